This design comes from an exercise in tuning for small area, a short achievable clock period and few clock cycles on the open sky130 flow, not from production work. Function was checked by simulation only, so behaviour that the tests miss may differ from the original. Runs are listed by start time; runs that overlapped did not see each other's results, and the first one shown may already differ from the original design. Some runs may be left out. An edit can pass the tests and still lose a function that they never use.

==> flow/design.v <==
module pong_physics (
    input  wire        clk,
    input  wire        rst,
    input  wire        cmd_valid,
    input  wire [39:0] cmd,
    output wire        cmd_ready,
    output reg         resp_valid,
    output reg  [15:0] resp,
    input  wire        tick_req
);
    localparam signed [15:0] INIT_SPEED      = 16'sd3072;
    localparam signed [15:0] SERVE_X_LEFT    = 16'sd256;
    localparam signed [15:0] SERVE_X_RIGHT   = 16'sd16128;
    localparam signed [15:0] SERVE_Y         = 16'sd4096;
    localparam signed [15:0] PADDLE_INIT_POS = 16'sd512;
    localparam signed [15:0] PADDLE_X0       = 16'sd1;
    localparam signed [15:0] PADDLE_X1       = 16'sd126;
    localparam signed [15:0] X_LIMIT         = 16'sd16384;
    localparam signed [15:0] Y_LIMIT         = 16'sd8192;
    localparam signed [15:0] SPIN_GAIN       = 16'sd24;
    localparam signed [15:0] ENGLISH_GAIN    = 16'sd48;
    localparam [7:0] OP_NOP     = 8'h00;
    localparam [7:0] OP_TICKON  = 8'h01;
    localparam [7:0] OP_TICKOFF = 8'h02;
    localparam [7:0] OP_STEP    = 8'h10;
    localparam [7:0] OP_BOUNCE  = 8'h11;
    localparam [7:0] OP_WALLS   = 8'h12;
    localparam [7:0] OP_TICK    = 8'h13;
    localparam [7:0] OP_SERVE   = 8'h14;
    localparam [7:0] OP_RDB     = 8'h18;
    localparam [7:0] OP_WRB     = 8'h19;
    localparam [7:0] OP_SETY    = 8'h20;
    localparam [7:0] OP_GETY    = 8'h21;
    localparam [7:0] OP_RDP     = 8'h28;
    localparam [7:0] OP_WRP     = 8'h29;
    localparam [7:0] OP_REGPT   = 8'h30;
    localparam [7:0] OP_CHKPT   = 8'h31;
    localparam [7:0] OP_RDSC    = 8'h38;
    localparam [2:0] S_IDLE  = 3'd0;
    localparam [2:0] S_EXEC  = 3'd1;
    localparam [2:0] S_TSTEP = 3'd2;
    localparam [2:0] S_TB0   = 3'd3;
    localparam [2:0] S_TB1   = 3'd4;
    localparam [2:0] S_TWALL = 3'd5;
    reg signed [15:0] px, py, vx, vy, spin;
    reg signed [15:0] pad_pos0, pad_pos1, pad_vel0, pad_vel1;
    reg        [7:0]  score0, score1;
    reg               tick_en;
    reg [2:0]  state;
    reg [39:0] cmd_q;
    reg        tick_pend;
    reg        tick_from_cmd;
    assign cmd_ready = (state == S_IDLE) && !tick_pend && !rst;
    wire [7:0]  op   = cmd_q[39:32];
    wire [7:0]  opa  = cmd_q[31:24];
    wire [7:0]  opb  = cmd_q[23:16];
    wire signed [15:0] imm = cmd_q[15:0];
    wire        sel  = cmd_q[24];
    wire signed [15:0] st_spin = spin - (spin / 16'sd384);
    wire signed [15:0] st_dv   = st_spin / 16'sd48;
    wire signed [15:0] st_vy1  = (vx > 16'sd0) ? (vy + st_dv) : (vy - st_dv);
    wire signed [15:0] st_vy   = st_vy1 - (st_vy1 / 16'sd192);
    wire signed [15:0] st_px   = px + (vx / 16'sd64);
    wire signed [15:0] st_py   = py + (st_vy / 16'sd64);
    reg bsel;
    always @(*) begin
        case (state)
            S_TB0:   bsel = 1'b0;
            S_TB1:   bsel = 1'b1;
            default: bsel = sel;
        endcase
    end
    wire signed [15:0] b_pos  = bsel ? pad_pos1 : pad_pos0;
    wire signed [15:0] b_vel  = bsel ? pad_vel1 : pad_vel0;
    wire signed [15:0] b_lane = bsel ? PADDLE_X1 : PADDLE_X0;
    wire signed [15:0] b_bx   = px / 16'sd128;
    wire signed [15:0] b_by   = py / 16'sd128;
    wire signed [15:0] b_top  = (b_pos >>> 4) - 16'sd4;
    wire signed [15:0] b_off  = b_by - b_top;
    wire               b_hit  = (b_bx == b_lane) && (b_off >= 16'sd0) && (b_off < 16'sd8);
    reg signed [15:0] b_mag;
    always @(*) begin
        case (b_off[2:0])
            3'd0, 3'd7: b_mag = 16'sd768;
            3'd1, 3'd6: b_mag = 16'sd1536;
            3'd2, 3'd5: b_mag = 16'sd2304;
            default:    b_mag = 16'sd3072;
        endcase
    end
    wire signed [15:0] b_kick  = b_off[2] ? b_mag : -b_mag;
    wire signed [15:0] b_sum   = (vy * 16'sd3) + b_kick;
    wire signed [15:0] b_blend = b_sum / 16'sd4;
    wire signed [15:0] b_vy    = b_blend + (b_vel * ENGLISH_GAIN);
    wire signed [15:0] b_vx    = -vx;
    wire signed [15:0] b_px    = bsel ? (px - 16'sd128) : (px + 16'sd128);
    wire signed [15:0] b_spin  = bsel ? (spin - b_vel * SPIN_GAIN) : (spin + b_vel * SPIN_GAIN);
    wire w_left  = (px < 16'sd0);
    wire w_right = !w_left && (px >= X_LIMIT);
    wire w_hexit = w_left || w_right;
    wire signed [15:0] w_vy0 = w_hexit ? 16'sd0 : vy;
    wire w_top   = (py < 16'sd0);
    wire w_bot   = !w_top && (py >= Y_LIMIT);
    wire signed [15:0] w_py  = w_top ? -py :
                               w_bot ? (16'sd8191 - {3'b000, py[12:0]}) : py;
    wire signed [15:0] w_vy  = (w_top || w_bot) ? -w_vy0 : w_vy0;
    wire signed [15:0] w_px  = w_left ? SERVE_X_RIGHT : w_right ? SERVE_X_LEFT : px;
    wire signed [15:0] w_vx  = w_left ? -INIT_SPEED : w_right ? INIT_SPEED : vx;
    wire signed [15:0] w_spin = w_hexit ? 16'sd0 : spin;
    wire               w_bounced = w_top || w_bot;
    wire       no_pend  = !score0[7] && !score1[7];
    wire [7:0] score0_inc = (score0 + 8'd1) | 8'h80;
    wire [7:0] score1_inc = (score1 + 8'd1) | 8'h80;
    wire signed [15:0] s_pos   = sel ? pad_pos1 : pad_pos0;
    wire signed [15:0] s_vel   = sel ? pad_vel1 : pad_vel0;
    wire signed [15:0] s_delta = imm - s_pos;
    wire signed [15:0] s_sum   = (s_vel * 16'sd3) + s_delta;
    wire signed [15:0] s_newv  = s_sum / 16'sd4;
    reg [15:0] rdb_val, rdp_val;
    always @(*) begin
        case (opa)
            8'd0:    rdb_val = px;
            8'd1:    rdb_val = py;
            8'd2:    rdb_val = vx;
            8'd3:    rdb_val = vy;
            8'd4:    rdb_val = spin;
            default: rdb_val = 16'h0000;
        endcase
        case (opb)
            8'd0:    rdp_val = s_pos;
            8'd1:    rdp_val = s_vel;
            8'd2:    rdp_val = sel ? PADDLE_X1 : PADDLE_X0;
            default: rdp_val = 16'h0000;
        endcase
    end
    always @(posedge clk) begin
        if (rst) begin
            px            <= SERVE_X_LEFT;
            py            <= SERVE_Y;
            vx            <= INIT_SPEED;
            vy            <= 16'sd0;
            spin          <= 16'sd0;
            pad_pos0      <= PADDLE_INIT_POS;
            pad_pos1      <= PADDLE_INIT_POS;
            pad_vel0      <= 16'sd0;
            pad_vel1      <= 16'sd0;
            score0        <= 8'h00;
            score1        <= 8'h00;
            tick_en       <= 1'b0;
            state         <= S_IDLE;
            cmd_q         <= 40'd0;
            tick_pend     <= 1'b0;
            tick_from_cmd <= 1'b0;
            resp_valid    <= 1'b0;
            resp          <= 16'h0000;
        end else begin
            resp_valid <= 1'b0;
            if (state != S_IDLE && tick_req)
                tick_pend <= 1'b1;
            case (state)
                S_IDLE: begin
                    if (tick_pend) begin
                        tick_pend <= 1'b0;
                        if (tick_en) begin
                            tick_from_cmd <= 1'b0;
                            state         <= S_TSTEP;
                        end
                    end else if (cmd_valid) begin
                        cmd_q     <= cmd;
                        state     <= S_EXEC;
                        tick_pend <= tick_req;
                    end else if (tick_req && tick_en) begin
                        tick_from_cmd <= 1'b0;
                        state         <= S_TSTEP;
                    end
                end
                S_EXEC: begin
                    resp  <= 16'h0000;
                    state <= S_IDLE;
                    resp_valid <= 1'b1;
                    case (op)
                        OP_TICKON:  tick_en <= 1'b1;
                        OP_TICKOFF: tick_en <= 1'b0;
                        OP_STEP: begin
                            spin <= st_spin;
                            vy   <= st_vy;
                            px   <= st_px;
                            py   <= st_py;
                        end
                        OP_BOUNCE: begin
                            if (b_hit) begin
                                vx   <= b_vx;
                                px   <= b_px;
                                spin <= b_spin;
                                vy   <= b_vy;
                                resp <= 16'h0001;
                            end
                        end
                        OP_WALLS: begin
                            px   <= w_px;
                            py   <= w_py;
                            vx   <= w_vx;
                            vy   <= w_vy;
                            spin <= w_spin;
                            if (no_pend && w_left)  score1 <= score1_inc;
                            if (no_pend && w_right) score0 <= score0_inc;
                            resp <= {15'd0, w_bounced};
                        end
                        OP_TICK: begin
                            resp_valid    <= 1'b0;
                            tick_from_cmd <= 1'b1;
                            state         <= S_TSTEP;
                        end
                        OP_SERVE: begin
                            score0[7] <= 1'b0;
                            score1[7] <= 1'b0;
                            px   <= score1[7] ? SERVE_X_RIGHT : SERVE_X_LEFT;
                            vx   <= score1[7] ? -INIT_SPEED : INIT_SPEED;
                            py   <= SERVE_Y;
                            vy   <= 16'sd0;
                            spin <= 16'sd0;
                            pad_pos0 <= PADDLE_INIT_POS;
                            pad_pos1 <= PADDLE_INIT_POS;
                            pad_vel0 <= 16'sd0;
                            pad_vel1 <= 16'sd0;
                        end
                        OP_RDB: resp <= rdb_val;
                        OP_WRB: begin
                            case (opa)
                                8'd0: px   <= imm;
                                8'd1: py   <= imm;
                                8'd2: vx   <= imm;
                                8'd3: vy   <= imm;
                                8'd4: spin <= imm;
                                default: ;
                            endcase
                        end
                        OP_SETY: begin
                            if (sel) begin
                                pad_vel1 <= s_newv;
                                pad_pos1 <= imm;
                            end else begin
                                pad_vel0 <= s_newv;
                                pad_pos0 <= imm;
                            end
                        end
                        OP_GETY: resp <= s_pos >>> 4;
                        OP_RDP:  resp <= rdp_val;
                        OP_WRP: begin
                            if (opb == 8'd0) begin
                                if (sel) pad_pos1 <= imm; else pad_pos0 <= imm;
                            end else if (opb == 8'd1) begin
                                if (sel) pad_vel1 <= imm; else pad_vel0 <= imm;
                            end
                        end
                        OP_REGPT: begin
                            if (no_pend) begin
                                if (sel) score1 <= score1_inc;
                                else     score0 <= score0_inc;
                            end
                        end
                        OP_CHKPT: resp <= {14'd0, score1[7], score0[7]};
                        OP_RDSC:  resp <= {8'd0, sel ? score1 : score0};
                        default: ;   
                    endcase
                end
                S_TSTEP: begin
                    spin  <= st_spin;
                    vy    <= st_vy;
                    px    <= st_px;
                    py    <= st_py;
                    state <= S_TB0;
                end
                S_TB0, S_TB1: begin
                    if (b_hit) begin
                        vx   <= b_vx;
                        px   <= b_px;
                        spin <= b_spin;
                        vy   <= b_vy;
                    end
                    state <= (state == S_TB0) ? S_TB1 : S_TWALL;
                end
                S_TWALL: begin
                    px   <= w_px;
                    py   <= w_py;
                    vx   <= w_vx;
                    vy   <= w_vy;
                    spin <= w_spin;
                    if (no_pend && w_left)  score1 <= score1_inc;
                    if (no_pend && w_right) score0 <= score0_inc;
                    state <= S_IDLE;
                    if (tick_from_cmd) begin
                        resp_valid <= 1'b1;
                        resp       <= 16'h0000;
                    end
                end
                default: state <= S_IDLE;
            endcase
        end
    end
endmodule
==> flow/run.sh <==
#!/bin/bash
# synth_recipe.tcl (not shown) runs the flow's synth.tcl, then flattens the netlist and writes it again
# the make line also repeats each setting of config.mk as NAME=value (left out here)
make -C /OpenROAD-flow-scripts/flow DESIGN_CONFIG=/design/flow/config.mk WORK_HOME=/design/flow/orfs CLKGATE_MAP_FILE= SYNTH_SCRIPT=/design/flow/synth_recipe.tcl finish
==> flow/config.mk <==
export PLATFORM = sky130hd
export DESIGN_NAME = pong_physics
export DESIGN_NICKNAME = pong_physics
export VERILOG_FILES = /design/flow/design.v
export SDC_FILE = /design/flow/constraint.sdc
export NUM_CORES = 4
export LEC_CHECK = 0
export CAP_MARGIN = 20
export CORE_MARGIN = 2
export CORE_UTILIZATION = 40
export SLEW_MARGIN = 20
==> flow/constraint.sdc <==
create_clock -name core_clock -period 30.0 [get_ports {clk}]
set_input_delay 6.0000 -clock core_clock [delete_from_list [all_inputs] [get_ports {clk}]]
set_output_delay 6.0000 -clock core_clock [all_outputs]
set_load 0.01 [all_outputs]
==> results of run 1 <==
==> worst register-to-register path: cells and delay by family (launching register included) <==
family                     cells  cell delay (ps)
DFF                            1              470
AOI/OAI and AO/OA             66            14670
buffers and inverters          4              380
xor gates and xnor gates       4              730
adders and majority gates      8             2150
muxes                          5              930
and+or+nand+nor               23             5450
==> per-stage QoR <==
step	hold WS [ps]	std cells	utilization, %	setup slack, ps	instance area (sq um)
3_5_place_dp	444	4749	42.7	5390	29400
6_report	451	4800	44.1	5110	30400
5_1_grt	467	4799	44.1	2490	30300
4_1_cts	453	4798	44.1	5320	30300
2_1_floorplan	431	3918	-	8730	27900
3_3_place_gp	441	4747	42.6	5710	29300
==> layout by cell type (no fill, tap or decap), types with 70 or more instances in the layout <==
cell,instances
nand2_1,467
nor2_1,427
a21oi_1,373
ha_1,233
o21ai_0,232
dfxtp_1,222
inv_1,211
xnor2_1,190
nor3_1,95
xor2_1,91
a211oi_1,79
a21o_1,77
nand3_1,73
buf_4,70
==> layer usage <==
metal  vias to the layer above  routed length [um]  global-route usage, %
li1                      14000                   -                      -
met1                     13700               44500                   38.1
met2                      1394               45500                   45.1
met3                       306                8870                   4.34
met4                         2                6250                   15.1
met5                         -                  10                      0
==> worst max path at each step <==
stage                       start     end  slack (ps)  depth (start not counted)
after global placement    spin[9]  py[15]        5710                        110
after detailed placement  spin[9]  py[15]        5390                        110
after floorplan           spin[9]  py[15]        8730                        113
after CTS                 spin[9]  py[15]        5320                        110
after global routing      spin[3]  py[15]        2490                        112
final                     spin[9]  py[15]        5110                        110
==> sequential cells by signal, indices dropped and copies added, names as in the netlist, 16 cells and up, named ones only <==
signal    flops
resp         16
pad_vel0     16
cmd_q        40
px           16
spin         16
py           16
vy           16
pad_pos0     16
pad_vel1     16
pad_pos1     16
==> area by class of cell <==
class	count	area, sq um	share of cell area [%]
Multi-Input combinational cell	3249	21800	71.8
Tap cell	931	1160	3.84
Clock buffer	35	746	2.46
Sequential cell	223	4470	14.7
Timing Repair Buffer	132	1140	3.77
Antenna cell	1	2.50	0.00825
Inverter	215	807	2.66
Clock inverter	14	234	0.771
==> cells by family (layout without fill, tap and decap cells) <==
kind of cell               count (synthesis)  in the layout  share of synthesized area (%)
buffers and inverters                    446            396                           6.10
and+or+nand+nor                         1332           1332                           21.8
other                                      0              1                              0
AOI/OAI and AO/OA                       1260           1260                           29.8
DFF                                      223            223                           16.0
muxes                                     87             87                           3.22
adders and majority gates                284            284                           14.0
xor gates and xnor gates                 286            286                           9.07
==> reports/results.ini, run 1 <==
[setup_path]
path_class = reg2reg
critical-path-slowest-cell = a2bb2oi_1
cpLargestDelayFamily = compound AO/OA/AOI/OAI gates
reg2reg_slack_ps = 5110
worstPathRequired_ps = 30480
cp-start-kind = flip-flop
r2r_cells = 110
slowest_delay_ps = 740
cp_data_arrival_time_ps = 25370
crit_top_cell = a21o_1
endpoint_kind = flip-flop
cp_num_buf_inv = 4
r2r-end = py[15]
timing.rr.start = spin[9]
worstPathMaxFanout = 20

[layout]
fillers = 7139
syn_to_final_growth_pct = 8.96
final_layout_size_suffix_gt1_share_pct = 5.53
fin_nets = 4173

[sta]
fin_crit_ps = 24890
setup_viol = 0
hold_viol_final = 0
fin_crit_sh_pct = 83.0
fmax_mhz = 40.2
skew_ps = 25.3
max_slew.worst_pin.slew_ps = 1130
rsz0062_at_grt = no
setup_tns_ps = 0
drv_slew = 0
timing.slew.headroom_pct = 24.7

[synthesis]
synthCells = 3918
synth_area_leaders = dfxtp_1 16%, ha_1 10%, a21oi_1 6.7%
synth_common_cells = 467 x nand2_1, 432 x nor2_1, 373 x a21oi_1
yosysWarningCount = 1
yosysSeqAreaShare_pct = 16.0
yosysUniqueCellTypes = 108
synth_top_cell_area_share_pct = 16.0
synth_ff_type = dfxtp_1
yosysMostFrequentCell = nand2_1
avgSynthCellArea_sq_um = 7.11
syn-cell-area_sq_mm = 0.0279
yosys.area.top_type = dfxtp_1
async_reset_ff_share_pct = 0
synth_seq_cells = 223
synth_edf_count = 0

[clocking]
cts_hold_buf = 0
cts_setup_buffers = 0
clockBufferDepth = 3
cts_root_buffer = clkbuf_16
insertion_delay_ps = 590
clk_pin_slew_worst_paths_ps = 60
clock-sinks = 223
htreeDepth = 1
post_cts.resized_instances = 0
numCtsBuffers = 27
cts_tree = done

[global_routing]
grt_max_degree = 99
grt-ovfl-total = 0
grt_pass1_vias = 27300
grt_antenna_before_repair = 1
grt_pass1_wl_um = 162000
grt.total_usage_pct = 28.8

[hold_path]
holdPathEnd = cmd_q[30]
min_from = cmd_q[30]
hold_path_depth = 2
min_path_type = reg2reg

[route]
drt-total-wl_um = 105000
drt_iter0_markers = 3108
drcViolationCount = 0
vias_per_cell = 6.12
first_pass_iters = 6
avgRoutedWirePerCell_um = 21.9
vias = 29400
antenna_left = 0

[flow_run]
drv_cap = 0

[floorplan]
die_h_um = 268
rows = 96
core_sq_mm = 0.0688
die_w_um = 268
io_pins = 62
initial_core_util_pct = 40.5
die_area_sq_mm = 0.0718

[placed_design]
dp_hpwl_um = 77500
gp_congestion = 0.979
io_buffers = 61

[run_status]
status = no timing/DRC/antenna violations

Testbench counts, summed over its fixed seeds: cycles 86,257.
Power of run 1 is not shown: default switching activity piles up to over one toggle a cycle in this logic, so the estimate is an artifact.
==> inputs of run 2 (changes only) <==
==> flow/design.v (replaced) <==
module pong_physics (
    input  wire        clk,
    input  wire        rst,
    input  wire        cmd_valid,
    input  wire [39:0] cmd,
    output wire        cmd_ready,
    output reg         resp_valid,
    output reg  [15:0] resp,
    input  wire        tick_req
);
    function [6:0] div3_9;
        input [8:0] u;
        reg [17:0] p;
        begin
            p = u * 9'd171;
            div3_9 = p[15:9];
        end
    endfunction
    function [7:0] div3_10;
        input [9:0] u;
        reg [19:0] p;
        begin
            p = u * 10'd683;
            div3_10 = p[18:11];
        end
    endfunction
    function [9:0] div3_12;
        input [11:0] u;
        reg [23:0] p;
        begin
            p = u * 12'd2731;
            div3_12 = p[22:13];
        end
    endfunction
    reg [15:0] px, py, vx, vy, spin;
    reg [15:0] pos0, pos1, vel0, vel1;
    reg [7:0]  sc0, sc1;
    reg        tick_en;
    reg        pend;        
    reg        tq;          
    reg        qv;          
    reg [1:0]  qop;
    reg        qsel;
    assign cmd_ready = !rst && !tq && !qv;
    wire [7:0]  op   = cmd[39:32];
    wire [7:0]  opa  = cmd[31:24];
    wire [7:0]  opb  = cmd[23:16];
    wire [15:0] imm  = cmd[15:0];
    wire        sel  = cmd[24];
    wire acc_cmd  = cmd_valid && cmd_ready;
    wire acc_tick = tick_req && cmd_ready && !cmd_valid && tick_en;
    wire heavy_in = (op[7:2] == 6'b000100);
    wire h_valid  = qv || (acc_cmd && heavy_in);
    wire [1:0] h_op = qv ? qop : op[1:0];
    wire h_sel    = qv ? qsel : sel;
    wire t_valid  = tq || acc_tick;
    wire        sn   = spin[15];
    wire [15:0] sa   = sn ? (16'd0 - spin) : spin;           
    wire [6:0]  q1   = div3_9(sa[15:7]);                      
    wire [15:0] st_spin = sn ? (spin + {9'd0, q1}) : (spin - {9'd0, q1});
    wire [15:0] sa1  = sa - {9'd0, q1};                       
    wire [9:0]  dvm  = div3_12(sa1[15:4]);                    
    wire        vxp  = !vx[15] && (vx[14:0] != 15'd0);
    wire        dsub = ~(sn ^ vxp);
    wire [15:0] vy1  = dsub ? (vy - {6'd0, dvm}) : (vy + {6'd0, dvm});
    wire        n1   = vy1[15];
    wire [15:0] va1  = n1 ? (16'd0 - vy1) : vy1;
    wire [7:0]  q3   = div3_10(va1[15:6]);                    
    wire [15:0] st_vy = n1 ? (vy1 + {8'd0, q3}) : (vy1 - {8'd0, q3});
    wire [15:0] st_py = py + {{6{st_vy[15]}}, st_vy[15:6]} + {15'd0, st_vy[15] && (st_vy[5:0] != 6'd0)};
    wire [15:0] st_px = px + {{6{vx[15]}}, vx[15:6]} + {15'd0, vx[15] && (vx[5:0] != 6'd0)};
    wire en_b0 = pend || (h_valid && h_op == 2'd1 && !h_sel);
    wire en_b1 = pend || (h_valid && h_op == 2'd1 &&  h_sel);
    wire en_w  = pend || (h_valid && h_op == 2'd2);
    wire bx1   = (px[15:7] == 9'd1);
    wire bx126 = (px[15:7] == 9'd126);
    wire psel  = px[13];
    wire [15:0] b_pos = psel ? pos1 : pos0;
    wire [15:0] b_vel = psel ? vel1 : vel0;
    wire [15:0] py_b  = py + (py[15] ? 16'd127 : 16'd0);
    wire [13:0] by    = {{5{py_b[15]}}, py_b[15:7]};
    wire [13:0] posq  = {{2{b_pos[15]}}, b_pos[15:4]};
    wire [13:0] off   = by - posq + 14'd4;
    wire        off_ok = (off[13:3] == 11'd0);
    wire        hit   = off_ok && ((bx1 && en_b0) || (bx126 && en_b1));
    wire [2:0]  o     = off[2:0];
    wire [1:0]  kidx  = o[2] ? ~o[1:0] : o[1:0];
    wire [15:0] mag   = {4'd0, ({2'd0, kidx} + 4'd1) * 4'd3, 8'd0};
    wire [15:0] kick  = o[2] ? mag : (16'd0 - mag);
    wire [15:0] b_s   = vy + {vy[14:0], 1'b0} + kick;
    wire [15:0] b_vy  = {{2{b_s[15]}}, b_s[15:2]} + {15'd0, b_s[15] && (b_s[1:0] != 2'd0)}
                        + {b_vel[11:0], 4'd0} + {b_vel[10:0], 5'd0};
    wire [15:0] vel24 = {b_vel[12:0], 3'd0} + {b_vel[11:0], 4'd0};
    wire [15:0] b_spin = psel ? (spin - vel24) : (spin + vel24);
    wire [15:0] b_px   = psel ? {9'd125, px[6:0]} : {9'd2, px[6:0]};
    wire [15:0] b_vx   = 16'd0 - vx;
    wire hl = en_w && px[15];
    wire hr = en_w && !px[15] && px[14];
    wire hx = hl || hr;
    wire vb = en_w && (py[15:13] != 3'd0);
    wire [15:0] w_py   = py[15] ? (16'd0 - py) : {3'd0, ~py[12:0]};
    wire [15:0] v_vy0  = hit ? b_vy : hx ? 16'd0 : vy;
    wire [15:0] v_py   = vb ? w_py : py;
    wire [15:0] v_vy   = vb ? (16'd0 - v_vy0) : v_vy0;
    wire [15:0] v_px   = hit ? b_px : hl ? 16'd16128 : hr ? 16'd256 : px;
    wire [15:0] v_vx   = hit ? b_vx : hl ? 16'hF400 : hr ? 16'd3072 : vx;
    wire [15:0] v_spin = hit ? b_spin : hx ? 16'd0 : spin;
    wire        nop0   = !sc0[7] && !sc1[7];
    wire [7:0]  v_sc0  = (hr && nop0) ? ((sc0 + 8'd1) | 8'h80) : sc0;
    wire [7:0]  v_sc1  = (hl && nop0) ? ((sc1 + 8'd1) | 8'h80) : sc1;
    wire        no_pend = !v_sc0[7] && !v_sc1[7];
    wire [15:0] s_pos   = sel ? pos1 : pos0;
    wire [15:0] s_vel   = sel ? vel1 : vel0;
    wire [15:0] s_sum   = s_vel + {s_vel[14:0], 1'b0} + imm - s_pos;
    wire [15:0] s_newv  = {{2{s_sum[15]}}, s_sum[15:2]} + {15'd0, s_sum[15] && (s_sum[1:0] != 2'd0)};
    reg [15:0] rdb_val, rdp_val;
    always @(*) begin
        case (opa)
            8'd0:    rdb_val = v_px;
            8'd1:    rdb_val = v_py;
            8'd2:    rdb_val = v_vx;
            8'd3:    rdb_val = v_vy;
            8'd4:    rdb_val = v_spin;
            default: rdb_val = 16'h0000;
        endcase
        case (opb)
            8'd0:    rdp_val = s_pos;
            8'd1:    rdp_val = s_vel;
            8'd2:    rdp_val = sel ? 16'd126 : 16'd1;
            default: rdp_val = 16'h0000;
        endcase
    end
    wire do_step = !pend && (t_valid || (h_valid && (h_op == 2'd0 || h_op == 2'd3)));
    always @(posedge clk) begin
        if (rst) begin
            px         <= 16'd256;
            py         <= 16'd4096;
            vx         <= 16'd3072;
            vy         <= 16'd0;
            spin       <= 16'd0;
            pos0       <= 16'd512;
            pos1       <= 16'd512;
            vel0       <= 16'd0;
            vel1       <= 16'd0;
            sc0        <= 8'h00;
            sc1        <= 8'h00;
            tick_en    <= 1'b0;
            pend       <= 1'b0;
            tq         <= 1'b0;
            qv         <= 1'b0;
            qop        <= 2'd0;
            qsel       <= 1'b0;
            resp_valid <= 1'b0;
            resp       <= 16'h0000;
        end else begin
            resp_valid <= 1'b0;
            tq <= pend && t_valid;
            qv <= pend && h_valid;
            if (pend && h_valid) begin
                qop  <= h_op;
                qsel <= h_sel;
            end
            if (do_step) begin
                spin <= st_spin;
                vy   <= st_vy;
                px   <= st_px;
                py   <= st_py;
                pend <= t_valid || (h_op == 2'd3);
            end else begin
                px   <= v_px;
                py   <= v_py;
                vx   <= v_vx;
                vy   <= v_vy;
                spin <= v_spin;
                sc0  <= v_sc0;
                sc1  <= v_sc1;
                pend <= 1'b0;
                if (acc_cmd) begin
                    case (op)
                        8'h19: begin
                            case (opa)
                                8'd0: px   <= imm;
                                8'd1: py   <= imm;
                                8'd2: vx   <= imm;
                                8'd3: vy   <= imm;
                                8'd4: spin <= imm;
                                default: ;
                            endcase
                        end
                        8'h14: begin
                            px   <= v_sc1[7] ? 16'd16128 : 16'd256;
                            vx   <= v_sc1[7] ? 16'hF400 : 16'd3072;
                            py   <= 16'd4096;
                            vy   <= 16'd0;
                            spin <= 16'd0;
                            sc0[7] <= 1'b0;
                            sc1[7] <= 1'b0;
                        end
                        8'h30: begin
                            if (no_pend) begin
                                if (sel) sc1 <= (v_sc1 + 8'd1) | 8'h80;
                                else     sc0 <= (v_sc0 + 8'd1) | 8'h80;
                            end
                        end
                        default: ;
                    endcase
                end
            end
            if (h_valid && !pend) begin
                resp_valid <= 1'b1;
                resp <= {15'd0, (h_op == 2'd1) ? hit : (h_op == 2'd2) ? vb : 1'b0};
            end else if (acc_cmd && !heavy_in) begin
                resp_valid <= 1'b1;
                case (op)
                    8'h18:   resp <= rdb_val;
                    8'h21:   resp <= {{4{s_pos[15]}}, s_pos[15:4]};
                    8'h28:   resp <= rdp_val;
                    8'h31:   resp <= {14'd0, v_sc1[7], v_sc0[7]};
                    8'h38:   resp <= {8'd0, sel ? v_sc1 : v_sc0};
                    default: resp <= 16'h0000;
                endcase
            end
            if (acc_cmd) begin
                case (op)
                    8'h01: tick_en <= 1'b1;
                    8'h02: tick_en <= 1'b0;
                    8'h14: begin
                        pos0 <= 16'd512;
                        pos1 <= 16'd512;
                        vel0 <= 16'd0;
                        vel1 <= 16'd0;
                    end
                    8'h20: begin
                        if (sel) begin
                            vel1 <= s_newv;
                            pos1 <= imm;
                        end else begin
                            vel0 <= s_newv;
                            pos0 <= imm;
                        end
                    end
                    8'h29: begin
                        if (opb == 8'd0) begin
                            if (sel) pos1 <= imm; else pos0 <= imm;
                        end else if (opb == 8'd1) begin
                            if (sel) vel1 <= imm; else vel0 <= imm;
                        end
                    end
                    default: ;
                endcase
            end
        end
    end
endmodule
==> reports/results.ini, run 2 <==
[layout]
insertedDiodeCount = 0
final_layout_size_suffix_gt1_share_pct = 4.67
fillers = 7206
final_cells = 4598
final_common_cell = inv_1
fin_nets = 4195
ff_latch_area_sq_mm = 0.00368
most-common-layout-cells = 382 x inv_1, 378 x ha_1, 329 x a21oi_1
syn_to_final_growth_pct = 7.43
multi_input_area_sq_mm = 0.0227

[global_routing]
grt_pass1_vias = 24900
grt_pass1_wl_um = 144000
grt-ovfl-total = 0
grt.total_usage_pct = 25.0
grt_antenna_before_repair = 0
grt_max_degree = 78

[floorplan]
die_w_um = 270
initial_core_util_pct = 40.5
rows = 97
die_area_sq_mm = 0.0731
die_h_um = 270
core_sq_mm = 0.0701
io_pins = 62

[setup_path]
worstPathMaxFanout = 26
crit_top_cell = a21oi_1
endpoint_kind = flip-flop
slowest_delay_ps = 940
critical-path-slowest-cell = dfxtp_1
path_class = reg2reg
cp-start-kind = flip-flop
cp_data_arrival_time_ps = 27490
crit_path_start = spin[15]
worstPathRequired_ps = 30390
timing.rr.start = spin[15]

[clocking]
htreeDepth = 4
cts_tree = done
clock-sinks = 184
clockBufferDepth = 2
post_cts.resized_instances = 0
cts_hold_buf = 0
cts_setup_buffers = 0
numCtsBuffers = 17
cts_root_buffer = clkbuf_16
clk_pin_slew_worst_paths_ps = 80
insertion_delay_ps = 490

[route]
drt-total-wl_um = 93400
vias_per_cell = 5.76
antenna_left = 0
drcViolationCount = 0
drt_iter0_markers = 2397
avgRoutedWirePerCell_um = 20.3
first_pass_iters = 7
vias = 26500

[sta]
fin_crit_ps = 27100
skew_ps = 12.2
max_slew.worst_pin.slew_ps = 1200
rsz0062_at_grt = no
fin_crit_sh_pct = 90.3
setup_viol = 0
timing.slew.headroom_pct = 19.6
hold_viol_final = 0
setup_tns_ps = 0
fmax_mhz = 36.9
drv_slew = 0

[hold_path]
min_path_type = reg2reg
min_from = pos0[3]

[placed_design]
gp_congestion = 0.962
dp_hpwl_um = 73700
dp.cells = 4566
io_buffers = 61

[synthesis]
async_reset_ff_share_pct = 0
syn-cell-area_sq_mm = 0.0284
synth_ff_type = dfxtp_1
yosysWarningCount = 1
avgSynthCellArea_sq_um = 7.69
synth_area_leaders = ha_1 17%, dfxtp_1 13%, fa_1 9.0%
yosysMostFrequentCell = inv_1
synth_edf_count = 0
synth_top_cell_area_share_pct = 16.7
yosysSeqAreaShare_pct = 13.0
synthCells = 3689
synth_common_cells = 382 x inv_1, 378 x ha_1, 330 x a21oi_1
yosys.area.top_type = ha_1
synth_seq_cells = 184
yosysUniqueCellTypes = 101

[flow_run]
drv_cap = 0

[run_status]
status = no timing/DRC/antenna violations

run 2: cell count changes in the layout (fill, tap and decap cells not counted), moves of 37 or more:
cell,before,now
o21ai_0,232,158
o21bai_1,44,81
inv_1,211,382
a21oi_1,373,329
nand2_1,467,268
nor2_1,427,314
xnor2_1,190,230
dfxtp_1,222,183
fa_1,48,128
ha_1,233,378
run 2: path summary, 6_finish.rpt:
| kind | to | slack [ps] | cells past startpoint |
|---|---|---|---|
| worst max-delay path | py[15] | 2900 | 113 |
| worst min-delay path | pos0[3] | 460 | 2 |
| worst max register to register | py[15] | 2900 | 113 |
| worst min register to register | pos0[3] | 460 | 2 |
run 2: cell type report:
| type | count | area share (%) |
|---|---|---|
| multi-input cells | 2953 | 74.3 |
| clock inverters | 10 | 0.431 |
| repair buffers | 104 | 3.04 |
| well taps | 940 | 3.86 |
| flip-flops and latches | 184 | 12.1 |
| clock buffers | 22 | 1.56 |
| inverters | 385 | 4.74 |
run 2: per-stage QoR:
stage                     hold slack (ps)  setup slack (ps)  util [%]  instance area, sq um
after floorplan                       428              5490         -                 28400
after global placement                439              3690      42.6                 29900
after detailed placement              445              3070      42.6                 29900
after CTS                             457              2930      43.5                 30500
after global routing                  471               504      43.5                 30500
final                                 458              2900      43.5                 30500
run 2: routing by layer:
| layer | global-route usage (%) | vias up | share of wire (%) |
|---|---|---|---|
| met2 | 38.9 | 995 | 44 |
| met1 | 35.3 | 12500 | 46 |
| met4 | 7.24 | 0 | 2.7 |
| met5 | 0 | - | 0 |
| li1 | - | 12900 | - |
| met3 | 4.51 | 136 | 7.7 |
run 2: critical path: cells and delay by family (launching register included):
kind | cells | cell delay [ps]
compound gates | 43 | 7940
xor+xnor | 10 | 2400
fa+ha+maj | 22 | 9270
buf+inv | 14 | 1280
flops | 1 | 940
simple gates | 24 | 5160
run 2: cell families after synthesis:
kind of cell	Yosys count	share of synthesized area (%)
xor+xnor	334	10.6
fa+ha+maj	506	25.7
compound gates	1003	22.9
mux	93	3.48
flops	184	13.0
buf+inv	552	7.37
simple gates	1017	17.0
Testbench counts for the RTL of run 2, summed over its fixed seeds: cycles 36,037.
Power of run 2 is not shown: the default activity estimate is doubtful for this run.
==> inputs of run 3 (changes only) <==
==> flow/design.v (replaced) <==
module pong_physics (
    input  wire        clk,
    input  wire        rst,
    input  wire        cmd_valid,
    input  wire [39:0] cmd,
    output wire        cmd_ready,
    output reg         resp_valid,
    output reg  [15:0] resp,
    input  wire        tick_req
);
    function [10:0] fdiv3_9;
        input [8:0] w;
        reg [9:0] u;
        reg [1:0] r;
        reg [2:0] t;
        reg [8:0] q;
        integer i;
        begin
            u = {1'b1, ~w[8], w[7:0]};
            r = 2'd0;
            for (i = 9; i >= 0; i = i - 1) begin
                t = {r, u[i]};
                if (i < 9) q[i] = (t >= 3'd3);
                r = (t >= 3'd3) ? (t - 3'd3) : t[1:0];
            end
            fdiv3_9 = {r, q ^ 9'h100};
        end
    endfunction
    function [11:0] fdiv3_10;
        input [9:0] w;
        reg [10:0] u;
        reg [1:0] r;
        reg [2:0] t;
        reg [9:0] q;
        integer i;
        begin
            u = {1'b1, ~w[9], w[8:0]};
            r = 2'd0;
            for (i = 10; i >= 0; i = i - 1) begin
                t = {r, u[i]};
                if (i < 10) q[i] = (t >= 3'd3);
                r = (t >= 3'd3) ? (t - 3'd3) : t[1:0];
            end
            fdiv3_10 = {r, q ^ 10'h200};
        end
    endfunction
    function [13:0] fdiv3_12;
        input [11:0] w;
        reg [12:0] u;
        reg [1:0] r;
        reg [2:0] t;
        reg [11:0] q;
        integer i;
        begin
            u = {1'b1, ~w[11], w[10:0]};
            r = 2'd0;
            for (i = 12; i >= 0; i = i - 1) begin
                t = {r, u[i]};
                if (i < 12) q[i] = (t >= 3'd3);
                r = (t >= 3'd3) ? (t - 3'd3) : t[1:0];
            end
            fdiv3_12 = {r, q ^ 12'h800};
        end
    endfunction
    function [15:0] radd;
        input [15:0] a;
        input [15:0] b;
        input        ci;
        reg c;
        integer i;
        begin
            c = ci;
            for (i = 0; i < 16; i = i + 1) begin
                radd[i] = a[i] ^ b[i] ^ c;
                c = (a[i] & b[i]) | (a[i] & c) | (b[i] & c);
            end
        end
    endfunction
    reg [15:0] px, py, vx, vy, spin;
    reg [15:0] pos0, pos1, vel0, vel1;
    reg [7:0]  sc0, sc1;
    reg        tick_en;
    reg        pend;        
    reg        sv;          
    reg [15:0] s1r;
    reg [10:0] dvf;
    reg        dvc;
    assign cmd_ready = !rst && !pend && sv;
    wire [7:0]  op   = cmd[39:32];
    wire [7:0]  opa  = cmd[31:24];
    wire [7:0]  opb  = cmd[23:16];
    wire [15:0] imm  = cmd[15:0];
    wire        sel  = cmd[24];
    wire acc_cmd  = cmd_valid && cmd_ready;
    wire acc_tick = tick_req && cmd_ready && !cmd_valid && tick_en;
    wire c_step   = acc_cmd && (op == 8'h10);
    wire c_bounce = acc_cmd && (op == 8'h11);
    wire c_walls  = acc_cmd && (op == 8'h12);
    wire c_tick   = acc_cmd && (op == 8'h13);
    wire do_step  = acc_tick || c_step || c_tick;
    wire [15:0] sx   = do_step ? s1r : spin;
    wire [10:0] d1   = fdiv3_9(sx[15:7]);
    wire        c1   = sx[15] && !((sx[6:0] == 7'd0) && (d1[10:9] == 2'd0));
    wire [15:0] s1n  = radd(sx, ~{{7{d1[8]}}, d1[8:0]}, !c1);        
    wire [13:0] d2   = fdiv3_12(s1n[15:4]);
    wire        c2n  = s1n[15] && !((s1n[3:0] == 4'd0) && (d2[13:12] == 2'd0));
    wire        vxp  = !vx[15] && (vx[14:0] != 15'd0);
    wire [15:0] dve  = {{5{dvf[10]}}, dvf};
    wire [15:0] vy1  = vy + (vxp ? dve : ~dve) + {15'd0, vxp ? dvc : !dvc};
    wire [11:0] d3   = fdiv3_10(vy1[15:6]);
    wire        c3   = vy1[15] && !((vy1[5:0] == 6'd0) && (d3[11:10] == 2'd0));
    wire [15:0] st_vy = vy1 + ~{{6{d3[9]}}, d3[9:0]} + {15'd0, !c3};
    wire [15:0] st_py = py + {{6{st_vy[15]}}, st_vy[15:6]} + {15'd0, st_vy[15] && (st_vy[5:0] != 6'd0)};
    wire [15:0] st_px = radd(px, {{6{vx[15]}}, vx[15:6]}, vx[15] && (vx[5:0] != 6'd0));
    wire        st_ev = (st_px[15:7] == 9'd1) || (st_px[15:7] == 9'd126) || st_px[15] || st_px[14] ||
                        (st_py[15:13] != 3'd0);
    wire en_b0 = pend || (c_bounce && !sel);
    wire en_b1 = pend || (c_bounce &&  sel);
    wire en_w  = pend || c_walls;
    wire bx1   = (px[15:7] == 9'd1);
    wire bx126 = (px[15:7] == 9'd126);
    wire psel  = px[13];
    wire [15:0] b_pos = psel ? pos1 : pos0;
    wire [15:0] b_vel = psel ? vel1 : vel0;
    wire [13:0] off   = {{5{py[15]}}, py[15:7]} + ~{{2{b_pos[15]}}, b_pos[15:4]} + 14'd5
                        + {13'd0, py[15] && (py[6:0] != 7'd0)};
    wire        off_ok = (off[13:3] == 11'd0);
    wire        hit   = off_ok && ((bx1 && en_b0) || (bx126 && en_b1));
    wire [2:0]  o     = off[2:0];
    wire [1:0]  kidx  = o[2] ? ~o[1:0] : o[1:0];
    wire [3:0]  kmul  = ({2'd0, kidx} + 4'd1) * 4'd3;
    wire [15:0] vy3   = radd(vy, {vy[14:0], 1'b0}, 1'b0);
    wire [7:0]  khi   = o[2] ? {4'd0, kmul} : (8'd0 - {4'd0, kmul});
    wire [15:0] b_s   = {vy3[15:8] + khi, vy3[7:0]};
    wire [15:0] b_vy  = {{2{b_s[15]}}, b_s[15:2]} + {b_vel[11:0], 4'd0} + {b_vel[10:0], 5'd0}
                        + {15'd0, b_s[15] && (b_s[1:0] != 2'd0)};
    wire [15:0] vel24 = {b_vel[12:0], 3'd0} + {b_vel[11:0], 4'd0};
    wire [15:0] b_spin = radd(spin, psel ? ~vel24 : vel24, psel);
    wire [15:0] b_px   = psel ? {9'd125, px[6:0]} : {9'd2, px[6:0]};
    wire [15:0] b_vx   = radd(~vx, 16'd0, 1'b1);
    wire hl = en_w && px[15];
    wire hr = en_w && !px[15] && px[14];
    wire hx = hl || hr;
    wire vb = en_w && (py[15:13] != 3'd0);
    wire [15:0] w_py   = py[15] ? radd(~py, 16'd0, 1'b1) : {3'd0, ~py[12:0]};
    wire [15:0] v_vy0  = hit ? b_vy : hx ? 16'd0 : vy;
    wire [15:0] v_py   = vb ? w_py : py;
    wire [15:0] v_vy   = vb ? radd(~v_vy0, 16'd0, 1'b1) : v_vy0;
    wire [15:0] v_px   = hit ? b_px : hl ? 16'd16128 : hr ? 16'd256 : px;
    wire [15:0] v_vx   = hit ? b_vx : hl ? 16'hF400 : hr ? 16'd3072 : vx;
    wire [15:0] v_spin = hit ? b_spin : hx ? 16'd0 : spin;
    wire        nop0   = !sc0[7] && !sc1[7];
    wire [7:0]  sc0i   = {1'b1, sc0[6:0] + 7'd1};
    wire [7:0]  sc1i   = {1'b1, sc1[6:0] + 7'd1};
    wire [15:0] s_pos   = sel ? pos1 : pos0;
    wire [15:0] s_vel   = sel ? vel1 : vel0;
    wire [15:0] s_sum   = s_vel + {s_vel[14:0], 1'b0} + imm + ~s_pos + 16'd1;
    wire [15:0] s_newv  = {{2{s_sum[15]}}, s_sum[15:2]} + {15'd0, s_sum[15] && (s_sum[1:0] != 2'd0)};
    reg [15:0] rdb_val, rdp_val;
    always @(*) begin
        case (opa)
            8'd0:    rdb_val = px;
            8'd1:    rdb_val = py;
            8'd2:    rdb_val = vx;
            8'd3:    rdb_val = vy;
            8'd4:    rdb_val = spin;
            default: rdb_val = 16'h0000;
        endcase
        case (opb)
            8'd0:    rdp_val = s_pos;
            8'd1:    rdp_val = s_vel;
            8'd2:    rdp_val = sel ? 16'd126 : 16'd1;
            default: rdp_val = 16'h0000;
        endcase
    end
    wire bbw = pend || c_bounce || c_walls;
    wire spin_wr = (bbw && (hit || hx)) || (acc_cmd && ((op == 8'h19 && opa == 8'd4) || op == 8'h14));
    always @(posedge clk) begin
        s1r <= s1n;
        dvf <= d2[10:0];
        dvc <= c2n;
        if (rst) begin
            px         <= 16'd256;
            py         <= 16'd4096;
            vx         <= 16'd3072;
            vy         <= 16'd0;
            spin       <= 16'd0;
            pos0       <= 16'd512;
            pos1       <= 16'd512;
            vel0       <= 16'd0;
            vel1       <= 16'd0;
            sc0        <= 8'h00;
            sc1        <= 8'h00;
            tick_en    <= 1'b0;
            pend       <= 1'b0;
            sv         <= 1'b0;
            resp_valid <= 1'b0;
            resp       <= 16'h0000;
        end else begin
            resp_valid <= acc_cmd;
            sv   <= !spin_wr;
            pend <= 1'b0;
            if (do_step) begin
                spin <= s1r;
                vy   <= st_vy;
                px   <= st_px;
                py   <= st_py;
                pend <= st_ev && !c_step;
            end else if (bbw) begin
                px   <= v_px;
                py   <= v_py;
                vx   <= v_vx;
                vy   <= v_vy;
                spin <= v_spin;
                if (hr && nop0) sc0 <= sc0i;
                if (hl && nop0) sc1 <= sc1i;
            end
            if (acc_cmd) begin
                case (op)
                    8'h11:   resp <= {15'd0, hit};
                    8'h12:   resp <= {15'd0, vb};
                    8'h18:   resp <= rdb_val;
                    8'h21:   resp <= {{4{s_pos[15]}}, s_pos[15:4]};
                    8'h28:   resp <= rdp_val;
                    8'h31:   resp <= {14'd0, sc1[7], sc0[7]};
                    8'h38:   resp <= {8'd0, sel ? sc1 : sc0};
                    default: resp <= 16'h0000;
                endcase
                case (op)
                    8'h01: tick_en <= 1'b1;
                    8'h02: tick_en <= 1'b0;
                    8'h14: begin
                        px   <= sc1[7] ? 16'd16128 : 16'd256;
                        vx   <= sc1[7] ? 16'hF400 : 16'd3072;
                        py   <= 16'd4096;
                        vy   <= 16'd0;
                        spin <= 16'd0;
                        sc0[7] <= 1'b0;
                        sc1[7] <= 1'b0;
                        pos0 <= 16'd512;
                        pos1 <= 16'd512;
                        vel0 <= 16'd0;
                        vel1 <= 16'd0;
                    end
                    8'h19: begin
                        case (opa)
                            8'd0: px   <= imm;
                            8'd1: py   <= imm;
                            8'd2: vx   <= imm;
                            8'd3: vy   <= imm;
                            8'd4: spin <= imm;
                            default: ;
                        endcase
                    end
                    8'h20: begin
                        if (sel) begin
                            vel1 <= s_newv;
                            pos1 <= imm;
                        end else begin
                            vel0 <= s_newv;
                            pos0 <= imm;
                        end
                    end
                    8'h29: begin
                        if (opb == 8'd0) begin
                            if (sel) pos1 <= imm; else pos0 <= imm;
                        end else if (opb == 8'd1) begin
                            if (sel) vel1 <= imm; else vel0 <= imm;
                        end
                    end
                    8'h30: begin
                        if (nop0) begin
                            if (sel) sc1 <= sc1i;
                            else     sc0 <= sc0i;
                        end
                    end
                    default: ;
                endcase
            end
        end
    end
endmodule
==> reports/results.ini, run 3 <==
[run_status]
status = no timing/DRC/antenna violations

[route]
drt_iter0_markers = 2164
drcViolationCount = 0
drt-total-wl_um = 76000
vias_per_cell = 6.05
avgRoutedWirePerCell_um = 22.4
antenna_left = 0
vias = 20500
first_pass_iters = 9

[layout]
insertedDiodeCount = 0
most-common-layout-cells = 260 x nor2_1, 242 x nand2_1, 209 x inv_1
final_layout_size_suffix_gt1_share_pct = 7.34
fin_nets = 3017
final_common_cell = nor2_1
stdcell_area_sq_mm = 0.0238
syn_to_final_growth_pct = 11.2

[clocking]
cts_hold_buf = 0
clockBufferDepth = 3
cts_root_buffer = clkbuf_16
insertion_delay_ps = 580
htreeDepth = 1
cts_tree = done
numCtsBuffers = 26
clk_pin_slew_worst_paths_ps = 60
clock-sinks = 207

[synthesis]
synthCells = 2680
synth_common_cells = 261 x nor2_1, 243 x nand2_1, 209 x inv_1
yosysSeqAreaShare_pct = 19.4
synth_top_cell_area_share_pct = 19.4
synth_area_leaders = dfxtp_1 19%, ha_1 11%, fa_1 9.9%
yosys.area.top_type = dfxtp_1
async_reset_ff_share_pct = 0
syn-cell-area_sq_mm = 0.0214
yosysUniqueCellTypes = 98
synth_edf_count = 0
synth_seq_cells = 207
avgSynthCellArea_sq_um = 7.98
yosysMostFrequentCell = nor2_1
yosysWarningCount = 1
synth_ff_type = dfxtp_1

[setup_path]
cpLargestDelayFamily = adder cells
crit_top_cell = fa_1
worstPathMaxFanout = 37
slowest_delay_ps = 610
critical-path-slowest-cell = clkdlybuf4s50_1
path_class = in2reg
cp_num_buf_inv = 18
cp_data_arrival_time_ps = 28990
worstPathRequired_ps = 30450
cp-start-kind = input port
endpoint_kind = flip-flop

[hold_path]
min_path_type = reg2reg

[sta]
fmax_mhz = 35.0
setup_viol = 0
skew_ps = 39.7
max_slew.worst_pin.slew_ps = 1190
hold_viol_final = 0
fin_ws_ps = 1460
setup_tns_ps = 0
timing.slew.headroom_pct = 20.4
drv_slew = 0
whs_ps = 455
fin_crit_sh_pct = 95.1
fin_crit_ps = 28540

[floorplan]
die_w_um = 235
die_area_sq_mm = 0.0553
rows = 84
core_sq_mm = 0.0528
initial_core_util_pct = 40.5
io_pins = 62
die_h_um = 235

[global_routing]
grt_pass1_vias = 19300
grt_pass1_wl_um = 116000
grt_max_degree = 73
grt.total_usage_pct = 26.6
grt_antenna_before_repair = 0
grt-ovfl-total = 0

[placed_design]
dpl_worst_slack_ps = 636
gp_congestion = 0.933
io_buffers = 61
placed_area_sq_mm = 0.0227
dp_hpwl_um = 57300

[flow_run]
drv_cap = 0

-- run 3: stage by stage --
step	util, %	std cells
after floorplan	-	2680
after global placement	43.1	3333
after detailed placement	43.1	3333
after CTS	44.9	3381
after global routing	45.1	3386
final	45.1	3386
-- run 3: timing repair --
action	4_1_cts	5_1_grt
resized for setup	0	6
setup buffers	0	4
setup endpoints to repair	0	2
-- run 3: logic make-up (layout without fill, tap and decap cells) --
logic type | after synthesis | after routing | synth area share, %
simple gates | 805 | 805 | 17.2
compound gates | 717 | 717 | 22.5
buf+inv | 357 | 375 | 6.33
fa+ha+maj | 295 | 295 | 21.0
flops | 207 | 207 | 19.4
xor+xnor | 154 | 154 | 6.37
mux | 145 | 145 | 7.26
-- run 3: cell type report --
class	instances	area [sq um]
clock buffer	32	713
clock inverter	16	264
fill	5200	29000
inverter	213	800
multi-input combinational	2116	16000
sequential	207	4150
tap	688	861
timing repair buffer	114	1000
-- run 3: per-layer routing --
| metal | GRT usage [%] | routed length [um] | vias up |
|---|---|---|---|
| li1 | - | - | 9534 |
| met1 | 35.8 | 32100 | 9859 |
| met2 | 42.3 | 33900 | 937 |
| met3 | 5.10 | 7040 | 167 |
| met4 | 9.84 | 2920 | 0 |
| met5 | 0 | 0 | - |
-- run 3: final timing paths --
path            from  endpoint  slack (ps)  depth (start not counted)
min reg2reg  pos1[2]   pos1[2]         460                          2
max reg2reg  tick_en       dvc        7350                        108
min          pos1[2]   pos1[2]         460                          2
max          cmd[36]       dvc        1460                        110
-- run 3: worst register-to-register path, delay by kind of cell (launching register included) --
family | cells | cell delay [ps]
compound gates | 20 | 4130
xor+xnor | 2 | 600
fa+ha+maj | 32 | 9940
buf+inv | 16 | 1570
flops | 1 | 330
mux | 10 | 1900
simple gates | 28 | 4060
Testbench counts for the RTL of run 3, summed over its fixed seeds: cycles 32,906.
Power of run 3 is not shown: the default activity estimate is doubtful for this run.
==> inputs of run 4 (changes only) <==
==> flow/design.v (replaced) <==
module pong_physics (
    input  wire        clk,
    input  wire        rst,
    input  wire        cmd_valid,
    input  wire [39:0] cmd,
    output wire        cmd_ready,
    output reg         resp_valid,
    output reg  [15:0] resp,
    input  wire        tick_req
);
    function [15:0] chain13;
        input [12:0] u;
        reg [1:0] r, rw;
        reg [11:0] q;
        reg n1, n0;
        integer i;
        begin
            r = 2'd0;
            rw = 2'd0;
            q = 12'd0;
            for (i = 12; i >= 0; i = i - 1) begin
                if (i < 12) q[i] = r[1] | (r[0] & u[i]);
                n1 = (r[0] & ~u[i]) | (r[1] & u[i]);
                n0 = (~r[1] & ~r[0] & u[i]) | (r[1] & ~u[i]);
                r = {n1, n0};
                if (i == 3) rw = r;
            end
            chain13 = {rw, r, q};
        end
    endfunction
    function [11:0] chain11;
        input [10:0] u;
        reg [1:0] r;
        reg [9:0] q;
        reg n1, n0;
        integer i;
        begin
            r = 2'd0;
            q = 10'd0;
            for (i = 10; i >= 0; i = i - 1) begin
                if (i < 10) q[i] = r[1] | (r[0] & u[i]);
                n1 = (r[0] & ~u[i]) | (r[1] & u[i]);
                n0 = (~r[1] & ~r[0] & u[i]) | (r[1] & ~u[i]);
                r = {n1, n0};
            end
            chain11 = {r, q};
        end
    endfunction
    function [15:0] radd;
        input [15:0] a;
        input [15:0] b;
        input        ci;
        reg c;
        integer i;
        begin
            c = ci;
            for (i = 0; i < 16; i = i + 1) begin
                radd[i] = a[i] ^ b[i] ^ c;
                c = (a[i] & b[i]) | (a[i] & c) | (b[i] & c);
            end
        end
    endfunction
    function [15:0] radd3;
        input [15:0] a;
        input [15:0] b;
        input [15:0] c;
        input        ci;
        input        ck;
        reg [15:0] s, k;
        begin
            s = a ^ b ^ c;
            k = (a & b) | (a & c) | (b & c);
            radd3 = radd(s, {k[14:0], ck}, ci);
        end
    endfunction
    function [15:0] tdiv4;
        input [15:0] x;
        begin
            tdiv4 = radd({{2{x[15]}}, x[15:2]}, 16'd0, x[15] && (x[1:0] != 2'd0));
        end
    endfunction
    reg [15:0] px, py, vx, vy, spin;
    reg [15:0] pos0, pos1, vr0, vr1;
    reg        vm0, vm1;
    reg [7:0]  sc0, sc1;
    reg        tick_en;
    reg        pb, pb2, pw;
    reg        sv;
    reg [15:0] s1r;
    reg [10:0] dvq;
    reg [2:0]  dvk;
    assign cmd_ready = !rst && sv && !pb && !pb2 && !pw;
    wire [7:0]  op   = cmd[39:32];
    wire [7:0]  opa  = cmd[31:24];
    wire [7:0]  opb  = cmd[23:16];
    wire [15:0] imm  = cmd[15:0];
    wire        sel  = cmd[24];
    wire acc_cmd  = cmd_valid && cmd_ready;
    wire acc_tick = tick_req && cmd_ready && !cmd_valid && tick_en;
    wire c_step   = acc_cmd && (op == 8'h10);
    wire c_bounce = acc_cmd && (op == 8'h11);
    wire c_walls  = acc_cmd && (op == 8'h12);
    wire c_tick   = acc_cmd && (op == 8'h13);
    wire do_step  = acc_tick || c_step || c_tick;
    wire [15:0] vel0 = vm0 ? tdiv4(vr0) : vr0;
    wire [15:0] vel1 = vm1 ? tdiv4(vr1) : vr1;
    wire [15:0] sx   = sv ? s1r : spin;
    wire [15:0] ch1  = chain13({1'b1, ~sx[15], sx[14:4]});
    wire [1:0]  rw   = ch1[15:14];
    wire [1:0]  ra   = ch1[13:12];
    wire [8:0]  qw   = ch1[11:3] ^ 9'h100;           
    wire [10:0] qa   = ch1[10:0];                     
    wire        c1   = sx[15] && !((sx[6:0] == 7'd0) && (rw == 2'd0));
    wire [15:0] s1n  = radd(sx, ~{{7{qw[8]}}, qw}, !c1);            
    wire [8:0]  dd   = {5'd0, sx[3:0]} + ~qw + {8'd0, !c1};
    wire [4:0]  ev5  = dd[8:4] + {3'd0, ra};                          
    reg  [2:0]  kk;
    reg  [1:0]  r2;
    always @(*) begin
        case (ev5)
            5'd0:  begin kk = 3'd0; r2 = 2'd0; end
            5'd1:  begin kk = 3'd0; r2 = 2'd1; end
            5'd2:  begin kk = 3'd0; r2 = 2'd2; end
            5'd3:  begin kk = 3'd1; r2 = 2'd0; end
            5'd4:  begin kk = 3'd1; r2 = 2'd1; end
            5'd5:  begin kk = 3'd1; r2 = 2'd2; end
            5'd6:  begin kk = 3'd2; r2 = 2'd0; end
            5'd7:  begin kk = 3'd2; r2 = 2'd1; end
            5'd8:  begin kk = 3'd2; r2 = 2'd2; end
            5'h1F: begin kk = 3'h7; r2 = 2'd2; end    
            5'h1E: begin kk = 3'h7; r2 = 2'd1; end    
            5'h1D: begin kk = 3'h7; r2 = 2'd0; end    
            5'h1C: begin kk = 3'h6; r2 = 2'd2; end    
            5'h1B: begin kk = 3'h6; r2 = 2'd1; end    
            default: begin kk = 3'h6; r2 = 2'd0; end  
        endcase
    end
    wire        c2   = sx[15] && !((dd[3:0] == 4'd0) && (r2 == 2'd0));
    wire [2:0]  dvkn = kk + {2'd0, c2};
    wire        vxp  = !vx[15] && (vx[14:0] != 15'd0);
    wire [15:0] dq16 = {{5{dvq[10]}}, dvq};
    wire [15:0] dk16 = {{13{dvk[2]}}, dvk};
    wire [15:0] vy1  = vy + (vxp ? dq16 : ~dq16) + (vxp ? dk16 : ~dk16) + (vxp ? 16'd0 : 16'd2);
    wire [11:0] ch3  = chain11({1'b1, ~vy1[15], vy1[14:6]});
    wire [1:0]  r3   = ch3[11:10];
    wire [9:0]  q3   = ch3[9:0] ^ 10'h200;             
    wire        c3   = vy1[15] && !((vy1[5:0] == 6'd0) && (r3 == 2'd0));
    wire [15:0] st_vy = vy1 + ~{{6{q3[9]}}, q3} + {15'd0, !c3};
    wire [10:0] d3   = {5'd0, vy1[5:0]} + ~{q3[9], q3} + {10'd0, !c3};
    wire [3:0]  s3   = {d3[10], d3[8:6]} + {3'd0, vy1[15] && (d3[5:0] != 6'd0)};
    wire [15:0] pyb  = py + {{6{vy1[15]}}, vy1[15:6]};
    wire [15:0] st_py = pyb + {{12{s3[3]}}, s3};
    wire [15:0] st_px = radd(px, {{6{vx[15]}}, vx[15:6]}, vx[15] && (vx[5:0] != 6'd0));
    wire        st_pb = (st_px[15:7] == 9'd1) || (st_px[15:7] == 9'd126);
    wire        st_pw = st_px[15] || st_px[14] || (st_py[15:13] != 3'd0);
    wire en_b0 = pb || (c_bounce && !sel);
    wire en_b1 = pb || (c_bounce &&  sel);
    wire psel  = px[13];
    wire bx1   = (px[15:7] == 9'd1);
    wire bx126 = (px[15:7] == 9'd126);
    wire [15:0] b_pos = psel ? pos1 : pos0;
    wire [15:0] b_vel = psel ? vel1 : vel0;
    wire [15:0] offw  = radd3({{7{py[15]}}, py[15:7]}, ~{{4{b_pos[15]}}, b_pos[15:4]}, 16'd5,
                              py[15] && (py[6:0] != 7'd0), 1'b0);
    wire        off_ok = (offw[15:3] == 13'd0);
    wire        hit   = off_ok && ((bx1 && en_b0) || (bx126 && en_b1));
    wire [2:0]  o     = offw[2:0];
    wire [1:0]  kidx  = o[2] ? ~o[1:0] : o[1:0];
    wire [3:0]  kmul  = ({2'd0, kidx} + 4'd1) * 4'd3;
    wire [15:0] vy3   = radd(vy, {vy[14:0], 1'b0}, 1'b0);
    wire [7:0]  khi   = o[2] ? {4'd0, kmul} : ~{4'd0, kmul};
    wire [15:0] b_s   = {vy3[15:8] + khi + {7'd0, !o[2]}, vy3[7:0]};
    wire [15:0] b_spin = radd3(spin, psel ? ~{b_vel[12:0], 3'd0} : {b_vel[12:0], 3'd0},
                               psel ? ~{b_vel[11:0], 4'd0} : {b_vel[11:0], 4'd0}, psel, psel);
    wire [15:0] b_px   = psel ? {9'd125, px[6:0]} : {9'd2, px[6:0]};
    wire [15:0] b_vx   = radd(~vx, 16'd0, 1'b1);
    wire [15:0] b_vy2  = radd3({{2{vy[15]}}, vy[15:2]}, {b_vel[11:0], 4'd0}, {b_vel[10:0], 5'd0},
                               vy[15] && (vy[1:0] != 2'd0), 1'b0);
    wire wal  = (pw && !pb && !pb2) || c_walls;
    wire en_w = wal;
    wire hl = en_w && px[15];
    wire hr = en_w && !px[15] && px[14];
    wire hx = hl || hr;
    wire vb = en_w && (py[15:13] != 3'd0);
    wire [15:0] w_py   = py[15] ? radd(~py, 16'd0, 1'b1) : {3'd0, ~py[12:0]};
    wire [15:0] w_vy   = hx ? 16'd0 : radd(~vy, 16'd0, 1'b1);
    wire        nop0   = !sc0[7] && !sc1[7];
    wire [7:0]  sc0i   = {1'b1, sc0[6:0] + 7'd1};
    wire [7:0]  sc1i   = {1'b1, sc1[6:0] + 7'd1};
    wire [15:0] s_pos  = sel ? pos1 : pos0;
    wire [15:0] s_vel  = sel ? vel1 : vel0;
    wire [15:0] s_sum  = s_vel + {s_vel[14:0], 1'b0} + ~s_pos + imm + 16'd1;
    reg [15:0] rdb_val, rdp_val;
    always @(*) begin
        case (opa)
            8'd0:    rdb_val = px;
            8'd1:    rdb_val = py;
            8'd2:    rdb_val = vx;
            8'd3:    rdb_val = vy;
            8'd4:    rdb_val = spin;
            default: rdb_val = 16'h0000;
        endcase
        case (opb)
            8'd0:    rdp_val = s_pos;
            8'd1:    rdp_val = s_vel;
            8'd2:    rdp_val = sel ? 16'd126 : 16'd1;
            default: rdp_val = 16'h0000;
        endcase
    end
    wire bnc_a   = pb || c_bounce;
    wire spin_wr = (bnc_a && hit) || (wal && hx) ||
                   (acc_cmd && ((op == 8'h19 && opa == 8'd4) || op == 8'h14));
    always @(posedge clk) begin
        if (do_step || !sv) begin
            s1r <= s1n;
            dvq <= qa;
            dvk <= dvkn;
        end
        if (rst) begin
            px         <= 16'd256;
            py         <= 16'd4096;
            vx         <= 16'd3072;
            vy         <= 16'd0;
            spin       <= 16'd0;
            pos0       <= 16'd512;
            pos1       <= 16'd512;
            vr0        <= 16'd0;
            vr1        <= 16'd0;
            vm0        <= 1'b0;
            vm1        <= 1'b0;
            sc0        <= 8'h00;
            sc1        <= 8'h00;
            tick_en    <= 1'b0;
            pb         <= 1'b0;
            pb2        <= 1'b0;
            pw         <= 1'b0;
            sv         <= 1'b0;
            resp_valid <= 1'b0;
            resp       <= 16'h0000;
        end else begin
            resp_valid <= acc_cmd;
            sv  <= !spin_wr;
            pb  <= 1'b0;
            pb2 <= 1'b0;
            if (pw && !pb && !pb2) pw <= 1'b0;
            if (pb2) begin
                vy <= b_vy2;
            end else if (bnc_a) begin
                if (hit) begin
                    vx   <= b_vx;
                    px   <= b_px;
                    spin <= b_spin;
                    vy   <= b_s;
                    pb2  <= 1'b1;
                end
            end else if (wal) begin
                if (vb) py <= w_py;
                if (vb || hx) vy <= w_vy;
                if (hx) spin <= 16'd0;
                if (hl) begin px <= 16'd16128; vx <= 16'hF400; end
                if (hr) begin px <= 16'd256;   vx <= 16'd3072; end
                if (hr && nop0) sc0 <= sc0i;
                if (hl && nop0) sc1 <= sc1i;
            end
            if (do_step) begin
                spin <= s1r;
                vy   <= st_vy;
                px   <= st_px;
                py   <= st_py;
                pb   <= st_pb && !c_step;
                pw   <= st_pw && !c_step;
            end
            if (acc_cmd) begin
                case (op)
                    8'h11:   resp <= {15'd0, hit};
                    8'h12:   resp <= {15'd0, vb};
                    8'h18:   resp <= rdb_val;
                    8'h21:   resp <= {{4{s_pos[15]}}, s_pos[15:4]};
                    8'h28:   resp <= rdp_val;
                    8'h31:   resp <= {14'd0, sc1[7], sc0[7]};
                    8'h38:   resp <= {8'd0, sel ? sc1 : sc0};
                    default: resp <= 16'h0000;
                endcase
                case (op)
                    8'h01: tick_en <= 1'b1;
                    8'h02: tick_en <= 1'b0;
                    8'h14: begin
                        px   <= sc1[7] ? 16'd16128 : 16'd256;
                        vx   <= sc1[7] ? 16'hF400 : 16'd3072;
                        py   <= 16'd4096;
                        vy   <= 16'd0;
                        spin <= 16'd0;
                        sc0[7] <= 1'b0;
                        sc1[7] <= 1'b0;
                        pos0 <= 16'd512;
                        pos1 <= 16'd512;
                        vr0  <= 16'd0;
                        vr1  <= 16'd0;
                    end
                    8'h19: begin
                        case (opa)
                            8'd0: px   <= imm;
                            8'd1: py   <= imm;
                            8'd2: vx   <= imm;
                            8'd3: vy   <= imm;
                            8'd4: spin <= imm;
                            default: ;
                        endcase
                    end
                    8'h20: begin
                        if (sel) begin
                            vr1  <= s_sum;
                            vm1  <= 1'b1;
                            pos1 <= imm;
                        end else begin
                            vr0  <= s_sum;
                            vm0  <= 1'b1;
                            pos0 <= imm;
                        end
                    end
                    8'h29: begin
                        if (opb == 8'd0) begin
                            if (sel) pos1 <= imm; else pos0 <= imm;
                        end else if (opb == 8'd1) begin
                            if (sel) begin vr1 <= imm; vm1 <= 1'b0; end
                            else     begin vr0 <= imm; vm0 <= 1'b0; end
                        end
                    end
                    8'h30: begin
                        if (nop0) begin
                            if (sel) sc1 <= sc1i;
                            else     sc0 <= sc0i;
                        end
                    end
                    default: ;
                endcase
            end
        end
    end
endmodule
--- a/flow/config.mk
+++ b/flow/config.mk
@@ -6,4 +6,5 @@
 export NUM_CORES = 4
 export LEC_CHECK = 0
+export ABC_AREA = 1
 export CAP_MARGIN = 20
 export CORE_MARGIN = 2
==> reports/results.ini, run 4 <==
[sta]
setup_tns_ps = 0
timing.slew.headroom_pct = 25.8
fin_ws_ps = 16760
skew_ps = 32.0
hold_viol_final = 0
fmax_mhz = 75.5
whs_ps = 448
rsz0062_at_grt = no
max_slew.worst_pin.slew_ps = 1100
setup_viol = 0
fin_crit_ps = 13240
drv_slew = 0
fin_crit_sh_pct = 44.1

[synthesis]
avgSynthCellArea_sq_um = 7.10
synthCells = 3222
synth_edf_count = 30
synthXorXnorAreaFrac_pct = 3.36
synth_comb_area_leader = adder cells
yosysUniqueCellTypes = 56
muxShareOfSynthArea_pct = 0.568
synth_top_cell_area_share_pct = 16.1
synth_area_leaders = dfxtp_1 16%, fa_1 14%, ha_1 10%
synth_ff_type = dfxtp_1
yosysSeqAreaShare_pct = 20.0
synth_seq_cells = 214
yosysWarningCount = 1
synth_common_cells = 592 x inv_1, 520 x nand2_1, 313 x o21ai_0
yosys.area.top_type = dfxtp_1
syn-cell-area_sq_mm = 0.0229
synth_adder_area_share_pct = 23.9
synth_compound_area_share_pct = 21.9
synthSimpleGateAreaFrac_pct = 18.0
async_reset_ff_share_pct = 0
yosysMostFrequentCell = inv_1

[setup_path]
worstPathMaxFanout = 23
cp-start-kind = input port
reg2reg_slack_ps = 17380
r2r_cells = 73
worstPathRequired_ps = 24000
cp_data_arrival_time_ps = 7240
r2r-end = pw
path_class = in2out
timing.rr.start = vx[15]
endpoint_kind = output pin

[global_routing]
grt.total_usage_pct = 27.6
grt-ovfl-total = 0
grt_pass1_wl_um = 127000
grt_pass1_vias = 20800
grt_max_degree = 76
grt_antenna_before_repair = 1

[layout]
insertedDiodeCount = 0
ff_latch_area_sq_mm = 0.00459
fillers = 5856
final_layout_size_suffix_gt1_share_pct = 5.44
syn_to_final_growth_pct = 10.4
multi_input_area_sq_mm = 0.0155
fin_nets = 3616
most-common-layout-cells = 590 x inv_1, 520 x nand2_1, 313 x o21ai_0
stdcell_area_sq_mm = 0.0253
final_common_cell = inv_1

[clocking]
numCtsBuffers = 27
cts_root_buffer = clkbuf_16
cts_hold_buf = 0
clk_pin_slew_worst_paths_ps = 60
post_cts.resized_instances = 0
clockBufferDepth = 3
htreeDepth = 1
insertion_delay_ps = 590
clock-sinks = 214
cts_tree = done
cts_setup_buffers = 0

[route]
vias = 22500
vias_per_cell = 5.60
antenna_left = 0
drt_iter0_markers = 2396
drcViolationCount = 0
avgRoutedWirePerCell_um = 20.8
drt-total-wl_um = 83300
first_pass_iters = 8

[hold_path]
min_from = pos0[3]
min_path_type = reg2reg
holdPathEnd = pos0[3]
hold_path_depth = 2

[placed_design]
dp_hpwl_um = 65000
dpl_worst_slack_ps = 16770
gp_congestion = 1.02
io_buffers = 61
placed_area_sq_mm = 0.0243

[floorplan]
die_w_um = 243
die_h_um = 243
io_pins = 62
core_sq_mm = 0.0565
initial_core_util_pct = 40.5
rows = 87
die_area_sq_mm = 0.0592

[flow_run]
drv_cap = 0

[run_status]
status = no timing/DRC/antenna violations

## run 4: cell types whose count changed after synthesis, moves of 27 or more
| cell | before | now |
|---|---|---|
| nand2_1 | 243 | 520 |
| edfxtp_1 | 0 | 30 |
| xnor2_1 | 118 | 31 |
| nor3_1 | 80 | 37 |
| inv_1 | 209 | 592 |
| mux2i_1 | 102 | 13 |
| o22ai_1 | 13 | 40 |
| o21ai_0 | 132 | 313 |
| a211oi_1 | 54 | 18 |
| fa_1 | 106 | 159 |
| mux2_2 | 36 | 0 |
| a21o_1 | 43 | 3 |
## run 4: worst max path at each step
stage	from	to	slack, ps
2_1_floorplan	rst	cmd_ready	17570
3_3_place_gp	rst	cmd_ready	16770
3_5_place_dp	rst	cmd_ready	16770
4_1_cts	rst	cmd_ready	16770
5_1_grt	vx[15]	pw	15790
6_report	rst	cmd_ready	16760
## run 4: cells by family (layout without fill, tap and decap cells)
group / count (synthesis) / in the layout
AO/OA/AOI/OAI: 837 / 837
XOR/XNOR: 87 / 87
adder cells (fa/ha/maj): 342 / 342
buffers and inverters: 742 / 771
flip-flops: 214 / 214
multiplexers: 13 / 13
AND/OR/NAND/NOR: 987 / 987
## run 4: layout make-up
| cell class | instances | area share, % |
|---|---|---|
| Clock buffer | 33 | 3.01 |
| Multi-Input combinational cell | 2266 | 61.4 |
| Clock inverter | 17 | 0.787 |
| Inverter | 615 | 9.14 |
| Timing Repair Buffer | 106 | 3.72 |
| Sequential cell | 214 | 18.2 |
| Tap cell | 756 | 3.74 |
## run 4: per-layer routing
layer	GRT usage, %	part of all wire (%)	up-vias
met1	39.2	44	10400
met2	40.8	42	1107
met4	12.4	5.1	2
li1	-	-	10700
met3	4.61	9.8	200
met5	0	0.016	-
## run 4: worst max-delay path, stage by stage
cell,delay (ps)
buf_4,210
nor2_1,140
nand4_1,200
inv_1,130
clkdlybuf4s50_1,540
## run 4: metrics by stage
stage / instances / utilization [%]
2_1_floorplan: 3222 / -
3_3_place_gp: 3957 / 43.0
3_5_place_dp: 3957 / 43.0
4_1_cts: 4007 / 44.7
5_1_grt: 4007 / 44.7
6_report: 4007 / 44.7
Testbench counts for the RTL of run 4, summed over its fixed seeds: cycles 32,906.
Power of run 4 is not shown: the default activity estimate is doubtful for this run.
==> inputs of run 5 (changes only) <==
--- a/flow/design.v
+++ b/flow/design.v
@@ -74,4 +74,16 @@
         end
     endfunction
+    function [15:0] rneg;
+        input [15:0] x;
+        reg c;
+        integer i;
+        begin
+            c = 1'b0;
+            for (i = 0; i < 16; i = i + 1) begin
+                rneg[i] = x[i] ^ c;
+                c = c | x[i];
+            end
+        end
+    endfunction
     function [15:0] tdiv4;
         input [15:0] x;
@@ -113,5 +125,6 @@
     wire        c1   = sx[15] && !((sx[6:0] == 7'd0) && (rw == 2'd0));
     wire [15:0] s1n  = radd(sx, ~{{7{qw[8]}}, qw}, !c1);            
-    wire [8:0]  dd   = {5'd0, sx[3:0]} + ~qw + {8'd0, !c1};
+    wire [15:0] dd16 = radd({12'd0, sx[3:0]}, {7'd0, ~qw}, !c1);
+    wire [8:0]  dd   = dd16[8:0];
     wire [4:0]  ev5  = dd[8:4] + {3'd0, ra};                          
     reg  [2:0]  kk;
@@ -147,11 +160,20 @@
     wire        c3   = vy1[15] && !((vy1[5:0] == 6'd0) && (r3 == 2'd0));
     wire [15:0] st_vy = vy1 + ~{{6{q3[9]}}, q3} + {15'd0, !c3};
-    wire [10:0] d3   = {5'd0, vy1[5:0]} + ~{q3[9], q3} + {10'd0, !c3};
-    wire [3:0]  s3   = {d3[10], d3[8:6]} + {3'd0, vy1[15] && (d3[5:0] != 6'd0)};
+    wire [5:0]  tau  = q3[5:0] + {5'd0, c3};
+    wire [3:0]  t3h  = q3[9:6] + {3'd0, c3 && (q3[5:0] == 6'h3F)};
+    wire        lt3  = vy1[5:0] < tau;
+    wire        ne3  = vy1[5:0] != tau;
+    wire [3:0]  s3   = ~t3h + 4'd1 - {3'd0, lt3} + {3'd0, vy1[15] && ne3};
     wire [15:0] pyb  = py + {{6{vy1[15]}}, vy1[15:6]};
-    wire [15:0] st_py = pyb + {{12{s3[3]}}, s3};
+    wire [15:0] pybp16 = radd({3'd0, pyb[15:3]}, 16'd0, 1'b1);
+    wire [15:0] pybm16 = radd({3'd0, pyb[15:3]}, 16'hFFFF, 1'b0);
+    wire [12:0] pybp = pybp16[12:0];
+    wire [12:0] pybm = pybm16[12:0];
+    wire [4:0]  plo  = {2'd0, pyb[2:0]} + {s3[3], s3};
+    wire [15:0] st_py = {(plo[4] ? pybm : plo[3] ? pybp : pyb[15:3]), plo[2:0]};
     wire [15:0] st_px = radd(px, {{6{vx[15]}}, vx[15:6]}, vx[15] && (vx[5:0] != 6'd0));
     wire        st_pb = (st_px[15:7] == 9'd1) || (st_px[15:7] == 9'd126);
-    wire        st_pw = st_px[15] || st_px[14] || (st_py[15:13] != 3'd0);
+    wire        st_pw = st_px[15] || st_px[14] || (pyb[15:13] != 3'd0) ||
+                        (pyb[12:0] < 13'd3) || (pyb[12:0] > 13'd8187);
     wire en_b0 = pb || (c_bounce && !sel);
     wire en_b1 = pb || (c_bounce &&  sel);
@@ -170,9 +192,10 @@
     wire [15:0] vy3   = radd(vy, {vy[14:0], 1'b0}, 1'b0);
     wire [7:0]  khi   = o[2] ? {4'd0, kmul} : ~{4'd0, kmul};
-    wire [15:0] b_s   = {vy3[15:8] + khi + {7'd0, !o[2]}, vy3[7:0]};
+    wire [15:0] bsh   = radd({8'd0, vy3[15:8]}, {8'd0, khi}, !o[2]);
+    wire [15:0] b_s   = {bsh[7:0], vy3[7:0]};
     wire [15:0] b_spin = radd3(spin, psel ? ~{b_vel[12:0], 3'd0} : {b_vel[12:0], 3'd0},
                                psel ? ~{b_vel[11:0], 4'd0} : {b_vel[11:0], 4'd0}, psel, psel);
     wire [15:0] b_px   = psel ? {9'd125, px[6:0]} : {9'd2, px[6:0]};
-    wire [15:0] b_vx   = radd(~vx, 16'd0, 1'b1);
+    wire [15:0] b_vx   = rneg(vx);
     wire [15:0] b_vy2  = radd3({{2{vy[15]}}, vy[15:2]}, {b_vel[11:0], 4'd0}, {b_vel[10:0], 5'd0},
                                vy[15] && (vy[1:0] != 2'd0), 1'b0);
@@ -183,9 +206,11 @@
     wire hx = hl || hr;
     wire vb = en_w && (py[15:13] != 3'd0);
-    wire [15:0] w_py   = py[15] ? radd(~py, 16'd0, 1'b1) : {3'd0, ~py[12:0]};
-    wire [15:0] w_vy   = hx ? 16'd0 : radd(~vy, 16'd0, 1'b1);
+    wire [15:0] w_py   = py[15] ? rneg(py) : {3'd0, ~py[12:0]};
+    wire [15:0] w_vy   = hx ? 16'd0 : rneg(vy);
     wire        nop0   = !sc0[7] && !sc1[7];
-    wire [7:0]  sc0i   = {1'b1, sc0[6:0] + 7'd1};
-    wire [7:0]  sc1i   = {1'b1, sc1[6:0] + 7'd1};
+    wire [15:0] sc0i16 = radd({9'd0, sc0[6:0]}, 16'd0, 1'b1);
+    wire [15:0] sc1i16 = radd({9'd0, sc1[6:0]}, 16'd0, 1'b1);
+    wire [7:0]  sc0i   = {1'b1, sc0i16[6:0]};
+    wire [7:0]  sc1i   = {1'b1, sc1i16[6:0]};
     wire [15:0] s_pos  = sel ? pos1 : pos0;
     wire [15:0] s_vel  = sel ? vel1 : vel0;
@@ -217,16 +242,15 @@
             dvk <= dvkn;
         end
+        case (op)
+            8'h11:   resp <= {15'd0, hit};
+            8'h12:   resp <= {15'd0, vb};
+            8'h18:   resp <= rdb_val;
+            8'h21:   resp <= {{4{s_pos[15]}}, s_pos[15:4]};
+            8'h28:   resp <= rdp_val;
+            8'h31:   resp <= {14'd0, sc1[7], sc0[7]};
+            8'h38:   resp <= {8'd0, sel ? sc1 : sc0};
+            default: resp <= 16'h0000;
+        endcase
         if (rst) begin
-            px         <= 16'd256;
-            py         <= 16'd4096;
-            vx         <= 16'd3072;
-            vy         <= 16'd0;
-            spin       <= 16'd0;
-            pos0       <= 16'd512;
-            pos1       <= 16'd512;
-            vr0        <= 16'd0;
-            vr1        <= 16'd0;
-            vm0        <= 1'b0;
-            vm1        <= 1'b0;
             sc0        <= 8'h00;
             sc1        <= 8'h00;
@@ -237,5 +261,4 @@
             sv         <= 1'b0;
             resp_valid <= 1'b0;
-            resp       <= 16'h0000;
         end else begin
             resp_valid <= acc_cmd;
@@ -273,28 +296,9 @@
             if (acc_cmd) begin
                 case (op)
-                    8'h11:   resp <= {15'd0, hit};
-                    8'h12:   resp <= {15'd0, vb};
-                    8'h18:   resp <= rdb_val;
-                    8'h21:   resp <= {{4{s_pos[15]}}, s_pos[15:4]};
-                    8'h28:   resp <= rdp_val;
-                    8'h31:   resp <= {14'd0, sc1[7], sc0[7]};
-                    8'h38:   resp <= {8'd0, sel ? sc1 : sc0};
-                    default: resp <= 16'h0000;
-                endcase
-                case (op)
                     8'h01: tick_en <= 1'b1;
                     8'h02: tick_en <= 1'b0;
                     8'h14: begin
-                        px   <= sc1[7] ? 16'd16128 : 16'd256;
-                        vx   <= sc1[7] ? 16'hF400 : 16'd3072;
-                        py   <= 16'd4096;
-                        vy   <= 16'd0;
-                        spin <= 16'd0;
                         sc0[7] <= 1'b0;
                         sc1[7] <= 1'b0;
-                        pos0 <= 16'd512;
-                        pos1 <= 16'd512;
-                        vr0  <= 16'd0;
-                        vr1  <= 16'd0;
                     end
                     8'h19: begin
@@ -337,4 +341,15 @@
             end
         end
+        if (rst || (acc_cmd && op == 8'h14)) begin
+            px   <= (sc1[7] && !rst) ? 16'd16128 : 16'd256;
+            vx   <= (sc1[7] && !rst) ? 16'hF400 : 16'd3072;
+            py   <= 16'd4096;
+            vy   <= 16'd0;
+            spin <= 16'd0;
+            pos0 <= 16'd512;
+            pos1 <= 16'd512;
+            vr0  <= 16'd0;
+            vr1  <= 16'd0;
+        end
     end
 endmodule
==> reports/results.ini, run 5 <==
[sta]
setup_viol = 0
fmax_mhz = 72.0
hold_viol_final = 0
fin_ws_ps = 16110
skew_ps = 20.6
drv_slew = 0
setup_tns_ps = 0
timing.slew.headroom_pct = 27.8
fin_crit_sh_pct = 46.3
fin_crit_ps = 13890
max_slew.worst_pin.slew_ps = 1070
rsz0062_at_grt = no

[floorplan]
io_pins = 62
die_w_um = 242
die_h_um = 242
initial_core_util_pct = 40.4
core_sq_mm = 0.0563
rows = 87
die_area_sq_mm = 0.0588

[clocking]
insertion_delay_ps = 570
post_cts.resized_instances = 0
cts_setup_buffers = 0
clockBufferDepth = 3
cts_hold_buf = 0
cts_tree = done
clock-sinks = 214
cts_root_buffer = clkbuf_16
clk_pin_slew_worst_paths_ps = 60
numCtsBuffers = 26
htreeDepth = 1

[setup_path]
slowest_delay_ps = 540
path_class = in2out
r2r-end = py[15]
cp_num_buf_inv = 4
cpLargestDelayFamily = buffers and inverters
cp-start-kind = input port
endpoint_kind = output pin
cp_data_arrival_time_ps = 7890
worstPathMaxFanout = 18
worstPathRequired_ps = 24000
critical-path-slowest-cell = clkdlybuf4s50_1
timing.rr.start = vx[15]
r2r_cells = 62
reg2reg_slack_ps = 19460
crit_path_cell_trace = clkdlybuf4s50_1 > inv_1 > nand4_1 > inv_1 > clkdlybuf4s50_1

[flow_run]
drv_cap = 0

[synthesis]
yosysUniqueCellTypes = 69
yosysWarningCount = 1
synth_compound_area_share_pct = 21.0
synth_top_cell_area_share_pct = 13.3
synth_adder_area_share_pct = 25.7
yosys.area.top_type = fa_1
synth_comb_area_leader = adder cells
synthSimpleGateAreaFrac_pct = 16.7
muxShareOfSynthArea_pct = 0.600
synthXorXnorAreaFrac_pct = 3.39
synthCells = 3009
async_reset_ff_share_pct = 0
yosysMostFrequentCell = inv_1
synth_seq_cells = 214
synth_common_cells = 520 x inv_1, 471 x nand2_1, 314 x o21ai_0
synth_area_leaders = fa_1 13%, dfxtp_1 13%, ha_1 12%
yosysSeqAreaShare_pct = 21.7
avgSynthCellArea_sq_um = 7.55
synth_edf_count = 64
syn-cell-area_sq_mm = 0.0227
synth_ff_type = dfxtp_1

[route]
vias_per_cell = 5.59
antenna_left = 0
vias = 21400
avgRoutedWirePerCell_um = 21.1
first_pass_iters = 6
drt_iter0_markers = 2111
drcViolationCount = 0
drt-total-wl_um = 80900

[global_routing]
grt_max_degree = 93
grt_pass1_vias = 20800
grt_antenna_before_repair = 0
grt-ovfl-total = 0
grt.total_usage_pct = 27.0
grt_pass1_wl_um = 123000

[placed_design]
dp.cells = 3782
dp_hpwl_um = 63900
io_buffers = 61
gp_congestion = 0.986
dpl_worst_slack_ps = 16110

[layout]
insertedDiodeCount = 0
final_layout_size_suffix_gt1_share_pct = 6.83
most-common-layout-cells = 518 x inv_1, 471 x nand2_1, 313 x o21ai_0
fin_nets = 3474
final_cells = 3829
final_common_cell = inv_1
syn_to_final_growth_pct = 10.7
fillers = 5677

[hold_path]
min_from = vr0[3]
hold_path_depth = 2
holdPathEnd = vr0[3]
min_path_type = reg2reg

[run_status]
status = no timing/DRC/antenna violations

run 5: worst register-to-register path, delay by kind of cell (launching register included):
kind | cells | cell delay (ps)
compound gates | 7 | 1280
xor+xnor | 2 | 770
fa+ha+maj | 10 | 2970
buf+inv | 10 | 1270
flops | 1 | 550
simple gates | 33 | 3670
run 5: metrics by stage:
step | area, sq um | hold slack (ps) | util, %
global route | 25200 | 501 | 44.7
finish | 25200 | 475 | 44.7
detailed placement | 24300 | 466 | 43.1
floorplan | 22800 | 442 | -
CTS | 25200 | 475 | 44.7
global placement | 24300 | 459 | 43.1
run 5: how the worst max path moves through the flow:
stage	slack (ps)	end	cells past startpoint	startpoint
floorplan	17620	cmd_ready	3	rst
global placement	16160	cmd_ready	5	rst
detailed placement	16110	cmd_ready	5	rst
CTS	16090	cmd_ready	5	rst
global route	15970	cmd_ready	5	rst
finish	16110	cmd_ready	5	rst
run 5: kinds of logic after synthesis:
kind of cell    Yosys count
compound gates          797
other cells               1
fa+ha+maj               376
buf+inv                 656
flops                   214
xor+xnor                 87
simple gates            865
mux                      13
run 5: area by class of cell:
| cell class | count | area (sq um) | share of cell area (%) |
|---|---|---|---|
| clock inverter | 8 | 83.8 | 0.333 |
| tap | 756 | 946 | 3.76 |
| multi-input combinational | 2170 | 15500 | 61.5 |
| timing repair buffer | 98 | 888 | 3.53 |
| inverter | 544 | 2040 | 8.11 |
| sequential | 214 | 4920 | 19.6 |
| clock buffer | 39 | 813 | 3.23 |
run 5: metal layers:
metal	global-route usage, %	wire length, um	part of all wire, %	vias up
met4	10.9	3600	4.4	0
met3	4.82	6680	8.3	181
met1	36.1	34700	43	10200
li1	-	-	-	10100
met2	43.2	36000	44	866
met5	0	0	0	-
Testbench counts for the RTL of run 5, summed over its fixed seeds: cycles 32,906.
Power of run 5 is not shown: default switching activity piles up to over one toggle a cycle in this logic, so the estimate is an artifact.
==> inputs of run 6 (changes only) <==
--- a/flow/design.v
+++ b/flow/design.v
@@ -102,5 +102,6 @@
     reg [10:0] dvq;
     reg [2:0]  dvk;
-    assign cmd_ready = !rst && sv && !pb && !pb2 && !pw;
+    reg        busy;        
+    assign cmd_ready = !(rst || busy);
     wire [7:0]  op   = cmd[39:32];
     wire [7:0]  opa  = cmd[31:24];
@@ -108,6 +109,6 @@
     wire [15:0] imm  = cmd[15:0];
     wire        sel  = cmd[24];
-    wire acc_cmd  = cmd_valid && cmd_ready;
-    wire acc_tick = tick_req && cmd_ready && !cmd_valid && tick_en;
+    wire acc_cmd  = cmd_valid && !busy;
+    wire acc_tick = tick_req && !busy && !cmd_valid && tick_en;
     wire c_step   = acc_cmd && (op == 8'h10);
     wire c_bounce = acc_cmd && (op == 8'h11);
@@ -236,4 +237,8 @@
     wire spin_wr = (bnc_a && hit) || (wal && hx) ||
                    (acc_cmd && ((op == 8'h19 && opa == 8'd4) || op == 8'h14));
+    wire sv_n  = !spin_wr;
+    wire pb_n  = do_step && st_pb && !c_step;
+    wire pb2_n = !pb2 && bnc_a && hit;
+    wire pw_n  = do_step ? (st_pw && !c_step) : (pw && (pb || pb2));
     always @(posedge clk) begin
         if (do_step || !sv) begin
@@ -260,11 +265,13 @@
             pw         <= 1'b0;
             sv         <= 1'b0;
+            busy       <= 1'b1;
             resp_valid <= 1'b0;
         end else begin
             resp_valid <= acc_cmd;
-            sv  <= !spin_wr;
-            pb  <= 1'b0;
-            pb2 <= 1'b0;
-            if (pw && !pb && !pb2) pw <= 1'b0;
+            sv   <= sv_n;
+            pb   <= pb_n;
+            pb2  <= pb2_n;
+            pw   <= pw_n;
+            busy <= !sv_n || pb_n || pb2_n || pw_n;
             if (pb2) begin
                 vy <= b_vy2;
@@ -275,5 +282,4 @@
                     spin <= b_spin;
                     vy   <= b_s;
-                    pb2  <= 1'b1;
                 end
             end else if (wal) begin
@@ -291,6 +297,4 @@
                 px   <= st_px;
                 py   <= st_py;
-                pb   <= st_pb && !c_step;
-                pw   <= st_pw && !c_step;
             end
             if (acc_cmd) begin
==> reports/results.ini, run 6 <==
[layout]
fillers = 5644
final_util_pct = 44.6
fin_nets = 3408
syn_to_final_growth_pct = 10.9
most-common-layout-cells = 521 x inv_1, 422 x nand2_1, 298 x o21ai_0
final_layout_size_suffix_gt1_share_pct = 6.11
final_common_cell = inv_1

[synthesis]
synth_common_cells = 521 x inv_1, 422 x nand2_1, 298 x o21ai_0
synth_seq_cells = 215
yosysWarningCount = 1
synth_edf_count = 64
synth_top_cell_area_share_pct = 13.4
avgSynthCellArea_sq_um = 7.64
yosysUniqueCellTypes = 70
async_reset_ff_share_pct = 0
syn-cell-area_sq_mm = 0.0226
yosys.area.top_type = dfxtp_1
synthCells = 2954
synth_ff_type = dfxtp_1
yosysSeqAreaShare_pct = 21.9
synth_area_leaders = dfxtp_1 13%, fa_1 13%, ha_1 12%
yosysMostFrequentCell = inv_1

[sta]
fin_crit_sh_pct = 44.9
rsz0062_at_grt = no
drv_slew = 0
fmax_mhz = 74.2
max_slew.worst_pin.slew_ps = 1110
skew_ps = 24.5
fin_crit_ps = 13470
setup_viol = 0
hold_viol_final = 0
whs_ps = 471
setup_tns_ps = 0
timing.slew.headroom_pct = 25.5

[route]
drcViolationCount = 0
drt-total-wl_um = 79800
first_pass_iters = 8
dr_wl_met2_um = 35500
vias = 21200
m1WireLength_um = 34500
vias_per_cell = 5.63
antenna_left = 0
avgRoutedWirePerCell_um = 21.2
routed.top_layer = met4
wl_met3_um = 6400
drt_iter0_markers = 2135

[placed_design]
gp_congestion = 1.00
dp_hpwl_um = 63000
io_buffers = 61

[global_routing]
grt_pass1_vias = 20400
grt-ovfl-total = 0
grt_max_degree = 68
grt.total_usage_pct = 27.2
grt_antenna_before_repair = 0
grt_pass1_wl_um = 123000

[setup_path]
cp-start-kind = input port
worstPathRequired_ps = 24000
worstPathMaxFanout = 12
endpoint_kind = output pin
cp_data_arrival_time_ps = 7470
path_class = in2out

[clocking]
post_cts.resized_instances = 0
cts_tree = done
clock-sinks = 215
cts_hold_buf = 0
htreeDepth = 1
clockBufferDepth = 3
clk_pin_slew_worst_paths_ps = 60
insertion_delay_ps = 590
cts_setup_buffers = 0
cts_root_buffer = clkbuf_16
numCtsBuffers = 27

[floorplan]
core_sq_mm = 0.0561
die_w_um = 242
rows = 87
die_area_sq_mm = 0.0583
die_h_um = 242
io_pins = 62
initial_core_util_pct = 40.3

[flow_run]
drv_cap = 0

[hold_path]
min_path_type = reg2reg

[run_status]
status = no timing/DRC/antenna violations

-- run 6: cell types whose count changed after synthesis, sizes merged, moves of 14 or more --
cell / change
o211ai: +30
o21ai: -23
nand3: +17
o311ai: -14
nand2: -56
a221oi: +24
-- run 6: cells by family (layout without fill, tap and decap cells) --
kind of cell	count (synthesis)	in the layout	synth area share, %
AOI/OAI and AO/OA	793	793	21.2
xor gates and xnor gates	92	92	3.74
adders and majority gates	375	375	25.8
buffers and inverters	656	680	11.0
DFF	215	215	21.9
muxes	11	11	0.510
other	1	33	0.0166
and+or+nand+nor	811	811	15.8
-- run 6: worst paths after layout --
path | endpoint | start | slack, ps | depth (start not counted)
min reg2reg | sc0[6] | sc0[6] | 470 | 2
max | cmd_ready | rst | 16530 | 3
min | sc0[6] | sc0[6] | 470 | 2
max reg2reg | py[12] | vx[15] | 19450 | 62
-- run 6: routing by layer --
metal | vias up | GRT usage [%]
li1 | 9985 | -
met5 | - | 0
met3 | 171 | 4.85
met2 | 878 | 43.0
met4 | 0 | 10.0
met1 | 10200 | 37.0
-- run 6: layout make-up --
cell class	instances	area (sq um)	share of cell area (%)
multi-input combinational	2114	15300	61.1
sequential	215	4940	19.8
inverter	541	2030	8.11
tap	756	946	3.78
timing repair buffer	90	823	3.29
clock buffer	36	781	3.12
clock inverter	13	204	0.815
antenna	1	2.50	0.0100
-- run 6: stage by stage --
stage / std cells / cell area, sq um / setup slack, ps
2_1_floorplan: 2985 / 22700 / 17630
3_3_place_gp: 3716 / 24000 / 16550
3_5_place_dp: 3716 / 24000 / 16550
4_1_cts: 3765 / 25000 / 16530
5_1_grt: 3765 / 25000 / 16480
6_report: 3766 / 25000 / 16530
-- run 6: critical path, cell delays in order --
cell             delay [ps]
clkdlybuf4s50_1         690
nor2_1                  230
clkdlybuf4s50_1         560
Testbench counts for the RTL of run 6, summed over its fixed seeds: cycles 32,906.
Power of run 6 is left out for the same reason.
==> inputs of run 7 (changes only) <==
--- a/flow/design.v
+++ b/flow/design.v
@@ -97,5 +97,9 @@
     reg [7:0]  sc0, sc1;
     reg        tick_en;
-    reg        pb, pb2, pw;
+    reg [3:0]  bst;         
+    reg [1:0]  ben;         
+    reg        bwq;         
+    reg        bcr;         
+    reg [2:0]  bko;         
     reg        sv;
     reg [15:0] s1r;
@@ -177,6 +181,7 @@
     wire        st_pw = st_px[15] || st_px[14] || (pyb[15:13] != 3'd0) ||
                         (pyb[12:0] < 13'd3) || (pyb[12:0] > 13'd8187);
-    wire en_b0 = pb || (c_bounce && !sel);
-    wire en_b1 = pb || (c_bounce &&  sel);
+    localparam [3:0] B_IDLE = 4'd0, B_HIT = 4'd1, B_VX = 4'd2, B_SP1 = 4'd3, B_SP2 = 4'd4,
+                     B_VY3 = 4'd5, B_KICK = 4'd6, B_DIV4 = 4'd7, B_V16 = 4'd8, B_V32 = 4'd9,
+                     B_W0 = 4'd10, B_W1 = 4'd11;
     wire psel  = px[13];
     wire bx1   = (px[15:7] == 9'd1);
@@ -184,29 +189,41 @@
     wire [15:0] b_pos = psel ? pos1 : pos0;
     wire [15:0] b_vel = psel ? vel1 : vel0;
-    wire [15:0] offw  = radd3({{7{py[15]}}, py[15:7]}, ~{{4{b_pos[15]}}, b_pos[15:4]}, 16'd5,
-                              py[15] && (py[6:0] != 7'd0), 1'b0);
-    wire        off_ok = (offw[15:3] == 13'd0);
-    wire        hit   = off_ok && ((bx1 && en_b0) || (bx126 && en_b1));
-    wire [2:0]  o     = offw[2:0];
-    wire [1:0]  kidx  = o[2] ? ~o[1:0] : o[1:0];
-    wire [3:0]  kmul  = ({2'd0, kidx} + 4'd1) * 4'd3;
-    wire [15:0] vy3   = radd(vy, {vy[14:0], 1'b0}, 1'b0);
-    wire [7:0]  khi   = o[2] ? {4'd0, kmul} : ~{4'd0, kmul};
-    wire [15:0] bsh   = radd({8'd0, vy3[15:8]}, {8'd0, khi}, !o[2]);
-    wire [15:0] b_s   = {bsh[7:0], vy3[7:0]};
-    wire [15:0] b_spin = radd3(spin, psel ? ~{b_vel[12:0], 3'd0} : {b_vel[12:0], 3'd0},
-                               psel ? ~{b_vel[11:0], 4'd0} : {b_vel[11:0], 4'd0}, psel, psel);
-    wire [15:0] b_px   = psel ? {9'd125, px[6:0]} : {9'd2, px[6:0]};
-    wire [15:0] b_vx   = rneg(vx);
-    wire [15:0] b_vy2  = radd3({{2{vy[15]}}, vy[15:2]}, {b_vel[11:0], 4'd0}, {b_vel[10:0], 5'd0},
-                               vy[15] && (vy[1:0] != 2'd0), 1'b0);
-    wire wal  = (pw && !pb && !pb2) || c_walls;
-    wire en_w = wal;
-    wire hl = en_w && px[15];
-    wire hr = en_w && !px[15] && px[14];
+    wire [15:0] b_px  = psel ? {9'd125, px[6:0]} : {9'd2, px[6:0]};
+    reg  [15:0] alu_a, alu_b;
+    reg         alu_c;
+    wire [2:0]  kmul3 = ({1'b0, bko[1:0] ^ {2{bko[2]}}} + 3'd1);           
+    wire [15:0] kmag  = {4'd0, {1'b0, kmul3} + {kmul3, 1'b0}, 8'd0};        
+    always @(*) begin
+        alu_a = 16'd0;
+        alu_b = 16'd0;
+        alu_c = 1'b0;
+        case (bst)
+            B_HIT:  begin alu_a = {{7{py[15]}}, py[15:7]}; alu_b = ~{{4{b_pos[15]}}, b_pos[15:4]}; alu_c = 1'b1; end
+            B_VX:   begin alu_b = ~vx; alu_c = 1'b1; end
+            B_SP1:  begin alu_a = spin; alu_b = {b_vel[12:0], 3'd0} ^ {16{psel}}; alu_c = psel; end
+            B_SP2:  begin alu_a = spin; alu_b = {b_vel[11:0], 4'd0} ^ {16{psel}}; alu_c = psel; end
+            B_VY3:  begin alu_a = vy; alu_b = {vy[14:0], 1'b0}; end
+            B_KICK: begin alu_a = vy; alu_b = kmag ^ {16{!bko[2]}}; alu_c = !bko[2]; end
+            B_DIV4: begin alu_a = {{2{vy[15]}}, vy[15:2]}; alu_c = vy[15] && (vy[1:0] != 2'd0); end
+            B_V16:  begin alu_a = vy; alu_b = {b_vel[11:0], 4'd0}; end
+            B_V32:  begin alu_a = vy; alu_b = {b_vel[10:0], 5'd0}; end
+            B_W0:   begin alu_b = ~py; alu_c = 1'b1; end
+            B_W1:   begin alu_b = ~vy; alu_c = 1'b1; end
+            default: ;
+        endcase
+    end
+    wire [15:0] alu = radd(alu_a, alu_b, alu_c);
+    wire        pyc    = py[15] && (py[6:0] != 7'd0);
+    wire        d_lo   = (alu[15:2] == 14'h3FFF);                            
+    wire        d_hi   = (alu[15:2] == 14'h0000);                            
+    wire        off_ok = pyc ? (d_lo || (d_hi && alu[1:0] != 2'd3) || (alu[15:3] == 13'h1FFF && alu[2:0] == 3'd3))
+                             : (d_lo || d_hi);
+    wire [2:0]  o      = alu[2:0] + 3'd4 + {2'd0, pyc};
+    wire        hit    = off_ok && ((bx1 && ben[0]) || (bx126 && ben[1]));
+    wire w_act = (bst == B_W0);
+    wire hl = w_act && px[15];
+    wire hr = w_act && !px[15] && px[14];
     wire hx = hl || hr;
-    wire vb = en_w && (py[15:13] != 3'd0);
-    wire [15:0] w_py   = py[15] ? rneg(py) : {3'd0, ~py[12:0]};
-    wire [15:0] w_vy   = hx ? 16'd0 : rneg(vy);
+    wire vb = w_act && (py[15:13] != 3'd0);
     wire        nop0   = !sc0[7] && !sc1[7];
     wire [15:0] sc0i16 = radd({9'd0, sc0[6:0]}, 16'd0, 1'b1);
@@ -214,4 +231,23 @@
     wire [7:0]  sc0i   = {1'b1, sc0i16[6:0]};
     wire [7:0]  sc1i   = {1'b1, sc1i16[6:0]};
+    reg [3:0] bst_n;
+    always @(*) begin
+        bst_n = B_IDLE;
+        case (bst)
+            B_IDLE: begin
+                if (do_step && !c_step)
+                    bst_n = st_pb ? B_HIT : st_pw ? B_W0 : B_IDLE;
+                else if (c_bounce)
+                    bst_n = B_HIT;
+                else if (c_walls)
+                    bst_n = B_W0;
+            end
+            B_HIT:  bst_n = hit ? B_VX : bwq ? B_W0 : B_IDLE;
+            B_V32:  bst_n = bwq ? B_W0 : B_IDLE;
+            B_W0:   bst_n = (vb && !hx) ? B_W1 : B_IDLE;
+            B_W1:   bst_n = B_IDLE;
+            default: bst_n = bst + 4'd1;
+        endcase
+    end
     wire [15:0] s_pos  = sel ? pos1 : pos0;
     wire [15:0] s_vel  = sel ? vel1 : vel0;
@@ -234,11 +270,7 @@
         endcase
     end
-    wire bnc_a   = pb || c_bounce;
-    wire spin_wr = (bnc_a && hit) || (wal && hx) ||
+    wire spin_wr = (bst == B_SP1) || (bst == B_SP2) || hx ||
                    (acc_cmd && ((op == 8'h19 && opa == 8'd4) || op == 8'h14));
     wire sv_n  = !spin_wr;
-    wire pb_n  = do_step && st_pb && !c_step;
-    wire pb2_n = !pb2 && bnc_a && hit;
-    wire pw_n  = do_step ? (st_pw && !c_step) : (pw && (pb || pb2));
     always @(posedge clk) begin
         if (do_step || !sv) begin
@@ -247,7 +279,7 @@
             dvk <= dvkn;
         end
-        case (op)
-            8'h11:   resp <= {15'd0, hit};
-            8'h12:   resp <= {15'd0, vb};
+        if (bst == B_HIT)     resp <= {15'd0, hit};
+        else if (bst == B_W0) resp <= {15'd0, vb};
+        else case (op)
             8'h18:   resp <= rdb_val;
             8'h21:   resp <= {{4{s_pos[15]}}, s_pos[15:4]};
@@ -261,35 +293,37 @@
             sc1        <= 8'h00;
             tick_en    <= 1'b0;
-            pb         <= 1'b0;
-            pb2        <= 1'b0;
-            pw         <= 1'b0;
+            bst        <= B_IDLE;
             sv         <= 1'b0;
             busy       <= 1'b1;
             resp_valid <= 1'b0;
         end else begin
-            resp_valid <= acc_cmd;
+            resp_valid <= (acc_cmd && !c_bounce && !c_walls) ||
+                          (bcr && ((bst == B_HIT) || (bst == B_W0)));
             sv   <= sv_n;
-            pb   <= pb_n;
-            pb2  <= pb2_n;
-            pw   <= pw_n;
-            busy <= !sv_n || pb_n || pb2_n || pw_n;
-            if (pb2) begin
-                vy <= b_vy2;
-            end else if (bnc_a) begin
-                if (hit) begin
-                    vx   <= b_vx;
-                    px   <= b_px;
-                    spin <= b_spin;
-                    vy   <= b_s;
-                end
-            end else if (wal) begin
-                if (vb) py <= w_py;
-                if (vb || hx) vy <= w_vy;
-                if (hx) spin <= 16'd0;
-                if (hl) begin px <= 16'd16128; vx <= 16'hF400; end
-                if (hr) begin px <= 16'd256;   vx <= 16'd3072; end
-                if (hr && nop0) sc0 <= sc0i;
-                if (hl && nop0) sc1 <= sc1i;
+            bst  <= bst_n;
+            busy <= !sv_n || (bst_n != B_IDLE);
+            if (bst == B_IDLE) begin
+                ben <= c_bounce ? (sel ? 2'b10 : 2'b01) : 2'b11;
+                bwq <= st_pw && !c_bounce;
+                bcr <= c_bounce || c_walls;
             end
+            if (bst == B_HIT) begin
+                bko <= o;
+                if (hit) px <= b_px;
+            end
+            case (bst)
+                B_VX:   vx <= alu;
+                B_SP1, B_SP2: spin <= alu;
+                B_VY3, B_KICK, B_DIV4, B_V16, B_V32, B_W1: vy <= alu;
+                B_W0: begin
+                    if (vb) py <= py[15] ? alu : {3'd0, ~py[12:0]};
+                    if (hx) begin vy <= 16'd0; spin <= 16'd0; end
+                    if (hl) begin px <= 16'd16128; vx <= 16'hF400; end
+                    if (hr) begin px <= 16'd256;   vx <= 16'd3072; end
+                    if (hr && nop0) sc0 <= sc0i;
+                    if (hl && nop0) sc1 <= sc1i;
+                end
+                default: ;
+            endcase
             if (do_step) begin
                 spin <= s1r;
==> reports/results.ini, run 7 <==
[layout]
most-common-layout-cells = 491 x nand2_1, 483 x inv_1, 328 x o21ai_0
fin_nets = 3290
final_layout_size_suffix_gt1_share_pct = 5.41
final_common_cell = nand2_1
fillers = 5313
syn_to_final_growth_pct = 11.5

[route]
first_pass_iters = 6
drcViolationCount = 0
avgRoutedWirePerCell_um = 23.7
vias = 21700
wl_met3_um = 8960
dr_wl_met2_um = 37500
drt_iter0_markers = 2086
m1WireLength_um = 38100
antenna_left = 0
vias_per_cell = 5.84
drt-total-wl_um = 87900
routed.top_layer = met4

[placed_design]
dp_hpwl_um = 68500
io_buffers = 61
gp_congestion = 1.03

[sta]
timing.slew.headroom_pct = 21.9
fin_crit_ps = 13430
max_slew.worst_pin.slew_ps = 1160
fmax_mhz = 74.4
hold_viol_final = 0
fin_crit_sh_pct = 44.8
skew_ps = 35.3
setup_viol = 0
drv_slew = 0
rsz0062_at_grt = no
setup_tns_ps = 0

[clocking]
cts_tree = done
numCtsBuffers = 27
clockBufferDepth = 3
insertion_delay_ps = 590
post_cts.resized_instances = 0
cts_root_buffer = clkbuf_16
clock-sinks = 223
cts_hold_buf = 0
htreeDepth = 1
clk_pin_slew_worst_paths_ps = 60
cts_setup_buffers = 0

[floorplan]
die_w_um = 234
rows = 84
die_h_um = 234
initial_core_util_pct = 40.4
core_sq_mm = 0.0524
die_area_sq_mm = 0.0548
io_pins = 62

[setup_path]
cp_data_arrival_time_ps = 7430
endpoint_kind = output pin
cpLargestDelayFamily = buffers and inverters
crit_top_cell = clkdlybuf4s50_1
slowest_delay_ps = 640
worstPathRequired_ps = 24000
critical-path-slowest-cell = clkdlybuf4s50_1
cp_num_buf_inv = 2
path_class = in2out
worstPathMaxFanout = 12
cp-start-kind = input port
crit_path_cell_trace = clkdlybuf4s50_1 > nor2_1 > clkdlybuf4s50_1

[synthesis]
yosys.area.top_type = dfxtp_1
syn-cell-area_sq_mm = 0.0212
synth_common_cells = 493 x nand2_1, 484 x inv_1, 329 x o21ai_0
synth_area_leaders = dfxtp_1 14%, edfxtp_1 10%, ha_1 9.3%
yosysWarningCount = 1
synth_seq_cells = 223
async_reset_ff_share_pct = 0
synth_ff_type = dfxtp_1
yosysMostFrequentCell = nand2_1
yosysUniqueCellTypes = 70
synth_top_cell_area_share_pct = 14.4
avgSynthCellArea_sq_um = 7.19
yosysSeqAreaShare_pct = 24.4
synth_edf_count = 71
synthCells = 2945

[global_routing]
grt.total_usage_pct = 31.9
grt_pass1_wl_um = 130000
grt-ovfl-total = 0
grt_max_degree = 84
grt_antenna_before_repair = 2
grt_pass1_vias = 20200

[run_status]
status = no timing/DRC/antenna violations

[hold_path]
min_path_type = reg2reg

[flow_run]
drv_cap = 0

[run 7: cell types whose count changed after synthesis, moves of 15 or more]
cell / previous run / this run
nor2_1: 148 / 206
a21oi_1: 195 / 228
clkbuf_1: 94 / 109
ha_1: 224 / 157
nand3_1: 106 / 69
o211ai_1: 70 / 51
o22ai_1: 33 / 49
xnor2_1: 36 / 18
nand2_1: 422 / 493
fa_1: 151 / 95
inv_1: 521 / 484
o21ai_0: 298 / 329
o221ai_1: 16 / 31
[run 7: worst paths after layout]
kind	startpoint	slack, ps	cells after the start	endpoint
worst max register to register	bst[0]	18290	33	px[8]
worst min register to register	pos0[2]	460	2	pos0[2]
worst min-delay path	pos0[2]	460	2	pos0[2]
worst max-delay path	rst	16570	3	cmd_ready
[run 7: logic make-up (layout without fill, tap and decap cells)]
logic type               count (synthesis)  count (layout)  share of synthesized area, %
adder cells (fa/ha/maj)                252             252                          18.3
buffers and inverters                  617             656                          11.1
AO/OA/AOI/OAI                          881             881                          25.0
multiplexers                             4               4                         0.195
XOR/XNOR                                77              77                          3.38
other                                    1              34                        0.0177
flip-flops                             223             223                          24.4
AND/OR/NAND/NOR                        890             890                          17.6
[run 7: per-layer routing]
| metal | vias to the layer above | track usage (%) |
|---|---|---|
| li1 | 10100 | - |
| met1 | 10300 | 44.9 |
| met2 | 1081 | 48.1 |
| met3 | 166 | 6.53 |
| met4 | 0 | 11.3 |
| met5 | - | 0 |
[run 7: cell type report]
type | instances | area (sq um) | area share (%)
antenna | 2 | 5.00 | 0.0212
clock buffer | 33 | 749 | 3.17
clock inverter | 17 | 189 | 0.800
inverter | 499 | 1880 | 7.94
multi-input combinational | 2136 | 13800 | 58.5
sequential | 223 | 5170 | 21.9
tap | 688 | 861 | 3.64
timing repair buffer | 107 | 956 | 4.05
[run 7: worst reg2reg max path, delay by kind of cell (launching register included)]
family                   cells  cell delay, ps
AND/OR/NAND/NOR              6            1680
adder cells (fa/ha/maj)     16            6950
buffers and inverters        5             870
AO/OA/AOI/OAI                6            1490
flip-flops                   1             410
[run 7: stage by stage]
stage	worst slack [ps]	instance area [sq um]	instances	hold slack (ps)	util (%)
after floorplan	17800	21300	2976	434	-
final	16570	23600	3705	458	45.0
after global placement	16590	22700	3653	447	43.2
after detailed placement	16570	22700	3653	451	43.2
after CTS	16570	23600	3703	464	45.0
after global routing	16500	23600	3703	499	45.0
Testbench counts for the RTL of run 7, summed over its fixed seeds: cycles 32,906.
Power of run 7 is left out for the same reason.
==> inputs of run 8 (changes only) <==
--- a/flow/design.v
+++ b/flow/design.v
@@ -107,4 +107,7 @@
     reg [2:0]  dvk;
     reg        busy;        
+    reg        pstep;       
+    reg        ptick;
+    reg        rst_q;       
     assign cmd_ready = !(rst || busy);
     wire [7:0]  op   = cmd[39:32];
@@ -119,5 +122,7 @@
     wire c_walls  = acc_cmd && (op == 8'h12);
     wire c_tick   = acc_cmd && (op == 8'h13);
-    wire do_step  = acc_tick || c_step || c_tick;
+    wire want_step = acc_tick || c_step || c_tick;
+    wire do_step   = (want_step && sv) || pstep;
+    wire step_tick = pstep ? ptick : !c_step;
     wire [15:0] vel0 = vm0 ? tdiv4(vr0) : vr0;
     wire [15:0] vel1 = vm1 ? tdiv4(vr1) : vr1;
@@ -236,5 +241,5 @@
         case (bst)
             B_IDLE: begin
-                if (do_step && !c_step)
+                if (do_step && step_tick)
                     bst_n = st_pb ? B_HIT : st_pw ? B_W0 : B_IDLE;
                 else if (c_bounce)
@@ -270,5 +275,5 @@
         endcase
     end
-    wire spin_wr = (bst == B_SP1) || (bst == B_SP2) || hx ||
+    wire spin_wr = (bst == B_SP1) || (bst == B_SP2) || hx || rst_q ||
                    (acc_cmd && ((op == 8'h19 && opa == 8'd4) || op == 8'h14));
     wire sv_n  = !spin_wr;
@@ -289,11 +294,10 @@
             default: resp <= 16'h0000;
         endcase
+        rst_q <= rst;
         if (rst) begin
-            sc0        <= 8'h00;
-            sc1        <= 8'h00;
-            tick_en    <= 1'b0;
             bst        <= B_IDLE;
             sv         <= 1'b0;
             busy       <= 1'b1;
+            pstep      <= 1'b0;
             resp_valid <= 1'b0;
         end else begin
@@ -302,5 +306,7 @@
             sv   <= sv_n;
             bst  <= bst_n;
-            busy <= !sv_n || (bst_n != B_IDLE);
+            busy  <= (bst_n != B_IDLE) || (want_step && !sv);
+            pstep <= want_step && !sv;
+            ptick <= !c_step;
             if (bst == B_IDLE) begin
                 ben <= c_bounce ? (sel ? 2'b10 : 2'b01) : 2'b11;
@@ -379,7 +385,12 @@
             end
         end
-        if (rst || (acc_cmd && op == 8'h14)) begin
-            px   <= (sc1[7] && !rst) ? 16'd16128 : 16'd256;
-            vx   <= (sc1[7] && !rst) ? 16'hF400 : 16'd3072;
+        if (rst_q) begin
+            sc0     <= 8'h00;
+            sc1     <= 8'h00;
+            tick_en <= 1'b0;
+        end
+        if (rst_q || (acc_cmd && op == 8'h14)) begin
+            px   <= (sc1[7] && !rst_q) ? 16'd16128 : 16'd256;
+            vx   <= (sc1[7] && !rst_q) ? 16'hF400 : 16'd3072;
             py   <= 16'd4096;
             vy   <= 16'd0;
==> flow/flow/run.sh (new file) <==
#!/bin/bash
set -euo pipefail
export BUFFER_PORTS_ARGS="-buffer_cell sky130_fd_sc_hd__buf_2"
bash standard.sh > standard.log 2>&1
==> flow/standard.sh (new file) <==
#!/bin/bash
# synth_recipe.tcl (not shown) runs the flow's synth.tcl, then flattens the netlist and writes it again
# the make line also repeats each setting of config.mk as NAME=value (left out here)
make -C /OpenROAD-flow-scripts/flow DESIGN_CONFIG=/design/flow/config.mk WORK_HOME=/design/flow/orfs CLKGATE_MAP_FILE= SYNTH_SCRIPT=/design/flow/synth_recipe.tcl "${@:-finish}"
--- a/flow/config.mk
+++ b/flow/config.mk
@@ -10,3 +10,5 @@
 export CORE_MARGIN = 2
 export CORE_UTILIZATION = 40
+export CTS_CLUSTER_DIAMETER = 100
+export CTS_CLUSTER_SIZE = 20
 export SLEW_MARGIN = 20
removed: flow/run.sh
==> reports/results.ini, run 8 <==
[placed_design]
gp_congestion = 1.08
io_buffers = 61
dp_hpwl_um = 68600

[synthesis]
async_reset_ff_share_pct = 0
synth_area_leaders = dfxtp_1 14%, edfxtp_1 10%, ha_1 9.1%
synthCells = 3021
yosysSeqAreaShare_pct = 24.4
yosysMostFrequentCell = nand2_1
yosys.area.top_type = dfxtp_1
synth_edf_count = 72
yosysUniqueCellTypes = 63
syn-cell-area_sq_mm = 0.0215
synth_common_cells = 519 x nand2_1, 473 x inv_1, 308 x o21ai_0
yosysWarningCount = 1
synth_top_cell_area_share_pct = 14.3
synth_ff_type = dfxtp_1
synth_seq_cells = 226
avgSynthCellArea_sq_um = 7.12

[sta]
fmax_mhz = 79.8
hold_viol_final = 0
max_slew.worst_pin.slew_ps = 1170
fin_crit_sh_pct = 41.8
skew_ps = 45.3
rsz0062_at_grt = no
timing.slew.headroom_pct = 21.7
drv_slew = 0
setup_tns_ps = 0
fin_crit_ps = 12530
setup_viol = 0

[layout]
fin_nets = 3308
most-common-layout-cells = 518 x nand2_1, 473 x inv_1, 308 x o21ai_0
final_util_pct = 43.3
final_common_cell = nand2_1
final_layout_size_suffix_gt1_share_pct = 6.29
syn_to_final_growth_pct = 6.53

[clocking]
cts_tree = done
clk_pin_slew_worst_paths_ps = 90
cts_setup_buffers = 0
htreeDepth = 1
insertion_delay_ps = 550
numCtsBuffers = 15
clockBufferDepth = 3
clock-sinks = 226
cts_root_buffer = clkbuf_16
post_cts.resized_instances = 0
cts_hold_buf = 0

[route]
vias = 22100
avgRoutedWirePerCell_um = 23.7
vias_per_cell = 5.96
drcViolationCount = 0
first_pass_iters = 6
antenna_left = 0
drt-total-wl_um = 87800
drt_iter0_markers = 2612

[setup_path]
worstPathMaxFanout = 13
timing.rr.start = bst[0]
slowest_delay_ps = 190
cp_data_arrival_time_ps = 6530
cp-start-kind = input port
r2r-end = px[8]
path_class = in2out
endpoint_kind = output pin
critical-path-slowest-cell = buf_2
crit_end = cmd_ready
worstPathRequired_ps = 24000
r2r_cells = 31
crit_top_cell = buf_2
reg2reg_slack_ps = 18550
crit_path_cell_trace = buf_2 > nor2_1 > buf_2
crit_path_start = rst

[global_routing]
grt-ovfl-total = 0
gr-max-usage-layer = met2
use_met2_pct = 45.9
grt.total_usage_pct = 30.9
use_met3_pct = 5.77
met1_usage_pct = 43.9
grt_pass1_vias = 20300
grt_max_degree = 71
grt_pass1_wl_um = 130000
grt_antenna_before_repair = 4

[floorplan]
initial_core_util_pct = 40.7
rows = 84
io_pins = 62
die_w_um = 236
die_area_sq_mm = 0.0556
core_sq_mm = 0.0529
die_h_um = 236

[run_status]
status = no timing/DRC/antenna violations

[hold_path]
min_from = vr1[5]
min_path_type = reg2reg

[flow_run]
drv_cap = 0

## run 8: changes by cell type in the layout (fill, tap and decap cells not counted), moves of 11 or more
cell,delta
a211oi_1,-16
a21oi_1,+20
buf_2,+61
buf_4,-11
clkbuf_16,-13
clkdlybuf4s50_1,-61
conb_1,-32
nand2_1,+27
nand3_1,+40
nor2_1,-13
o21ai_0,-20
o21ai_1,+11
o22ai_1,+48
## run 8: how the worst min path moves through the flow
stage | cells after the start | slack [ps] | to
after global placement | 1 | 460 | sc0[0]
after global routing | 2 | 520 | vr1[9]
after floorplan | 2 | 440 | vr0[2]
after detailed placement | 2 | 480 | vr0[0]
final | 2 | 490 | vr1[5]
after CTS | 2 | 490 | vr0[0]
## run 8: stage by stage
stage | worst slack (ps) | hold slack (ps) | instances | instance area [sq um]
after floorplan | 17800 | 443 | 3021 | 21500
after global placement | 17510 | 459 | 3682 | 22500
after detailed placement | 17500 | 482 | 3683 | 22500
after CTS | 17490 | 495 | 3707 | 22900
after global routing | 17450 | 520 | 3707 | 22900
final | 17470 | 490 | 3709 | 22900
## run 8: metal layers
metal	vias up	wire (um)
met2	1132	36700
met5	-	36
met3	200	8910
met1	10500	38400
met4	6	3770
li1	10300	-
## run 8: final cells by class
cell class	instances	area [sq um]
sequential	226	5250
antenna	2	5.00
clock buffer	21	398
inverter	499	1870
tap	688	861
fill	5507	30000
multi-input combinational	2173	13900
timing repair buffer	97	579
clock inverter	3	23.8
## run 8: cells by family (layout without fill, tap and decap cells)
kind of cell               after synthesis  count (layout)  synth area share (%)
adders and majority gates              252             252                  18.0
buffers and inverters                  622             620                  11.0
AOI/OAI and AO/OA                      901             901                  24.8
and+or+nand+nor                        942             942                  18.5
other                                    0               2                     0
muxes                                    4               4                 0.192
xor gates and xnor gates                74              74                  3.10
DFF                                    226             226                  24.4
## run 8: critical path: cells and delay by family
family / cells / cell delay, ps
and+or+nand+nor: 1 / 180
buffers and inverters: 2 / 350
Testbench counts for the RTL of run 8, summed over its fixed seeds: cycles 32,694.
Power of run 8 is left out for the same reason.
==> inputs of run 9 (changes only) <==
--- a/flow/design.v
+++ b/flow/design.v
@@ -170,20 +170,8 @@
     wire        c3   = vy1[15] && !((vy1[5:0] == 6'd0) && (r3 == 2'd0));
     wire [15:0] st_vy = vy1 + ~{{6{q3[9]}}, q3} + {15'd0, !c3};
-    wire [5:0]  tau  = q3[5:0] + {5'd0, c3};
-    wire [3:0]  t3h  = q3[9:6] + {3'd0, c3 && (q3[5:0] == 6'h3F)};
-    wire        lt3  = vy1[5:0] < tau;
-    wire        ne3  = vy1[5:0] != tau;
-    wire [3:0]  s3   = ~t3h + 4'd1 - {3'd0, lt3} + {3'd0, vy1[15] && ne3};
-    wire [15:0] pyb  = py + {{6{vy1[15]}}, vy1[15:6]};
-    wire [15:0] pybp16 = radd({3'd0, pyb[15:3]}, 16'd0, 1'b1);
-    wire [15:0] pybm16 = radd({3'd0, pyb[15:3]}, 16'hFFFF, 1'b0);
-    wire [12:0] pybp = pybp16[12:0];
-    wire [12:0] pybm = pybm16[12:0];
-    wire [4:0]  plo  = {2'd0, pyb[2:0]} + {s3[3], s3};
-    wire [15:0] st_py = {(plo[4] ? pybm : plo[3] ? pybp : pyb[15:3]), plo[2:0]};
+    wire [15:0] st_py = py + {{6{st_vy[15]}}, st_vy[15:6]} + {15'd0, st_vy[15] && (st_vy[5:0] != 6'd0)};
     wire [15:0] st_px = radd(px, {{6{vx[15]}}, vx[15:6]}, vx[15] && (vx[5:0] != 6'd0));
     wire        st_pb = (st_px[15:7] == 9'd1) || (st_px[15:7] == 9'd126);
-    wire        st_pw = st_px[15] || st_px[14] || (pyb[15:13] != 3'd0) ||
-                        (pyb[12:0] < 13'd3) || (pyb[12:0] > 13'd8187);
+    wire        st_pw = st_px[15] || st_px[14] || (st_py[15:13] != 3'd0);
     localparam [3:0] B_IDLE = 4'd0, B_HIT = 4'd1, B_VX = 4'd2, B_SP1 = 4'd3, B_SP2 = 4'd4,
                      B_VY3 = 4'd5, B_KICK = 4'd6, B_DIV4 = 4'd7, B_V16 = 4'd8, B_V32 = 4'd9,
==> reports/results.ini, run 9 <==
[run_status]
status = no timing/DRC/antenna violations

[placed_design]
dp.cells = 3525
gp_congestion = 0.994
dpl_worst_slack_ps = 17500
io_buffers = 61
dp_hpwl_um = 67600

[floorplan]
die_area_sq_mm = 0.0533
initial_core_util_pct = 40.3
core_sq_mm = 0.0511
die_w_um = 231
rows = 83
io_pins = 62
die_h_um = 231

[sta]
setup_viol = 0
setup_tns_ps = 0
max_slew.worst_pin.slew_ps = 1090
timing.slew.headroom_pct = 26.8
rsz0062_at_grt = no
fmax_mhz = 80.1
hold_viol_final = 0
drv_slew = 0
skew_ps = 46.7
fin_ws_ps = 17510
fin_crit_ps = 12490
fin_crit_sh_pct = 41.6

[route]
first_pass_iters = 5
antenna_left = 0
drt-total-wl_um = 86400
drt_iter0_markers = 2277
vias_per_cell = 5.97
avgRoutedWirePerCell_um = 24.3
drcViolationCount = 0
vias = 21200

[synthesis]
yosysWarningCount = 1
synth_edf_count = 72
yosysSeqAreaShare_pct = 25.5
synth_compound_area_share_pct = 26.1
synth_ff_type = dfxtp_1
yosysMostFrequentCell = nand2_1
synth_adder_area_share_pct = 16.4
muxShareOfSynthArea_pct = 0.353
avgSynthCellArea_sq_um = 7.21
async_reset_ff_share_pct = 0
synth_common_cells = 438 x nand2_1, 431 x inv_1, 354 x o21ai_0
synth_top_cell_area_share_pct = 15.0
synth_comb_area_leader = compound AO/OA/AOI/OAI gates
yosys.area.top_type = dfxtp_1
synthSimpleGateAreaFrac_pct = 18.0
syn-cell-area_sq_mm = 0.0206
synth_seq_cells = 226
yosysUniqueCellTypes = 66
synthCells = 2854
synth_area_leaders = dfxtp_1 15%, edfxtp_1 11%, fa_1 9.1%
synthXorXnorAreaFrac_pct = 3.11

[global_routing]
grt_pass1_vias = 20000
grt_pass1_wl_um = 127000
grt_antenna_before_repair = 2
grt-ovfl-total = 0
grt.total_usage_pct = 31.8
grt_max_degree = 75

[clocking]
clock-sinks = 226
insertion_delay_ps = 560
cts_setup_buffers = 0
clockBufferDepth = 3
cts_root_buffer = clkbuf_16
numCtsBuffers = 17
cts_tree = done
cts_hold_buf = 0
htreeDepth = 1
post_cts.resized_instances = 0
clk_pin_slew_worst_paths_ps = 90

[setup_path]
r2r_cells = 62
endpoint_kind = output pin
worstPathMaxFanout = 14
cp_data_arrival_time_ps = 6490
path_class = in2out
cp-start-kind = input port
worstPathRequired_ps = 24000

[hold_path]
min_path_type = reg2reg
hold_path_depth = 1

[layout]
final_layout_size_suffix_gt1_share_pct = 8.00
final_util_pct = 43.4
fin_nets = 3122
most-common-layout-cells = 438 x nand2_1, 429 x inv_1, 354 x o21ai_0
syn_to_final_growth_pct = 7.78
final_cells = 3558
final_common_cell = nand2_1

[flow_run]
drv_cap = 0

[run 9: cell count changes after synthesis, moves of 7 or more]
cell,change
inv_1,-42
nand3_1,-31
o21ai_0,+46
nand2_2,+10
nand2_1,-81
a221o_1,-8
o221ai_1,-7
o31ai_1,+8
ha_1,-37
nor2_1,-13
o21ai_1,-20
[run 9: metal layers]
metal | vias up | part of all wire (%) | GRT usage (%)
li1 | 9819 | - | -
met3 | 219 | 8.2 | 5.83
met5 | - | 0 | 0
met2 | 999 | 45 | 51.0
met1 | 10200 | 41 | 40.7
met4 | 0 | 5.8 | 16.8
[run 9: final timing paths]
check                                  to   start  slack (ps)
worst min-delay path               sc1[6]  sc1[6]         450
worst max-delay path            cmd_ready     rst       17510
worst min register to register     sc1[6]  sc1[6]         450
worst max register to register       busy  vx[15]       17950
[run 9: cell type report]
type                    instances  area (sq um)
diodes                          3          7.51
clock buffers                  24           452
clock inverters                 6          67.6
fillers                      5293         28900
inverters                     457          1720
multi-input cells            2057         13200
flip-flops and latches        226          5250
well taps                     680           851
repair buffers                105           636
[run 9: metrics by stage]
step                hold slack [ps]  area (sq um)
finish                          455         22200
global route                    477         22200
CTS                             457         22200
detailed placement              445         21600
global placement                442         21600
floorplan                       422         20600
[run 9: worst max-delay path, stage by stage]
cell and delay [ps]:
buf_2 180, nor2_1 150, buf_2 150
[run 9: kinds of logic (layout without fill, tap and decap cells)]
| logic type | after synthesis | count (layout) |
|---|---|---|
| xor+xnor | 73 | 73 |
| buf+inv | 571 | 592 |
| mux | 7 | 7 |
| other cells | 0 | 3 |
| compound gates | 915 | 915 |
| simple gates | 848 | 848 |
| fa+ha+maj | 214 | 214 |
| flops | 226 | 226 |
Testbench counts for the RTL of run 9, summed over its fixed seeds: cycles 32,694.
Power of run 9 is left out for the same reason.
==> inputs of run 10 (changes only) <==
--- a/flow/design.v
+++ b/flow/design.v
@@ -137,32 +137,65 @@
     wire [15:0] dd16 = radd({12'd0, sx[3:0]}, {7'd0, ~qw}, !c1);
     wire [8:0]  dd   = dd16[8:0];
-    wire [4:0]  ev5  = dd[8:4] + {3'd0, ra};                          
-    reg  [2:0]  kk;
-    reg  [1:0]  r2;
+    reg  [2:0]  kk, kk1;
+    reg         z2;
     always @(*) begin
-        case (ev5)
-            5'd0:  begin kk = 3'd0; r2 = 2'd0; end
-            5'd1:  begin kk = 3'd0; r2 = 2'd1; end
-            5'd2:  begin kk = 3'd0; r2 = 2'd2; end
-            5'd3:  begin kk = 3'd1; r2 = 2'd0; end
-            5'd4:  begin kk = 3'd1; r2 = 2'd1; end
-            5'd5:  begin kk = 3'd1; r2 = 2'd2; end
-            5'd6:  begin kk = 3'd2; r2 = 2'd0; end
-            5'd7:  begin kk = 3'd2; r2 = 2'd1; end
-            5'd8:  begin kk = 3'd2; r2 = 2'd2; end
-            5'h1F: begin kk = 3'h7; r2 = 2'd2; end    
-            5'h1E: begin kk = 3'h7; r2 = 2'd1; end    
-            5'h1D: begin kk = 3'h7; r2 = 2'd0; end    
-            5'h1C: begin kk = 3'h6; r2 = 2'd2; end    
-            5'h1B: begin kk = 3'h6; r2 = 2'd1; end    
-            default: begin kk = 3'h6; r2 = 2'd0; end  
+        case ({dd[8:4], ra})
+            {5'h1A, 2'd0}: begin kk = 3'h6; kk1 = 3'h7; z2 = 1'b1; end
+            {5'h1A, 2'd1}: begin kk = 3'h6; kk1 = 3'h7; z2 = 1'b0; end
+            {5'h1A, 2'd2}: begin kk = 3'h6; kk1 = 3'h7; z2 = 1'b0; end
+            {5'h1B, 2'd0}: begin kk = 3'h6; kk1 = 3'h7; z2 = 1'b0; end
+            {5'h1B, 2'd1}: begin kk = 3'h6; kk1 = 3'h7; z2 = 1'b0; end
+            {5'h1B, 2'd2}: begin kk = 3'h7; kk1 = 3'h0; z2 = 1'b1; end
+            {5'h1C, 2'd0}: begin kk = 3'h6; kk1 = 3'h7; z2 = 1'b0; end
+            {5'h1C, 2'd1}: begin kk = 3'h7; kk1 = 3'h0; z2 = 1'b1; end
+            {5'h1C, 2'd2}: begin kk = 3'h7; kk1 = 3'h0; z2 = 1'b0; end
+            {5'h1D, 2'd0}: begin kk = 3'h7; kk1 = 3'h0; z2 = 1'b1; end
+            {5'h1D, 2'd1}: begin kk = 3'h7; kk1 = 3'h0; z2 = 1'b0; end
+            {5'h1D, 2'd2}: begin kk = 3'h7; kk1 = 3'h0; z2 = 1'b0; end
+            {5'h1E, 2'd0}: begin kk = 3'h7; kk1 = 3'h0; z2 = 1'b0; end
+            {5'h1E, 2'd1}: begin kk = 3'h7; kk1 = 3'h0; z2 = 1'b0; end
+            {5'h1E, 2'd2}: begin kk = 3'h0; kk1 = 3'h1; z2 = 1'b1; end
+            {5'h1F, 2'd0}: begin kk = 3'h7; kk1 = 3'h0; z2 = 1'b0; end
+            {5'h1F, 2'd1}: begin kk = 3'h0; kk1 = 3'h1; z2 = 1'b1; end
+            {5'h1F, 2'd2}: begin kk = 3'h0; kk1 = 3'h1; z2 = 1'b0; end
+            {5'h00, 2'd0}: begin kk = 3'h0; kk1 = 3'h1; z2 = 1'b1; end
+            {5'h00, 2'd1}: begin kk = 3'h0; kk1 = 3'h1; z2 = 1'b0; end
+            {5'h00, 2'd2}: begin kk = 3'h0; kk1 = 3'h1; z2 = 1'b0; end
+            {5'h01, 2'd0}: begin kk = 3'h0; kk1 = 3'h1; z2 = 1'b0; end
+            {5'h01, 2'd1}: begin kk = 3'h0; kk1 = 3'h1; z2 = 1'b0; end
+            {5'h01, 2'd2}: begin kk = 3'h1; kk1 = 3'h2; z2 = 1'b1; end
+            {5'h02, 2'd0}: begin kk = 3'h0; kk1 = 3'h1; z2 = 1'b0; end
+            {5'h02, 2'd1}: begin kk = 3'h1; kk1 = 3'h2; z2 = 1'b1; end
+            {5'h02, 2'd2}: begin kk = 3'h1; kk1 = 3'h2; z2 = 1'b0; end
+            {5'h03, 2'd0}: begin kk = 3'h1; kk1 = 3'h2; z2 = 1'b1; end
+            {5'h03, 2'd1}: begin kk = 3'h1; kk1 = 3'h2; z2 = 1'b0; end
+            {5'h03, 2'd2}: begin kk = 3'h1; kk1 = 3'h2; z2 = 1'b0; end
+            {5'h04, 2'd0}: begin kk = 3'h1; kk1 = 3'h2; z2 = 1'b0; end
+            {5'h04, 2'd1}: begin kk = 3'h1; kk1 = 3'h2; z2 = 1'b0; end
+            {5'h04, 2'd2}: begin kk = 3'h2; kk1 = 3'h3; z2 = 1'b1; end
+            {5'h05, 2'd0}: begin kk = 3'h1; kk1 = 3'h2; z2 = 1'b0; end
+            {5'h05, 2'd1}: begin kk = 3'h2; kk1 = 3'h3; z2 = 1'b1; end
+            {5'h05, 2'd2}: begin kk = 3'h2; kk1 = 3'h3; z2 = 1'b0; end
+            {5'h06, 2'd0}: begin kk = 3'h2; kk1 = 3'h3; z2 = 1'b1; end
+            {5'h06, 2'd1}: begin kk = 3'h2; kk1 = 3'h3; z2 = 1'b0; end
+            {5'h06, 2'd2}: begin kk = 3'h2; kk1 = 3'h3; z2 = 1'b0; end
+            default: begin kk = 3'd0; kk1 = 3'd1; z2 = 1'b1; end
         endcase
     end
-    wire        c2   = sx[15] && !((dd[3:0] == 4'd0) && (r2 == 2'd0));
-    wire [2:0]  dvkn = kk + {2'd0, c2};
+    wire        c2   = sx[15] && !((dd[3:0] == 4'd0) && z2);
+    wire [2:0]  dvkn = c2 ? kk1 : kk;
     wire        vxp  = !vx[15] && (vx[14:0] != 15'd0);
     wire [15:0] dq16 = {{5{dvq[10]}}, dvq};
-    wire [15:0] dk16 = {{13{dvk[2]}}, dvk};
-    wire [15:0] vy1  = vy + (vxp ? dq16 : ~dq16) + (vxp ? dk16 : ~dk16) + (vxp ? 16'd0 : 16'd2);
+    reg  [2:0]  dkx;
+    always @(*) begin
+        case ({vxp, dvk})
+            4'b1_000: dkx = 3'd0;  4'b1_001: dkx = 3'd1;  4'b1_010: dkx = 3'd2;  4'b1_011: dkx = 3'd3;
+            4'b1_110: dkx = 3'h6;  4'b1_111: dkx = 3'h7;
+            4'b0_000: dkx = 3'd1;  4'b0_001: dkx = 3'd0;  4'b0_010: dkx = 3'h7;  4'b0_011: dkx = 3'h6;
+            4'b0_110: dkx = 3'd3;  4'b0_111: dkx = 3'd2;
+            default:  dkx = 3'd0;
+        endcase
+    end
+    wire [15:0] vy1  = vy + (vxp ? dq16 : ~dq16) + {{13{dkx[2]}}, dkx};
     wire [11:0] ch3  = chain11({1'b1, ~vy1[15], vy1[14:6]});
     wire [1:0]  r3   = ch3[11:10];
@@ -173,5 +206,9 @@
     wire [15:0] st_px = radd(px, {{6{vx[15]}}, vx[15:6]}, vx[15] && (vx[5:0] != 6'd0));
     wire        st_pb = (st_px[15:7] == 9'd1) || (st_px[15:7] == 9'd126);
-    wire        st_pw = st_px[15] || st_px[14] || (st_py[15:13] != 3'd0);
+    wire        vsm   = (vy1[15:12] == {4{vy1[15]}});
+    wire        near_hi = vsm ? (py[12:6] == 7'h7F) : (py[12:9] == 4'hF);
+    wire        near_lo = vsm ? (py[12:6] == 7'h00) : (py[12:9] == 4'h0);
+    wire        st_pw = st_px[15] || st_px[14] || (py[15:13] != 3'd0) ||
+                        (!vy1[15] && near_hi) || (vy1[15] && near_lo);
     localparam [3:0] B_IDLE = 4'd0, B_HIT = 4'd1, B_VX = 4'd2, B_SP1 = 4'd3, B_SP2 = 4'd4,
                      B_VY3 = 4'd5, B_KICK = 4'd6, B_DIV4 = 4'd7, B_V16 = 4'd8, B_V32 = 4'd9,
@@ -185,6 +222,14 @@
     reg  [15:0] alu_a, alu_b;
     reg         alu_c;
-    wire [2:0]  kmul3 = ({1'b0, bko[1:0] ^ {2{bko[2]}}} + 3'd1);           
-    wire [15:0] kmag  = {4'd0, {1'b0, kmul3} + {kmul3, 1'b0}, 8'd0};        
+    reg  [3:0]  kmh;                                                        
+    always @(*) begin
+        case (bko)
+            3'd0, 3'd7: kmh = 4'd3;
+            3'd1, 3'd6: kmh = 4'd6;
+            3'd2, 3'd5: kmh = 4'd9;
+            default:    kmh = 4'd12;
+        endcase
+    end
+    wire [15:0] kmag  = {4'd0, kmh, 8'd0};
     always @(*) begin
         alu_a = 16'd0;
@@ -212,5 +257,5 @@
     wire        off_ok = pyc ? (d_lo || (d_hi && alu[1:0] != 2'd3) || (alu[15:3] == 13'h1FFF && alu[2:0] == 3'd3))
                              : (d_lo || d_hi);
-    wire [2:0]  o      = alu[2:0] + 3'd4 + {2'd0, pyc};
+    wire [2:0]  o      = {~(alu[2] ^ (pyc && alu[1] && alu[0])), alu[1] ^ (pyc && alu[0]), alu[0] ^ pyc};
     wire        hit    = off_ok && ((bx1 && ben[0]) || (bx126 && ben[1]));
     wire w_act = (bst == B_W0);
@@ -240,5 +285,12 @@
             B_W0:   bst_n = (vb && !hx) ? B_W1 : B_IDLE;
             B_W1:   bst_n = B_IDLE;
-            default: bst_n = bst + 4'd1;
+            B_VX:   bst_n = B_SP1;
+            B_SP1:  bst_n = B_SP2;
+            B_SP2:  bst_n = B_VY3;
+            B_VY3:  bst_n = B_KICK;
+            B_KICK: bst_n = B_DIV4;
+            B_DIV4: bst_n = B_V16;
+            B_V16:  bst_n = B_V32;
+            default: bst_n = B_IDLE;
         endcase
     end
==> reports/results.ini, run 10 <==
[run_status]
status = no timing/DRC/antenna violations

[sta]
setup_tns_ps = 0
fin_crit_ps = 12900
fin_crit_sh_pct = 43.0
whs_ps = 477
rsz0062_at_grt = no
drv_slew = 0
hold_viol_final = 0
fmax_mhz = 77.5
fin_ws_ps = 17100
timing.slew.headroom_pct = 24.9
setup_viol = 0
skew_ps = 37.1
max_slew.worst_pin.slew_ps = 1120

[synthesis]
yosysSeqAreaShare_pct = 25.7
synth_seq_cells = 226
synth_edf_count = 72
synth_ff_type = dfxtp_1
synth_top_cell_area_share_pct = 15.1
synthCells = 2842
syn-cell-area_sq_mm = 0.0204
synth_adder_area_share_pct = 15.9
yosysUniqueCellTypes = 62
avgSynthCellArea_sq_um = 7.18
synth_compound_area_share_pct = 25.9
synth_comb_area_leader = compound AO/OA/AOI/OAI gates
synth_area_leaders = dfxtp_1 15%, edfxtp_1 11%, fa_1 9.2%
yosysMostFrequentCell = inv_1
yosysWarningCount = 1
muxShareOfSynthArea_pct = 0.460
synthXorXnorAreaFrac_pct = 2.83
synth_common_cells = 454 x inv_1, 406 x nand2_1, 338 x o21ai_0
synthSimpleGateAreaFrac_pct = 18.2
async_reset_ff_share_pct = 0
yosys.area.top_type = dfxtp_1

[clocking]
post_cts.resized_instances = 0
insertion_delay_ps = 560
clock-sinks = 226
cts_root_buffer = clkbuf_16
htreeDepth = 1
clk_pin_slew_worst_paths_ps = 110
clockBufferDepth = 3
numCtsBuffers = 16
cts_tree = done
cts_setup_buffers = 0
cts_hold_buf = 0

[route]
antenna_left = 0
avgRoutedWirePerCell_um = 25.2
vias_per_cell = 6.05
wl_met3_um = 7420
m1WireLength_um = 36000
routed.top_layer = met5
drt-total-wl_um = 88500
vias = 21300
drcViolationCount = 0
drt_iter0_markers = 2168
first_pass_iters = 7
dr_wl_met2_um = 40100

[layout]
final_util_pct = 43.6
fillers = 5211
fin_nets = 3083
final_layout_size_suffix_gt1_share_pct = 7.10
insertedDiodeCount = 0
most-common-layout-cells = 453 x inv_1, 405 x nand2_1, 338 x o21ai_0
final_common_cell = inv_1
syn_to_final_growth_pct = 7.37

[setup_path]
worstPathRequired_ps = 30420
cp_data_arrival_time_ps = 13310
path_class = reg2reg
cp-start-kind = flip-flop
reg2reg_slack_ps = 17100
r2r_cells = 74
timing.rr.start = vx[3]
worstPathMaxFanout = 14
endpoint_kind = flip-flop
crit_top_cell = nand2_1
critical-path-slowest-cell = a21oi_1
r2r-end = py[14]
slowest_delay_ps = 710

[global_routing]
grt-ovfl-total = 0
grt_antenna_before_repair = 1
grt.total_usage_pct = 32.7
grt_pass1_wl_um = 130000
grt_max_degree = 80
grt_pass1_vias = 20000

[floorplan]
io_pins = 62
initial_core_util_pct = 40.6
rows = 82
die_w_um = 230
core_sq_mm = 0.0503
die_area_sq_mm = 0.0528
die_h_um = 230

[placed_design]
io_buffers = 61
gp_congestion = 1.02
dpl_worst_slack_ps = 17230
dp_hpwl_um = 69100

[flow_run]
drv_cap = 0

[hold_path]
hold_path_depth = 2
holdPathEnd = vr1[5]
min_path_type = reg2reg
min_from = vr1[5]

[run 10: routing by layer]
metal  GRT usage [%]  vias up
met4            16.2        2
met2            53.1     1073
li1                -     9751
met5               0        -
met1            42.5    10200
met3            5.01      253
[run 10: critical path, delay by kind of cell, from the launching register on]
kind	cells	cell delay (ps)
flip-flops	1	460
XOR/XNOR	3	1500
buffers and inverters	9	760
adder cells (fa/ha/maj)	6	2180
AND/OR/NAND/NOR	31	3270
AO/OA/AOI/OAI	25	4540
[run 10: cell type report]
type                    count  area, sq um  area share, %
well taps                 672          841           3.84
multi-input cells        2023        12900           59.0
repair buffers            101          606           2.76
inverters                 468         1760           8.02
clock buffers              21          440           2.01
flip-flops and latches    226         5250           23.9
clock inverters             6         92.6          0.423
[run 10: stage by stage]
stage               cells  instance area, sq um
floorplan            2842                 20400
global placement     3490                 21400
detailed placement   3490                 21400
CTS                  3517                 21900
global route         3517                 21900
finish               3517                 21900
[run 10: worst max path at each step]
stage	slack [ps]	to	cells after the start	start
after floorplan	17800	cmd_ready	1	rst
after global placement	17540	cmd_ready	3	rst
after detailed placement	17230	py[14]	74	vx[3]
after CTS	17180	py[14]	74	vx[3]
after global routing	15800	py[14]	74	vx[3]
final	17100	py[14]	74	vx[3]
[run 10: cells by family (layout without fill, tap and decap cells)]
group | count (synthesis) | after routing
buffers and inverters | 593 | 596
flip-flops | 226 | 226
multiplexers | 9 | 9
XOR/XNOR | 66 | 66
AND/OR/NAND/NOR | 843 | 843
AO/OA/AOI/OAI | 902 | 902
adder cells (fa/ha/maj) | 203 | 203
Testbench counts for the RTL of run 10, summed over its fixed seeds: cycles 32,694.
Power of run 10 is not shown: the default activity estimate is doubtful for this run.
==> inputs of run 11 (changes only) <==
--- a/flow/design.v
+++ b/flow/design.v
@@ -137,65 +137,32 @@
     wire [15:0] dd16 = radd({12'd0, sx[3:0]}, {7'd0, ~qw}, !c1);
     wire [8:0]  dd   = dd16[8:0];
-    reg  [2:0]  kk, kk1;
-    reg         z2;
-    always @(*) begin
-        case ({dd[8:4], ra})
-            {5'h1A, 2'd0}: begin kk = 3'h6; kk1 = 3'h7; z2 = 1'b1; end
-            {5'h1A, 2'd1}: begin kk = 3'h6; kk1 = 3'h7; z2 = 1'b0; end
-            {5'h1A, 2'd2}: begin kk = 3'h6; kk1 = 3'h7; z2 = 1'b0; end
-            {5'h1B, 2'd0}: begin kk = 3'h6; kk1 = 3'h7; z2 = 1'b0; end
-            {5'h1B, 2'd1}: begin kk = 3'h6; kk1 = 3'h7; z2 = 1'b0; end
-            {5'h1B, 2'd2}: begin kk = 3'h7; kk1 = 3'h0; z2 = 1'b1; end
-            {5'h1C, 2'd0}: begin kk = 3'h6; kk1 = 3'h7; z2 = 1'b0; end
-            {5'h1C, 2'd1}: begin kk = 3'h7; kk1 = 3'h0; z2 = 1'b1; end
-            {5'h1C, 2'd2}: begin kk = 3'h7; kk1 = 3'h0; z2 = 1'b0; end
-            {5'h1D, 2'd0}: begin kk = 3'h7; kk1 = 3'h0; z2 = 1'b1; end
-            {5'h1D, 2'd1}: begin kk = 3'h7; kk1 = 3'h0; z2 = 1'b0; end
-            {5'h1D, 2'd2}: begin kk = 3'h7; kk1 = 3'h0; z2 = 1'b0; end
-            {5'h1E, 2'd0}: begin kk = 3'h7; kk1 = 3'h0; z2 = 1'b0; end
-            {5'h1E, 2'd1}: begin kk = 3'h7; kk1 = 3'h0; z2 = 1'b0; end
-            {5'h1E, 2'd2}: begin kk = 3'h0; kk1 = 3'h1; z2 = 1'b1; end
-            {5'h1F, 2'd0}: begin kk = 3'h7; kk1 = 3'h0; z2 = 1'b0; end
-            {5'h1F, 2'd1}: begin kk = 3'h0; kk1 = 3'h1; z2 = 1'b1; end
-            {5'h1F, 2'd2}: begin kk = 3'h0; kk1 = 3'h1; z2 = 1'b0; end
-            {5'h00, 2'd0}: begin kk = 3'h0; kk1 = 3'h1; z2 = 1'b1; end
-            {5'h00, 2'd1}: begin kk = 3'h0; kk1 = 3'h1; z2 = 1'b0; end
-            {5'h00, 2'd2}: begin kk = 3'h0; kk1 = 3'h1; z2 = 1'b0; end
-            {5'h01, 2'd0}: begin kk = 3'h0; kk1 = 3'h1; z2 = 1'b0; end
-            {5'h01, 2'd1}: begin kk = 3'h0; kk1 = 3'h1; z2 = 1'b0; end
-            {5'h01, 2'd2}: begin kk = 3'h1; kk1 = 3'h2; z2 = 1'b1; end
-            {5'h02, 2'd0}: begin kk = 3'h0; kk1 = 3'h1; z2 = 1'b0; end
-            {5'h02, 2'd1}: begin kk = 3'h1; kk1 = 3'h2; z2 = 1'b1; end
-            {5'h02, 2'd2}: begin kk = 3'h1; kk1 = 3'h2; z2 = 1'b0; end
-            {5'h03, 2'd0}: begin kk = 3'h1; kk1 = 3'h2; z2 = 1'b1; end
-            {5'h03, 2'd1}: begin kk = 3'h1; kk1 = 3'h2; z2 = 1'b0; end
-            {5'h03, 2'd2}: begin kk = 3'h1; kk1 = 3'h2; z2 = 1'b0; end
-            {5'h04, 2'd0}: begin kk = 3'h1; kk1 = 3'h2; z2 = 1'b0; end
-            {5'h04, 2'd1}: begin kk = 3'h1; kk1 = 3'h2; z2 = 1'b0; end
-            {5'h04, 2'd2}: begin kk = 3'h2; kk1 = 3'h3; z2 = 1'b1; end
-            {5'h05, 2'd0}: begin kk = 3'h1; kk1 = 3'h2; z2 = 1'b0; end
-            {5'h05, 2'd1}: begin kk = 3'h2; kk1 = 3'h3; z2 = 1'b1; end
-            {5'h05, 2'd2}: begin kk = 3'h2; kk1 = 3'h3; z2 = 1'b0; end
-            {5'h06, 2'd0}: begin kk = 3'h2; kk1 = 3'h3; z2 = 1'b1; end
-            {5'h06, 2'd1}: begin kk = 3'h2; kk1 = 3'h3; z2 = 1'b0; end
-            {5'h06, 2'd2}: begin kk = 3'h2; kk1 = 3'h3; z2 = 1'b0; end
-            default: begin kk = 3'd0; kk1 = 3'd1; z2 = 1'b1; end
+    wire [4:0]  ev5  = dd[8:4] + {3'd0, ra};                          
+    reg  [2:0]  kk;
+    reg  [1:0]  r2;
+    always @(*) begin
+        case (ev5)
+            5'd0:  begin kk = 3'd0; r2 = 2'd0; end
+            5'd1:  begin kk = 3'd0; r2 = 2'd1; end
+            5'd2:  begin kk = 3'd0; r2 = 2'd2; end
+            5'd3:  begin kk = 3'd1; r2 = 2'd0; end
+            5'd4:  begin kk = 3'd1; r2 = 2'd1; end
+            5'd5:  begin kk = 3'd1; r2 = 2'd2; end
+            5'd6:  begin kk = 3'd2; r2 = 2'd0; end
+            5'd7:  begin kk = 3'd2; r2 = 2'd1; end
+            5'd8:  begin kk = 3'd2; r2 = 2'd2; end
+            5'h1F: begin kk = 3'h7; r2 = 2'd2; end    
+            5'h1E: begin kk = 3'h7; r2 = 2'd1; end    
+            5'h1D: begin kk = 3'h7; r2 = 2'd0; end    
+            5'h1C: begin kk = 3'h6; r2 = 2'd2; end    
+            5'h1B: begin kk = 3'h6; r2 = 2'd1; end    
+            default: begin kk = 3'h6; r2 = 2'd0; end  
         endcase
     end
-    wire        c2   = sx[15] && !((dd[3:0] == 4'd0) && z2);
-    wire [2:0]  dvkn = c2 ? kk1 : kk;
+    wire        c2   = sx[15] && !((dd[3:0] == 4'd0) && (r2 == 2'd0));
+    wire [2:0]  dvkn = kk + {2'd0, c2};
     wire        vxp  = !vx[15] && (vx[14:0] != 15'd0);
     wire [15:0] dq16 = {{5{dvq[10]}}, dvq};
-    reg  [2:0]  dkx;
-    always @(*) begin
-        case ({vxp, dvk})
-            4'b1_000: dkx = 3'd0;  4'b1_001: dkx = 3'd1;  4'b1_010: dkx = 3'd2;  4'b1_011: dkx = 3'd3;
-            4'b1_110: dkx = 3'h6;  4'b1_111: dkx = 3'h7;
-            4'b0_000: dkx = 3'd1;  4'b0_001: dkx = 3'd0;  4'b0_010: dkx = 3'h7;  4'b0_011: dkx = 3'h6;
-            4'b0_110: dkx = 3'd3;  4'b0_111: dkx = 3'd2;
-            default:  dkx = 3'd0;
-        endcase
-    end
-    wire [15:0] vy1  = vy + (vxp ? dq16 : ~dq16) + {{13{dkx[2]}}, dkx};
+    wire [15:0] dk16 = {{13{dvk[2]}}, dvk};
+    wire [15:0] vy1  = vy + (vxp ? dq16 : ~dq16) + (vxp ? dk16 : ~dk16) + (vxp ? 16'd0 : 16'd2);
     wire [11:0] ch3  = chain11({1'b1, ~vy1[15], vy1[14:6]});
     wire [1:0]  r3   = ch3[11:10];
@@ -206,44 +173,87 @@
     wire [15:0] st_px = radd(px, {{6{vx[15]}}, vx[15:6]}, vx[15] && (vx[5:0] != 6'd0));
     wire        st_pb = (st_px[15:7] == 9'd1) || (st_px[15:7] == 9'd126);
-    wire        vsm   = (vy1[15:12] == {4{vy1[15]}});
-    wire        near_hi = vsm ? (py[12:6] == 7'h7F) : (py[12:9] == 4'hF);
-    wire        near_lo = vsm ? (py[12:6] == 7'h00) : (py[12:9] == 4'h0);
-    wire        st_pw = st_px[15] || st_px[14] || (py[15:13] != 3'd0) ||
-                        (!vy1[15] && near_hi) || (vy1[15] && near_lo);
+    wire        st_pw = st_px[15] || st_px[14] || (st_py[15:13] != 3'd0);
     localparam [3:0] B_IDLE = 4'd0, B_HIT = 4'd1, B_VX = 4'd2, B_SP1 = 4'd3, B_SP2 = 4'd4,
                      B_VY3 = 4'd5, B_KICK = 4'd6, B_DIV4 = 4'd7, B_V16 = 4'd8, B_V32 = 4'd9,
                      B_W0 = 4'd10, B_W1 = 4'd11;
+    localparam [3:0] R_ZERO = 4'd0, R_PX = 4'd1, R_PY = 4'd2, R_VX = 4'd3, R_VY = 4'd4,
+                     R_SPIN = 4'd5, R_POS = 4'd6, R_VEL = 4'd7, R_GETY = 4'd8, R_LANE = 4'd9,
+                     R_CHK = 4'd10, R_SC = 4'd11, R_FLAG = 4'd12;
+    reg [3:0] rk, rk_n;
+    reg       rp, rf;
+    always @(*) begin
+        rk_n = R_ZERO;
+        case (op)
+            8'h11, 8'h12: rk_n = R_FLAG;
+            8'h18: if (opa[7:3] == 5'd0)
+                       case (opa[2:0])
+                           3'd0: rk_n = R_PX;
+                           3'd1: rk_n = R_PY;
+                           3'd2: rk_n = R_VX;
+                           3'd3: rk_n = R_VY;
+                           3'd4: rk_n = R_SPIN;
+                           default: rk_n = R_ZERO;
+                       endcase
+            8'h21: rk_n = R_GETY;
+            8'h28: if (opb[7:2] == 6'd0)
+                       case (opb[1:0])
+                           2'd0: rk_n = R_POS;
+                           2'd1: rk_n = R_VEL;
+                           2'd2: rk_n = R_LANE;
+                           default: rk_n = R_ZERO;
+                       endcase
+            8'h31: rk_n = R_CHK;
+            8'h38: rk_n = R_SC;
+            default: rk_n = R_ZERO;
+        endcase
+    end
     wire psel  = px[13];
     wire bx1   = (px[15:7] == 9'd1);
     wire bx126 = (px[15:7] == 9'd126);
-    wire [15:0] b_pos = psel ? pos1 : pos0;
-    wire [15:0] b_vel = psel ? vel1 : vel0;
-    wire [15:0] b_px  = psel ? {9'd125, px[6:0]} : {9'd2, px[6:0]};
-    reg  [15:0] alu_a, alu_b;
-    reg         alu_c;
-    reg  [3:0]  kmh;                                                        
+    wire        ps    = (bst == B_IDLE) ? rp : psel;
+    wire [15:0] b_pos = ps ? pos1 : pos0;
+    wire [15:0] b_vel = ps ? vel1 : vel0;
+    reg  [15:0] amux;
     always @(*) begin
-        case (bko)
-            3'd0, 3'd7: kmh = 4'd3;
-            3'd1, 3'd6: kmh = 4'd6;
-            3'd2, 3'd5: kmh = 4'd9;
-            default:    kmh = 4'd12;
+        amux = 16'd0;
+        case (bst)
+            B_IDLE:
+                case (rk)
+                    R_PX:   amux = px;
+                    R_PY:   amux = py;
+                    R_VX:   amux = vx;
+                    R_VY:   amux = vy;
+                    R_SPIN: amux = spin;
+                    R_POS:  amux = b_pos;
+                    R_VEL:  amux = b_vel;
+                    R_GETY: amux = {{4{b_pos[15]}}, b_pos[15:4]};
+                    default: amux = 16'd0;
+                endcase
+            B_HIT:  amux = {{7{py[15]}}, py[15:7]};
+            B_SP1, B_SP2: amux = spin;
+            B_VY3, B_KICK, B_V16, B_V32: amux = vy;
+            B_DIV4: amux = {{2{vy[15]}}, vy[15:2]};
+            default: amux = 16'd0;
         endcase
     end
-    wire [15:0] kmag  = {4'd0, kmh, 8'd0};
+    wire [15:0] b_px  = psel ? {9'd125, px[6:0]} : {9'd2, px[6:0]};
+    reg  [15:0] alu_a, alu_b;
+    reg         alu_c;
+    wire [2:0]  kmul3 = ({1'b0, bko[1:0] ^ {2{bko[2]}}} + 3'd1);           
+    wire [15:0] kmag  = {4'd0, {1'b0, kmul3} + {kmul3, 1'b0}, 8'd0};        
     always @(*) begin
-        alu_a = 16'd0;
+        alu_a = amux;
         alu_b = 16'd0;
         alu_c = 1'b0;
         case (bst)
-            B_HIT:  begin alu_a = {{7{py[15]}}, py[15:7]}; alu_b = ~{{4{b_pos[15]}}, b_pos[15:4]}; alu_c = 1'b1; end
+            B_HIT:  begin alu_b = ~{{4{b_pos[15]}}, b_pos[15:4]}; alu_c = 1'b1; end
             B_VX:   begin alu_b = ~vx; alu_c = 1'b1; end
-            B_SP1:  begin alu_a = spin; alu_b = {b_vel[12:0], 3'd0} ^ {16{psel}}; alu_c = psel; end
-            B_SP2:  begin alu_a = spin; alu_b = {b_vel[11:0], 4'd0} ^ {16{psel}}; alu_c = psel; end
-            B_VY3:  begin alu_a = vy; alu_b = {vy[14:0], 1'b0}; end
-            B_KICK: begin alu_a = vy; alu_b = kmag ^ {16{!bko[2]}}; alu_c = !bko[2]; end
-            B_DIV4: begin alu_a = {{2{vy[15]}}, vy[15:2]}; alu_c = vy[15] && (vy[1:0] != 2'd0); end
-            B_V16:  begin alu_a = vy; alu_b = {b_vel[11:0], 4'd0}; end
-            B_V32:  begin alu_a = vy; alu_b = {b_vel[10:0], 5'd0}; end
+            B_SP1:  begin alu_b = {b_vel[12:0], 3'd0} ^ {16{psel}}; alu_c = psel; end
+            B_SP2:  begin alu_b = {b_vel[11:0], 4'd0} ^ {16{psel}}; alu_c = psel; end
+            B_VY3:  begin alu_b = {vy[14:0], 1'b0}; end
+            B_KICK: begin alu_b = kmag ^ {16{!bko[2]}}; alu_c = !bko[2]; end
+            B_DIV4: begin alu_c = vy[15] && (vy[1:0] != 2'd0); end
+            B_V16:  begin alu_b = {b_vel[11:0], 4'd0}; end
+            B_V32:  begin alu_b = {b_vel[10:0], 5'd0}; end
             B_W0:   begin alu_b = ~py; alu_c = 1'b1; end
             B_W1:   begin alu_b = ~vy; alu_c = 1'b1; end
@@ -252,4 +262,14 @@
     end
     wire [15:0] alu = radd(alu_a, alu_b, alu_c);
+    always @(*) begin
+        case (rk)
+            R_PX, R_PY, R_VX, R_VY, R_SPIN, R_POS, R_VEL, R_GETY: resp = amux;
+            R_LANE:  resp = rp ? 16'd126 : 16'd1;
+            R_CHK:   resp = {14'd0, sc1[7], sc0[7]};
+            R_SC:    resp = {8'd0, rp ? sc1 : sc0};
+            R_FLAG:  resp = {15'd0, rf};
+            default: resp = 16'h0000;
+        endcase
+    end
     wire        pyc    = py[15] && (py[6:0] != 7'd0);
     wire        d_lo   = (alu[15:2] == 14'h3FFF);                            
@@ -257,5 +277,5 @@
     wire        off_ok = pyc ? (d_lo || (d_hi && alu[1:0] != 2'd3) || (alu[15:3] == 13'h1FFF && alu[2:0] == 3'd3))
                              : (d_lo || d_hi);
-    wire [2:0]  o      = {~(alu[2] ^ (pyc && alu[1] && alu[0])), alu[1] ^ (pyc && alu[0]), alu[0] ^ pyc};
+    wire [2:0]  o      = alu[2:0] + 3'd4 + {2'd0, pyc};
     wire        hit    = off_ok && ((bx1 && ben[0]) || (bx126 && ben[1]));
     wire w_act = (bst == B_W0);
@@ -285,12 +305,5 @@
             B_W0:   bst_n = (vb && !hx) ? B_W1 : B_IDLE;
             B_W1:   bst_n = B_IDLE;
-            B_VX:   bst_n = B_SP1;
-            B_SP1:  bst_n = B_SP2;
-            B_SP2:  bst_n = B_VY3;
-            B_VY3:  bst_n = B_KICK;
-            B_KICK: bst_n = B_DIV4;
-            B_DIV4: bst_n = B_V16;
-            B_V16:  bst_n = B_V32;
-            default: bst_n = B_IDLE;
+            default: bst_n = bst + 4'd1;
         endcase
     end
@@ -298,21 +311,4 @@
     wire [15:0] s_vel  = sel ? vel1 : vel0;
     wire [15:0] s_sum  = s_vel + {s_vel[14:0], 1'b0} + ~s_pos + imm + 16'd1;
-    reg [15:0] rdb_val, rdp_val;
-    always @(*) begin
-        case (opa)
-            8'd0:    rdb_val = px;
-            8'd1:    rdb_val = py;
-            8'd2:    rdb_val = vx;
-            8'd3:    rdb_val = vy;
-            8'd4:    rdb_val = spin;
-            default: rdb_val = 16'h0000;
-        endcase
-        case (opb)
-            8'd0:    rdp_val = s_pos;
-            8'd1:    rdp_val = s_vel;
-            8'd2:    rdp_val = sel ? 16'd126 : 16'd1;
-            default: rdp_val = 16'h0000;
-        endcase
-    end
     wire spin_wr = (bst == B_SP1) || (bst == B_SP2) || hx || rst_q ||
                    (acc_cmd && ((op == 8'h19 && opa == 8'd4) || op == 8'h14));
@@ -324,14 +320,10 @@
             dvk <= dvkn;
         end
-        if (bst == B_HIT)     resp <= {15'd0, hit};
-        else if (bst == B_W0) resp <= {15'd0, vb};
-        else case (op)
-            8'h18:   resp <= rdb_val;
-            8'h21:   resp <= {{4{s_pos[15]}}, s_pos[15:4]};
-            8'h28:   resp <= rdp_val;
-            8'h31:   resp <= {14'd0, sc1[7], sc0[7]};
-            8'h38:   resp <= {8'd0, sel ? sc1 : sc0};
-            default: resp <= 16'h0000;
-        endcase
+        if (acc_cmd) begin
+            rk <= rk_n;
+            rp <= sel;
+        end
+        if (bst == B_HIT)     rf <= hit;
+        else if (bst == B_W0) rf <= vb;
         rst_q <= rst;
         if (rst) begin
==> reports/results.ini, run 11 <==
[setup_path]
timing.rr.start = vx[15]
critical-path-slowest-cell = buf_2
cp-start-kind = input port
cp_num_buf_inv = 2
crit_path_start = rst
crit_top_cell = buf_2
path_class = in2out
worstPathMaxFanout = 17
cpLargestDelayFamily = buffers and inverters
slowest_delay_ps = 330
cp_data_arrival_time_ps = 6610
endpoint_kind = output pin
crit_path_cell_trace = buf_2 > nor2_1 > buf_2
worstPathRequired_ps = 24000

[layout]
insertedDiodeCount = 0
syn_to_final_growth_pct = 7.60
ff_latch_area_sq_mm = 0.00510
final_layout_size_suffix_gt1_share_pct = 6.42
multi_input_area_sq_mm = 0.0135
fillers = 5339
fin_nets = 3133
final_common_cell = nand2_1
most-common-layout-cells = 518 x nand2_1, 416 x inv_1, 333 x o21ai_0

[sta]
fin_crit_ps = 12610
skew_ps = 23.2
fin_ws_ps = 17390
drv_slew = 0
fin_crit_sh_pct = 42.0
max_slew.worst_pin.slew_ps = 1190
setup_tns_ps = 0
rsz0062_at_grt = no
hold_viol_final = 0
fmax_mhz = 79.3
setup_viol = 0
timing.slew.headroom_pct = 19.6

[clocking]
cts_tree = done
htreeDepth = 1
insertion_delay_ps = 530
cts_setup_buffers = 0
clockBufferDepth = 3
post_cts.resized_instances = 0
cts_root_buffer = clkbuf_16
clk_pin_slew_worst_paths_ps = 70
cts_hold_buf = 0
clock-sinks = 216
numCtsBuffers = 16

[synthesis]
synthCells = 2877
synth_common_cells = 518 x nand2_1, 419 x inv_1, 333 x o21ai_0
syn-cell-area_sq_mm = 0.0206
yosysUniqueCellTypes = 67
async_reset_ff_share_pct = 0
synth_compound_area_share_pct = 25.6
avgSynthCellArea_sq_um = 7.16
yosys.area.top_type = dfxtp_1
synth_ff_type = dfxtp_1
yosysMostFrequentCell = nand2_1
synth_comb_area_leader = compound AO/OA/AOI/OAI gates
muxShareOfSynthArea_pct = 0.292
yosysSeqAreaShare_pct = 24.8
synthXorXnorAreaFrac_pct = 3.65
synth_edf_count = 78
synth_adder_area_share_pct = 16.5
synthSimpleGateAreaFrac_pct = 19.0
synth_top_cell_area_share_pct = 13.4
synth_seq_cells = 216
yosysWarningCount = 1
synth_area_leaders = dfxtp_1 13%, edfxtp_1 11%, nand2_1 9.4%

[global_routing]
grt-ovfl-total = 0
grt_pass1_vias = 20300
grt_antenna_before_repair = 4
grt_pass1_wl_um = 131000
grt.total_usage_pct = 32.6
grt_max_degree = 84

[hold_path]
min_from = pos0[12]
min_path_type = reg2reg

[route]
vias = 21500
avgRoutedWirePerCell_um = 24.8
first_pass_iters = 5
drt-total-wl_um = 88500
drcViolationCount = 0
vias_per_cell = 6.04
antenna_left = 0
drt_iter0_markers = 2632

[placed_design]
gp_congestion = 1.05
io_buffers = 61
dpl_worst_slack_ps = 17410
dp_hpwl_um = 69700

[floorplan]
die_w_um = 231
die_h_um = 231
initial_core_util_pct = 40.3
io_pins = 62
core_sq_mm = 0.0511
rows = 83
die_area_sq_mm = 0.0533

[flow_run]
drv_cap = 0

[run_status]
status = no timing/DRC/antenna violations

-- run 11: tightest hold or removal path, cell delays in order, from the launching register on --
cell and delay [ps]:
dfxtp_1 310, inv_1 60, a211oi_1 70
-- run 11: worst paths after layout --
check                                 end  slack (ps)  cells past startpoint
worst min register to register   pos0[12]         490                      2
worst min-delay path             pos0[12]         490                      2
worst max register to register       busy       17400                     65
worst max-delay path            cmd_ready       17390                      3
-- run 11: layout make-up --
class                   instances  area share [%]
clock buffers                  23            2.07
inverters                     434            7.35
multi-input cells            2107            60.8
well taps                     680            3.84
repair buffers                 98            2.63
clock inverters                 5           0.299
flip-flops and latches        216            23.0
-- run 11: kinds of logic (layout without fill, tap and decap cells) --
logic type               after synthesis  in the layout
adder cells (fa/ha/maj)              216            216
buffers and inverters                554            560
XOR/XNOR                              85             85
flip-flops                           216            216
AND/OR/NAND/NOR                      934            934
multiplexers                           6              6
AO/OA/AOI/OAI                        866            866
-- run 11: per-stage QoR --
step           cell area (sq um)  hold slack (ps)  instances  utilization [%]
2_1_floorplan              20600              423       2877                -
6_report                   22200              489       3563             43.4
3_3_place_gp               21600              457       3534             42.3
3_5_place_dp               21600              475       3534             42.3
5_1_grt                    22200              514       3563             43.4
4_1_cts                    22100              490       3562             43.3
-- run 11: routing by layer --
metal / part of all wire [%] / up-vias / GRT usage, % / routed length (um)
met5: 0.023 / - / 0 / 20
met4: 5.8 / 4 / 16.3 / 5150
met3: 8.7 / 251 / 5.35 / 7690
met2: 43 / 1137 / 50.3 / 37800
met1: 43 / 10300 / 44.2 / 37800
li1: - / 9888 / - / -
Testbench counts for the RTL of run 11, summed over its fixed seeds: cycles 32,694.
Power of run 11 is not shown: default switching activity piles up to over one toggle a cycle in this logic, so the estimate is an artifact.
==> inputs of run 12 (changes only) <==
--- a/flow/design.v
+++ b/flow/design.v
@@ -137,32 +137,65 @@
     wire [15:0] dd16 = radd({12'd0, sx[3:0]}, {7'd0, ~qw}, !c1);
     wire [8:0]  dd   = dd16[8:0];
-    wire [4:0]  ev5  = dd[8:4] + {3'd0, ra};                          
-    reg  [2:0]  kk;
-    reg  [1:0]  r2;
+    reg  [2:0]  kk, kk1;
+    reg         z2;
     always @(*) begin
-        case (ev5)
-            5'd0:  begin kk = 3'd0; r2 = 2'd0; end
-            5'd1:  begin kk = 3'd0; r2 = 2'd1; end
-            5'd2:  begin kk = 3'd0; r2 = 2'd2; end
-            5'd3:  begin kk = 3'd1; r2 = 2'd0; end
-            5'd4:  begin kk = 3'd1; r2 = 2'd1; end
-            5'd5:  begin kk = 3'd1; r2 = 2'd2; end
-            5'd6:  begin kk = 3'd2; r2 = 2'd0; end
-            5'd7:  begin kk = 3'd2; r2 = 2'd1; end
-            5'd8:  begin kk = 3'd2; r2 = 2'd2; end
-            5'h1F: begin kk = 3'h7; r2 = 2'd2; end    
-            5'h1E: begin kk = 3'h7; r2 = 2'd1; end    
-            5'h1D: begin kk = 3'h7; r2 = 2'd0; end    
-            5'h1C: begin kk = 3'h6; r2 = 2'd2; end    
-            5'h1B: begin kk = 3'h6; r2 = 2'd1; end    
-            default: begin kk = 3'h6; r2 = 2'd0; end  
+        case ({dd[8:4], ra})
+            {5'h1A, 2'd0}: begin kk = 3'h6; kk1 = 3'h7; z2 = 1'b1; end
+            {5'h1A, 2'd1}: begin kk = 3'h6; kk1 = 3'h7; z2 = 1'b0; end
+            {5'h1A, 2'd2}: begin kk = 3'h6; kk1 = 3'h7; z2 = 1'b0; end
+            {5'h1B, 2'd0}: begin kk = 3'h6; kk1 = 3'h7; z2 = 1'b0; end
+            {5'h1B, 2'd1}: begin kk = 3'h6; kk1 = 3'h7; z2 = 1'b0; end
+            {5'h1B, 2'd2}: begin kk = 3'h7; kk1 = 3'h0; z2 = 1'b1; end
+            {5'h1C, 2'd0}: begin kk = 3'h6; kk1 = 3'h7; z2 = 1'b0; end
+            {5'h1C, 2'd1}: begin kk = 3'h7; kk1 = 3'h0; z2 = 1'b1; end
+            {5'h1C, 2'd2}: begin kk = 3'h7; kk1 = 3'h0; z2 = 1'b0; end
+            {5'h1D, 2'd0}: begin kk = 3'h7; kk1 = 3'h0; z2 = 1'b1; end
+            {5'h1D, 2'd1}: begin kk = 3'h7; kk1 = 3'h0; z2 = 1'b0; end
+            {5'h1D, 2'd2}: begin kk = 3'h7; kk1 = 3'h0; z2 = 1'b0; end
+            {5'h1E, 2'd0}: begin kk = 3'h7; kk1 = 3'h0; z2 = 1'b0; end
+            {5'h1E, 2'd1}: begin kk = 3'h7; kk1 = 3'h0; z2 = 1'b0; end
+            {5'h1E, 2'd2}: begin kk = 3'h0; kk1 = 3'h1; z2 = 1'b1; end
+            {5'h1F, 2'd0}: begin kk = 3'h7; kk1 = 3'h0; z2 = 1'b0; end
+            {5'h1F, 2'd1}: begin kk = 3'h0; kk1 = 3'h1; z2 = 1'b1; end
+            {5'h1F, 2'd2}: begin kk = 3'h0; kk1 = 3'h1; z2 = 1'b0; end
+            {5'h00, 2'd0}: begin kk = 3'h0; kk1 = 3'h1; z2 = 1'b1; end
+            {5'h00, 2'd1}: begin kk = 3'h0; kk1 = 3'h1; z2 = 1'b0; end
+            {5'h00, 2'd2}: begin kk = 3'h0; kk1 = 3'h1; z2 = 1'b0; end
+            {5'h01, 2'd0}: begin kk = 3'h0; kk1 = 3'h1; z2 = 1'b0; end
+            {5'h01, 2'd1}: begin kk = 3'h0; kk1 = 3'h1; z2 = 1'b0; end
+            {5'h01, 2'd2}: begin kk = 3'h1; kk1 = 3'h2; z2 = 1'b1; end
+            {5'h02, 2'd0}: begin kk = 3'h0; kk1 = 3'h1; z2 = 1'b0; end
+            {5'h02, 2'd1}: begin kk = 3'h1; kk1 = 3'h2; z2 = 1'b1; end
+            {5'h02, 2'd2}: begin kk = 3'h1; kk1 = 3'h2; z2 = 1'b0; end
+            {5'h03, 2'd0}: begin kk = 3'h1; kk1 = 3'h2; z2 = 1'b1; end
+            {5'h03, 2'd1}: begin kk = 3'h1; kk1 = 3'h2; z2 = 1'b0; end
+            {5'h03, 2'd2}: begin kk = 3'h1; kk1 = 3'h2; z2 = 1'b0; end
+            {5'h04, 2'd0}: begin kk = 3'h1; kk1 = 3'h2; z2 = 1'b0; end
+            {5'h04, 2'd1}: begin kk = 3'h1; kk1 = 3'h2; z2 = 1'b0; end
+            {5'h04, 2'd2}: begin kk = 3'h2; kk1 = 3'h3; z2 = 1'b1; end
+            {5'h05, 2'd0}: begin kk = 3'h1; kk1 = 3'h2; z2 = 1'b0; end
+            {5'h05, 2'd1}: begin kk = 3'h2; kk1 = 3'h3; z2 = 1'b1; end
+            {5'h05, 2'd2}: begin kk = 3'h2; kk1 = 3'h3; z2 = 1'b0; end
+            {5'h06, 2'd0}: begin kk = 3'h2; kk1 = 3'h3; z2 = 1'b1; end
+            {5'h06, 2'd1}: begin kk = 3'h2; kk1 = 3'h3; z2 = 1'b0; end
+            {5'h06, 2'd2}: begin kk = 3'h2; kk1 = 3'h3; z2 = 1'b0; end
+            default: begin kk = 3'd0; kk1 = 3'd1; z2 = 1'b1; end
         endcase
     end
-    wire        c2   = sx[15] && !((dd[3:0] == 4'd0) && (r2 == 2'd0));
-    wire [2:0]  dvkn = kk + {2'd0, c2};
-    wire        vxp  = !vx[15] && (vx[14:0] != 15'd0);
+    wire        c2   = sx[15] && !((dd[3:0] == 4'd0) && z2);
+    wire [2:0]  dvkn = c2 ? kk1 : kk;
+    reg         vxp;
     wire [15:0] dq16 = {{5{dvq[10]}}, dvq};
-    wire [15:0] dk16 = {{13{dvk[2]}}, dvk};
-    wire [15:0] vy1  = vy + (vxp ? dq16 : ~dq16) + (vxp ? dk16 : ~dk16) + (vxp ? 16'd0 : 16'd2);
+    reg  [2:0]  dkx;
+    always @(*) begin
+        case ({vxp, dvk})
+            4'b1_000: dkx = 3'd0;  4'b1_001: dkx = 3'd1;  4'b1_010: dkx = 3'd2;  4'b1_011: dkx = 3'd3;
+            4'b1_110: dkx = 3'h6;  4'b1_111: dkx = 3'h7;
+            4'b0_000: dkx = 3'd1;  4'b0_001: dkx = 3'd0;  4'b0_010: dkx = 3'h7;  4'b0_011: dkx = 3'h6;
+            4'b0_110: dkx = 3'd3;  4'b0_111: dkx = 3'd2;
+            default:  dkx = 3'd0;
+        endcase
+    end
+    wire [15:0] vy1  = vy + (vxp ? dq16 : ~dq16) + {{13{dkx[2]}}, dkx};
     wire [11:0] ch3  = chain11({1'b1, ~vy1[15], vy1[14:6]});
     wire [1:0]  r3   = ch3[11:10];
@@ -173,87 +206,44 @@
     wire [15:0] st_px = radd(px, {{6{vx[15]}}, vx[15:6]}, vx[15] && (vx[5:0] != 6'd0));
     wire        st_pb = (st_px[15:7] == 9'd1) || (st_px[15:7] == 9'd126);
-    wire        st_pw = st_px[15] || st_px[14] || (st_py[15:13] != 3'd0);
+    wire        vsm   = (vy1[15:12] == {4{vy1[15]}});
+    wire        near_hi = vsm ? (py[12:6] == 7'h7F) : (py[12:9] == 4'hF);
+    wire        near_lo = vsm ? (py[12:6] == 7'h00) : (py[12:9] == 4'h0);
+    wire        st_pw = st_px[15] || st_px[14] || (py[15:13] != 3'd0) ||
+                        (!vy1[15] && near_hi) || (vy1[15] && near_lo);
     localparam [3:0] B_IDLE = 4'd0, B_HIT = 4'd1, B_VX = 4'd2, B_SP1 = 4'd3, B_SP2 = 4'd4,
                      B_VY3 = 4'd5, B_KICK = 4'd6, B_DIV4 = 4'd7, B_V16 = 4'd8, B_V32 = 4'd9,
-                     B_W0 = 4'd10, B_W1 = 4'd11;
-    localparam [3:0] R_ZERO = 4'd0, R_PX = 4'd1, R_PY = 4'd2, R_VX = 4'd3, R_VY = 4'd4,
-                     R_SPIN = 4'd5, R_POS = 4'd6, R_VEL = 4'd7, R_GETY = 4'd8, R_LANE = 4'd9,
-                     R_CHK = 4'd10, R_SC = 4'd11, R_FLAG = 4'd12;
-    reg [3:0] rk, rk_n;
-    reg       rp, rf;
-    always @(*) begin
-        rk_n = R_ZERO;
-        case (op)
-            8'h11, 8'h12: rk_n = R_FLAG;
-            8'h18: if (opa[7:3] == 5'd0)
-                       case (opa[2:0])
-                           3'd0: rk_n = R_PX;
-                           3'd1: rk_n = R_PY;
-                           3'd2: rk_n = R_VX;
-                           3'd3: rk_n = R_VY;
-                           3'd4: rk_n = R_SPIN;
-                           default: rk_n = R_ZERO;
-                       endcase
-            8'h21: rk_n = R_GETY;
-            8'h28: if (opb[7:2] == 6'd0)
-                       case (opb[1:0])
-                           2'd0: rk_n = R_POS;
-                           2'd1: rk_n = R_VEL;
-                           2'd2: rk_n = R_LANE;
-                           default: rk_n = R_ZERO;
-                       endcase
-            8'h31: rk_n = R_CHK;
-            8'h38: rk_n = R_SC;
-            default: rk_n = R_ZERO;
-        endcase
-    end
+                     B_W0 = 4'd10, B_W1 = 4'd11, B_SP3 = 4'd12, B_V48 = 4'd13;
     wire psel  = px[13];
     wire bx1   = (px[15:7] == 9'd1);
     wire bx126 = (px[15:7] == 9'd126);
-    wire        ps    = (bst == B_IDLE) ? rp : psel;
-    wire [15:0] b_pos = ps ? pos1 : pos0;
-    wire [15:0] b_vel = ps ? vel1 : vel0;
-    reg  [15:0] amux;
-    always @(*) begin
-        amux = 16'd0;
-        case (bst)
-            B_IDLE:
-                case (rk)
-                    R_PX:   amux = px;
-                    R_PY:   amux = py;
-                    R_VX:   amux = vx;
-                    R_VY:   amux = vy;
-                    R_SPIN: amux = spin;
-                    R_POS:  amux = b_pos;
-                    R_VEL:  amux = b_vel;
-                    R_GETY: amux = {{4{b_pos[15]}}, b_pos[15:4]};
-                    default: amux = 16'd0;
-                endcase
-            B_HIT:  amux = {{7{py[15]}}, py[15:7]};
-            B_SP1, B_SP2: amux = spin;
-            B_VY3, B_KICK, B_V16, B_V32: amux = vy;
-            B_DIV4: amux = {{2{vy[15]}}, vy[15:2]};
-            default: amux = 16'd0;
-        endcase
-    end
+    wire [15:0] b_pos = psel ? pos1 : pos0;
+    wire [15:0] b_vel = psel ? vel1 : vel0;
     wire [15:0] b_px  = psel ? {9'd125, px[6:0]} : {9'd2, px[6:0]};
     reg  [15:0] alu_a, alu_b;
     reg         alu_c;
-    wire [2:0]  kmul3 = ({1'b0, bko[1:0] ^ {2{bko[2]}}} + 3'd1);           
-    wire [15:0] kmag  = {4'd0, {1'b0, kmul3} + {kmul3, 1'b0}, 8'd0};        
+    reg  [3:0]  kmh;                                                        
+    always @(*) begin
+        case (bko)
+            3'd0, 3'd7: kmh = 4'd3;
+            3'd1, 3'd6: kmh = 4'd6;
+            3'd2, 3'd5: kmh = 4'd9;
+            default:    kmh = 4'd12;
+        endcase
+    end
+    wire [15:0] kmag  = {4'd0, kmh, 8'd0};
     always @(*) begin
-        alu_a = amux;
+        alu_a = 16'd0;
         alu_b = 16'd0;
         alu_c = 1'b0;
         case (bst)
-            B_HIT:  begin alu_b = ~{{4{b_pos[15]}}, b_pos[15:4]}; alu_c = 1'b1; end
+            B_HIT:  begin alu_a = {{7{py[15]}}, py[15:7]}; alu_b = ~{{4{b_pos[15]}}, b_pos[15:4]}; alu_c = 1'b1; end
             B_VX:   begin alu_b = ~vx; alu_c = 1'b1; end
-            B_SP1:  begin alu_b = {b_vel[12:0], 3'd0} ^ {16{psel}}; alu_c = psel; end
-            B_SP2:  begin alu_b = {b_vel[11:0], 4'd0} ^ {16{psel}}; alu_c = psel; end
-            B_VY3:  begin alu_b = {vy[14:0], 1'b0}; end
-            B_KICK: begin alu_b = kmag ^ {16{!bko[2]}}; alu_c = !bko[2]; end
-            B_DIV4: begin alu_c = vy[15] && (vy[1:0] != 2'd0); end
-            B_V16:  begin alu_b = {b_vel[11:0], 4'd0}; end
-            B_V32:  begin alu_b = {b_vel[10:0], 5'd0}; end
+            B_SP1:  begin alu_a = spin; alu_b = {b_vel[12:0], 3'd0} ^ {16{psel}}; alu_c = psel; end
+            B_SP2, B_SP3: begin alu_a = spin; alu_b = {b_vel[12:0], 3'd0} ^ {16{psel}}; alu_c = psel; end
+            B_VY3:  begin alu_a = vy; alu_b = {vy[14:0], 1'b0}; end
+            B_KICK: begin alu_a = vy; alu_b = kmag ^ {16{!bko[2]}}; alu_c = !bko[2]; end
+            B_DIV4: begin alu_a = {{2{vy[15]}}, vy[15:2]}; alu_c = vy[15] && (vy[1:0] != 2'd0); end
+            B_V16:  begin alu_a = vy; alu_b = {b_vel[11:0], 4'd0}; end
+            B_V32, B_V48: begin alu_a = vy; alu_b = {b_vel[11:0], 4'd0}; end
             B_W0:   begin alu_b = ~py; alu_c = 1'b1; end
             B_W1:   begin alu_b = ~vy; alu_c = 1'b1; end
@@ -262,14 +252,4 @@
     end
     wire [15:0] alu = radd(alu_a, alu_b, alu_c);
-    always @(*) begin
-        case (rk)
-            R_PX, R_PY, R_VX, R_VY, R_SPIN, R_POS, R_VEL, R_GETY: resp = amux;
-            R_LANE:  resp = rp ? 16'd126 : 16'd1;
-            R_CHK:   resp = {14'd0, sc1[7], sc0[7]};
-            R_SC:    resp = {8'd0, rp ? sc1 : sc0};
-            R_FLAG:  resp = {15'd0, rf};
-            default: resp = 16'h0000;
-        endcase
-    end
     wire        pyc    = py[15] && (py[6:0] != 7'd0);
     wire        d_lo   = (alu[15:2] == 14'h3FFF);                            
@@ -277,5 +257,5 @@
     wire        off_ok = pyc ? (d_lo || (d_hi && alu[1:0] != 2'd3) || (alu[15:3] == 13'h1FFF && alu[2:0] == 3'd3))
                              : (d_lo || d_hi);
-    wire [2:0]  o      = alu[2:0] + 3'd4 + {2'd0, pyc};
+    wire [2:0]  o      = {~(alu[2] ^ (pyc && alu[1] && alu[0])), alu[1] ^ (pyc && alu[0]), alu[0] ^ pyc};
     wire        hit    = off_ok && ((bx1 && ben[0]) || (bx126 && ben[1]));
     wire w_act = (bst == B_W0);
@@ -302,8 +282,17 @@
             end
             B_HIT:  bst_n = hit ? B_VX : bwq ? B_W0 : B_IDLE;
-            B_V32:  bst_n = bwq ? B_W0 : B_IDLE;
+            B_V48:  bst_n = bwq ? B_W0 : B_IDLE;
             B_W0:   bst_n = (vb && !hx) ? B_W1 : B_IDLE;
             B_W1:   bst_n = B_IDLE;
-            default: bst_n = bst + 4'd1;
+            B_VX:   bst_n = B_SP1;
+            B_SP1:  bst_n = B_SP2;
+            B_SP2:  bst_n = B_SP3;
+            B_SP3:  bst_n = B_VY3;
+            B_VY3:  bst_n = B_KICK;
+            B_KICK: bst_n = B_DIV4;
+            B_DIV4: bst_n = B_V16;
+            B_V16:  bst_n = B_V32;
+            B_V32:  bst_n = B_V48;
+            default: bst_n = B_IDLE;
         endcase
     end
@@ -311,6 +300,25 @@
     wire [15:0] s_vel  = sel ? vel1 : vel0;
     wire [15:0] s_sum  = s_vel + {s_vel[14:0], 1'b0} + ~s_pos + imm + 16'd1;
-    wire spin_wr = (bst == B_SP1) || (bst == B_SP2) || hx || rst_q ||
-                   (acc_cmd && ((op == 8'h19 && opa == 8'd4) || op == 8'h14));
+    reg [15:0] rdb_val, rdp_val;
+    always @(*) begin
+        case (opa)
+            8'd0:    rdb_val = px;
+            8'd1:    rdb_val = py;
+            8'd2:    rdb_val = vx;
+            8'd3:    rdb_val = vy;
+            8'd4:    rdb_val = spin;
+            default: rdb_val = 16'h0000;
+        endcase
+        case (opb)
+            8'd0:    rdp_val = s_pos;
+            8'd1:    rdp_val = s_vel;
+            8'd2:    rdp_val = sel ? 16'd126 : 16'd1;
+            default: rdp_val = 16'h0000;
+        endcase
+    end
+    wire cserve  = rst_q ? 1'b0 : hx ? hl : sc1[7];
+    wire spin_wr = (bst == B_SP1) || (bst == B_SP2) || (bst == B_SP3) || hx || rst_q ||
+                   (bst == B_VX) ||
+                   (acc_cmd && ((op == 8'h19 && (opa == 8'd4 || opa == 8'd2)) || op == 8'h14));
     wire sv_n  = !spin_wr;
     always @(posedge clk) begin
@@ -320,11 +328,16 @@
             dvk <= dvkn;
         end
-        if (acc_cmd) begin
-            rk <= rk_n;
-            rp <= sel;
-        end
-        if (bst == B_HIT)     rf <= hit;
-        else if (bst == B_W0) rf <= vb;
+        if (bst == B_HIT)     resp <= {15'd0, hit};
+        else if (bst == B_W0) resp <= {15'd0, vb};
+        else case (op)
+            8'h18:   resp <= rdb_val;
+            8'h21:   resp <= {{4{s_pos[15]}}, s_pos[15:4]};
+            8'h28:   resp <= rdp_val;
+            8'h31:   resp <= {14'd0, sc1[7], sc0[7]};
+            8'h38:   resp <= {8'd0, sel ? sc1 : sc0};
+            default: resp <= 16'h0000;
+        endcase
         rst_q <= rst;
+        vxp   <= !vx[15] && (vx[14:0] != 15'd0);
         if (rst) begin
             bst        <= B_IDLE;
@@ -352,11 +365,8 @@
             case (bst)
                 B_VX:   vx <= alu;
-                B_SP1, B_SP2: spin <= alu;
-                B_VY3, B_KICK, B_DIV4, B_V16, B_V32, B_W1: vy <= alu;
+                B_SP1, B_SP2, B_SP3: spin <= alu;
+                B_VY3, B_KICK, B_DIV4, B_V16, B_V32, B_V48, B_W1: vy <= alu;
                 B_W0: begin
                     if (vb) py <= py[15] ? alu : {3'd0, ~py[12:0]};
-                    if (hx) begin vy <= 16'd0; spin <= 16'd0; end
-                    if (hl) begin px <= 16'd16128; vx <= 16'hF400; end
-                    if (hr) begin px <= 16'd256;   vx <= 16'd3072; end
                     if (hr && nop0) sc0 <= sc0i;
                     if (hl && nop0) sc1 <= sc1i;
@@ -422,10 +432,12 @@
             tick_en <= 1'b0;
         end
-        if (rst_q || (acc_cmd && op == 8'h14)) begin
-            px   <= (sc1[7] && !rst_q) ? 16'd16128 : 16'd256;
-            vx   <= (sc1[7] && !rst_q) ? 16'hF400 : 16'd3072;
-            py   <= 16'd4096;
+        if (rst_q || (acc_cmd && op == 8'h14) || hx) begin
+            px   <= cserve ? 16'd16128 : 16'd256;
+            vx   <= cserve ? 16'hF400 : 16'd3072;
             vy   <= 16'd0;
             spin <= 16'd0;
+        end
+        if (rst_q || (acc_cmd && op == 8'h14)) begin
+            py   <= 16'd4096;
             pos0 <= 16'd512;
             pos1 <= 16'd512;
==> reports/results.ini, run 12 <==
[floorplan]
io_pins = 62
initial_core_util_pct = 40.6
die_w_um = 230
rows = 82
die_h_um = 230
core_sq_mm = 0.0504
die_area_sq_mm = 0.0530

[route]
drcViolationCount = 0
first_pass_iters = 7
avgRoutedWirePerCell_um = 24.8
vias = 20900
antenna_left = 0
drt-total-wl_um = 88000
drt_iter0_markers = 2524
vias_per_cell = 5.88

[sta]
hold_viol_final = 0
timing.slew.headroom_pct = 25.3
setup_viol = 0
setup_tns_ps = 0
skew_ps = 30.0
drv_slew = 0
fin_crit_sh_pct = 43.0
max_slew.worst_pin.slew_ps = 1090
rsz0062_at_grt = no
fmax_mhz = 77.5
fin_crit_ps = 12910

[clocking]
htreeDepth = 1
cts_root_buffer = clkbuf_16
clock-sinks = 227
numCtsBuffers = 18
clockBufferDepth = 3
cts_tree = done
insertion_delay_ps = 550
cts_hold_buf = 0
post_cts.resized_instances = 0
cts_setup_buffers = 0
clk_pin_slew_worst_paths_ps = 100

[setup_path]
worstPathRequired_ps = 24000
r2r_cells = 64
worstPathMaxFanout = 26
timing.rr.start = vxp
endpoint_kind = output pin
cp_data_arrival_time_ps = 6910
path_class = in2out
reg2reg_slack_ps = 18270
r2r-end = py[14]
cp-start-kind = input port

[synthesis]
synthCells = 2877
yosysWarningCount = 1
synth_seq_cells = 227
synth_common_cells = 460 x inv_1, 445 x nand2_1, 359 x o21ai_0
yosysUniqueCellTypes = 65
async_reset_ff_share_pct = 0
yosysSeqAreaShare_pct = 25.7
synth_top_cell_area_share_pct = 15.2
synth_ff_type = dfxtp_1
synth_area_leaders = dfxtp_1 15%, edfxtp_1 11%, fa_1 9.2%
syn-cell-area_sq_mm = 0.0205
yosys.area.top_type = dfxtp_1
synth_edf_count = 72
yosysMostFrequentCell = inv_1
avgSynthCellArea_sq_um = 7.11

[hold_path]
min_path_type = reg2reg
hold_path_depth = 2
holdPathEnd = pos0[12]
min_from = pos0[12]

[placed_design]
dp_hpwl_um = 68600
gp_congestion = 1.03
io_buffers = 61

[global_routing]
grt-ovfl-total = 0
grt_pass1_wl_um = 129000
grt_antenna_before_repair = 6
grt_pass1_vias = 19600
grt_max_degree = 64
grt.total_usage_pct = 32.7

[layout]
fin_nets = 3118
insertedDiodeCount = 0
most-common-layout-cells = 458 x inv_1, 443 x nand2_1, 359 x o21ai_0
final_layout_size_suffix_gt1_share_pct = 7.49
syn_to_final_growth_pct = 7.65
final_common_cell = inv_1
fillers = 5153

[flow_run]
drv_cap = 0

[run_status]
status = no timing/DRC/antenna violations

## run 12: cells by family (layout without fill, tap and decap cells)
| family | after synthesis | after routing | share of synthesized area [%] |
|---|---|---|---|
| simple gates | 897 | 897 | 19.0 |
| compound gates | 874 | 874 | 25.0 |
| buf+inv | 602 | 608 | 11.2 |
| flops | 227 | 227 | 25.7 |
| fa+ha+maj | 203 | 203 | 15.9 |
| xor+xnor | 70 | 70 | 3.00 |
| mux | 4 | 4 | 0.208 |
## run 12: how the worst max path moves through the flow
stage                     from         to  slack (ps)
after global placement     rst  cmd_ready       17130
after floorplan            rst  cmd_ready       17640
final                      rst  cmd_ready       17090
after CTS                  rst  cmd_ready       17080
after global routing       rst  cmd_ready       17030
after detailed placement   rst  cmd_ready       17080
## run 12: through the flow
step / utilization (%) / setup WS (ps) / cells / hold slack [ps] / area [sq um]
floorplan: - / 17640 / 2877 / 440 / 20500
CTS: 43.7 / 17080 / 3554 / 474 / 22000
detailed placement: 42.6 / 17080 / 3522 / 459 / 21400
global route: 43.7 / 17030 / 3555 / 505 / 22000
finish: 43.7 / 17090 / 3555 / 479 / 22000
global placement: 42.6 / 17130 / 3522 / 456 / 21400
## run 12: cell type report
cell class | instances | area, sq um | share of cell area, %
clock inverters | 8 | 88.8 | 0.403
repair buffers | 102 | 613 | 2.78
inverters | 474 | 1780 | 8.09
multi-input cells | 2048 | 12900 | 58.8
well taps | 672 | 841 | 3.82
clock buffers | 24 | 494 | 2.24
flip-flops and latches | 227 | 5270 | 23.9
## run 12: layer usage
layer | share of wire (%) | global-route usage, %
met5 | 0.014 | 0
met4 | 4.4 | 12.5
met3 | 9.9 | 6.57
met2 | 43 | 49.4
met1 | 43 | 45.9
## run 12: critical path, stage by stage
cell    delay, ps
buf_2         590
nor2_1        140
buf_2         180
Testbench counts for the RTL of run 12, summed over its fixed seeds: cycles 32,694.
Power of run 12 is not shown: the default activity estimate is doubtful for this run.
==> inputs of run 13 (changes only) <==
--- a/flow/design.v
+++ b/flow/design.v
@@ -137,65 +137,32 @@
     wire [15:0] dd16 = radd({12'd0, sx[3:0]}, {7'd0, ~qw}, !c1);
     wire [8:0]  dd   = dd16[8:0];
-    reg  [2:0]  kk, kk1;
-    reg         z2;
-    always @(*) begin
-        case ({dd[8:4], ra})
-            {5'h1A, 2'd0}: begin kk = 3'h6; kk1 = 3'h7; z2 = 1'b1; end
-            {5'h1A, 2'd1}: begin kk = 3'h6; kk1 = 3'h7; z2 = 1'b0; end
-            {5'h1A, 2'd2}: begin kk = 3'h6; kk1 = 3'h7; z2 = 1'b0; end
-            {5'h1B, 2'd0}: begin kk = 3'h6; kk1 = 3'h7; z2 = 1'b0; end
-            {5'h1B, 2'd1}: begin kk = 3'h6; kk1 = 3'h7; z2 = 1'b0; end
-            {5'h1B, 2'd2}: begin kk = 3'h7; kk1 = 3'h0; z2 = 1'b1; end
-            {5'h1C, 2'd0}: begin kk = 3'h6; kk1 = 3'h7; z2 = 1'b0; end
-            {5'h1C, 2'd1}: begin kk = 3'h7; kk1 = 3'h0; z2 = 1'b1; end
-            {5'h1C, 2'd2}: begin kk = 3'h7; kk1 = 3'h0; z2 = 1'b0; end
-            {5'h1D, 2'd0}: begin kk = 3'h7; kk1 = 3'h0; z2 = 1'b1; end
-            {5'h1D, 2'd1}: begin kk = 3'h7; kk1 = 3'h0; z2 = 1'b0; end
-            {5'h1D, 2'd2}: begin kk = 3'h7; kk1 = 3'h0; z2 = 1'b0; end
-            {5'h1E, 2'd0}: begin kk = 3'h7; kk1 = 3'h0; z2 = 1'b0; end
-            {5'h1E, 2'd1}: begin kk = 3'h7; kk1 = 3'h0; z2 = 1'b0; end
-            {5'h1E, 2'd2}: begin kk = 3'h0; kk1 = 3'h1; z2 = 1'b1; end
-            {5'h1F, 2'd0}: begin kk = 3'h7; kk1 = 3'h0; z2 = 1'b0; end
-            {5'h1F, 2'd1}: begin kk = 3'h0; kk1 = 3'h1; z2 = 1'b1; end
-            {5'h1F, 2'd2}: begin kk = 3'h0; kk1 = 3'h1; z2 = 1'b0; end
-            {5'h00, 2'd0}: begin kk = 3'h0; kk1 = 3'h1; z2 = 1'b1; end
-            {5'h00, 2'd1}: begin kk = 3'h0; kk1 = 3'h1; z2 = 1'b0; end
-            {5'h00, 2'd2}: begin kk = 3'h0; kk1 = 3'h1; z2 = 1'b0; end
-            {5'h01, 2'd0}: begin kk = 3'h0; kk1 = 3'h1; z2 = 1'b0; end
-            {5'h01, 2'd1}: begin kk = 3'h0; kk1 = 3'h1; z2 = 1'b0; end
-            {5'h01, 2'd2}: begin kk = 3'h1; kk1 = 3'h2; z2 = 1'b1; end
-            {5'h02, 2'd0}: begin kk = 3'h0; kk1 = 3'h1; z2 = 1'b0; end
-            {5'h02, 2'd1}: begin kk = 3'h1; kk1 = 3'h2; z2 = 1'b1; end
-            {5'h02, 2'd2}: begin kk = 3'h1; kk1 = 3'h2; z2 = 1'b0; end
-            {5'h03, 2'd0}: begin kk = 3'h1; kk1 = 3'h2; z2 = 1'b1; end
-            {5'h03, 2'd1}: begin kk = 3'h1; kk1 = 3'h2; z2 = 1'b0; end
-            {5'h03, 2'd2}: begin kk = 3'h1; kk1 = 3'h2; z2 = 1'b0; end
-            {5'h04, 2'd0}: begin kk = 3'h1; kk1 = 3'h2; z2 = 1'b0; end
-            {5'h04, 2'd1}: begin kk = 3'h1; kk1 = 3'h2; z2 = 1'b0; end
-            {5'h04, 2'd2}: begin kk = 3'h2; kk1 = 3'h3; z2 = 1'b1; end
-            {5'h05, 2'd0}: begin kk = 3'h1; kk1 = 3'h2; z2 = 1'b0; end
-            {5'h05, 2'd1}: begin kk = 3'h2; kk1 = 3'h3; z2 = 1'b1; end
-            {5'h05, 2'd2}: begin kk = 3'h2; kk1 = 3'h3; z2 = 1'b0; end
-            {5'h06, 2'd0}: begin kk = 3'h2; kk1 = 3'h3; z2 = 1'b1; end
-            {5'h06, 2'd1}: begin kk = 3'h2; kk1 = 3'h3; z2 = 1'b0; end
-            {5'h06, 2'd2}: begin kk = 3'h2; kk1 = 3'h3; z2 = 1'b0; end
-            default: begin kk = 3'd0; kk1 = 3'd1; z2 = 1'b1; end
+    wire [4:0]  ev5  = dd[8:4] + {3'd0, ra};                          
+    reg  [2:0]  kk;
+    reg  [1:0]  r2;
+    always @(*) begin
+        case (ev5)
+            5'd0:  begin kk = 3'd0; r2 = 2'd0; end
+            5'd1:  begin kk = 3'd0; r2 = 2'd1; end
+            5'd2:  begin kk = 3'd0; r2 = 2'd2; end
+            5'd3:  begin kk = 3'd1; r2 = 2'd0; end
+            5'd4:  begin kk = 3'd1; r2 = 2'd1; end
+            5'd5:  begin kk = 3'd1; r2 = 2'd2; end
+            5'd6:  begin kk = 3'd2; r2 = 2'd0; end
+            5'd7:  begin kk = 3'd2; r2 = 2'd1; end
+            5'd8:  begin kk = 3'd2; r2 = 2'd2; end
+            5'h1F: begin kk = 3'h7; r2 = 2'd2; end    
+            5'h1E: begin kk = 3'h7; r2 = 2'd1; end    
+            5'h1D: begin kk = 3'h7; r2 = 2'd0; end    
+            5'h1C: begin kk = 3'h6; r2 = 2'd2; end    
+            5'h1B: begin kk = 3'h6; r2 = 2'd1; end    
+            default: begin kk = 3'h6; r2 = 2'd0; end  
         endcase
     end
-    wire        c2   = sx[15] && !((dd[3:0] == 4'd0) && z2);
-    wire [2:0]  dvkn = c2 ? kk1 : kk;
+    wire        c2   = sx[15] && !((dd[3:0] == 4'd0) && (r2 == 2'd0));
+    wire [2:0]  dvkn = kk + {2'd0, c2};
     reg         vxp;
     wire [15:0] dq16 = {{5{dvq[10]}}, dvq};
-    reg  [2:0]  dkx;
-    always @(*) begin
-        case ({vxp, dvk})
-            4'b1_000: dkx = 3'd0;  4'b1_001: dkx = 3'd1;  4'b1_010: dkx = 3'd2;  4'b1_011: dkx = 3'd3;
-            4'b1_110: dkx = 3'h6;  4'b1_111: dkx = 3'h7;
-            4'b0_000: dkx = 3'd1;  4'b0_001: dkx = 3'd0;  4'b0_010: dkx = 3'h7;  4'b0_011: dkx = 3'h6;
-            4'b0_110: dkx = 3'd3;  4'b0_111: dkx = 3'd2;
-            default:  dkx = 3'd0;
-        endcase
-    end
-    wire [15:0] vy1  = vy + (vxp ? dq16 : ~dq16) + {{13{dkx[2]}}, dkx};
+    wire [15:0] dk16 = {{13{dvk[2]}}, dvk};
+    wire [15:0] vy1  = vy + (vxp ? dq16 : ~dq16) + (vxp ? dk16 : ~dk16) + (vxp ? 16'd0 : 16'd2);
     wire [11:0] ch3  = chain11({1'b1, ~vy1[15], vy1[14:6]});
     wire [1:0]  r3   = ch3[11:10];
@@ -206,12 +173,8 @@
     wire [15:0] st_px = radd(px, {{6{vx[15]}}, vx[15:6]}, vx[15] && (vx[5:0] != 6'd0));
     wire        st_pb = (st_px[15:7] == 9'd1) || (st_px[15:7] == 9'd126);
-    wire        vsm   = (vy1[15:12] == {4{vy1[15]}});
-    wire        near_hi = vsm ? (py[12:6] == 7'h7F) : (py[12:9] == 4'hF);
-    wire        near_lo = vsm ? (py[12:6] == 7'h00) : (py[12:9] == 4'h0);
-    wire        st_pw = st_px[15] || st_px[14] || (py[15:13] != 3'd0) ||
-                        (!vy1[15] && near_hi) || (vy1[15] && near_lo);
+    wire        st_pw = st_px[15] || st_px[14] || (st_py[15:13] != 3'd0);
     localparam [3:0] B_IDLE = 4'd0, B_HIT = 4'd1, B_VX = 4'd2, B_SP1 = 4'd3, B_SP2 = 4'd4,
                      B_VY3 = 4'd5, B_KICK = 4'd6, B_DIV4 = 4'd7, B_V16 = 4'd8, B_V32 = 4'd9,
-                     B_W0 = 4'd10, B_W1 = 4'd11, B_SP3 = 4'd12, B_V48 = 4'd13;
+                     B_W0 = 4'd10, B_W1 = 4'd11;
     wire psel  = px[13];
     wire bx1   = (px[15:7] == 9'd1);
@@ -222,14 +185,6 @@
     reg  [15:0] alu_a, alu_b;
     reg         alu_c;
-    reg  [3:0]  kmh;                                                        
-    always @(*) begin
-        case (bko)
-            3'd0, 3'd7: kmh = 4'd3;
-            3'd1, 3'd6: kmh = 4'd6;
-            3'd2, 3'd5: kmh = 4'd9;
-            default:    kmh = 4'd12;
-        endcase
-    end
-    wire [15:0] kmag  = {4'd0, kmh, 8'd0};
+    wire [2:0]  kmul3 = ({1'b0, bko[1:0] ^ {2{bko[2]}}} + 3'd1);           
+    wire [15:0] kmag  = {4'd0, {1'b0, kmul3} + {kmul3, 1'b0}, 8'd0};        
     always @(*) begin
         alu_a = 16'd0;
@@ -240,10 +195,10 @@
             B_VX:   begin alu_b = ~vx; alu_c = 1'b1; end
             B_SP1:  begin alu_a = spin; alu_b = {b_vel[12:0], 3'd0} ^ {16{psel}}; alu_c = psel; end
-            B_SP2, B_SP3: begin alu_a = spin; alu_b = {b_vel[12:0], 3'd0} ^ {16{psel}}; alu_c = psel; end
+            B_SP2:  begin alu_a = spin; alu_b = {b_vel[11:0], 4'd0} ^ {16{psel}}; alu_c = psel; end
             B_VY3:  begin alu_a = vy; alu_b = {vy[14:0], 1'b0}; end
             B_KICK: begin alu_a = vy; alu_b = kmag ^ {16{!bko[2]}}; alu_c = !bko[2]; end
             B_DIV4: begin alu_a = {{2{vy[15]}}, vy[15:2]}; alu_c = vy[15] && (vy[1:0] != 2'd0); end
             B_V16:  begin alu_a = vy; alu_b = {b_vel[11:0], 4'd0}; end
-            B_V32, B_V48: begin alu_a = vy; alu_b = {b_vel[11:0], 4'd0}; end
+            B_V32:  begin alu_a = vy; alu_b = {b_vel[10:0], 5'd0}; end
             B_W0:   begin alu_b = ~py; alu_c = 1'b1; end
             B_W1:   begin alu_b = ~vy; alu_c = 1'b1; end
@@ -257,5 +212,5 @@
     wire        off_ok = pyc ? (d_lo || (d_hi && alu[1:0] != 2'd3) || (alu[15:3] == 13'h1FFF && alu[2:0] == 3'd3))
                              : (d_lo || d_hi);
-    wire [2:0]  o      = {~(alu[2] ^ (pyc && alu[1] && alu[0])), alu[1] ^ (pyc && alu[0]), alu[0] ^ pyc};
+    wire [2:0]  o      = alu[2:0] + 3'd4 + {2'd0, pyc};
     wire        hit    = off_ok && ((bx1 && ben[0]) || (bx126 && ben[1]));
     wire w_act = (bst == B_W0);
@@ -282,17 +237,8 @@
             end
             B_HIT:  bst_n = hit ? B_VX : bwq ? B_W0 : B_IDLE;
-            B_V48:  bst_n = bwq ? B_W0 : B_IDLE;
+            B_V32:  bst_n = bwq ? B_W0 : B_IDLE;
             B_W0:   bst_n = (vb && !hx) ? B_W1 : B_IDLE;
             B_W1:   bst_n = B_IDLE;
-            B_VX:   bst_n = B_SP1;
-            B_SP1:  bst_n = B_SP2;
-            B_SP2:  bst_n = B_SP3;
-            B_SP3:  bst_n = B_VY3;
-            B_VY3:  bst_n = B_KICK;
-            B_KICK: bst_n = B_DIV4;
-            B_DIV4: bst_n = B_V16;
-            B_V16:  bst_n = B_V32;
-            B_V32:  bst_n = B_V48;
-            default: bst_n = B_IDLE;
+            default: bst_n = bst + 4'd1;
         endcase
     end
@@ -317,6 +263,5 @@
         endcase
     end
-    wire cserve  = rst_q ? 1'b0 : hx ? hl : sc1[7];
-    wire spin_wr = (bst == B_SP1) || (bst == B_SP2) || (bst == B_SP3) || hx || rst_q ||
+    wire spin_wr = (bst == B_SP1) || (bst == B_SP2) || hx || rst_q ||
                    (bst == B_VX) ||
                    (acc_cmd && ((op == 8'h19 && (opa == 8'd4 || opa == 8'd2)) || op == 8'h14));
@@ -365,8 +310,11 @@
             case (bst)
                 B_VX:   vx <= alu;
-                B_SP1, B_SP2, B_SP3: spin <= alu;
-                B_VY3, B_KICK, B_DIV4, B_V16, B_V32, B_V48, B_W1: vy <= alu;
+                B_SP1, B_SP2: spin <= alu;
+                B_VY3, B_KICK, B_DIV4, B_V16, B_V32, B_W1: vy <= alu;
                 B_W0: begin
                     if (vb) py <= py[15] ? alu : {3'd0, ~py[12:0]};
+                    if (hx) begin vy <= 16'd0; spin <= 16'd0; end
+                    if (hl) begin px <= 16'd16128; vx <= 16'hF400; end
+                    if (hr) begin px <= 16'd256;   vx <= 16'd3072; end
                     if (hr && nop0) sc0 <= sc0i;
                     if (hl && nop0) sc1 <= sc1i;
@@ -432,12 +380,10 @@
             tick_en <= 1'b0;
         end
-        if (rst_q || (acc_cmd && op == 8'h14) || hx) begin
-            px   <= cserve ? 16'd16128 : 16'd256;
-            vx   <= cserve ? 16'hF400 : 16'd3072;
-            vy   <= 16'd0;
-            spin <= 16'd0;
-        end
         if (rst_q || (acc_cmd && op == 8'h14)) begin
+            px   <= (sc1[7] && !rst_q) ? 16'd16128 : 16'd256;
+            vx   <= (sc1[7] && !rst_q) ? 16'hF400 : 16'd3072;
             py   <= 16'd4096;
+            vy   <= 16'd0;
+            spin <= 16'd0;
             pos0 <= 16'd512;
             pos1 <= 16'd512;
==> reports/results.ini, run 13 <==
[synthesis]
synth_top_cell_area_share_pct = 15.1
synth_edf_count = 72
yosysUniqueCellTypes = 68
synth_area_leaders = dfxtp_1 15%, edfxtp_1 11%, fa_1 9.1%
synth_seq_cells = 227
async_reset_ff_share_pct = 0
yosysMostFrequentCell = nand2_1
synthCells = 2841
synth_common_cells = 434 x nand2_1, 430 x inv_1, 331 x o21ai_0
yosysWarningCount = 1
yosysSeqAreaShare_pct = 25.6
synth_ff_type = dfxtp_1
syn-cell-area_sq_mm = 0.0206
yosys.area.top_type = dfxtp_1
avgSynthCellArea_sq_um = 7.24

[setup_path]
crit_top_cell = buf_2
slowest_delay_ps = 290
cp-start-kind = input port
path_class = in2out
cp_data_arrival_time_ps = 6570
critical-path-slowest-cell = buf_2
crit_path_cell_trace = buf_2 > nor2_1 > buf_2
endpoint_kind = output pin
worstPathMaxFanout = 17
worstPathRequired_ps = 24000

[global_routing]
grt_antenna_before_repair = 2
use_met3_pct = 8.70
grt_pass1_wl_um = 133000
met1_usage_pct = 47.7
grt_pass1_vias = 19700
grt.total_usage_pct = 33.9
grt_max_degree = 81
grt-ovfl-total = 0
gr-max-usage-layer = met2
use_met2_pct = 49.2

[floorplan]
die_h_um = 231
die_w_um = 231
io_pins = 62
die_area_sq_mm = 0.0533
initial_core_util_pct = 40.3
rows = 83
core_sq_mm = 0.0511

[sta]
setup_tns_ps = 0
max_slew.worst_pin.slew_ps = 1160
drv_slew = 0
fmax_mhz = 79.6
setup_viol = 0
fin_crit_sh_pct = 41.9
fin_crit_ps = 12570
timing.slew.headroom_pct = 20.8
whs_ps = 476
rsz0062_at_grt = no
skew_ps = 43.6
hold_viol_final = 0

[hold_path]
min_path_type = reg2reg

[clocking]
insertion_delay_ps = 580
cts_tree = done
clk_pin_slew_worst_paths_ps = 90
clock-sinks = 227
numCtsBuffers = 19
cts_root_buffer = clkbuf_16
post_cts.resized_instances = 0
htreeDepth = 1
cts_setup_buffers = 0
cts_hold_buf = 0
clockBufferDepth = 3

[placed_design]
placed_area_sq_mm = 0.0216
dp.cells = 3504
io_buffers = 61
dp_hpwl_um = 71500
gp_congestion = 1.05

[route]
vias = 21500
avgRoutedWirePerCell_um = 26.0
drcViolationCount = 0
drt_iter0_markers = 2662
vias_per_cell = 6.07
antenna_left = 0
drt-total-wl_um = 92200
first_pass_iters = 6

[layout]
syn_to_final_growth_pct = 8.25
final_common_cell = nand2_1
most-common-layout-cells = 432 x nand2_1, 430 x inv_1, 331 x o21ai_0
final_layout_size_suffix_gt1_share_pct = 8.12
final_cells = 3544
fillers = 5294
stdcell_area_sq_mm = 0.0223
fin_nets = 3102

[flow_run]
drv_cap = 0

[run_status]
status = no timing/DRC/antenna violations

==> run 13: cell families (layout without fill, tap and decap cells) <==
group,count (synthesis),in the layout,share of synthesized area (%)
adders and majority gates,213,213,16.4
AOI/OAI and AO/OA,905,905,25.8
muxes,10,10,0.511
other,0,6,0
xor gates and xnor gates,71,71,3.02
DFF,227,227,25.6
buffers and inverters,579,596,10.6
and+or+nand+nor,836,836,18.0
==> run 13: area by class of cell <==
class                           instances  area [sq um]  share of cell area [%]
Multi-Input combinational cell       2035         13200                    59.1
Clock inverter                         10           121                   0.545
Sequential cell                       227          5270                    23.6
Timing Repair Buffer                  100           598                    2.69
Inverter                              462          1740                    7.80
Tap cell                              680           851                    3.82
Antenna cell                            6          15.0                  0.0674
Clock buffer                           24           515                    2.32
==> run 13: critical path, delay by kind of cell <==
family	cells	cell delay, ps
buf+inv	2	440
simple gates	1	120
==> run 13: through the flow <==
| step | util, % | worst slack, ps |
|---|---|---|
| 6_report | 43.6 | 17430 |
| 5_1_grt | 43.5 | 17400 |
| 4_1_cts | 43.5 | 17440 |
| 3_5_place_dp | 42.3 | 17440 |
| 3_3_place_gp | 42.3 | 17450 |
| 2_1_floorplan | - | 17640 |
==> run 13: layer usage <==
metal / up-vias / share of wire, %
met5: - / 0.017
met3: 189 / 11
met4: 2 / 4.4
met2: 1127 / 42
li1: 9792 / -
met1: 10400 / 43
==> run 13: final timing paths <==
path         startpoint         to  slack (ps)  depth (start not counted)
min              sc1[6]     sc1[6]         480                          2
min reg2reg      sc1[6]     sc1[6]         480                          2
max reg2reg         vxp       busy       18510                         57
max                 rst  cmd_ready       17430                          3
Testbench counts for the RTL of run 13, summed over its fixed seeds: cycles 32,694.
Power of run 13 is not shown: default switching activity piles up to over one toggle a cycle in this logic, so the estimate is an artifact.
==> inputs of run 14 (changes only) <==
--- a/flow/design.v
+++ b/flow/design.v
@@ -285,11 +285,5 @@
         rst_q <= rst;
         vxp   <= !vx[15] && (vx[14:0] != 15'd0);
-        if (rst) begin
-            bst        <= B_IDLE;
-            sv         <= 1'b0;
-            busy       <= 1'b1;
-            pstep      <= 1'b0;
-            resp_valid <= 1'b0;
-        end else begin
+        begin
             resp_valid <= (acc_cmd && !c_bounce && !c_walls) ||
                           (bcr && ((bst == B_HIT) || (bst == B_W0)));
@@ -375,5 +369,12 @@
             end
         end
+        if (rst || rst_q) begin
+            busy       <= 1'b1;
+            resp_valid <= 1'b0;
+        end
         if (rst_q) begin
+            bst     <= B_IDLE;
+            sv      <= 1'b0;
+            pstep   <= 1'b0;
             sc0     <= 8'h00;
             sc1     <= 8'h00;
==> reports/results.ini, run 14 <==
[synthesis]
synth_common_cells = 469 x nand2_1, 453 x inv_1, 287 x o21ai_0
synthCells = 2815
yosys.area.top_type = dfxtp_1
yosysWarningCount = 1
synth_ff_type = dfxtp_1
synth_top_cell_area_share_pct = 18.7
yosysSeqAreaShare_pct = 24.6
avgSynthCellArea_sq_um = 7.13
yosysMostFrequentCell = nand2_1
synth_area_leaders = dfxtp_1 19%, fa_1 9.4%, nand2_1 8.8%
synth_seq_cells = 227
yosysUniqueCellTypes = 67
synth_edf_count = 39
syn-cell-area_sq_mm = 0.0201
async_reset_ff_share_pct = 0

[route]
first_pass_iters = 8
drcViolationCount = 0
vias_per_cell = 5.87
antenna_left = 0
vias = 20500
drt-total-wl_um = 86400
drt_iter0_markers = 2097
avgRoutedWirePerCell_um = 24.8

[sta]
fmax_mhz = 81.2
hold_viol_final = 0
setup_tns_ps = 0
skew_ps = 34.7
rsz0062_at_grt = no
setup_viol = 0
fin_crit_ps = 12310
timing.slew.headroom_pct = 22.8
fin_crit_sh_pct = 41.0
drv_slew = 0
max_slew.worst_pin.slew_ps = 1150

[global_routing]
grt_antenna_before_repair = 3
grt.total_usage_pct = 32.6
grt-ovfl-total = 0
grt_pass1_vias = 19900
grt_pass1_wl_um = 128000
grt_max_degree = 108

[setup_path]
worstPathMaxFanout = 3
worstPathRequired_ps = 24000
crit_path_cell_trace = buf_2 > nor2_1 > buf_2
endpoint_kind = output pin
cp_data_arrival_time_ps = 6310
slowest_delay_ps = 130
path_class = in2out
critical-path-slowest-cell = buf_2
crit_top_cell = buf_2
cp-start-kind = input port

[layout]
final_cells = 3492
insertedDiodeCount = 0
final_util_pct = 43.2
fillers = 5251
fin_nets = 3068
syn_to_final_growth_pct = 7.26
final_layout_size_suffix_gt1_share_pct = 7.27
most-common-layout-cells = 468 x nand2_1, 453 x inv_1, 287 x o21ai_0
final_common_cell = nand2_1
stdcell_area_sq_mm = 0.0215

[floorplan]
io_pins = 62
die_w_um = 228
rows = 82
die_area_sq_mm = 0.0520
initial_core_util_pct = 40.3
die_h_um = 228
core_sq_mm = 0.0499

[placed_design]
io_buffers = 61
gp_congestion = 1.03
dp_hpwl_um = 68500
placed_area_sq_mm = 0.0210
dp.cells = 3465

[clocking]
clk_pin_slew_worst_paths_ps = 80
clockBufferDepth = 3
clock-sinks = 227
numCtsBuffers = 16
cts_root_buffer = clkbuf_16
htreeDepth = 1
cts_tree = done
cts_setup_buffers = 0
cts_hold_buf = 0
insertion_delay_ps = 540
post_cts.resized_instances = 0

[run_status]
status = no timing/DRC/antenna violations

[hold_path]
min_path_type = reg2reg

[flow_run]
drv_cap = 0

run 14: changes by cell type after synthesis, moves of 33 or more:
cell / before / now
a21oi_1: 243 / 209
dfxtp_1: 155 / 188
edfxtp_1: 72 / 39
nand2_1: 434 / 469
o21ai_0: 331 / 287
o22ai_1: 111 / 75
run 14: final timing paths:
kind | startpoint | endpoint | slack (ps) | cells past startpoint
setup / recovery | rst | cmd_ready | 17690 | 3
setup reg to reg | vxp | busy | 18980 | 59
hold reg to reg | vr1[4] | vr1[4] | 480 | 2
hold / removal | vr1[4] | vr1[4] | 480 | 2
run 14: cell families (layout without fill, tap and decap cells):
family,count (synthesis),in the layout,synth area share [%]
mux,10,10,0.523
fa+ha+maj,213,213,16.8
flops,227,227,24.6
compound gates,833,833,25.0
buf+inv,588,593,11.1
xor+xnor,74,74,3.23
simple gates,870,870,18.8
run 14: final cells by class:
cell class                      instances  area, sq um  area share (%)
Timing Repair Buffer                   89          519            2.41
Clock buffer                           22          454            2.11
Multi-Input combinational cell       2000        13000            60.2
Clock inverter                          5         38.8           0.180
Inverter                              477         1790            8.31
Tap cell                              672          841            3.90
Sequential cell                       227         4930            22.9
run 14: routing by layer:
layer | GRT usage, % | vias to the layer above | wire (um)
met5 | 0 | - | 10
met4 | 15.3 | 2 | 4680
met3 | 5.84 | 219 | 6880
met2 | 53.1 | 895 | 38700
met1 | 41.9 | 9832 | 36100
li1 | - | 9545 | -
run 14: per-stage QoR:
| stage | worst slack [ps] | hold slack, ps |
|---|---|---|
| 2_1_floorplan | 17840 | 444 |
| 5_1_grt | 17660 | 492 |
| 3_3_place_gp | 17670 | 462 |
| 3_5_place_dp | 17690 | 464 |
| 4_1_cts | 17690 | 478 |
| 6_report | 17690 | 476 |
run 14: critical path, delay by kind of cell:
family	cells	cell delay, ps
simple gates	1	70
buf+inv	2	240
Testbench counts for the RTL of run 14, summed over its fixed seeds: cycles 32,694.
Power of run 14 is left out for the same reason.
==> inputs of run 15 (changes only) <==
--- a/flow/design.v
+++ b/flow/design.v
@@ -137,32 +137,65 @@
     wire [15:0] dd16 = radd({12'd0, sx[3:0]}, {7'd0, ~qw}, !c1);
     wire [8:0]  dd   = dd16[8:0];
-    wire [4:0]  ev5  = dd[8:4] + {3'd0, ra};                          
-    reg  [2:0]  kk;
-    reg  [1:0]  r2;
-    always @(*) begin
-        case (ev5)
-            5'd0:  begin kk = 3'd0; r2 = 2'd0; end
-            5'd1:  begin kk = 3'd0; r2 = 2'd1; end
-            5'd2:  begin kk = 3'd0; r2 = 2'd2; end
-            5'd3:  begin kk = 3'd1; r2 = 2'd0; end
-            5'd4:  begin kk = 3'd1; r2 = 2'd1; end
-            5'd5:  begin kk = 3'd1; r2 = 2'd2; end
-            5'd6:  begin kk = 3'd2; r2 = 2'd0; end
-            5'd7:  begin kk = 3'd2; r2 = 2'd1; end
-            5'd8:  begin kk = 3'd2; r2 = 2'd2; end
-            5'h1F: begin kk = 3'h7; r2 = 2'd2; end    
-            5'h1E: begin kk = 3'h7; r2 = 2'd1; end    
-            5'h1D: begin kk = 3'h7; r2 = 2'd0; end    
-            5'h1C: begin kk = 3'h6; r2 = 2'd2; end    
-            5'h1B: begin kk = 3'h6; r2 = 2'd1; end    
-            default: begin kk = 3'h6; r2 = 2'd0; end  
+    reg  [2:0]  kk, kk1;
+    reg         z2;
+    always @(*) begin
+        case ({dd[8:4], ra})
+            {5'h1A, 2'd0}: begin kk = 3'h6; kk1 = 3'h7; z2 = 1'b1; end
+            {5'h1A, 2'd1}: begin kk = 3'h6; kk1 = 3'h7; z2 = 1'b0; end
+            {5'h1A, 2'd2}: begin kk = 3'h6; kk1 = 3'h7; z2 = 1'b0; end
+            {5'h1B, 2'd0}: begin kk = 3'h6; kk1 = 3'h7; z2 = 1'b0; end
+            {5'h1B, 2'd1}: begin kk = 3'h6; kk1 = 3'h7; z2 = 1'b0; end
+            {5'h1B, 2'd2}: begin kk = 3'h7; kk1 = 3'h0; z2 = 1'b1; end
+            {5'h1C, 2'd0}: begin kk = 3'h6; kk1 = 3'h7; z2 = 1'b0; end
+            {5'h1C, 2'd1}: begin kk = 3'h7; kk1 = 3'h0; z2 = 1'b1; end
+            {5'h1C, 2'd2}: begin kk = 3'h7; kk1 = 3'h0; z2 = 1'b0; end
+            {5'h1D, 2'd0}: begin kk = 3'h7; kk1 = 3'h0; z2 = 1'b1; end
+            {5'h1D, 2'd1}: begin kk = 3'h7; kk1 = 3'h0; z2 = 1'b0; end
+            {5'h1D, 2'd2}: begin kk = 3'h7; kk1 = 3'h0; z2 = 1'b0; end
+            {5'h1E, 2'd0}: begin kk = 3'h7; kk1 = 3'h0; z2 = 1'b0; end
+            {5'h1E, 2'd1}: begin kk = 3'h7; kk1 = 3'h0; z2 = 1'b0; end
+            {5'h1E, 2'd2}: begin kk = 3'h0; kk1 = 3'h1; z2 = 1'b1; end
+            {5'h1F, 2'd0}: begin kk = 3'h7; kk1 = 3'h0; z2 = 1'b0; end
+            {5'h1F, 2'd1}: begin kk = 3'h0; kk1 = 3'h1; z2 = 1'b1; end
+            {5'h1F, 2'd2}: begin kk = 3'h0; kk1 = 3'h1; z2 = 1'b0; end
+            {5'h00, 2'd0}: begin kk = 3'h0; kk1 = 3'h1; z2 = 1'b1; end
+            {5'h00, 2'd1}: begin kk = 3'h0; kk1 = 3'h1; z2 = 1'b0; end
+            {5'h00, 2'd2}: begin kk = 3'h0; kk1 = 3'h1; z2 = 1'b0; end
+            {5'h01, 2'd0}: begin kk = 3'h0; kk1 = 3'h1; z2 = 1'b0; end
+            {5'h01, 2'd1}: begin kk = 3'h0; kk1 = 3'h1; z2 = 1'b0; end
+            {5'h01, 2'd2}: begin kk = 3'h1; kk1 = 3'h2; z2 = 1'b1; end
+            {5'h02, 2'd0}: begin kk = 3'h0; kk1 = 3'h1; z2 = 1'b0; end
+            {5'h02, 2'd1}: begin kk = 3'h1; kk1 = 3'h2; z2 = 1'b1; end
+            {5'h02, 2'd2}: begin kk = 3'h1; kk1 = 3'h2; z2 = 1'b0; end
+            {5'h03, 2'd0}: begin kk = 3'h1; kk1 = 3'h2; z2 = 1'b1; end
+            {5'h03, 2'd1}: begin kk = 3'h1; kk1 = 3'h2; z2 = 1'b0; end
+            {5'h03, 2'd2}: begin kk = 3'h1; kk1 = 3'h2; z2 = 1'b0; end
+            {5'h04, 2'd0}: begin kk = 3'h1; kk1 = 3'h2; z2 = 1'b0; end
+            {5'h04, 2'd1}: begin kk = 3'h1; kk1 = 3'h2; z2 = 1'b0; end
+            {5'h04, 2'd2}: begin kk = 3'h2; kk1 = 3'h3; z2 = 1'b1; end
+            {5'h05, 2'd0}: begin kk = 3'h1; kk1 = 3'h2; z2 = 1'b0; end
+            {5'h05, 2'd1}: begin kk = 3'h2; kk1 = 3'h3; z2 = 1'b1; end
+            {5'h05, 2'd2}: begin kk = 3'h2; kk1 = 3'h3; z2 = 1'b0; end
+            {5'h06, 2'd0}: begin kk = 3'h2; kk1 = 3'h3; z2 = 1'b1; end
+            {5'h06, 2'd1}: begin kk = 3'h2; kk1 = 3'h3; z2 = 1'b0; end
+            {5'h06, 2'd2}: begin kk = 3'h2; kk1 = 3'h3; z2 = 1'b0; end
+            default: begin kk = 3'd0; kk1 = 3'd1; z2 = 1'b1; end
         endcase
     end
-    wire        c2   = sx[15] && !((dd[3:0] == 4'd0) && (r2 == 2'd0));
-    wire [2:0]  dvkn = kk + {2'd0, c2};
+    wire        c2   = sx[15] && !((dd[3:0] == 4'd0) && z2);
+    wire [2:0]  dvkn = c2 ? kk1 : kk;
     reg         vxp;
     wire [15:0] dq16 = {{5{dvq[10]}}, dvq};
-    wire [15:0] dk16 = {{13{dvk[2]}}, dvk};
-    wire [15:0] vy1  = vy + (vxp ? dq16 : ~dq16) + (vxp ? dk16 : ~dk16) + (vxp ? 16'd0 : 16'd2);
+    reg  [2:0]  dkx;
+    always @(*) begin
+        case ({vxp, dvk})
+            4'b1_000: dkx = 3'd0;  4'b1_001: dkx = 3'd1;  4'b1_010: dkx = 3'd2;  4'b1_011: dkx = 3'd3;
+            4'b1_110: dkx = 3'h6;  4'b1_111: dkx = 3'h7;
+            4'b0_000: dkx = 3'd1;  4'b0_001: dkx = 3'd0;  4'b0_010: dkx = 3'h7;  4'b0_011: dkx = 3'h6;
+            4'b0_110: dkx = 3'd3;  4'b0_111: dkx = 3'd2;
+            default:  dkx = 3'd0;
+        endcase
+    end
+    wire [15:0] vy1  = vy + (vxp ? dq16 : ~dq16) + {{13{dkx[2]}}, dkx};
     wire [11:0] ch3  = chain11({1'b1, ~vy1[15], vy1[14:6]});
     wire [1:0]  r3   = ch3[11:10];
@@ -173,8 +206,12 @@
     wire [15:0] st_px = radd(px, {{6{vx[15]}}, vx[15:6]}, vx[15] && (vx[5:0] != 6'd0));
     wire        st_pb = (st_px[15:7] == 9'd1) || (st_px[15:7] == 9'd126);
-    wire        st_pw = st_px[15] || st_px[14] || (st_py[15:13] != 3'd0);
+    wire        vsm   = (vy1[15:12] == {4{vy1[15]}});
+    wire        near_hi = vsm ? (py[12:6] == 7'h7F) : (py[12:9] == 4'hF);
+    wire        near_lo = vsm ? (py[12:6] == 7'h00) : (py[12:9] == 4'h0);
+    wire        st_pw = st_px[15] || st_px[14] || (py[15:13] != 3'd0) ||
+                        (!vy1[15] && near_hi) || (vy1[15] && near_lo);
     localparam [3:0] B_IDLE = 4'd0, B_HIT = 4'd1, B_VX = 4'd2, B_SP1 = 4'd3, B_SP2 = 4'd4,
                      B_VY3 = 4'd5, B_KICK = 4'd6, B_DIV4 = 4'd7, B_V16 = 4'd8, B_V32 = 4'd9,
-                     B_W0 = 4'd10, B_W1 = 4'd11;
+                     B_W0 = 4'd10, B_W1 = 4'd11, B_SP3 = 4'd12, B_V48 = 4'd13;
     wire psel  = px[13];
     wire bx1   = (px[15:7] == 9'd1);
@@ -185,6 +222,14 @@
     reg  [15:0] alu_a, alu_b;
     reg         alu_c;
-    wire [2:0]  kmul3 = ({1'b0, bko[1:0] ^ {2{bko[2]}}} + 3'd1);           
-    wire [15:0] kmag  = {4'd0, {1'b0, kmul3} + {kmul3, 1'b0}, 8'd0};        
+    reg  [3:0]  kmh;                                                        
+    always @(*) begin
+        case (bko)
+            3'd0, 3'd7: kmh = 4'd3;
+            3'd1, 3'd6: kmh = 4'd6;
+            3'd2, 3'd5: kmh = 4'd9;
+            default:    kmh = 4'd12;
+        endcase
+    end
+    wire [15:0] kmag  = {4'd0, kmh, 8'd0};
     always @(*) begin
         alu_a = 16'd0;
@@ -195,10 +240,10 @@
             B_VX:   begin alu_b = ~vx; alu_c = 1'b1; end
             B_SP1:  begin alu_a = spin; alu_b = {b_vel[12:0], 3'd0} ^ {16{psel}}; alu_c = psel; end
-            B_SP2:  begin alu_a = spin; alu_b = {b_vel[11:0], 4'd0} ^ {16{psel}}; alu_c = psel; end
+            B_SP2, B_SP3: begin alu_a = spin; alu_b = {b_vel[12:0], 3'd0} ^ {16{psel}}; alu_c = psel; end
             B_VY3:  begin alu_a = vy; alu_b = {vy[14:0], 1'b0}; end
             B_KICK: begin alu_a = vy; alu_b = kmag ^ {16{!bko[2]}}; alu_c = !bko[2]; end
             B_DIV4: begin alu_a = {{2{vy[15]}}, vy[15:2]}; alu_c = vy[15] && (vy[1:0] != 2'd0); end
             B_V16:  begin alu_a = vy; alu_b = {b_vel[11:0], 4'd0}; end
-            B_V32:  begin alu_a = vy; alu_b = {b_vel[10:0], 5'd0}; end
+            B_V32, B_V48: begin alu_a = vy; alu_b = {b_vel[11:0], 4'd0}; end
             B_W0:   begin alu_b = ~py; alu_c = 1'b1; end
             B_W1:   begin alu_b = ~vy; alu_c = 1'b1; end
@@ -212,5 +257,5 @@
     wire        off_ok = pyc ? (d_lo || (d_hi && alu[1:0] != 2'd3) || (alu[15:3] == 13'h1FFF && alu[2:0] == 3'd3))
                              : (d_lo || d_hi);
-    wire [2:0]  o      = alu[2:0] + 3'd4 + {2'd0, pyc};
+    wire [2:0]  o      = {~(alu[2] ^ (pyc && alu[1] && alu[0])), alu[1] ^ (pyc && alu[0]), alu[0] ^ pyc};
     wire        hit    = off_ok && ((bx1 && ben[0]) || (bx126 && ben[1]));
     wire w_act = (bst == B_W0);
@@ -237,8 +282,17 @@
             end
             B_HIT:  bst_n = hit ? B_VX : bwq ? B_W0 : B_IDLE;
-            B_V32:  bst_n = bwq ? B_W0 : B_IDLE;
+            B_V48:  bst_n = bwq ? B_W0 : B_IDLE;
             B_W0:   bst_n = (vb && !hx) ? B_W1 : B_IDLE;
             B_W1:   bst_n = B_IDLE;
-            default: bst_n = bst + 4'd1;
+            B_VX:   bst_n = B_SP1;
+            B_SP1:  bst_n = B_SP2;
+            B_SP2:  bst_n = B_SP3;
+            B_SP3:  bst_n = B_VY3;
+            B_VY3:  bst_n = B_KICK;
+            B_KICK: bst_n = B_DIV4;
+            B_DIV4: bst_n = B_V16;
+            B_V16:  bst_n = B_V32;
+            B_V32:  bst_n = B_V48;
+            default: bst_n = B_IDLE;
         endcase
     end
@@ -263,5 +317,6 @@
         endcase
     end
-    wire spin_wr = (bst == B_SP1) || (bst == B_SP2) || hx || rst_q ||
+    wire cserve  = rst_q ? 1'b0 : hx ? hl : sc1[7];
+    wire spin_wr = (bst == B_SP1) || (bst == B_SP2) || (bst == B_SP3) || hx || rst_q ||
                    (bst == B_VX) ||
                    (acc_cmd && ((op == 8'h19 && (opa == 8'd4 || opa == 8'd2)) || op == 8'h14));
@@ -304,11 +359,8 @@
             case (bst)
                 B_VX:   vx <= alu;
-                B_SP1, B_SP2: spin <= alu;
-                B_VY3, B_KICK, B_DIV4, B_V16, B_V32, B_W1: vy <= alu;
+                B_SP1, B_SP2, B_SP3: spin <= alu;
+                B_VY3, B_KICK, B_DIV4, B_V16, B_V32, B_V48, B_W1: vy <= alu;
                 B_W0: begin
                     if (vb) py <= py[15] ? alu : {3'd0, ~py[12:0]};
-                    if (hx) begin vy <= 16'd0; spin <= 16'd0; end
-                    if (hl) begin px <= 16'd16128; vx <= 16'hF400; end
-                    if (hr) begin px <= 16'd256;   vx <= 16'd3072; end
                     if (hr && nop0) sc0 <= sc0i;
                     if (hl && nop0) sc1 <= sc1i;
@@ -381,10 +433,12 @@
             tick_en <= 1'b0;
         end
-        if (rst_q || (acc_cmd && op == 8'h14)) begin
-            px   <= (sc1[7] && !rst_q) ? 16'd16128 : 16'd256;
-            vx   <= (sc1[7] && !rst_q) ? 16'hF400 : 16'd3072;
-            py   <= 16'd4096;
+        if (rst_q || (acc_cmd && op == 8'h14) || hx) begin
+            px   <= cserve ? 16'd16128 : 16'd256;
+            vx   <= cserve ? 16'hF400 : 16'd3072;
             vy   <= 16'd0;
             spin <= 16'd0;
+        end
+        if (rst_q || (acc_cmd && op == 8'h14)) begin
+            py   <= 16'd4096;
             pos0 <= 16'd512;
             pos1 <= 16'd512;
==> reports/results.ini, run 15 <==
[clocking]
clk_pin_slew_worst_paths_ps = 80
cts_tree = done
htreeDepth = 1
clock-sinks = 227
post_cts.resized_instances = 0
cts_setup_buffers = 0
clockBufferDepth = 3
cts_root_buffer = clkbuf_16
cts_hold_buf = 0
insertion_delay_ps = 530
numCtsBuffers = 16

[synthesis]
synth_common_cells = 467 x nand2_1, 440 x inv_1, 323 x o21ai_0
synth_adder_area_share_pct = 16.5
synth_top_cell_area_share_pct = 19.1
yosysSeqAreaShare_pct = 25.0
yosysUniqueCellTypes = 61
muxShareOfSynthArea_pct = 0.482
synth_edf_count = 39
synth_compound_area_share_pct = 24.2
async_reset_ff_share_pct = 0
synth_comb_area_leader = compound AO/OA/AOI/OAI gates
yosysWarningCount = 1
yosysMostFrequentCell = nand2_1
synth_area_leaders = dfxtp_1 19%, fa_1 9.5%, nand2_1 8.9%
synth_ff_type = dfxtp_1
synthCells = 2801
synth_seq_cells = 227
synthSimpleGateAreaFrac_pct = 19.8
avgSynthCellArea_sq_um = 7.04
syn-cell-area_sq_mm = 0.0197
yosys.area.top_type = dfxtp_1
synthXorXnorAreaFrac_pct = 3.02

[layout]
most-common-layout-cells = 466 x nand2_1, 439 x inv_1, 323 x o21ai_0
final_common_cell = nand2_1
final_layout_size_suffix_gt1_share_pct = 7.15
fin_nets = 3052
stdcell_area_sq_mm = 0.0212
syn_to_final_growth_pct = 7.72
fillers = 5145

[run_status]
status = no timing/DRC/antenna violations

[hold_path]
min_path_type = reg2reg

[setup_path]
cp_num_buf_inv = 2
crit_path_cell_trace = buf_2 > nor2_1 > buf_2
slowest_delay_ps = 130
cpLargestDelayFamily = buffers and inverters
crit_top_cell = buf_2
worstPathRequired_ps = 24000
path_class = in2out
cp-start-kind = input port
critical-path-slowest-cell = buf_2
cp_data_arrival_time_ps = 6310
worstPathMaxFanout = 3
endpoint_kind = output pin

[floorplan]
die_h_um = 226
initial_core_util_pct = 40.4
core_sq_mm = 0.0488
io_pins = 62
die_area_sq_mm = 0.0511
rows = 81
die_w_um = 226

[placed_design]
placed_area_sq_mm = 0.0207
io_buffers = 61
gp_congestion = 1.06
dp_hpwl_um = 64100

[sta]
setup_tns_ps = 0
fmax_mhz = 81.2
skew_ps = 28.1
hold_viol_final = 0
drv_slew = 0
fin_crit_ps = 12310
timing.slew.headroom_pct = 21.2
fin_crit_sh_pct = 41.0
max_slew.worst_pin.slew_ps = 1170
rsz0062_at_grt = no
setup_viol = 0

[route]
drt-total-wl_um = 81500
avgRoutedWirePerCell_um = 23.4
drcViolationCount = 0
vias = 20300
first_pass_iters = 6
vias_per_cell = 5.83
drt_iter0_markers = 2088
antenna_left = 0

[global_routing]
grt.total_usage_pct = 31.4
grt-ovfl-total = 0
grt_antenna_before_repair = 2
grt_pass1_vias = 18700
grt_max_degree = 76
grt_pass1_wl_um = 119000

[flow_run]
drv_cap = 0

## run 15: changes by cell type after synthesis, moves of 12 or more
cell      delta
o21ai_0     +36
nor2_1      +27
a31oi_1     +21
nand3_1     +15
o211ai_1    -12
o22ai_1     -45
inv_1       -13
## run 15: cell families (layout without fill, tap and decap cells)
family | Yosys count | in the layout
buffers and inverters | 576 | 588
xor gates and xnor gates | 68 | 68
adders and majority gates | 203 | 203
muxes | 9 | 9
other | 0 | 1
AOI/OAI and AO/OA | 811 | 811
DFF | 227 | 227
and+or+nand+nor | 907 | 907
## run 15: routing by layer
layer  part of all wire (%)  GRT usage, %  vias up
li1                       -             -     9454
met5                  0.016             0        -
met1                     41          40.8     9673
met3                    8.1          4.85      211
met2                     45          50.6      935
met4                    5.9          15.8        2
## run 15: worst min-delay path, cell delays in order (launching register included)
cell	delay [ps]
dfxtp_1	310
inv_1	50
a21oi_1	50
## run 15: cell type report
cell class	instances	area [sq um]	area share, %
multi-input cells	1998	12700	59.6
flip-flops and latches	227	4940	23.2
inverters	462	1730	8.16
well taps	664	831	3.91
repair buffers	100	598	2.82
clock buffers	21	440	2.07
clock inverters	5	40.0	0.188
diodes	1	2.50	0.0118
## run 15: worst paths after layout
path	startpoint	to	slack (ps)	cells past startpoint
hold reg to reg	pos0[1]	pos0[1]	460	2
hold / removal	pos0[1]	pos0[1]	460	2
setup reg to reg	vxp	py[14]	18700	70
setup / recovery	rst	cmd_ready	17690	3
## run 15: through the flow
stage / util [%] / instances / hold slack, ps / setup WS [ps]
2_1_floorplan: - / 2801 / 424 / 17840
3_3_place_gp: 42.5 / 3451 / 439 / 17660
3_5_place_dp: 42.5 / 3451 / 444 / 17680
4_1_cts: 43.4 / 3477 / 456 / 17680
5_1_grt: 43.5 / 3477 / 484 / 17580
6_report: 43.5 / 3478 / 458 / 17690
Testbench counts for the RTL of run 15, summed over its fixed seeds: cycles 32,694.
Power of run 15 is not shown: the default activity estimate is doubtful for this run.
==> inputs of run 16 (changes only) <==
--- a/flow/design.v
+++ b/flow/design.v
@@ -87,12 +87,12 @@
     endfunction
     function [15:0] tdiv4;
-        input [15:0] x;
+        input [17:0] x;
         begin
-            tdiv4 = radd({{2{x[15]}}, x[15:2]}, 16'd0, x[15] && (x[1:0] != 2'd0));
+            tdiv4 = radd(x[17:2], 16'd0, x[17] && (x[1:0] != 2'd0));
         end
     endfunction
     reg [15:0] px, py, vx, vy, spin;
-    reg [15:0] pos0, pos1, vr0, vr1;
-    reg        vm0, vm1;
+    reg [15:0] pos0, pos1;
+    reg [17:0] vr0, vr1;    
     reg [7:0]  sc0, sc1;
     reg        tick_en;
@@ -125,6 +125,6 @@
     wire do_step   = (want_step && sv) || pstep;
     wire step_tick = pstep ? ptick : !c_step;
-    wire [15:0] vel0 = vm0 ? tdiv4(vr0) : vr0;
-    wire [15:0] vel1 = vm1 ? tdiv4(vr1) : vr1;
+    wire [15:0] vel0 = tdiv4(vr0);
+    wire [15:0] vel1 = tdiv4(vr1);
     wire [15:0] sx   = sv ? s1r : spin;
     wire [15:0] ch1  = chain13({1'b1, ~sx[15], sx[14:4]});
@@ -394,10 +394,8 @@
                     8'h20: begin
                         if (sel) begin
-                            vr1  <= s_sum;
-                            vm1  <= 1'b1;
+                            vr1  <= {{2{s_sum[15]}}, s_sum};
                             pos1 <= imm;
                         end else begin
-                            vr0  <= s_sum;
-                            vm0  <= 1'b1;
+                            vr0  <= {{2{s_sum[15]}}, s_sum};
                             pos0 <= imm;
                         end
@@ -407,6 +405,6 @@
                             if (sel) pos1 <= imm; else pos0 <= imm;
                         end else if (opb == 8'd1) begin
-                            if (sel) begin vr1 <= imm; vm1 <= 1'b0; end
-                            else     begin vr0 <= imm; vm0 <= 1'b0; end
+                            if (sel) vr1 <= {imm, 2'b00};
+                            else     vr0 <= {imm, 2'b00};
                         end
                     end
@@ -443,6 +441,6 @@
             pos0 <= 16'd512;
             pos1 <= 16'd512;
-            vr0  <= 16'd0;
-            vr1  <= 16'd0;
+            vr0  <= 18'd0;
+            vr1  <= 18'd0;
         end
     end
==> reports/results.ini, run 16 <==
[clocking]
cts_root_buffer = clkbuf_16
clockBufferDepth = 3
insertion_delay_ps = 560
cts_setup_buffers = 0
cts_hold_buf = 0
clock-sinks = 229
clk_pin_slew_worst_paths_ps = 80
post_cts.resized_instances = 0
cts_tree = done
numCtsBuffers = 17
htreeDepth = 1

[global_routing]
grt_pass1_vias = 19000
grt-ovfl-total = 0
grt_antenna_before_repair = 2
grt.total_usage_pct = 32.5
grt_pass1_wl_um = 122000
grt_max_degree = 62

[sta]
rsz0062_at_grt = no
timing.slew.headroom_pct = 24.9
whs_ps = 467
drv_slew = 0
max_slew.worst_pin.slew_ps = 1100
skew_ps = 46.8
fin_crit_sh_pct = 41.0
setup_tns_ps = 0
setup_viol = 0
fmax_mhz = 81.3
hold_viol_final = 0
fin_crit_ps = 12310

[layout]
stdcell_area_sq_mm = 0.0211
ff_latch_area_sq_mm = 0.00495
fin_nets = 3051
insertedDiodeCount = 0
syn_to_final_growth_pct = 7.81
final_layout_size_suffix_gt1_share_pct = 7.23
multi_input_area_sq_mm = 0.0126
final_cells = 3431
largest_registers = vr0 x18, vr1 x18
most-common-layout-cells = 506 x nand2_1, 422 x inv_1, 286 x o21ai_0
fillers = 5122
final_common_cell = nand2_1

[route]
first_pass_iters = 6
drt-total-wl_um = 83200
antenna_left = 0
vias_per_cell = 5.86
drcViolationCount = 0
drt_iter0_markers = 1938
avgRoutedWirePerCell_um = 24.3
vias = 20100

[setup_path]
path_class = in2out
crit_path_cell_trace = buf_2 > nor2_1 > buf_2
worstPathRequired_ps = 24000
crit_top_cell = buf_2
cp_num_buf_inv = 2
critical-path-slowest-cell = buf_2
worstPathMaxFanout = 3
cp-start-kind = input port
cp_data_arrival_time_ps = 6310
crit_cells = 3
endpoint_kind = output pin
r2r_cells = 69
cpLargestDelayFamily = buffers and inverters
slowest_delay_ps = 130

[placed_design]
placed_area_sq_mm = 0.0206
io_buffers = 61
gp_congestion = 1.05
dp_hpwl_um = 65300
dp.cells = 3405

[floorplan]
die_w_um = 225
initial_core_util_pct = 40.2
io_pins = 62
die_h_um = 225
rows = 81
core_sq_mm = 0.0486
die_area_sq_mm = 0.0507

[synthesis]
avgSynthCellArea_sq_um = 7.02
yosysMostFrequentCell = nand2_1
synth_edf_count = 37
yosys.area.top_type = dfxtp_1
async_reset_ff_share_pct = 0
yosysSeqAreaShare_pct = 25.3
synth_seq_cells = 229
synth_top_cell_area_share_pct = 19.6
yosysUniqueCellTypes = 55
synth_common_cells = 507 x nand2_1, 422 x inv_1, 287 x o21ai_0
syn-cell-area_sq_mm = 0.0196
yosysWarningCount = 1
synth_ff_type = dfxtp_1
synth_area_leaders = dfxtp_1 20%, nand2_1 9.7%, fa_1 9.6%
synthCells = 2788

[run_status]
status = no timing/DRC/antenna violations

[flow_run]
drv_cap = 0

[hold_path]
hold_path_depth = 2
min_path_type = reg2reg

## run 16: changes by cell type after synthesis, sizes merged, moves of 7 or more
| cell | before | now |
|---|---|---|
| inv | 454 | 431 |
| o21ai | 344 | 298 |
| o211ai | 41 | 48 |
| nand4 | 32 | 39 |
| o31ai | 15 | 3 |
| a22oi | 10 | 2 |
| nor2 | 193 | 246 |
| a21oi | 201 | 167 |
| nand2 | 484 | 523 |
| nor3 | 37 | 45 |
| nor3b | 8 | 0 |
## run 16: worst paths after layout
check | end | startpoint | slack, ps
min reg2reg | vr0[0] | vr0[0] | 470
max reg2reg | py[14] | vxp | 18160
min | vr0[0] | vr0[0] | 470
max | cmd_ready | rst | 17690
## run 16: cells by family (layout without fill, tap and decap cells)
kind of cell | count (synthesis) | count (layout) | synth area share [%]
fa+ha+maj | 205 | 205 | 16.7
flops | 229 | 229 | 25.3
mux | 1 | 1 | 0.0512
compound gates | 728 | 728 | 22.2
simple gates | 1011 | 1011 | 22.2
buf+inv | 547 | 568 | 10.5
xor+xnor | 67 | 67 | 3.00
## run 16: routing by layer
layer	vias to the layer above	global-route usage (%)	share of wire, %
met3	200	4.82	7.6
met1	9657	41.2	41
met5	-	0	0.032
met4	4	16.9	6.3
met2	854	53.6	46
li1	9396	-	-
## run 16: worst min-delay path, stage by stage, from the launching register on
cell     delay (ps)
dfxtp_1         320
nand2_1          60
a21oi_1          50
## run 16: layout make-up
type | count | share of cell area [%]
inverters | 436 | 7.76
multi-input cells | 2012 | 59.6
repair buffers | 106 | 3.05
clock buffers | 18 | 2.03
clock inverters | 8 | 0.350
well taps | 622 | 3.69
flip-flops and latches | 229 | 23.5
## run 16: through the flow
step | util [%] | setup WS, ps
after floorplan | - | 17840
after global placement | 42.3 | 17680
after detailed placement | 42.3 | 17690
after global routing | 43.4 | 16850
after CTS | 43.4 | 17690
final | 43.4 | 17690
Testbench counts for the RTL of run 16, summed over its fixed seeds: cycles 32,694.
Power of run 16 is not shown: the default activity estimate is doubtful for this run.
==> inputs of run 17 (changes only) <==
==> flow/flow/run.sh (replaced) <==
#!/bin/bash
set -euo pipefail
export BUFFER_PORTS_ARGS="-buffer_cell sky130_fd_sc_hd__buf_1"
bash standard.sh > standard.log 2>&1
==> reports/results.ini, run 17 <==
[route]
avgRoutedWirePerCell_um = 23.8
vias_per_cell = 5.80
first_pass_iters = 6
vias = 19900
antenna_left = 0
drt_iter0_markers = 1705
drt-total-wl_um = 81800
drcViolationCount = 0

[sta]
fmax_mhz = 81.1
setup_viol = 0
drv_slew = 0
max_slew.worst_pin.slew_ps = 1210
rsz0062_at_grt = no
timing.slew.headroom_pct = 17.8
fin_crit_sh_pct = 41.1
hold_viol_final = 0
fin_crit_ps = 12320
setup_tns_ps = 0
skew_ps = 22.4

[layout]
fin_nets = 3059
insertedDiodeCount = 0
stdcell_area_sq_mm = 0.0211
final_common_cell = nand2_1
syn_to_final_growth_pct = 7.60
fillers = 5072
largest_registers = vr0 x18, vr1 x18
final_layout_size_suffix_gt1_share_pct = 5.18
most-common-layout-cells = 506 x nand2_1, 422 x inv_1, 287 x o21ai_0
ff_latch_area_sq_mm = 0.00495
final_cells = 3438
multi_input_area_sq_mm = 0.0126

[setup_path]
worstPathRequired_ps = 24000
crit_top_cell = buf_1
timing.rr.start = vxp
cp_num_buf_inv = 2
cpLargestDelayFamily = buffers and inverters
worstPathMaxFanout = 3
path_class = in2out
crit_path_start = rst
endpoint_kind = output pin
crit_path_cell_trace = buf_1 > nor2_1 > buf_1
slowest_delay_ps = 160
critical-path-slowest-cell = buf_1
cp-start-kind = input port
cp_data_arrival_time_ps = 6320

[clocking]
clock-sinks = 229
clockBufferDepth = 3
cts_tree = done
cts_setup_buffers = 0
cts_hold_buf = 0
post_cts.resized_instances = 0
cts_root_buffer = clkbuf_16
htreeDepth = 1
numCtsBuffers = 16
insertion_delay_ps = 530
clk_pin_slew_worst_paths_ps = 90

[floorplan]
io_pins = 62
die_w_um = 225
rows = 81
die_h_um = 225
die_area_sq_mm = 0.0507
core_sq_mm = 0.0486
initial_core_util_pct = 40.2

[synthesis]
avgSynthCellArea_sq_um = 7.02
synth_edf_count = 37
yosysSeqAreaShare_pct = 25.3
yosysMostFrequentCell = nand2_1
synth_common_cells = 507 x nand2_1, 422 x inv_1, 287 x o21ai_0
yosys.area.top_type = dfxtp_1
synth_area_leaders = dfxtp_1 20%, nand2_1 9.7%, fa_1 9.6%
yosysUniqueCellTypes = 55
synthCells = 2788
async_reset_ff_share_pct = 0
synth_ff_type = dfxtp_1
yosysWarningCount = 1
syn-cell-area_sq_mm = 0.0196
synth_seq_cells = 229
synth_top_cell_area_share_pct = 19.6

[global_routing]
grt.total_usage_pct = 32.1
grt_max_degree = 58
gr-max-usage-layer = met2
grt_pass1_vias = 19000
grt-ovfl-total = 0
use_met2_pct = 52.3
met1_usage_pct = 41.0
use_met3_pct = 4.63
grt_antenna_before_repair = 1
grt_pass1_wl_um = 121000

[placed_design]
dp.cells = 3414
gp_congestion = 1.04
dp_hpwl_um = 64200
io_buffers = 61
placed_area_sq_mm = 0.0206

[flow_run]
drv_cap = 0

[hold_path]
min_path_type = reg2reg
min_from = vr0[0]

[run_status]
status = no timing/DRC/antenna violations

## run 17: cell counts after synthesis
Identical to the previous run, type by type.
## run 17: final cells by class
cell class / count / share of cell area, %
clock buffer: 21 / 2.09
tap: 622 / 3.70
inverter: 436 / 7.77
sequential: 229 / 23.5
timing repair buffer: 115 / 3.02
clock inverter: 3 / 0.172
multi-input combinational: 2012 / 59.7
## run 17: path summary, 6_finish.rpt
path,to,slack [ps],cells past startpoint
worst max register to register,py[14],18510,70
worst min register to register,vr0[0],470,2
worst min-delay path,vr0[0],470,2
worst max-delay path,cmd_ready,17680,3
## run 17: cell families (layout without fill, tap and decap cells)
kind of cell,Yosys count,count (layout),share of synthesized area [%]
AND/OR/NAND/NOR,1011,1011,22.2
AO/OA/AOI/OAI,728,728,22.2
buffers and inverters,547,575,10.5
flip-flops,229,229,25.3
adder cells (fa/ha/maj),205,205,16.7
XOR/XNOR,67,67,3.00
multiplexers,1,1,0.0512
## run 17: layer usage
metal | up-vias | part of all wire (%)
met5 | - | 0.020
met4 | 2 | 6.4
met3 | 193 | 7.1
met2 | 829 | 45
met1 | 9512 | 41
li1 | 9402 | -
## run 17: worst min-delay path, delay by kind of cell (launching register included)
family,cells,cell delay [ps]
flops,1,320
simple gates,1,60
compound gates,1,50
## run 17: through the flow
step                setup slack, ps  hold WS [ps]  utilization, %
floorplan                     17840           441               -
global placement              17660           452            42.3
detailed placement            17670           459            42.3
CTS                           17670           473            43.3
global route                  17340           502            43.3
finish                        17680           472            43.3
Power of run 17 is not shown: the default activity estimate is doubtful for this run.
==> inputs of run 18 (changes only) <==
--- a/flow/config.mk
+++ b/flow/config.mk
@@ -9,5 +9,5 @@
 export CAP_MARGIN = 20
 export CORE_MARGIN = 2
-export CORE_UTILIZATION = 40
+export CORE_UTILIZATION = 55
 export CTS_CLUSTER_DIAMETER = 100
 export CTS_CLUSTER_SIZE = 20
==> reports/results.ini, run 18 <==
[run_status]
status = no timing/DRC/antenna violations

[synthesis]
synth_common_cells = 507 x nand2_1, 422 x inv_1, 287 x o21ai_0
synthCells = 2788
yosysMostFrequentCell = nand2_1
yosysUniqueCellTypes = 55
synth_top_cell_area_share_pct = 19.6
syn-cell-area_sq_mm = 0.0196
synth_edf_count = 37
yosysSeqAreaShare_pct = 25.3
async_reset_ff_share_pct = 0
yosys.area.top_type = dfxtp_1
avgSynthCellArea_sq_um = 7.02
synth_area_leaders = dfxtp_1 20%, nand2_1 9.7%, fa_1 9.6%
yosysWarningCount = 1
synth_ff_type = dfxtp_1
synth_seq_cells = 229

[setup_path]
timing.rr.start = vxp
endpoint_kind = output pin
cp_data_arrival_time_ps = 6320
r2r-end = py[15]
worstPathMaxFanout = 3
critical-path-slowest-cell = buf_1
cp_num_buf_inv = 2
crit_path_cell_trace = buf_1 > nor2_1 > buf_1
worstPathRequired_ps = 24000
cpLargestDelayFamily = buffers and inverters
crit_top_cell = buf_1
path_class = in2out
r2r_cells = 74
cp-start-kind = input port
reg2reg_slack_ps = 18300
slowest_delay_ps = 150

[clocking]
cts_hold_buf = 0
clock-sinks = 229
insertion_delay_ps = 530
clockBufferDepth = 3
clk_pin_slew_worst_paths_ps = 80
cts_root_buffer = clkbuf_16
htreeDepth = 1
post_cts.resized_instances = 0
cts_setup_buffers = 0
numCtsBuffers = 16
cts_tree = done

[route]
first_pass_iters = 6
antenna_left = 0
avgRoutedWirePerCell_um = 23.9
drt-total-wl_um = 78200
drcViolationCount = 0
drt_iter0_markers = 2488
vias_per_cell = 6.28
vias = 20500

[flow_run]
drv_cap = 0

[global_routing]
grt_pass1_wl_um = 116000
grt_max_degree = 63
grt.total_usage_pct = 42.2
grt_antenna_before_repair = 3
grt-ovfl-total = 0
grt_pass1_vias = 19300

[floorplan]
die_w_um = 193
io_pins = 62
die_h_um = 193
core_sq_mm = 0.0353
die_area_sq_mm = 0.0371
rows = 69
initial_core_util_pct = 55.4

[placed_design]
dp_hpwl_um = 60700
dpl_worst_slack_ps = 17690
io_buffers = 61
gp_congestion = 1.12

[sta]
rsz0062_at_grt = no
hold_viol_final = 0
skew_ps = 24.7
timing.slew.headroom_pct = 14.7
fin_ws_ps = 17680
whs_ps = 475
fmax_mhz = 81.2
setup_tns_ps = 0
fin_crit_ps = 12320
setup_viol = 0
fin_crit_sh_pct = 41.1
max_slew.worst_pin.slew_ps = 1260
drv_slew = 0

[layout]
final_common_cell = nand2_1
most-common-layout-cells = 506 x nand2_1, 422 x inv_1, 286 x o21ai_0
largest_registers = vr0 x18, vr1 x18
fillers = 3350
final_layout_size_suffix_gt1_share_pct = 4.85
syn_to_final_growth_pct = 6.26
fin_nets = 3049

[hold_path]
min_path_type = reg2reg
holdPathEnd = vr0[1]
hold_path_depth = 2
min_from = vr0[1]

-- run 18: metal layers --
layer / routed length [um] / track usage [%] / part of all wire (%) / vias to the layer above
met5: 0 / 0 / 0 / -
met3: 8230 / 9.18 / 11 / 341
met4: 6650 / 30.9 / 8.5 / 0
li1: - / - / - / 9392
met1: 28800 / 50.5 / 37 / 9556
met2: 34500 / 66.8 / 44 / 1256
-- run 18: worst reg2reg max path, delay by kind of cell (launching register included) --
family / cells / cell delay [ps]
flops: 1 / 710
compound gates: 20 / 3220
simple gates: 37 / 3570
fa+ha+maj: 5 / 2260
xor+xnor: 1 / 650
buf+inv: 11 / 1210
-- run 18: cells by family (layout without fill, tap and decap cells) --
logic type                 after synthesis  after routing  share of synthesized area, %
muxes                                    1              1                        0.0512
xor gates and xnor gates                67             67                          3.00
and+or+nand+nor                       1011           1011                          22.2
other                                    0              3                             0
AOI/OAI and AO/OA                      728            728                          22.2
adders and majority gates              205            205                          16.7
DFF                                    229            229                          25.3
buffers and inverters                  547            566                          10.5
-- run 18: worst max-delay path by stage --
stage / from / to / slack, ps / depth (start not counted)
after floorplan: rst / cmd_ready / 17840 / 1
after global placement: rst / cmd_ready / 17670 / 3
after detailed placement: rst / cmd_ready / 17690 / 3
after CTS: rst / cmd_ready / 17680 / 3
after global routing: vxp / py[15] / 16840 / 74
final: rst / cmd_ready / 17680 / 3
-- run 18: stage by stage --
step	util, %	cells	instance area [sq um]
2_1_floorplan	-	2788	19600
3_3_place_gp	57.5	3243	20300
3_5_place_dp	57.5	3243	20300
4_1_cts	58.9	3268	20800
5_1_grt	58.9	3268	20800
6_report	58.9	3271	20800
-- run 18: area by class of cell --
| class | instances | area (sq um) | area share (%) |
|---|---|---|---|
| multi-input cells | 2012 | 12600 | 60.5 |
| flip-flops and latches | 229 | 4950 | 23.8 |
| inverters | 436 | 1640 | 7.87 |
| well taps | 461 | 577 | 2.77 |
| repair buffers | 105 | 561 | 2.70 |
| clock buffers | 22 | 444 | 2.14 |
| clock inverters | 3 | 38.8 | 0.187 |
| diodes | 3 | 7.51 | 0.0361 |
Power of run 18 is not shown: the default activity estimate is doubtful for this run.

separate check: timing with driven ports:
Ports are ideal in the flow. The routed layouts listed here were re-timed in OpenROAD.
Step 1: set_driving_cell puts a clkbuf_16 on clk and a buf_2 on each other input, an assumption about the parent block.
Step 2 moves the port delays by t, midway between the first and last clock arrival at a register: inputs arrive t later, outputs are due t later. That takes back most of the time a late clock gives input paths.
Slacks: ideal / step 1 / step 2; pairs: ideal / step 1.
| run | t (ns) | setup slack, ns | worst setup path at the end | slew at the worst register clock pin (ns) | worst slew at a driven data input, ns |
|---|---|---|---|---|---|
| run 1 | 0.639 | 5.108 / 5.108 / 5.108 | register to register | 0.07 / 0.07 | 0.07 |
| run 2 | 0.544 | 2.900 / 2.900 / 2.900 | register to register | 0.08 / 0.08 | 0.05 |
| run 3 | 0.618 | 1.461 / 1.491 / 0.873 | input to register | 0.07 / 0.07 | 0.07 |
| run 4 | 0.629 | 16.760 / 16.728 / 16.728 | input to output | 0.07 / 0.07 | 0.05 |
| run 5 | 0.621 | 16.106 / 16.083 / 16.083 | input to output | 0.07 / 0.07 | 0.04 |
| run 6 | 0.640 | 16.525 / 16.501 / 16.501 | input to output | 0.07 / 0.07 | 0.04 |
| run 7 | 0.637 | 16.567 / 16.540 / 16.540 | input to output | 0.07 / 0.07 | 0.04 |
| run 8 | 0.590 | 17.470 / 17.452 / 17.452 | input to output | 0.11 / 0.11 | 0.04 |
| run 9 | 0.593 | 17.515 / 17.495 / 17.495 | input to output | 0.10 / 0.10 | 0.04 |
| run 10 | 0.596 | 17.105 / 17.105 / 17.105 | register to register | 0.11 / 0.11 | 0.04 |
| run 11 | 0.585 | 17.395 / 17.372 / 17.372 | input to output | 0.10 / 0.10 | 0.04 |
| run 12 | 0.588 | 17.090 / 17.064 / 17.064 | input to output | 0.10 / 0.10 | 0.06 |
| run 13 | 0.615 | 17.433 / 17.405 / 17.405 | input to output | 0.10 / 0.10 | 0.04 |
| run 14 | 0.585 | 17.690 / 17.672 / 17.672 | input to output | 0.10 / 0.10 | 0.03 |
| run 15 | 0.578 | 17.687 / 17.666 / 17.666 | input to output | 0.10 / 0.10 | 0.04 |
| run 16 | 0.591 | 17.694 / 17.672 / 17.672 | input to output | 0.10 / 0.10 | 0.07 |
| run 17 | 0.583 | 17.676 / 17.654 / 17.654 | input to output | 0.10 / 0.10 | 0.04 |
| run 18 | 0.582 | 17.681 / 17.661 / 17.661 | input to output | 0.11 / 0.11 | 0.04 |
After both steps setup and hold are still met in every run listed. The setup slack of run 3, which loses most, moves by +0.030 ns with the drivers and by -0.588 ns with both steps.
